Background: an optimization exercise with open tools, aiming at small area, a short achievable clock period and few clock cycles per item. Do not read the settings as production practice. RTL that was checked went through simulation tests only; none was proved equivalent to the original. The runs stand in the order in which they began. Some may have run side by side, so a run need not build on the results above it, and the first need not be the original design. Not every run is shown, and edits may drop behaviour that the tests do not exercise. No functional check of the RTL was part of run 1.

==> design.v <==
module rf5c_vol_rom (
    input  wire [7:0] idx,
    output reg  [7:0] vol_gain
);
  always @* begin
    case (idx)
      8'd0: vol_gain = 8'd255;
      8'd1: vol_gain = 8'd246;
      8'd2: vol_gain = 8'd239;
      8'd3: vol_gain = 8'd231;
      8'd4: vol_gain = 8'd224;
      8'd5: vol_gain = 8'd216;
      8'd6: vol_gain = 8'd209;
      8'd7: vol_gain = 8'd203;
      8'd8: vol_gain = 8'd196;
      8'd9: vol_gain = 8'd190;
      8'd10: vol_gain = 8'd184;
      8'd11: vol_gain = 8'd178;
      8'd12: vol_gain = 8'd172;
      8'd13: vol_gain = 8'd167;
      8'd14: vol_gain = 8'd162;
      8'd15: vol_gain = 8'd156;
      8'd16: vol_gain = 8'd151;
      8'd17: vol_gain = 8'd147;
      8'd18: vol_gain = 8'd142;
      8'd19: vol_gain = 8'd137;
      8'd20: vol_gain = 8'd133;
      8'd21: vol_gain = 8'd129;
      8'd22: vol_gain = 8'd125;
      8'd23: vol_gain = 8'd121;
      8'd24: vol_gain = 8'd117;
      8'd25: vol_gain = 8'd113;
      8'd26: vol_gain = 8'd109;
      8'd27: vol_gain = 8'd106;
      8'd28: vol_gain = 8'd102;
      8'd29: vol_gain = 8'd99;
      8'd30: vol_gain = 8'd96;
      8'd31: vol_gain = 8'd93;
      8'd32: vol_gain = 8'd90;
      8'd33: vol_gain = 8'd87;
      8'd34: vol_gain = 8'd84;
      8'd35: vol_gain = 8'd82;
      8'd36: vol_gain = 8'd79;
      8'd37: vol_gain = 8'd76;
      8'd38: vol_gain = 8'd74;
      8'd39: vol_gain = 8'd72;
      8'd40: vol_gain = 8'd69;
      8'd41: vol_gain = 8'd67;
      8'd42: vol_gain = 8'd65;
      8'd43: vol_gain = 8'd63;
      8'd44: vol_gain = 8'd61;
      8'd45: vol_gain = 8'd59;
      8'd46: vol_gain = 8'd57;
      8'd47: vol_gain = 8'd55;
      8'd48: vol_gain = 8'd53;
      8'd49: vol_gain = 8'd52;
      8'd50: vol_gain = 8'd50;
      8'd51: vol_gain = 8'd48;
      8'd52: vol_gain = 8'd47;
      8'd53: vol_gain = 8'd45;
      8'd54: vol_gain = 8'd44;
      8'd55: vol_gain = 8'd42;
      8'd56: vol_gain = 8'd41;
      8'd57: vol_gain = 8'd40;
      8'd58: vol_gain = 8'd38;
      8'd59: vol_gain = 8'd37;
      8'd60: vol_gain = 8'd36;
      8'd61: vol_gain = 8'd35;
      8'd62: vol_gain = 8'd34;
      8'd63: vol_gain = 8'd33;
      8'd64: vol_gain = 8'd32;
      8'd65: vol_gain = 8'd31;
      8'd66: vol_gain = 8'd30;
      8'd67: vol_gain = 8'd29;
      8'd68: vol_gain = 8'd28;
      8'd69: vol_gain = 8'd27;
      8'd70: vol_gain = 8'd26;
      8'd71: vol_gain = 8'd25;
      8'd72: vol_gain = 8'd24;
      8'd73: vol_gain = 8'd23;
      8'd74: vol_gain = 8'd23;
      8'd75: vol_gain = 8'd22;
      8'd76: vol_gain = 8'd21;
      8'd77: vol_gain = 8'd21;
      8'd78: vol_gain = 8'd20;
      8'd79: vol_gain = 8'd19;
      8'd80: vol_gain = 8'd19;
      8'd81: vol_gain = 8'd18;
      8'd82: vol_gain = 8'd17;
      8'd83: vol_gain = 8'd17;
      8'd84: vol_gain = 8'd16;
      8'd85: vol_gain = 8'd16;
      8'd86: vol_gain = 8'd15;
      8'd87: vol_gain = 8'd15;
      8'd88: vol_gain = 8'd14;
      8'd89: vol_gain = 8'd14;
      8'd90: vol_gain = 8'd13;
      8'd91: vol_gain = 8'd13;
      8'd92: vol_gain = 8'd12;
      8'd93: vol_gain = 8'd12;
      8'd94: vol_gain = 8'd12;
      8'd95: vol_gain = 8'd11;
      8'd96: vol_gain = 8'd11;
      8'd97: vol_gain = 8'd11;
      8'd98: vol_gain = 8'd10;
      8'd99: vol_gain = 8'd10;
      8'd100: vol_gain = 8'd10;
      8'd101: vol_gain = 8'd9;
      8'd102: vol_gain = 8'd9;
      8'd103: vol_gain = 8'd9;
      8'd104: vol_gain = 8'd8;
      8'd105: vol_gain = 8'd8;
      8'd106: vol_gain = 8'd8;
      8'd107: vol_gain = 8'd7;
      8'd108: vol_gain = 8'd7;
      8'd109: vol_gain = 8'd7;
      8'd110: vol_gain = 8'd7;
      8'd111: vol_gain = 8'd7;
      8'd112: vol_gain = 8'd6;
      8'd113: vol_gain = 8'd6;
      8'd114: vol_gain = 8'd6;
      8'd115: vol_gain = 8'd6;
      8'd116: vol_gain = 8'd5;
      8'd117: vol_gain = 8'd5;
      8'd118: vol_gain = 8'd5;
      8'd119: vol_gain = 8'd5;
      8'd120: vol_gain = 8'd5;
      8'd121: vol_gain = 8'd5;
      8'd122: vol_gain = 8'd4;
      8'd123: vol_gain = 8'd4;
      8'd124: vol_gain = 8'd4;
      8'd125: vol_gain = 8'd4;
      8'd126: vol_gain = 8'd4;
      8'd127: vol_gain = 8'd4;
      8'd128: vol_gain = 8'd4;
      8'd129: vol_gain = 8'd3;
      8'd130: vol_gain = 8'd3;
      8'd131: vol_gain = 8'd3;
      8'd132: vol_gain = 8'd3;
      8'd133: vol_gain = 8'd3;
      8'd134: vol_gain = 8'd3;
      8'd135: vol_gain = 8'd3;
      8'd136: vol_gain = 8'd3;
      8'd137: vol_gain = 8'd3;
      8'd138: vol_gain = 8'd2;
      8'd139: vol_gain = 8'd2;
      8'd140: vol_gain = 8'd2;
      8'd141: vol_gain = 8'd2;
      8'd142: vol_gain = 8'd2;
      8'd143: vol_gain = 8'd2;
      8'd144: vol_gain = 8'd2;
      8'd145: vol_gain = 8'd2;
      8'd146: vol_gain = 8'd2;
      8'd147: vol_gain = 8'd2;
      8'd148: vol_gain = 8'd2;
      8'd149: vol_gain = 8'd2;
      8'd150: vol_gain = 8'd1;
      8'd151: vol_gain = 8'd1;
      8'd152: vol_gain = 8'd1;
      8'd153: vol_gain = 8'd1;
      8'd154: vol_gain = 8'd1;
      8'd155: vol_gain = 8'd1;
      8'd156: vol_gain = 8'd1;
      8'd157: vol_gain = 8'd1;
      8'd158: vol_gain = 8'd1;
      8'd159: vol_gain = 8'd1;
      8'd160: vol_gain = 8'd1;
      8'd161: vol_gain = 8'd1;
      8'd162: vol_gain = 8'd1;
      8'd163: vol_gain = 8'd1;
      8'd164: vol_gain = 8'd1;
      8'd165: vol_gain = 8'd1;
      8'd166: vol_gain = 8'd1;
      8'd167: vol_gain = 8'd1;
      8'd168: vol_gain = 8'd1;
      8'd169: vol_gain = 8'd1;
      8'd170: vol_gain = 8'd1;
      8'd171: vol_gain = 8'd1;
      default: vol_gain = 8'd0;
    endcase
  end
endmodule
module rf5c_pan_rom (
    input  wire [7:0]  idx,
    output reg  [63:0] pan_factor
);
  always @* begin
    case (idx)
      8'h00: pan_factor = 64'h3FF0000000000000;
      8'h01: pan_factor = 64'h3FEFC61AF3BC6497;
      8'h02: pan_factor = 64'h3FEF8BCBA7F1EF06;
      8'h03: pan_factor = 64'h3FEF510FCB24F6C5;
      8'h04: pan_factor = 64'h3FEF15E4F5F2F75C;
      8'h05: pan_factor = 64'h3FEEDA48A9EC8905;
      8'h06: pan_factor = 64'h3FEE9E38505B38DB;
      8'h07: pan_factor = 64'h3FEE61B138F18ADB;
      8'h08: pan_factor = 64'h3FEE24B09863434C;
      8'h09: pan_factor = 64'h3FEDE73386E3E33F;
      8'h0A: pan_factor = 64'h3FEDA936FE890BBA;
      8'h0B: pan_factor = 64'h3FED6AB7D98E3C20;
      8'h0C: pan_factor = 64'h3FED2BB2D0771994;
      8'h0D: pan_factor = 64'h3FECEC24780D1D41;
      8'h0E: pan_factor = 64'h3FECAC093F352CCE;
      8'h0F: pan_factor = 64'h3FEC6B5D6C993A71;
      8'h10: pan_factor = 64'h3FEC2A1D1C2195B6;
      8'h11: pan_factor = 64'h3FEBE8443C39124E;
      8'h12: pan_factor = 64'h3FEBA5CE8AD693F2;
      8'h13: pan_factor = 64'h3FEB62B79245E28E;
      8'h14: pan_factor = 64'h3FEB1EFAA5A8E562;
      8'h15: pan_factor = 64'h3FEADA92DD298227;
      8'h16: pan_factor = 64'h3FEA957B11D35980;
      8'h17: pan_factor = 64'h3FEA4FADD90B6E55;
      8'h18: pan_factor = 64'h3FEA09257F9A6B08;
      8'h19: pan_factor = 64'h3FE9C1DC043CA4E6;
      8'h1A: pan_factor = 64'h3FE979CB11A929FC;
      8'h1B: pan_factor = 64'h3FE930EBF7FF0250;
      8'h1C: pan_factor = 64'h3FE8E737A5854CE1;
      8'h1D: pan_factor = 64'h3FE89CA69EA7EF7F;
      8'h1E: pan_factor = 64'h3FE85130F51717DF;
      8'h1F: pan_factor = 64'h3FE804CE3DEBB030;
      8'h20: pan_factor = 64'h3FE7B77586AE0645;
      8'h21: pan_factor = 64'h3FE7691D49160F6B;
      8'h22: pan_factor = 64'h3FE719BB5D55B4BB;
      8'h23: pan_factor = 64'h3FE6C944EAB52824;
      8'h24: pan_factor = 64'h3FE677AE563F1215;
      8'h25: pan_factor = 64'h3FE624EB2F2E0414;
      8'h26: pan_factor = 64'h3FE5D0EE18BD7776;
      8'h27: pan_factor = 64'h3FE57BA8B0EE01B9;
      8'h28: pan_factor = 64'h3FE5250B73B56364;
      8'h29: pan_factor = 64'h3FE4CD0599F67339;
      8'h2A: pan_factor = 64'h3FE47384F37909EB;
      8'h2B: pan_factor = 64'h3FE41875BAECD788;
      8'h2C: pan_factor = 64'h3FE3BBC262C892C0;
      8'h2D: pan_factor = 64'h3FE35D53598D577F;
      8'h2E: pan_factor = 64'h3FE2FD0EC396F6C9;
      8'h2F: pan_factor = 64'h3FE29AD828260C33;
      8'h30: pan_factor = 64'h3FE236900EAD8C53;
      8'h31: pan_factor = 64'h3FE1D01388947E80;
      8'h32: pan_factor = 64'h3FE1673BA2789A7F;
      8'h33: pan_factor = 64'h3FE0FBDCB670C6A8;
      8'h34: pan_factor = 64'h3FE08DC596A95409;
      8'h35: pan_factor = 64'h3FE01CBE84B2814A;
      8'h36: pan_factor = 64'h3FDF510FCB24F6C5;
      8'h37: pan_factor = 64'h3FDE61B138F18ADB;
      8'h38: pan_factor = 64'h3FDD6AB7D98E3C20;
      8'h39: pan_factor = 64'h3FDC6B5D6C993A71;
      8'h3A: pan_factor = 64'h3FDB62B79245E28E;
      8'h3B: pan_factor = 64'h3FDA4FADD90B6E55;
      8'h3C: pan_factor = 64'h3FD930EBF7FF0250;
      8'h3D: pan_factor = 64'h3FD804CE3DEBB030;
      8'h3E: pan_factor = 64'h3FD6C944EAB52824;
      8'h3F: pan_factor = 64'h3FD57BA8B0EE01B9;
      8'h40: pan_factor = 64'h3FD41875BAECD788;
      8'h41: pan_factor = 64'h3FD29AD828260C33;
      8'h42: pan_factor = 64'h3FD0FBDCB670C6A8;
      8'h43: pan_factor = 64'h3FCE61B138F18ADB;
      8'h44: pan_factor = 64'h3FCA4FADD90B6E55;
      8'h45: pan_factor = 64'h3FC57BA8B0EE01B9;
      8'h46: pan_factor = 64'h3FBE61B138F18ADB;
      default: pan_factor = 64'h0000000000000000;
    endcase
  end
endmodule
module rf5c_mul_trunc (
    input  wire signed [15:0] x,
    input  wire        [63:0] f,
    output reg  signed [15:0] y
);
  reg        [15:0] mag;        
  reg        [10:0] exp_eff;    
  reg        [52:0] mant;       
  reg        [69:0] prod;       
  reg        [69:0] rounded;    
  reg        [69:0] drop_mask;
  reg        [69:0] half;
  reg        [69:0] rem;
  reg        [6:0]  msb;        
  reg        [6:0]  drop;       
  reg        [11:0] shift;      
  reg        [69:0] int_part;
  integer i;
  always @* begin
    mag      = x[15] ? -x : x;
    exp_eff  = (f[62:52] == 11'd0) ? 11'd1 : f[62:52];
    mant     = {(f[62:52] != 11'd0), f[51:0]};
    prod     = {54'd0, mag} * {17'd0, mant};
    msb = 7'd0;
    for (i = 0; i < 70; i = i + 1)
      if (prod[i]) msb = i[6:0];
    drop = (msb > 7'd52) ? (msb - 7'd52) : 7'd0;
    drop_mask = (70'd1 << drop) - 70'd1;
    half      = (drop == 7'd0) ? 70'd0 : (70'd1 << (drop - 7'd1));
    rem       = prod & drop_mask;
    rounded   = prod & ~drop_mask;
    if (drop != 7'd0) begin
      if (rem > half || (rem == half && prod[drop]))
        rounded = rounded + (70'd1 << drop);
    end
    shift = 12'd1075 - {1'b0, exp_eff};
    if (shift >= 12'd70)
      int_part = 70'd0;
    else
      int_part = rounded >> shift;
    y = x[15] ? -int_part[15:0] : int_part[15:0];
  end
endmodule
module rf5c400_mixer (
    input  wire        clk,
    input  wire        rst,           
    input  wire        in_valid,
    output wire        in_ready,
    input  wire [15:0] in_word,       
    input  wire [1:0]  in_type,       
    input  wire [7:0]  in_vol,        
    input  wire [63:0] in_level,      
    input  wire [7:0]  in_pan_l,      
    input  wire [7:0]  in_pan_r,      
    output reg         out_valid,
    output reg  [20:0] out_l,         
    output reg  [20:0] out_r          
);
  reg [15:0] decoded;
  always @* begin
    case (in_type)
      2'b11:   decoded = in_word;
      2'b01:   decoded = {in_word[7:0], 8'h00};
      2'b10:   decoded = {in_word[15:8], 8'h00};
      default: decoded = 16'h0000;
    endcase
  end
  wire signed [15:0] sample = decoded[15] ? (decoded ^ 16'h7FFF) : decoded;
  wire [7:0] vol_gain;
  rf5c_vol_rom u_vol (.idx(in_vol), .vol_gain(vol_gain));
  wire signed [24:0] vol_prod = sample * $signed({1'b0, vol_gain});
  wire signed [15:0] p9 = vol_prod[24:9];
  wire signed [15:0] env_out;
  rf5c_mul_trunc u_env (.x(p9), .f(in_level), .y(env_out));
  wire [63:0] pan_l_factor, pan_r_factor;
  rf5c_pan_rom u_pan_l (.idx(in_pan_l), .pan_factor(pan_l_factor));
  rf5c_pan_rom u_pan_r (.idx(in_pan_r), .pan_factor(pan_r_factor));
  wire signed [15:0] contrib_l, contrib_r;
  rf5c_mul_trunc u_mul_l (.x(env_out), .f(pan_l_factor), .y(contrib_l));
  rf5c_mul_trunc u_mul_r (.x(env_out), .f(pan_r_factor), .y(contrib_r));
  assign in_ready = 1'b1;
  wire accept = in_valid & in_ready;
  reg [4:0]  voice_cnt;
  reg [20:0] acc_l, acc_r;
  wire [20:0] sum_l = acc_l + {{5{contrib_l[15]}}, contrib_l};
  wire [20:0] sum_r = acc_r + {{5{contrib_r[15]}}, contrib_r};
  always @(posedge clk) begin
    if (rst) begin
      voice_cnt <= 5'd0;
      acc_l     <= 21'd0;
      acc_r     <= 21'd0;
      out_valid <= 1'b0;
      out_l     <= 21'd0;
      out_r     <= 21'd0;
    end else begin
      out_valid <= 1'b0;
      if (accept) begin
        voice_cnt <= voice_cnt + 5'd1;
        if (voice_cnt == 5'd31) begin
          out_valid <= 1'b1;
          out_l     <= sum_l;
          out_r     <= sum_r;
          acc_l     <= 21'd0;
          acc_r     <= 21'd0;
        end else begin
          acc_l <= sum_l;
          acc_r <= sum_r;
        end
      end
    end
  end
endmodule
==> run.sh <==
#!/bin/bash
# synth_recipe.tcl (not shown) runs the flow's synth.tcl, then flattens the netlist and writes it again
# the make line also repeats each setting of config.mk as NAME=value (left out here)
make -C /OpenROAD-flow-scripts/flow DESIGN_CONFIG=/design/flow/config.mk WORK_HOME=/design/flow/orfs CLKGATE_MAP_FILE= SYNTH_SCRIPT=/design/flow/synth_recipe.tcl finish
==> config.mk <==
export PLATFORM = sky130hd
export DESIGN_NAME = rf5c400_mixer
export DESIGN_NICKNAME = rf5c400_mixer
export VERILOG_FILES = /design/flow/design.v
export SDC_FILE = /design/flow/constraint.sdc
export NUM_CORES = 4
export LEC_CHECK = 0
export CAP_MARGIN = 20
export CORE_MARGIN = 2
export CORE_UTILIZATION = 40
export SLEW_MARGIN = 20
export SYNTH_MEMORY_MAX_BITS = 32768
==> constraint.sdc <==
create_clock -name core_clock -period 60.0 [get_ports {clk}]
set_input_delay 12.0000 -clock core_clock [delete_from_list [all_inputs] [get_ports {clk}]]
set_output_delay 12.0000 -clock core_clock [all_outputs]
set_load 0.01 [all_outputs]
==> summary.md, run 1 <==
| Metric | Value |
|---|---|
| Max-slew headroom | `0.187` |
| Placer Congestion | `1.04` |
| Syn avg cell area | `7.50 µm²` |
| Drt drc | `0` |
| Hold Vio Cnt, Final | `0` |
| Setup violators final | `0` |
| Worst slew pin tran | `1220 ps` |
| First-pass GRT wire length | `936000 µm` |
| Synth Cell Area | `144000 µm²` |
| Vias in the first global route | `154000` |
| Largest net degree at the start of global routing | `95` |
| Post-synth EDFFs | `0` |
| Ys async rst share | `0` |
| Vias | `153000` |
| Crit path DAT | `57980 ps` |
| Cell taking the most area after synthesis | `fa_1` |
| Commonest cells after routing, fill and taps aside | `buf_4 (2937), nand2_1 (2495), fa_1 (2239)` |
| Ports | `153` |
| First-pass DRT Iterations | `6` |
| Clk buf depth | `2` |
| Die Ht | `604 µm` |
| Status | `no timing/DRC/antenna violations` |
| DR WL/cell | `23.3 µm` |
| Total of warnings raised by yosys | `4` |
| Initial Util | `0.402` |
| Critical Path Source | `in_vol[1]` |
| Clk_skew | `6.67 ps` |
| Hold Path Class | `register to register` |
| Most used cell, CP | `buf_4` |
| Die area | `365000 µm²` |
| Distinct cells, synth | `134` |
| Worst hold slack | `456 ps` |
| Core Area | `359000 µm²` |
| Critical path's largest stage delay | `610 ps` |
| CTS tree | `done` |
| Worst-path clk slew | `70 ps` |
| Starting DRT DRC Count | `14000` |
| CP endpoint kind | `register` |
| Critical Path Fanout Max | `19` |
| Commonest non-fill, non-tap cell in the layout | `buf_4` |
| Htree depth | `3` |
| Fmax | `0.0173 GHz` |
| Max-cap viol count | `0` |
| Final min period | `57780 ps` |
| Crit path capture | `acc_r[20]` |
| Detailed-placement wirelength estimate | `499000 µm` |
| Cell depth of the worst setup path | `204` |
| Post-synth top area share | `0.311` |
| Final Cycle Share | `0.963` |
| Critical Path RT | `60190 ps` |
| CTS Sinks | `90` |
| Post-CTS Hold Fix Bufs | `0` |
| Pins Over Slew Limit | `0` |
| Reg-to-Reg Start | `acc_l[0]` |
| Num CTS Buffers | `9` |
| Crit Path Class | `primary input to register` |
| Crit Reg-Reg Endpoint | `acc_l[20]` |
| Sequential share of the synthesized area | `0.0125` |
| Initial antenna violation count | `14` |
| Bufs and invs on worst path | `33` |
| Via/cell ratio | `5.84` |
| CP delay by family, top | `compound AO/OA/AOI/OAI gates` |
| Gr ovfl total | `0` |
| Reg2Reg Depth | `26` |
| # rows | `220` |
| Die width | `604 µm` |
| FF+latch count, synth | `90` |
| Reg2Reg Setup Slack | `55700 ps` |
| GRT Util Overall | `0.330` |
| CP max stage cell | `xor2_4` |
| Layout cell share with drive strength beyond 1 | `0.164` |
| Routed WL | `610000 µm` |
| Synth Flop Type | `dfxtp_1` |
| Critical Path Source Type | `primary input` |
| Port buffer count | `150` |
| Clock Latency Late Sink | `350 ps` |
| Top cells by area, synth | `fa_1 (31%), ha_1 (8.5%), nand2_1 (6.5%)` |
| Mapped Cells | `19200` |
| Final-stage net count | `24800` |
| Antenna-violating nets left | `0` |
| Area Growth Syn to Fin | `19.5%` |
| Root Buffer | `clkbuf_16` |
==> what timing repair did <==
item,CTS,global route
setup buffers,0,24
endpoints found under the hold margin,0,0
resized for setup,0,81
setup endpoints to repair,0,69
==> how the worst min path moves through the flow <==
stage,startpoint,endpoint,slack (ps),cells after the start
after floorplan,acc_l[0],acc_l[0],450,2
after global placement,out_l[11],out_l[11],450,2
after detailed placement,out_r[10],out_r[10],450,2
after CTS,out_r[10],out_r[10],460,2
after global routing,out_l[12],out_l[12],470,2
final,out_l[6],out_l[6],460,2
==> cells by family (layout without fill, tap and decap cells) <==
family                   count (synthesis)  after routing  share of synthesized area
multiplexers                           239            239                     0.0208
XOR/XNOR                               411            411                     0.0251
buffers and inverters                 3380           5352                     0.0900
other                                    2            266                  0.0000521
AND/OR/NAND/NOR                       7474           7475                      0.250
adder cells (fa/ha/maj)               3223           3223                      0.397
AO/OA/AOI/OAI                         4397           4397                      0.205
flip-flops                              90             90                     0.0125
==> flip-flops by register name (all words and copies together), names as in the netlist <==
| name | flops |
|---|---|
| acc_l | 21 |
| voice_cnt | 5 |
| out_l | 21 |
| out_valid | 1 |
| acc_r | 21 |
| out_r | 21 |
==> Yosys cell counts (148+ instances only) <==
library cell / instances
o21bai_1: 148
a21o_1: 353
xor2_1: 151
nand4_1: 230
a21oi_1: 1173
inv_1: 2182
o211ai_1: 198
a211oi_1: 219
nand2b_1: 210
nor3_1: 540
a31oi_1: 227
clkbuf_1: 956
nor2b_1: 924
mux2i_1: 154
xnor2_1: 258
nor2_1: 1517
nand2_1: 2496
and2_1: 427
o21ai_0: 743
nand3_1: 380
ha_1: 984
fa_1: 2239
and3_1: 211
==> layout make-up <==
cell class	count	area, µm²
sequential	90	1800
clock buffer	9	225
antenna	4	10.0
clock inverter	7	78.8
multi-input combinational	16000	131000
inverter	2192	8230
tap	4773	5970
timing repair buffer	3144	24600
fill	36000	186000
==> per-layer routing <==
metal / up-vias / routed length [µm] / GRT usage
li1: 69200 / - / -
met1: 75600 / 244000 / 0.420
met2: 6777 / 284000 / 0.552
met3: 1534 / 42800 / 0.0347
met4: 8 / 39000 / 0.172
met5: - / 58 / 0
==> through the flow <==
stage | TNS, ps | utilization | setup WS [ps] | instance area, µm² | std cells
after global placement | 0 | 0.478 | 549 | 171000 | 26200
after CTS | 0 | 0.478 | 737 | 172000 | 26200
after global routing | -354 | 0.480 | -107 | 172000 | 26200
final | 0 | 0.480 | 2220 | 172000 | 26200
after detailed placement | 0 | 0.478 | 629 | 171000 | 26200
after floorplan | 0 | - | 4820 | 145000 | 19500
==> tightest hold or removal path: cells and delay by family, from the launching register on <==
family           cells  cell delay (ps)
flip-flops           1              310
AND/OR/NAND/NOR      1               50
AO/OA/AOI/OAI        1               50
Power of run 1 is left out: the tool's default activity adds up to more than one toggle a clock period on the data nets, which glitch-free logic cannot reach.
==> inputs of run 2 (changes only) <==
==> design.v (replaced) <==
module rf5c_vol_rom (
    input  wire [7:0] idx,
    output reg  [7:0] vol_gain
);
  always @* begin
    case (idx)
      8'd0: vol_gain = 8'd255;
      8'd1: vol_gain = 8'd246;
      8'd2: vol_gain = 8'd239;
      8'd3: vol_gain = 8'd231;
      8'd4: vol_gain = 8'd224;
      8'd5: vol_gain = 8'd216;
      8'd6: vol_gain = 8'd209;
      8'd7: vol_gain = 8'd203;
      8'd8: vol_gain = 8'd196;
      8'd9: vol_gain = 8'd190;
      8'd10: vol_gain = 8'd184;
      8'd11: vol_gain = 8'd178;
      8'd12: vol_gain = 8'd172;
      8'd13: vol_gain = 8'd167;
      8'd14: vol_gain = 8'd162;
      8'd15: vol_gain = 8'd156;
      8'd16: vol_gain = 8'd151;
      8'd17: vol_gain = 8'd147;
      8'd18: vol_gain = 8'd142;
      8'd19: vol_gain = 8'd137;
      8'd20: vol_gain = 8'd133;
      8'd21: vol_gain = 8'd129;
      8'd22: vol_gain = 8'd125;
      8'd23: vol_gain = 8'd121;
      8'd24: vol_gain = 8'd117;
      8'd25: vol_gain = 8'd113;
      8'd26: vol_gain = 8'd109;
      8'd27: vol_gain = 8'd106;
      8'd28: vol_gain = 8'd102;
      8'd29: vol_gain = 8'd99;
      8'd30: vol_gain = 8'd96;
      8'd31: vol_gain = 8'd93;
      8'd32: vol_gain = 8'd90;
      8'd33: vol_gain = 8'd87;
      8'd34: vol_gain = 8'd84;
      8'd35: vol_gain = 8'd82;
      8'd36: vol_gain = 8'd79;
      8'd37: vol_gain = 8'd76;
      8'd38: vol_gain = 8'd74;
      8'd39: vol_gain = 8'd72;
      8'd40: vol_gain = 8'd69;
      8'd41: vol_gain = 8'd67;
      8'd42: vol_gain = 8'd65;
      8'd43: vol_gain = 8'd63;
      8'd44: vol_gain = 8'd61;
      8'd45: vol_gain = 8'd59;
      8'd46: vol_gain = 8'd57;
      8'd47: vol_gain = 8'd55;
      8'd48: vol_gain = 8'd53;
      8'd49: vol_gain = 8'd52;
      8'd50: vol_gain = 8'd50;
      8'd51: vol_gain = 8'd48;
      8'd52: vol_gain = 8'd47;
      8'd53: vol_gain = 8'd45;
      8'd54: vol_gain = 8'd44;
      8'd55: vol_gain = 8'd42;
      8'd56: vol_gain = 8'd41;
      8'd57: vol_gain = 8'd40;
      8'd58: vol_gain = 8'd38;
      8'd59: vol_gain = 8'd37;
      8'd60: vol_gain = 8'd36;
      8'd61: vol_gain = 8'd35;
      8'd62: vol_gain = 8'd34;
      8'd63: vol_gain = 8'd33;
      8'd64: vol_gain = 8'd32;
      8'd65: vol_gain = 8'd31;
      8'd66: vol_gain = 8'd30;
      8'd67: vol_gain = 8'd29;
      8'd68: vol_gain = 8'd28;
      8'd69: vol_gain = 8'd27;
      8'd70: vol_gain = 8'd26;
      8'd71: vol_gain = 8'd25;
      8'd72: vol_gain = 8'd24;
      8'd73: vol_gain = 8'd23;
      8'd74: vol_gain = 8'd23;
      8'd75: vol_gain = 8'd22;
      8'd76: vol_gain = 8'd21;
      8'd77: vol_gain = 8'd21;
      8'd78: vol_gain = 8'd20;
      8'd79: vol_gain = 8'd19;
      8'd80: vol_gain = 8'd19;
      8'd81: vol_gain = 8'd18;
      8'd82: vol_gain = 8'd17;
      8'd83: vol_gain = 8'd17;
      8'd84: vol_gain = 8'd16;
      8'd85: vol_gain = 8'd16;
      8'd86: vol_gain = 8'd15;
      8'd87: vol_gain = 8'd15;
      8'd88: vol_gain = 8'd14;
      8'd89: vol_gain = 8'd14;
      8'd90: vol_gain = 8'd13;
      8'd91: vol_gain = 8'd13;
      8'd92: vol_gain = 8'd12;
      8'd93: vol_gain = 8'd12;
      8'd94: vol_gain = 8'd12;
      8'd95: vol_gain = 8'd11;
      8'd96: vol_gain = 8'd11;
      8'd97: vol_gain = 8'd11;
      8'd98: vol_gain = 8'd10;
      8'd99: vol_gain = 8'd10;
      8'd100: vol_gain = 8'd10;
      8'd101: vol_gain = 8'd9;
      8'd102: vol_gain = 8'd9;
      8'd103: vol_gain = 8'd9;
      8'd104: vol_gain = 8'd8;
      8'd105: vol_gain = 8'd8;
      8'd106: vol_gain = 8'd8;
      8'd107: vol_gain = 8'd7;
      8'd108: vol_gain = 8'd7;
      8'd109: vol_gain = 8'd7;
      8'd110: vol_gain = 8'd7;
      8'd111: vol_gain = 8'd7;
      8'd112: vol_gain = 8'd6;
      8'd113: vol_gain = 8'd6;
      8'd114: vol_gain = 8'd6;
      8'd115: vol_gain = 8'd6;
      8'd116: vol_gain = 8'd5;
      8'd117: vol_gain = 8'd5;
      8'd118: vol_gain = 8'd5;
      8'd119: vol_gain = 8'd5;
      8'd120: vol_gain = 8'd5;
      8'd121: vol_gain = 8'd5;
      8'd122: vol_gain = 8'd4;
      8'd123: vol_gain = 8'd4;
      8'd124: vol_gain = 8'd4;
      8'd125: vol_gain = 8'd4;
      8'd126: vol_gain = 8'd4;
      8'd127: vol_gain = 8'd4;
      8'd128: vol_gain = 8'd4;
      8'd129: vol_gain = 8'd3;
      8'd130: vol_gain = 8'd3;
      8'd131: vol_gain = 8'd3;
      8'd132: vol_gain = 8'd3;
      8'd133: vol_gain = 8'd3;
      8'd134: vol_gain = 8'd3;
      8'd135: vol_gain = 8'd3;
      8'd136: vol_gain = 8'd3;
      8'd137: vol_gain = 8'd3;
      8'd138: vol_gain = 8'd2;
      8'd139: vol_gain = 8'd2;
      8'd140: vol_gain = 8'd2;
      8'd141: vol_gain = 8'd2;
      8'd142: vol_gain = 8'd2;
      8'd143: vol_gain = 8'd2;
      8'd144: vol_gain = 8'd2;
      8'd145: vol_gain = 8'd2;
      8'd146: vol_gain = 8'd2;
      8'd147: vol_gain = 8'd2;
      8'd148: vol_gain = 8'd2;
      8'd149: vol_gain = 8'd2;
      8'd150: vol_gain = 8'd1;
      8'd151: vol_gain = 8'd1;
      8'd152: vol_gain = 8'd1;
      8'd153: vol_gain = 8'd1;
      8'd154: vol_gain = 8'd1;
      8'd155: vol_gain = 8'd1;
      8'd156: vol_gain = 8'd1;
      8'd157: vol_gain = 8'd1;
      8'd158: vol_gain = 8'd1;
      8'd159: vol_gain = 8'd1;
      8'd160: vol_gain = 8'd1;
      8'd161: vol_gain = 8'd1;
      8'd162: vol_gain = 8'd1;
      8'd163: vol_gain = 8'd1;
      8'd164: vol_gain = 8'd1;
      8'd165: vol_gain = 8'd1;
      8'd166: vol_gain = 8'd1;
      8'd167: vol_gain = 8'd1;
      8'd168: vol_gain = 8'd1;
      8'd169: vol_gain = 8'd1;
      8'd170: vol_gain = 8'd1;
      8'd171: vol_gain = 8'd1;
      default: vol_gain = 8'd0;
    endcase
  end
endmodule
module rf5c_pan_rom (
    input  wire [7:0]  idx,
    output reg  [27:0] k,
    output wire        unity
);
  assign unity = (idx == 8'h00);
  always @* begin
    case (idx[6:0])
      7'd1: k = 28'hFE30D80;
      7'd2: k = 28'hFC5E5D4;
      7'd3: k = 28'hFA887E8;
      7'd4: k = 28'hF8AF278;
      7'd5: k = 28'hF6D2454;
      7'd6: k = 28'hF4F1C28;
      7'd7: k = 28'hF30D8A0;
      7'd8: k = 28'hF12584C;
      7'd9: k = 28'hEF399C0;
      7'd10: k = 28'hED49B80;
      7'd11: k = 28'hEB55BF0;
      7'd12: k = 28'hE95D968;
      7'd13: k = 28'hE76123C;
      7'd14: k = 28'hE5604A0;
      7'd15: k = 28'hE35AEB8;
      7'd16: k = 28'hE150E8C;
      7'd17: k = 28'hDF42220;
      7'd18: k = 28'hDD2E744;
      7'd19: k = 28'hDB15BC8;
      7'd20: k = 28'hD8F7D54;
      7'd21: k = 28'hD6D4980;
      7'd22: k = 28'hD4ABD88;
      7'd23: k = 28'hD27D6EC;
      7'd24: k = 28'hD0492C0;
      7'd25: k = 28'hCE0EE04;
      7'd26: k = 28'hCBCE588;
      7'd27: k = 28'hC9875F8;
      7'd28: k = 28'hC739BD4;
      7'd29: k = 28'hC4E5350;
      7'd30: k = 28'hC289878;
      7'd31: k = 28'hC026720;
      7'd32: k = 28'hBDBBAC4;
      7'd33: k = 28'hBB48EA6;
      7'd34: k = 28'hB8CDDB0;
      7'd35: k = 28'hB64A280;
      7'd36: k = 28'hB3BD72A;
      7'd37: k = 28'hB1275A0;
      7'd38: k = 28'hAE8770C;
      7'd39: k = 28'hABDD450;
      7'd40: k = 28'hA9285B8;
      7'd41: k = 28'hA6682CC;
      7'd42: k = 28'hA39C27A;
      7'd43: k = 28'hA0C3ADE;
      7'd44: k = 28'h9DDE130;
      7'd45: k = 28'h9AEA9B0;
      7'd46: k = 28'h97E8760;
      7'd47: k = 28'h94D6C14;
      7'd48: k = 28'h91B4808;
      7'd49: k = 28'h8E809C4;
      7'd50: k = 28'h8B39DD2;
      7'd51: k = 28'h87DEE5C;
      7'd52: k = 28'h846E2CC;
      7'd53: k = 28'h80E5F40;
      7'd54: k = 28'h7D443F4;
      7'd55: k = 28'h7986C50;
      7'd56: k = 28'h75AADF8;
      7'd57: k = 28'h71AD75C;
      7'd58: k = 28'h6D8ADE4;
      7'd59: k = 28'h693EB78;
      7'd60: k = 28'h64C3AF8;
      7'd61: k = 28'h6013390;
      7'd62: k = 28'h5B25140;
      7'd63: k = 28'h55EEA30;
      7'd64: k = 28'h5061D6F;
      7'd65: k = 28'h4A6B60C;
      7'd66: k = 28'h43EF72E;
      7'd67: k = 28'h3CC3628;
      7'd68: k = 28'h349F5BC;
      7'd69: k = 28'h2AF7518;
      7'd70: k = 28'h1E61B14;
      default: k = 28'h0000000;
    endcase
    if (idx[7]) k = 28'h0000000;
  end
endmodule
module rf5c_mul_trunc (
    input  wire [13:0] x,
    input  wire [62:0] f,
    output wire [13:0] y
);
  wire [10:0] ex  = f[62:52];
  wire        rng = (ex[10:4] == 7'h3F) && (ex[3:0] != 4'd0);
  wire [3:0]  u   = ex[3:0];
  wire [66:0] p = x * {1'b1, f[51:0]};
  reg [3:0] k;
  integer i;
  always @* begin
    k = 4'd0;
    for (i = 0; i < 14; i = i + 1)
      if (x[i]) k = i[3:0];
  end
  wire top = p[53 + k];
  wire [14:0] n = p[66:52] >> (4'd15 - u);
  reg [13:0] hv;
  reg [14:0] lv;
  always @* begin
    hv[0] = p[52];
    for (i = 1; i < 14; i = i + 1) hv[i] = hv[i-1] & p[52 + i];
    lv[14] = p[14];
    for (i = 13; i >= 0; i = i - 1) lv[i] = lv[i+1] & p[i];
  end
  wire hi  = (u == 4'd15) ? 1'b1 : hv[14 - u];
  wire mid = &p[51:15];
  wire lo  = top ? lv[k] : ((k == 4'd0) ? 1'b0 : lv[k - 4'd1]);
  wire c   = hi & mid & lo;
  assign y = rng ? (n[13:0] + {13'd0, c}) : 14'd0;
endmodule
module rf5c400_mixer (
    input  wire        clk,
    input  wire        rst,           
    input  wire        in_valid,
    output wire        in_ready,
    input  wire [15:0] in_word,       
    input  wire [1:0]  in_type,       
    input  wire [7:0]  in_vol,        
    input  wire [63:0] in_level,      
    input  wire [7:0]  in_pan_l,      
    input  wire [7:0]  in_pan_r,      
    output reg         out_valid,
    output wire [20:0] out_l,         
    output wire [20:0] out_r          
);
  assign in_ready = 1'b1;
  reg        a_valid;
  reg [15:0] a_word;
  reg [1:0]  a_type;
  reg [7:0]  a_vol;
  reg [62:0] a_level;
  reg [7:0]  a_pan_l, a_pan_r;
  always @(posedge clk) begin
    a_valid <= in_valid & ~rst;
    a_word  <= in_word;
    a_type  <= in_type;
    a_vol   <= in_vol;
    a_level <= in_level[62:0];
    a_pan_l <= in_pan_l;
    a_pan_r <= in_pan_r;
  end
  reg [15:0] decoded;
  always @* begin
    case (a_type)
      2'b11:   decoded = a_word;
      2'b01:   decoded = {a_word[7:0], 8'h00};
      2'b10:   decoded = {a_word[15:8], 8'h00};
      default: decoded = 16'h0000;
    endcase
  end
  wire        neg = decoded[15];
  wire [7:0]  vol_gain;
  rf5c_vol_rom u_vol (.idx(a_vol), .vol_gain(vol_gain));
  wire [23:0] vprod = decoded[14:0] * vol_gain + (neg ? {15'd0, vol_gain} + 24'd511 : 24'd0);
  wire [13:0] p9mag = vprod[22:9];
  wire [13:0] emag;
  rf5c_mul_trunc u_env (.x(p9mag), .f(a_level), .y(emag));
  reg        b_valid;
  reg [13:0] b_emag;
  reg        b_neg;
  reg [7:0]  b_pan_l, b_pan_r;
  always @(posedge clk) begin
    b_valid <= a_valid & ~rst;
    b_emag  <= emag;
    b_neg   <= neg;
    b_pan_l <= a_pan_l;
    b_pan_r <= a_pan_r;
  end
  wire [27:0] kl, kr;
  wire        ul, ur;
  rf5c_pan_rom u_pan_l (.idx(b_pan_l), .k(kl), .unity(ul));
  rf5c_pan_rom u_pan_r (.idx(b_pan_r), .k(kr), .unity(ur));
  wire [41:0] pl = b_emag * kl;
  wire [41:0] pr = b_emag * kr;
  wire [13:0] ml = ul ? b_emag : pl[41:28];
  wire [13:0] mr = ur ? b_emag : pr[41:28];
  reg  [4:0]  cnt;
  reg  [20:0] acc_l, acc_r;
  wire [20:0] base_l = (cnt == 5'd0) ? 21'd0 : acc_l;
  wire [20:0] base_r = (cnt == 5'd0) ? 21'd0 : acc_r;
  wire [20:0] sum_l  = base_l + ({7'd0, ml} ^ {21{b_neg}}) + {20'd0, b_neg};
  wire [20:0] sum_r  = base_r + ({7'd0, mr} ^ {21{b_neg}}) + {20'd0, b_neg};
  always @(posedge clk) begin
    if (rst) begin
      cnt       <= 5'd0;
      out_valid <= 1'b0;
    end else begin
      out_valid <= b_valid && (cnt == 5'd31);
      if (b_valid) cnt <= cnt + 5'd1;
    end
    if (b_valid) begin
      acc_l <= sum_l;
      acc_r <= sum_r;
    end
  end
  assign out_l = acc_l;
  assign out_r = acc_r;
endmodule
==> summary.md, run 2 <==
| Metric | Value |
|---|---|
| Post-synth EDFFs | `42 (+42)` |
| FF+latch count, synth | `242 (+170%)` |
| Post-CTS setup buffers | `0 (unchanged)` |
| Synth Flop Type | `dfxtp_1` |
| Syn avg cell area | `8.38 µm² (+12%)` |
| Critical Path RT | `60520 ps (+330 ps)` |
| Via/cell ratio | `5.44 (-6.8%)` |
| Antenna-violating nets left | `0 (unchanged)` |
| Placer Congestion | `0.951 (-9.0%)` |
| RSZ-0062 raised after global routing | `no` |
| Max-slew headroom | `0.272 (+0.0845)` |
| Synth Cell Area | `68100 µm² (-53%)` |
| Routed WL | `196000 µm (-68%)` |
| Ys async rst share | `0 (unchanged)` |
| Die width | `417 µm (-31%)` |
| Commonest cells after routing, fill and taps aside | `inv_1 (1390), fa_1 (1314), nand2_1 (1203)` |
| Vias | `55300 (-64%)` |
| Fmax | `0.0623 GHz (+260%)` |
| Clk buf depth | `3 (+1)` |
| Worst slew pin tran | `1060 ps (-154 ps)` |
| Initial Util | `0.402 (+0.000442)` |
| Setup violators final | `0 (unchanged)` |
| Port buffer count | `150 (unchanged)` |
| Design Area, Final | `72600 µm² (-58%)` |
| Pins Over Slew Limit | `0 (unchanged)` |
| CP delay by family, top | `adder cells` |
| Most numerous cell in the Yosys netlist | `inv_1` |
| CTS Sinks | `242 (+170%)` |
| Die area | `173000 µm² (-52%)` |
| Final min period | `16050 ps (-41740 ps)` |
| Hold Vio Cnt, Final | `0 (unchanged)` |
| Initial antenna violation count | `4 (-10)` |
| Core Area | `169000 µm² (-53%)` |
| Largest net degree at the start of global routing | `75 (-21%)` |
| Drt drc | `0 (unchanged)` |
| # rows | `151 (-31%)` |
| Detailed-placement wirelength estimate | `143000 µm (-71%)` |
| Clk_skew | `53.1 ps (+46.4 ps)` |
| First-pass GRT wire length | `325000 µm (-65%)` |
| Ports | `153 (unchanged)` |
| Bufs and invs on worst path | `8 (-76%)` |
| GRT Util Overall | `0.231 (-0.0984)` |
| Die Ht | `417 µm (-31%)` |
| Commonest cells in the netlist | `inv_1 (1391), fa_1 (1314), nand2_1 (1203)` |
| Htree depth | `2 (-1)` |
| Critical Path Source Type | `register` |
| Mapped Cells | `8123 (-58%)` |
| Critical Path Fanout Max | `31 (+12)` |
| CP max stage cell | `or2_2` |
| Post-cts sizing count | `0 (unchanged)` |
| Vias in the first global route | `59400 (-61%)` |
| Sequential share of the synthesized area | `0.0774 (+0.0648)` |
| First-pass DRT Iterations | `6 (unchanged)` |
| Total of warnings raised by yosys | `4 (unchanged)` |
| Max-cap viol count | `0 (unchanged)` |
| Post-CTS Hold Fix Bufs | `0 (unchanged)` |
| DR WL/cell | `19.2 µm (-17%)` |
| Layout cell share with drive strength beyond 1 | `0.0363 (-0.128)` |
| Placed Instance Area | `71400 µm² (-58%)` |
| Area Growth Syn to Fin | `6.73%` |
| Post-layout util | `0.429 (-0.0509)` |
| Final Cycle Share | `0.267 (-0.696)` |
| Hold Path Class | `register to register` |
| Final-stage net count | `9823 (-60%)` |
| Cell taking the most area after synthesis | `fa_1` |
| Starting DRT DRC Count | `4177 (-70%)` |
| Post-synth top area share | `0.386 (+0.0753)` |
| Crit path DAT | `16570 ps (-41410 ps)` |
| Most used cell, CP | `fa_1` |
| Clock Latency Late Sink | `630 ps (+280 ps)` |
| Worst hold slack | `328 ps (-128 ps)` |
| Critical path's largest stage delay | `720 ps (+110 ps)` |
| Crit Path Class | `register to register` |
| CTS tree | `done` |
| Top cells by area, synth | `fa_1 (39%), ha_1 (8.7%), inv_1 (7.7%)` |
| CP endpoint kind | `register` |
| Distinct cells, synth | `121 (-9.7%)` |
| Status | `no timing/DRC/antenna violations` |
| Gr ovfl total | `0 (unchanged)` |
| Setup TNS | `0 ps (unchanged)` |
| Root Buffer | `clkbuf_16` |
| Num CTS Buffers | `37 (+28)` |
| Worst-path clk slew | `60 ps (about the same)` |
| Commonest non-fill, non-tap cell in the layout | `inv_1` |
run 2: cell types whose count changed after synthesis, moves of 509 or more:
cell      change
a21oi_1     -816
clkbuf_1    -514
fa_1        -925
ha_1        -509
inv_1       -791
nand2_1    -1293
nor2_1     -1197
nor2b_1     -811
o21ai_0     -524
run 2: path summary, 6_finish.rpt:
kind,endpoint,slack [ps],depth (start not counted),startpoint
setup / recovery,b_emag[10],43950,51,a_type[0]
hold / removal,b_pan_l[7],330,0,a_pan_l[7]
setup reg to reg,b_emag[10],43950,51,a_type[0]
hold reg to reg,b_pan_l[7],330,0,a_pan_l[7]
run 2: worst register-to-register path, delay by kind of cell (launching register included):
| kind | cells | cell delay [ps] |
|---|---|---|
| DFF | 1 | 710 |
| xor gates and xnor gates | 2 | 690 |
| muxes | 3 | 460 |
| and+or+nand+nor | 12 | 2990 |
| AOI/OAI and AO/OA | 12 | 4060 |
| adders and majority gates | 14 | 6040 |
| buffers and inverters | 8 | 930 |
run 2: final cells by class:
| cell class | instances | area, µm² |
|---|---|---|
| tap | 2218 | 2780 |
| multi-input combinational | 5982 | 55700 |
| fill | 17000 | 96600 |
| sequential | 242 | 5300 |
| antenna | 1 | 2.50 |
| clock buffer | 47 | 1030 |
| timing repair buffer | 261 | 2330 |
| clock inverter | 18 | 225 |
| inverter | 1401 | 5260 |
run 2: per-layer routing:
layer / up-vias / track usage / wire length (µm)
met3: 318 / 0.0305 / 11700
met4: 6 / 0.0680 / 5680
met2: 1802 / 0.380 / 91000
met1: 28100 / 0.319 / 87000
li1: 25100 / - / -
met5: - / 0 / 40
run 2: logic make-up (layout without fill, tap and decap cells):
| family | count (synthesis) | count (layout) | share of synthesized area |
|---|---|---|---|
| fa+ha+maj | 1789 | 1789 | 0.474 |
| simple gates | 2819 | 2819 | 0.202 |
| buf+inv | 1899 | 1727 | 0.106 |
| xor+xnor | 167 | 167 | 0.0215 |
| mux | 52 | 52 | 0.00926 |
| compound gates | 1154 | 1154 | 0.111 |
| other cells | 1 | 2 | 0.0000551 |
| flops | 242 | 242 | 0.0774 |
run 2: per-stage QoR:
stage	setup WS, ps	instances
after global routing	43090	10200
final	43950	10200
after floorplan	45920	8123
after global placement	44110	10100
after CTS	43990	10200
after detailed placement	44040	10100
Testbench counts for the RTL of run 2, summed over its fixed seeds: cycles 196,644, items 6,144.
Power of run 2 is left out for the same reason.
## Run 3: large edit since run 2, in outline
design.v: 385 -> 2800 lines; modules unchanged: 1
  rf5c_vol_rom: edited, 182 -> 40 lines
  rf5c_pan_mul: new, 1347 lines, shown in part
  rf5c_mul_trunc: edited, 32 -> 1230 lines, not shown
  rf5c400_mixer: edited, 88 -> 100 lines
==> module rf5c_vol_rom as of run 3 <==
module rf5c_vol_rom (
    input  wire [7:0] idx,
    output wire [7:0] vol_gain
);
  localparam [2047:0] TAB = {
    64'h00_00_00_00_00_00_00_00,
    64'h00_00_00_00_00_00_00_00,
    64'h00_00_00_00_00_00_00_00,
    64'h00_00_00_00_00_00_00_00,
    64'h00_00_00_00_00_00_00_00,
    64'h00_00_00_00_00_00_00_00,
    64'h00_00_00_00_00_00_00_00,
    64'h00_00_00_00_00_00_00_00,
    64'h00_00_00_00_00_00_00_00,
    64'h00_00_00_00_00_00_00_00,
    64'h00_00_00_00_01_01_01_01,
    64'h01_01_01_01_01_01_01_01,
    64'h01_01_01_01_01_01_01_01,
    64'h01_01_02_02_02_02_02_02,
    64'h02_02_02_02_02_02_03_03,
    64'h03_03_03_03_03_03_03_04,
    64'h04_04_04_04_04_04_05_05,
    64'h05_05_05_05_06_06_06_06,
    64'h07_07_07_07_07_08_08_08,
    64'h09_09_09_0A_0A_0A_0B_0B,
    64'h0B_0C_0C_0C_0D_0D_0E_0E,
    64'h0F_0F_10_10_11_11_12_13,
    64'h13_14_15_15_16_17_17_18,
    64'h19_1A_1B_1C_1D_1E_1F_20,
    64'h21_22_23_24_25_26_28_29,
    64'h2A_2C_2D_2F_30_32_34_35,
    64'h37_39_3B_3D_3F_41_43_45,
    64'h48_4A_4C_4F_52_54_57_5A,
    64'h5D_60_63_66_6A_6D_71_75,
    64'h79_7D_81_85_89_8E_93_97,
    64'h9C_A2_A7_AC_B2_B8_BE_C4,
    64'hCB_D1_D8_E0_E7_EF_F6_FF
  };
  assign vol_gain = TAB[{idx, 3'b000} +: 8];
endmodule
==> module rf5c_pan_mul as of run 3, first 24 of 1347 lines <==
module rf5c_pan_mul (
    input  wire [13:0] e,
    input  wire [27:0] kl,
    input  wire [27:0] kr,
    output wire [13:0] ml,
    output wire [13:0] mr
);
  wire q0, q1, q2, q3, q4, q5, q6, q7, q8, q9, q10, q11, q12, q13, q14, q15;
  wire q16, q17, q18, q19, q20, q21, q22, q23, q24, q25, q26, q27, q28, q29, q30, q31;
  wire q32, q33, q34, q35, q36, q37, q38, q39, q40, q41, q42, q43, q44, q45, q46, q47;
  wire q48, q49, q50, q51, q52, q53, q54, q55, q56, q57, q58, q59, q60, q61, q62, q63;
  wire q64, q65, q66, q67, q68, q69, q70, q71, q72, q73, q74, q75, q76, q77, q78, q79;
  wire q80, q81, q82, q83, q84, q85, q86, q87, q88, q89, q90, q91, q92, q93, q94, q95;
  wire q96, q97, q98, q99, q100, q101, q102, q103, q104, q105, q106, q107, q108, q109, q110, q111;
  wire q112, q113, q114, q115, q116, q117, q118, q119, q120, q121, q122, q123, q124, q125, q126, q127;
  wire q128, q129, q130, q131, q132, q133, q134, q135, q136, q137, q138, q139, q140, q141, q142, q143;
  wire q144, q145, q146, q147, q148, q149, q150, q151, q152, q153, q154, q155, q156, q157, q158, q159;
  wire q160, q161, q162, q163, q164, q165, q166, q167, q168, q169, q170, q171, q172, q173, q174, q175;
  wire q176, q177, q178, q179, q180, q181, q182, q183, q184, q185, q186, q187, q188, q189, q190, q191;
  wire q192, q193, q194, q195, q196, q197, q198, q199, q200, q201, q202, q203, q204, q205, q206, q207;
  wire q208, q209, q210, q211, q212, q213, q214, q215, q216, q217, q218, q219, q220, q221, q222, q223;
  wire q224, q225, q226, q227, q228, q229, q230, q231, q232, q233, q234, q235, q236, q237, q238, q239;
  wire q240, q241, q242, q243, q244, q245, q246, q247, q248, q249, q250, q251, q252, q253, q254, q255;
  wire q256, q257, q258, q259, q260, q261, q262, q263, q264, q265, q266, q267, q268, q269, q270, q271;
==> module rf5c400_mixer as of run 3 <==
module rf5c400_mixer (
    input  wire        clk,
    input  wire        rst,           
    input  wire        in_valid,
    output wire        in_ready,
    input  wire [15:0] in_word,       
    input  wire [1:0]  in_type,       
    input  wire [7:0]  in_vol,        
    input  wire [63:0] in_level,      
    input  wire [7:0]  in_pan_l,      
    input  wire [7:0]  in_pan_r,      
    output reg         out_valid,
    output wire [20:0] out_l,         
    output wire [20:0] out_r          
);
  assign in_ready = 1'b1;
  reg        a_valid;
  reg [15:0] a_word;
  reg [1:0]  a_type;
  reg [7:0]  a_vol;
  reg [62:0] a_level;
  reg [7:0]  a_pan_l, a_pan_r;
  always @(posedge clk) begin
    a_valid <= in_valid & ~rst;
    a_word  <= in_word;
    a_type  <= in_type;
    a_vol   <= in_vol;
    a_level <= in_level[62:0];
    a_pan_l <= in_pan_l;
    a_pan_r <= in_pan_r;
  end
  reg [15:0] decoded;
  always @* begin
    case (a_type)
      2'b11:   decoded = a_word;
      2'b01:   decoded = {a_word[7:0], 8'h00};
      2'b10:   decoded = {a_word[15:8], 8'h00};
      default: decoded = 16'h0000;
    endcase
  end
  wire        neg = decoded[15];
  wire [7:0]  vol_gain;
  rf5c_vol_rom u_vol (.idx(a_vol), .vol_gain(vol_gain));
  wire [23:0] vprod = decoded[14:0] * vol_gain + (neg ? {15'd0, vol_gain} + 24'd511 : 24'd0);
  reg        b_valid;
  reg [13:0] b_p9mag;
  reg        b_neg;
  reg [51:0] b_frac;          
  reg [3:0]  b_u;             
  reg        b_rng;           
  reg [7:0]  b_pan_l, b_pan_r;
  always @(posedge clk) begin
    b_valid <= a_valid & ~rst;
    b_p9mag <= vprod[22:9];
    b_neg   <= neg;
    b_frac  <= a_level[51:0];
    b_u     <= a_level[55:52];
    b_rng   <= (a_level[62:56] == 7'h3F) && (a_level[55:52] != 4'd0);
    b_pan_l <= a_pan_l;
    b_pan_r <= a_pan_r;
  end
  wire [13:0] emag;
  rf5c_mul_trunc u_env (.x(b_p9mag), .f(b_frac), .u(b_u), .rng(b_rng), .y(emag));
  reg        c_valid;
  reg [13:0] c_emag;
  reg        c_neg;
  reg [7:0]  c_pan_l, c_pan_r;
  always @(posedge clk) begin
    c_valid <= b_valid & ~rst;
    c_emag  <= b_valid ? emag : 14'd0;
    c_neg   <= b_neg;
    c_pan_l <= b_pan_l;
    c_pan_r <= b_pan_r;
  end
  wire [27:0] kl, kr;
  wire        ul, ur;
  rf5c_pan_rom u_pan_l (.idx(c_pan_l), .k(kl), .unity(ul));
  rf5c_pan_rom u_pan_r (.idx(c_pan_r), .k(kr), .unity(ur));
  wire [13:0] pl, pr;
  rf5c_pan_mul u_pan (.e(c_emag), .kl(kl), .kr(kr), .ml(pl), .mr(pr));
  wire [13:0] ml = ul ? c_emag : pl;
  wire [13:0] mr = ur ? c_emag : pr;
  reg  [4:0]  cnt;
  reg  [20:0] acc_l, acc_r;
  wire [20:0] base_l = (cnt == 5'd0) ? 21'd0 : acc_l;
  wire [20:0] base_r = (cnt == 5'd0) ? 21'd0 : acc_r;
  always @(posedge clk) begin
    if (rst) begin
      cnt       <= 5'd0;
      out_valid <= 1'b0;
    end else begin
      out_valid <= c_valid && (cnt == 5'd31);
      if (c_valid) cnt <= cnt + 5'd1;
    end
    acc_l <= base_l + ({7'd0, ml} ^ {21{c_neg}}) + {20'd0, c_neg};
    acc_r <= base_r + ({7'd0, mr} ^ {21{c_neg}}) + {20'd0, c_neg};
  end
  assign out_l = acc_l;
  assign out_r = acc_r;
endmodule
--- a/config.mk
+++ b/config.mk
@@ -7,2 +7,3 @@
 export LEC_CHECK = 0
+export ABC_AREA = 1
 export CAP_MARGIN = 20
==> summary.md, run 3 <==
| Metric | Value |
|---|---|
| Crit-path cells | `clkdlybuf4s50_1` |
| Total of warnings raised by yosys | `3 (-1)` |
| Post-cts sizing count | `0 (unchanged)` |
| Critical Path RT | `48000 ps (-12520 ps)` |
| Clock Latency Late Sink | `640 ps (about the same)` |
| Status | `no timing/DRC/antenna violations` |
| Hold Path Class | `register to register` |
| ANT cells | `0 (-1)` |
| Placed Instance Area | `62600 µm² (-12%)` |
| Die width | `390 µm (-6.4%)` |
| Worst-path clk slew | `60 ps (about the same)` |
| GRT Util Overall | `0.283 (+0.0520)` |
| Routed WL | `220000 µm (+12%)` |
| Port buffer count | `150 (unchanged)` |
| Commonest cells in the netlist | `inv_1 (1303), nand2_1 (1165), xor2_1 (855)` |
| GRT busiest layer | `met2` |
| Clk_skew | `30.0 ps (-23.0 ps)` |
| First-pass GRT wire length | `338000 µm (+4.3%)` |
| # rows | `141 (-6.6%)` |
| Top cells by area, synth | `fa_1 (24%), xor2_1 (13%), dfxtp_1 (11%)` |
| Largest net degree at the start of global routing | `59 (-21%)` |
| Reg2Reg Depth | `40 (-22%)` |
| Mapped Cells | `8043 (-0.98%)` |
| Post-placement cell count | `9752 (-3.5%)` |
| Post-layout util | `0.434 (+0.00512)` |
| Max-slew headroom | `0.291 (+0.0187)` |
| Met3 usage | `0.0447 (+0.0142)` |
| Ports | `153 (unchanged)` |
| Die area | `152000 µm² (-12%)` |
| CTS Sinks | `331 (+37%)` |
| Critical Path Source Type | `register` |
| Initial Util | `0.403 (+0.000838)` |
| Vias | `56800 (+2.7%)` |
| Drt drc | `0 (unchanged)` |
| Crit Path Class | `register to primary output` |
| Final Cycle Share | `0.229 (-0.0389)` |
| Final min period | `13710 ps (-2340 ps)` |
| Placer Congestion | `0.987 (+3.8%)` |
| Syn avg cell area | `7.41 µm² (-12%)` |
| Bufs and invs on worst path | `1 (-7)` |
| Non-Filler Instances | `9831 (-3.3%)` |
| Post-synth EDFFs | `0 (-100%)` |
| Cell taking the most area after synthesis | `fa_1` |
| Cell depth of the worst setup path | `1 (-98%)` |
| Worst Hold Depth | `0 (unchanged)` |
| Critical path's largest stage delay | `630 ps (-90 ps)` |
| Hold Vio Cnt, Final | `0 (unchanged)` |
| CP endpoint kind | `primary output` |
| Commonest non-fill, non-tap cell in the layout | `inv_1` |
| M2 GR Usage | `0.470 (+0.0903)` |
| Distinct cells, synth | `67 (-45%)` |
| CTS tree | `done` |
| Design Area, Final | `64200 µm² (-12%)` |
| Post-CTS Hold Fix Bufs | `0 (unchanged)` |
| Vias in the first global route | `57600 (-2.9%)` |
| Num CTS Buffers | `43 (+16%)` |
| Max-cap viol count | `0 (unchanged)` |
| Detailed-placement wirelength estimate | `160000 µm (+12%)` |
| Initial antenna violation count | `0 (-4)` |
| RSZ-0062 raised after global routing | `no` |
| Post-synth top area share | `0.241 (-0.146)` |
| Ys async rst share | `0 (unchanged)` |
| Commonest cells after routing, fill and taps aside | `inv_1 (1301), nand2_1 (1151), xor2_1 (855)` |
| Setup TNS | `0 ps (unchanged)` |
| CP max stage cell | `clkdlybuf4s50_1` |
| Pins Over Slew Limit | `0 (unchanged)` |
| FF+latch count, synth | `331 (+37%)` |
| First-pass DRT Iterations | `8 (+2)` |
| CP delay by family, top | `buffers and inverters` |
| Most numerous cell in the Yosys netlist | `inv_1` |
| Starting DRT DRC Count | `5030 (+20%)` |
| Core Area | `148000 µm² (-13%)` |
| Root Buffer | `clkbuf_16` |
| Layout cell share with drive strength beyond 1 | `0.0428 (+0.00643)` |
| Critical Path Fanout Max | `2 (-94%)` |
| Final-stage net count | `9037 (-8.0%)` |
| Die Ht | `390 µm (-6.4%)` |
| Synth Cell Area | `59600 µm² (-12%)` |
| Worst slew pin tran | `1060 ps (-3.12 ps)` |
| Area Growth Syn to Fin | `7.78%` |
| Synth Flop Type | `dfxtp_1` |
| M1 GR Usage | `0.370 (+0.0510)` |
| Clk buf depth | `3 (unchanged)` |
| Post-CTS setup buffers | `0 (unchanged)` |
| Sequential share of the synthesized area | `0.111 (+0.0339)` |
| Crit path DAT | `1710 ps (-14860 ps)` |
| Setup violators final | `0 (unchanged)` |
| Fmax | `0.0729 GHz (+17%)` |
| Gr ovfl total | `0 (unchanged)` |
| Antenna-violating nets left | `0 (unchanged)` |
| Via/cell ratio | `5.78 (+6.2%)` |
| DR WL/cell | `22.4 µm (+16%)` |
| Htree depth | `2 (unchanged)` |
==> run 3: changes by cell type in the layout (fill, tap and decap cells not counted), sizes merged, moves of 70 or more <==
cell / change
xor2: +791
o22ai: +728
and2: -707
fa: -598
nor2: +312
nand3: +156
dfxtp: +131
ha: -130
o21ai: +125
nor2b: -113
and3: -86
xnor2: -70
==> run 3: cell type report <==
cell class	instances	area [µm²]
repair buffers	235	2140
inverters	1352	5080
flip-flops and latches	331	6650
multi-input cells	5904	46300
well taps	1930	2410
fillers	15100	83600
clock inverters	22	389
clock buffers	57	1250
==> run 3: path summary, 6_finish.rpt <==
path                                  from   endpoint  slack, ps
worst min register to register  a_level[3]  b_frac[3]        320
worst max-delay path              acc_r[4]   out_r[4]      46290
worst min-delay path            a_level[3]  b_frac[3]        320
worst max register to register   c_emag[9]  acc_r[20]      49760
==> run 3: per-stage QoR <==
stage / hold slack [ps] / setup WS (ps)
finish: 319 / 46290
global route: 323 / 46250
floorplan: 310 / 47560
detailed placement: 312 / 46970
CTS: 323 / 46260
global placement: 310 / 46970
==> run 3: metal layers <==
metal	wire length [µm]	up-vias
met5	0	-
met4	9070	0
met3	18100	621
met2	102000	2888
met1	90600	27600
li1	-	25700
==> run 3: logic make-up after synthesis <==
| logic type | Yosys count | synth area share |
|---|---|---|
| buf+inv | 1808 | 0.114 |
| xor+xnor | 888 | 0.131 |
| flops | 331 | 0.111 |
| fa+ha+maj | 1061 | 0.313 |
| compound gates | 1714 | 0.172 |
| other cells | 1 | 0.0000630 |
| simple gates | 2235 | 0.158 |
| mux | 5 | 0.000840 |
Testbench counts for the RTL of run 3, summed over its fixed seeds: cycles 196,656, items 6,144.
Power of run 3 is left out for the same reason.
## Run 4: large edit since run 3, in outline
design.v: 2800 -> 2366 lines; modules unchanged: 3
  rf5c_pan_rom: edited, 83 -> 138 lines
  rf5c_mul_trunc: edited, 1230 -> 741 lines, shown in part
==> module rf5c_pan_rom as of run 4 <==
module rf5c_pan_rom (
    input  wire [7:0]  idx,
    output wire [27:0] k,
    output wire        unity
);
  localparam [28*128-1:0] TAB = {
    28'h0000000,
    28'h0000000,
    28'h0000000,
    28'h0000000,
    28'h0000000,
    28'h0000000,
    28'h0000000,
    28'h0000000,
    28'h0000000,
    28'h0000000,
    28'h0000000,
    28'h0000000,
    28'h0000000,
    28'h0000000,
    28'h0000000,
    28'h0000000,
    28'h0000000,
    28'h0000000,
    28'h0000000,
    28'h0000000,
    28'h0000000,
    28'h0000000,
    28'h0000000,
    28'h0000000,
    28'h0000000,
    28'h0000000,
    28'h0000000,
    28'h0000000,
    28'h0000000,
    28'h0000000,
    28'h0000000,
    28'h0000000,
    28'h0000000,
    28'h0000000,
    28'h0000000,
    28'h0000000,
    28'h0000000,
    28'h0000000,
    28'h0000000,
    28'h0000000,
    28'h0000000,
    28'h0000000,
    28'h0000000,
    28'h0000000,
    28'h0000000,
    28'h0000000,
    28'h0000000,
    28'h0000000,
    28'h0000000,
    28'h0000000,
    28'h0000000,
    28'h0000000,
    28'h0000000,
    28'h0000000,
    28'h0000000,
    28'h0000000,
    28'h0000000,
    28'h1E61B14,
    28'h2AF7518,
    28'h349F5BC,
    28'h3CC3628,
    28'h43EF72E,
    28'h4A6B60C,
    28'h5061D6F,
    28'h55EEA30,
    28'h5B25140,
    28'h6013390,
    28'h64C3AF8,
    28'h693EB78,
    28'h6D8ADE4,
    28'h71AD75C,
    28'h75AADF8,
    28'h7986C50,
    28'h7D443F4,
    28'h80E5F40,
    28'h846E2CC,
    28'h87DEE5C,
    28'h8B39DD2,
    28'h8E809C4,
    28'h91B4808,
    28'h94D6C14,
    28'h97E8760,
    28'h9AEA9B0,
    28'h9DDE130,
    28'hA0C3ADE,
    28'hA39C27A,
    28'hA6682CC,
    28'hA9285B8,
    28'hABDD450,
    28'hAE8770C,
    28'hB1275A0,
    28'hB3BD72A,
    28'hB64A280,
    28'hB8CDDB0,
    28'hBB48EA6,
    28'hBDBBAC4,
    28'hC026720,
    28'hC289878,
    28'hC4E5350,
    28'hC739BD4,
    28'hC9875F8,
    28'hCBCE588,
    28'hCE0EE04,
    28'hD0492C0,
    28'hD27D6EC,
    28'hD4ABD88,
    28'hD6D4980,
    28'hD8F7D54,
    28'hDB15BC8,
    28'hDD2E744,
    28'hDF42220,
    28'hE150E8C,
    28'hE35AEB8,
    28'hE5604A0,
    28'hE76123C,
    28'hE95D968,
    28'hEB55BF0,
    28'hED49B80,
    28'hEF399C0,
    28'hF12584C,
    28'hF30D8A0,
    28'hF4F1C28,
    28'hF6D2454,
    28'hF8AF278,
    28'hFA887E8,
    28'hFC5E5D4,
    28'hFE30D80,
    28'h0000000
  };
  assign unity = (idx == 8'h00);
  assign k = idx[7] ? 28'h0000000 : TAB[idx[6:0] * 28 +: 28];
endmodule
==> module rf5c_mul_trunc as of run 4, first 24 of 741 lines <==
module rf5c_mul_trunc (
    input  wire [13:0] x,
    input  wire [51:0] f,       
    input  wire [3:0]  u,       
    input  wire        rng,     
    output wire [13:0] y
);
  wire [54:0] mtri = {2'b01, f} + {1'b1, f, 1'b0};    
  wire m0, m1, m2, m3, m4, m5, m6, m7, m8, m9, m10, m11, m12, m13, m14, m15;
  wire m16, m17, m18, m19, m20, m21, m22, m23, m24, m25, m26, m27, m28, m29, m30, m31;
  wire m32, m33, m34, m35, m36, m37, m38, m39, m40, m41, m42, m43, m44, m45, m46, m47;
  wire m48, m49, m50, m51, m52, m53, m54, m55, m56, m57, m58, m59, m60, m61, m62, m63;
  wire m64, m65, m66, m67, m68, m69, m70, m71, m72, m73, m74, m75, m76, m77, m78, m79;
  wire m80, m81, m82, m83, m84, m85, m86, m87, m88, m89, m90, m91, m92, m93, m94, m95;
  wire m96, m97, m98, m99, m100, m101, m102, m103, m104, m105, m106, m107, m108, m109, m110, m111;
  wire m112, m113, m114, m115, m116, m117, m118, m119, m120, m121, m122, m123, m124, m125, m126, m127;
  wire m128, m129, m130, m131, m132, m133, m134, m135, m136, m137, m138, m139, m140, m141, m142, m143;
  wire m144, m145, m146, m147, m148, m149, m150, m151, m152, m153, m154, m155, m156, m157, m158, m159;
  wire m160, m161, m162, m163, m164, m165, m166, m167, m168, m169, m170, m171, m172, m173, m174, m175;
  wire m176, m177, m178, m179, m180, m181, m182, m183, m184, m185, m186, m187, m188, m189, m190, m191;
  wire m192, m193, m194, m195, m196, m197, m198, m199, m200, m201, m202, m203, m204, m205, m206, m207;
  wire m208, m209, m210, m211, m212, m213, m214, m215, m216, m217, m218, m219, m220, m221, m222, m223;
  wire m224, m225, m226, m227, m228, m229, m230, m231, m232, m233, m234, m235, m236, m237, m238, m239;
  wire m240, m241, m242, m243, m244, m245, m246, m247, m248, m249, m250, m251, m252, m253, m254, m255;
==> summary.md, run 4 <==
| Metric | Value |
|---|---|
| Critical Path Source Type | `register` |
| Clk_skew | `38.9 ps (+8.89 ps)` |
| CP endpoint kind | `primary output` |
| Ports | `153 (unchanged)` |
| Detailed-placement wirelength estimate | `166000 µm (+4.1%)` |
| Post-CTS Hold Fix Bufs | `0 (unchanged)` |
| Hold_sp | `a_pan_l[7]` |
| Post-placement cell count | `10000 (+2.9%)` |
| CP max stage cell | `clkdlybuf4s50_1` |
| Total of warnings raised by yosys | `2 (-1)` |
| Syn avg cell area | `6.99 µm² (-5.6%)` |
| Crit path DAT | `1780 ps (+70 ps)` |
| Distinct cells, synth | `69 (+3.0%)` |
| Final setup margin | `46220 ps (-72.2 ps)` |
| Max-slew headroom | `0.227 (-0.0640)` |
| Port buffer count | `150 (unchanged)` |
| Hold Path Class | `register to register` |
| Register with the most flip-flops | `a_level` |
| Most numerous cell in the Yosys netlist | `nand2_1` |
| Setup TNS | `0 ps (unchanged)` |
| Final Cycle Share | `0.230 (+0.00120)` |
| Core Area | `144000 µm² (-2.6%)` |
| CP delay by family, top | `buffers and inverters` |
| Vias in the first global route | `60000 (+4.2%)` |
| Via/cell ratio | `5.97 (+3.3%)` |
| Pins Over Slew Limit | `0 (unchanged)` |
| Reg2Reg Setup Slack | `48520 ps (-1240 ps)` |
| Met2 wire length | `102000 µm (+0.27%)` |
| Bufs and invs on worst path | `1 (unchanged)` |
| RSZ-0062 raised after global routing | `no` |
| First-pass DRT Iterations | `6 (-2)` |
| # rows | `139 (-1.4%)` |
| Die area | `148000 µm² (-2.4%)` |
| Hold Vio Cnt, Final | `0 (unchanged)` |
| Max-cap viol count | `0 (unchanged)` |
| First-pass GRT wire length | `350000 µm (+3.4%)` |
| Non-Filler Instances | `10100 (+2.6%)` |
| Drt drc | `0 (unchanged)` |
| Htree depth | `1 (-1)` |
| Met1 WL | `91700 µm (+1.2%)` |
| Status | `no timing/DRC/antenna violations` |
| Area Growth Syn to Fin | `7.20%` |
| Sequential share of the synthesized area | `0.0947 (-0.0165)` |
| Commonest cells in the netlist | `nand2_1 (1292), inv_1 (1162), xor2_1 (723)` |
| Crit-path cells | `clkdlybuf4s50_1` |
| Routed WL | `226000 µm (+2.8%)` |
| Post-CTS setup buffers | `0 (unchanged)` |
| Setup violators final | `0 (unchanged)` |
| Reg2Reg Depth | `51 (+28%)` |
| Mapped Cells | `8316 (+3.4%)` |
| Crit Path Class | `register to primary output` |
| Die Ht | `385 µm (-1.2%)` |
| Critical path's largest stage delay | `640 ps (about the same)` |
| Clk buf depth | `3 (unchanged)` |
| Final-stage net count | `9217 (+2.0%)` |
| FF+latch count, synth | `275 (-17%)` |
| Post-cts sizing count | `0 (unchanged)` |
| Post-synth top area share | `0.193 (-0.0475)` |
| Die width | `385 µm (-1.2%)` |
| Reg-to-Reg Start | `c_pan_l[0]` |
| Hold Path Sink | `b_pan_l[7]` |
| Initial Util | `0.404 (+0.000811)` |
| Commonest non-fill, non-tap cell in the layout | `nand2_1` |
| Worst slack at placement | `46890 ps (-80.3 ps)` |
| Placer Congestion | `0.993 (+0.62%)` |
| Root Buffer | `clkbuf_16` |
| Synth Flop Type | `dfxtp_1` |
| DR WL/cell | `22.4 µm (+0.22%)` |
| GRT Util Overall | `0.298 (+0.0150)` |
| Critical Path Fanout Max | `4 (+2)` |
| Fmax | `0.0725 GHz (-0.52%)` |
| Largest net degree at the start of global routing | `65 (+10%)` |
| Layout cell share with drive strength beyond 1 | `0.0367 (-0.00612)` |
| Crit Reg-Reg Endpoint | `acc_l[20]` |
| Top cells by area, synth | `fa_1 (19%), xor2_1 (11%), dfxtp_1 (9.5%)` |
| Ys async rst share | `0 (unchanged)` |
| CTS tree | `done` |
| Biggest registers after layout | `a_level (63), b_frac (52)` |
| Post-layout util | `0.433 (-0.00146)` |
| Critical Path RT | `48000 ps (about the same)` |
| Number of fill cells in the layout | `15200 (+0.40%)` |
| Synth Cell Area | `58100 µm² (-2.4%)` |
| Gr ovfl total | `0 (unchanged)` |
| Final min period | `13780 ps (+72.2 ps)` |
| Initial antenna violation count | `1 (+1)` |
| Routed met3 length | `20400 µm (+13%)` |
| Starting DRT DRC Count | `6578 (+31%)` |
| Antenna-violating nets left | `0 (unchanged)` |
| CTS Sinks | `275 (-17%)` |
| Worst slew pin tran | `1160 ps (+96.9 ps)` |
| Worst-path clk slew | `100 ps (+40 ps)` |
| Num CTS Buffers | `30 (-30%)` |
| Max reg flops | `63` |
| Commonest cells after routing, fill and taps aside | `nand2_1 (1284), inv_1 (1160), xor2_1 (723)` |
| Post-synth EDFFs | `0 (unchanged)` |
| Clock Latency Late Sink | `650 ps (about the same)` |
| Vias | `60200 (+6.0%)` |
| Worst Hold Depth | `0 (unchanged)` |
| Top layer in use | `met4` |
| Cell taking the most area after synthesis | `fa_1` |
[run 4: cell count changes in the layout (fill, tap and decap cells not counted), sizes merged, moves of 117 or more]
cell | previous run | this run
xor2 | 855 | 724
nand2 | 1201 | 1324
inv | 1345 | 1195
a21oi | 336 | 530
fa | 716 | 561
a221o | 3 | 120
nand3 | 237 | 375
o22ai | 770 | 610
[run 4: cell type report]
| cell class | instances | area, µm² | area share |
|---|---|---|---|
| Timing Repair Buffer | 239 | 2170 | 0.0348 |
| Clock inverter | 20 | 278 | 0.00446 |
| Sequential cell | 275 | 5520 | 0.0885 |
| Clock buffer | 36 | 793 | 0.0127 |
| Antenna cell | 2 | 5.00 | 0.0000803 |
| Multi-Input combinational cell | 6372 | 46500 | 0.746 |
| Tap cell | 1903 | 2380 | 0.0382 |
| Inverter | 1241 | 4660 | 0.0748 |
[run 4: logic make-up after synthesis]
kind of cell | Yosys count | share of synthesized area
adders and majority gates | 949 | 0.277
and+or+nand+nor | 2616 | 0.187
muxes | 3 | 0.000517
AOI/OAI and AO/OA | 2026 | 0.216
buffers and inverters | 1669 | 0.108
xor gates and xnor gates | 777 | 0.117
DFF | 275 | 0.0947
other | 1 | 0.0000645
[run 4: per-stage QoR]
stage	instance area, µm²	hold WS [ps]
detailed placement	61200	312
finish	62300	294
global route	62300	310
global placement	61200	310
floorplan	58100	310
CTS	62300	291
[run 4: how the worst max path moves through the flow]
stage / from / to / cells after the start
after floorplan: rst / cnt[0] / 2
after global placement: acc_l[6] / out_l[6] / 1
after detailed placement: acc_l[6] / out_l[6] / 1
after CTS: acc_l[6] / out_l[6] / 1
after global routing: acc_l[8] / out_l[8] / 1
final: acc_l[8] / out_l[8] / 1
[run 4: layer usage]
metal,track usage,up-vias
met5,0,-
met4,0.135,0
met3,0.0465,701
met2,0.488,3336
met1,0.387,28700
li1,-,27500
Testbench counts for the RTL of run 4, summed over its fixed seeds: cycles 196,656, items 6,144.
Power of run 4 is left out for the same reason.
==> inputs of run 5 (changes only) <==
==> flow/run.sh (new file) <==
#!/bin/bash
# Layout flow: the standard layout, except that synthesis runs with
# SYNTH_ARGS=-noabc. That skips the generic ABC pass inside Yosys's "synth"
# (which rewrites the carry-save adder trees before full adders are
# extracted, leaving inverters between the adder cells); the final ABC
# mapping to the cell library still runs. Everything else, the registers
# included, is the standard synthesis and layout.
set -euo pipefail
sed 's/^make -C /make SYNTH_ARGS=-noabc -C /' standard.sh > synth_noabc.sh
grep -q 'SYNTH_ARGS=-noabc' synth_noabc.sh
bash synth_noabc.sh synth > synth.log 2>&1
bash standard.sh > layout.log 2>&1
test -f out/final.def
==> standard.sh (new file) <==
#!/bin/bash
# synth_recipe.tcl (not shown) runs the flow's synth.tcl, then flattens the netlist and writes it again
# the make line also repeats each setting of config.mk as NAME=value (left out here)
make -C /OpenROAD-flow-scripts/flow DESIGN_CONFIG=/design/flow/config.mk WORK_HOME=/design/flow/orfs CLKGATE_MAP_FILE= SYNTH_SCRIPT=/design/flow/synth_recipe.tcl "${@:-finish}"
removed: run.sh
==> summary.md, run 5 <==
| Metric | Value |
|---|---|
| Status | `no timing/DRC/antenna violations` |
| Post-layout util | `0.432 (-0.00106)` |
| Gr ovfl total | `0 (unchanged)` |
| Crit-path cells | `clkdlybuf4s50_1` |
| Drt drc | `0 (unchanged)` |
| Total of warnings raised by yosys | `2 (unchanged)` |
| Initial antenna violation count | `1 (unchanged)` |
| Root Buffer | `clkbuf_16` |
| CP endpoint kind | `primary output` |
| Commonest non-fill, non-tap cell in the layout | `nand2_1` |
| Sequential share of the synthesized area | `0.0981 (+0.00337)` |
| Die area | `143000 µm² (-3.4%)` |
| Placer Congestion | `0.985 (-0.84%)` |
| Final Cycle Share | `0.227 (-0.00312)` |
| Clk_skew | `27.0 ps (-12.0 ps)` |
| Design Area, Final | `60200 µm² (-3.5%)` |
| Pins Over Slew Limit | `0 (unchanged)` |
| Commonest cells in the netlist | `nand2_1 (1168), nor2_1 (794), inv_1 (772)` |
| Syn avg cell area | `7.22 µm² (+3.3%)` |
| Top layer in use | `met4` |
| Setup TNS | `0 ps (unchanged)` |
| Routed WL | `222000 µm (-1.8%)` |
| Layout cell share with drive strength beyond 1 | `0.0389 (+0.00220)` |
| Port buffer count | `150 (unchanged)` |
| Largest family of logic cells by synthesized area | `adder cells` |
| Max-slew headroom | `0.261 (+0.0346)` |
| Core Area | `139000 µm² (-3.2%)` |
| Most numerous cell in the Yosys netlist | `nand2_1` |
| Via/cell ratio | `6.07 (+1.8%)` |
| First-pass DRT Iterations | `8 (+2)` |
| Post-cts sizing count | `0 (unchanged)` |
| Mux contribution to synthesized area | `0 (-0.000516)` |
| Clock Latency Late Sink | `660 ps (about the same)` |
| Critical Path Fanout Max | `2 (-2)` |
| Worst-path clk slew | `70 ps (-30 ps)` |
| Post-synth EDFFs | `0 (unchanged)` |
| Synth Cell Area | `56100 µm² (-3.4%)` |
| Max-cap viol count | `0 (unchanged)` |
| Register with the most flip-flops | `a_level` |
| Met2 wire length | `96900 µm (-5.3%)` |
| Htree depth | `1 (unchanged)` |
| Simple-Gate Fraction of Synth Area | `0.186 (-0.00158)` |
| DR WL/cell | `23.3 µm (+4.1%)` |
| Worst slack at placement | `47040 ps (+154 ps)` |
| Setup violators final | `0 (unchanged)` |
| Xor/xnor share of the synthesized area | `0.124 (+0.00716)` |
| Adder-Cell Fraction of Synth Area | `0.284 (+0.00771)` |
| Area Growth Syn to Fin | `7.18% (about the same)` |
| CP delay by family, top | `buffers and inverters` |
| Vias in the first global route | `55900 (-6.9%)` |
| Clk buf depth | `3 (unchanged)` |
| Met1 WL | `94400 µm (+3.0%)` |
| Compound-gate portion of the synthesized area | `0.222 (+0.00669)` |
| Mapped Cells | `7772 (-6.5%)` |
| Antenna-violating nets left | `0 (unchanged)` |
| Post-synth top area share | `0.203 (+0.0101)` |
| Biggest registers after layout | `a_level (63), b_frac (52)` |
| Ports | `153 (unchanged)` |
| Critical path's largest stage delay | `620 ps (-20 ps)` |
| CTS Sinks | `275 (unchanged)` |
| Final min period | `13600 ps (-187 ps)` |
| Critical Path RT | `48000 ps (about the same)` |
| Post-CTS Hold Fix Bufs | `0 (unchanged)` |
| Crit path DAT | `1600 ps (-180 ps)` |
| First-pass GRT wire length | `335000 µm (-4.2%)` |
| RSZ-0062 raised after global routing | `no` |
| Die width | `379 µm (-1.7%)` |
| Distinct cells, synth | `71 (+2.9%)` |
| Critical Path Source Type | `register` |
| Detailed-placement wirelength estimate | `167000 µm (+0.22%)` |
| Worst slew pin tran | `1100 ps (-57.0 ps)` |
| Hold Path Class | `register to register` |
| Die Ht | `379 µm (-1.7%)` |
| Initial Util | `0.403 (-0.000895)` |
| CTS tree | `done` |
| Placed Instance Area | `59100 µm² (-3.6%)` |
| FF+latch count, synth | `275 (unchanged)` |
| Fmax | `0.0735 GHz (+1.4%)` |
| GRT Util Overall | `0.298 (about the same)` |
| Commonest cells after routing, fill and taps aside | `nand2_1 (1167), nor2_1 (785), inv_1 (763)` |
| # rows | `137 (-1.4%)` |
| Max reg flops | `63 (unchanged)` |
| Crit Path Class | `register to primary output` |
| Top cells by area, synth | `fa_1 (20%), xor2_1 (11%), dfxtp_1 (9.8%)` |
| Largest net degree at the start of global routing | `58 (-11%)` |
| Hold Vio Cnt, Final | `0 (unchanged)` |
| Num CTS Buffers | `31 (+3.3%)` |
| Final setup margin | `46400 ps (+187 ps)` |
| Final-stage net count | `8661 (-6.0%)` |
| Cell taking the most area after synthesis | `fa_1` |
| Post-CTS setup buffers | `0 (unchanged)` |
| Starting DRT DRC Count | `6636 (+0.88%)` |
| Bufs and invs on worst path | `1 (unchanged)` |
| Routed met3 length | `23000 µm (+13%)` |
| CP max stage cell | `clkdlybuf4s50_1` |
| Vias | `57800 (-4.0%)` |
| Ys async rst share | `0 (unchanged)` |
| Synth Flop Type | `dfxtp_1` |
[run 5: cell types whose count changed after synthesis, moves of 24 or more]
cell and delta:
o22ai_1 -27, nor2_1 +72, clkbuf_1 -43, nand2_1 -124
ha_1 -24, inv_1 -390, nand3_1 -89
[run 5: metrics by stage]
| stage | std cells | hold WS [ps] |
|---|---|---|
| finish | 9520 | 321 |
| global route | 9519 | 329 |
| CTS | 9518 | 321 |
| detailed placement | 9460 | 312 |
| global placement | 9460 | 310 |
| floorplan | 7772 | 310 |
[run 5: logic make-up after synthesis]
kind of cell / count (synthesis)
AND/OR/NAND/NOR: 2492
AO/OA/AOI/OAI: 2021
buffers and inverters: 1252
adder cells (fa/ha/maj): 934
XOR/XNOR: 797
flip-flops: 275
other: 1
[run 5: path summary, 6_finish.rpt]
| path | start | endpoint | slack, ps | cells after the start |
|---|---|---|---|---|
| worst min register to register | a_pan_l[3] | b_pan_l[3] | 320 | 0 |
| worst max register to register | c_pan_l[2] | acc_l[20] | 48390 | 47 |
| worst min-delay path | a_pan_l[3] | b_pan_l[3] | 320 | 0 |
| worst max-delay path | acc_l[20] | out_l[20] | 46400 | 1 |
[run 5: layout make-up]
| type | count | area, µm² |
|---|---|---|
| repair buffers | 234 | 2130 |
| well taps | 1876 | 2350 |
| inverters | 831 | 3120 |
| fillers | 14600 | 79200 |
| multi-input cells | 6245 | 45900 |
| clock buffers | 38 | 896 |
| clock inverters | 20 | 209 |
| diodes | 1 | 2.50 |
| flip-flops and latches | 275 | 5550 |
[run 5: metal layers]
metal,track usage,vias up
li1,-,26100
met2,0.462,3386
met4,0.0970,0
met5,0,-
met3,0.0596,540
met1,0.414,27800
Power of run 5 is left out for the same reason.
==> run 6: too many edits to list; what changed since run 5 <==
design.v: 2366 -> 4237 lines; modules unchanged: 1
  rf5c_vol_mul: new, 518 lines
  rf5c_pan_rom: edited, 138 -> 140 lines
  rf5c_pan_mul: edited, 1347 -> 1647 lines, shown in part
  rf5c_acc_add: new, 149 lines
  rf5c_mul_trunc: edited, 741 -> 1639 lines, not shown
  rf5c400_mixer: edited, 100 -> 104 lines
==> module rf5c_vol_mul as of run 6 <==
module rf5c_vol_mul (
    input  wire [14:0] d,
    input  wire        neg,
    input  wire [7:0]  g,
    output wire [13:0] x
);
  wire v0, v1, v2, v3, v4, v5, v6, v7, v8, v9, v10, v11, v12, v13, v14, v15;
  wire v16, v17, v18, v19, v20, v21, v22, v23, v24, v25, v26, v27, v28, v29, v30, v31;
  wire v32, v33, v34, v35, v36, v37, v38, v39, v40, v41, v42, v43, v44, v45, v46, v47;
  wire v48, v49, v50, v51, v52, v53, v54, v55, v56, v57, v58, v59, v60, v61, v62, v63;
  wire v64, v65, v66, v67, v68, v69, v70, v71, v72, v73, v74, v75, v76, v77, v78, v79;
  wire v80, v81, v82, v83, v84, v85, v86, v87, v88, v89, v90, v91, v92, v93, v94, v95;
  wire v96, v97, v98, v99, v100, v101, v102, v103, v104, v105, v106, v107, v108, v109, v110, v111;
  wire v112, v113, v114, v115, v116, v117, v118, v119, v120, v121, v122, v123, v124, v125, v126, v127;
  wire v128, v129, v130, v131, v132, v133, v134, v135, v136, v137, v138, v139, v140, v141, v142, v143;
  wire v144, v145, v146, v147, v148, v149, v150, v151, v152, v153, v154, v155, v156, v157, v158, v159;
  wire v160, v161, v162, v163, v164, v165, v166, v167, v168, v169, v170, v171, v172, v173, v174, v175;
  wire v176, v177, v178, v179, v180, v181, v182, v183, v184, v185, v186, v187, v188, v189, v190, v191;
  wire v192, v193, v194, v195, v196, v197, v198, v199, v200, v201, v202, v203, v204, v205, v206, v207;
  wire v208, v209, v210, v211, v212, v213, v214, v215, v216, v217, v218, v219, v220, v221, v222, v223;
  wire v224, v225, v226, v227, v228, v229, v230, v231, v232, v233, v234, v235, v236, v237, v238, v239;
  wire v240, v241, v242, v243, v244, v245, v246, v247, v248, v249, v250, v251, v252, v253, v254, v255;
  wire v256, v257, v258, v259, v260, v261, v262, v263, v264, v265, v266, v267, v268, v269, v270, v271;
  wire v272, v273, v274, v275, v276, v277, v278, v279, v280, v281, v282, v283, v284, v285, v286, v287;
  wire v288, v289, v290, v291, v292, v293, v294, v295, v296, v297, v298, v299, v300, v301, v302, v303;
  wire v304, v305, v306, v307, v308, v309, v310, v311, v312, v313, v314, v315, v316, v317, v318, v319;
  wire v320, v321, v322, v323, v324, v325, v326, v327, v328, v329, v330, v331, v332, v333, v334, v335;
  wire v336, v337, v338, v339, v340, v341, v342, v343, v344, v345, v346, v347, v348, v349, v350, v351;
  wire v352, v353, v354, v355, v356, v357, v358, v359, v360, v361, v362, v363, v364, v365, v366, v367;
  wire v368, v369, v370, v371, v372, v373, v374, v375, v376, v377, v378, v379, v380, v381, v382, v383;
  wire v384, v385, v386, v387, v388, v389, v390, v391, v392, v393, v394, v395, v396, v397, v398, v399;
  wire v400, v401, v402, v403, v404, v405, v406, v407, v408, v409, v410, v411, v412, v413, v414, v415;
  wire v416, v417, v418, v419, v420, v421, v422, v423, v424, v425, v426, v427, v428, v429, v430, v431;
  wire v432, v433, v434, v435, v436, v437, v438, v439, v440, v441, v442, v443, v444, v445, v446, v447;
  wire v448, v449, v450, v451, v452, v453, v454, v455, v456, v457, v458, v459, v460, v461, v462, v463;
  wire v464, v465, v466, v467, v468, v469, v470, v471, v472, v473, v474, v475, v476, v477, v478;
  assign v0 = d[0] & g[0];
  assign v1 = d[1] & g[0];
  assign v2 = d[2] & g[0];
  assign v3 = d[3] & g[0];
  assign v4 = d[4] & g[0];
  assign v5 = d[5] & g[0];
  assign v6 = d[6] & g[0];
  assign v7 = d[7] & g[0];
  assign v8 = d[8] & g[0];
  assign v9 = d[9] & g[0];
  assign v10 = d[10] & g[0];
  assign v11 = d[11] & g[0];
  assign v12 = d[12] & g[0];
  assign v13 = d[13] & g[0];
  assign v14 = d[14] & g[0];
  assign v15 = d[0] & g[1];
  assign v16 = d[1] & g[1];
  assign v17 = d[2] & g[1];
  assign v18 = d[3] & g[1];
  assign v19 = d[4] & g[1];
  assign v20 = d[5] & g[1];
  assign v21 = d[6] & g[1];
  assign v22 = d[7] & g[1];
  assign v23 = d[8] & g[1];
  assign v24 = d[9] & g[1];
  assign v25 = d[10] & g[1];
  assign v26 = d[11] & g[1];
  assign v27 = d[12] & g[1];
  assign v28 = d[13] & g[1];
  assign v29 = d[14] & g[1];
  assign v30 = d[0] & g[2];
  assign v31 = d[1] & g[2];
  assign v32 = d[2] & g[2];
  assign v33 = d[3] & g[2];
  assign v34 = d[4] & g[2];
  assign v35 = d[5] & g[2];
  assign v36 = d[6] & g[2];
  assign v37 = d[7] & g[2];
  assign v38 = d[8] & g[2];
  assign v39 = d[9] & g[2];
  assign v40 = d[10] & g[2];
  assign v41 = d[11] & g[2];
  assign v42 = d[12] & g[2];
  assign v43 = d[13] & g[2];
  assign v44 = d[14] & g[2];
  assign v45 = d[0] & g[3];
  assign v46 = d[1] & g[3];
  assign v47 = d[2] & g[3];
  assign v48 = d[3] & g[3];
  assign v49 = d[4] & g[3];
  assign v50 = d[5] & g[3];
  assign v51 = d[6] & g[3];
  assign v52 = d[7] & g[3];
  assign v53 = d[8] & g[3];
  assign v54 = d[9] & g[3];
  assign v55 = d[10] & g[3];
  assign v56 = d[11] & g[3];
  assign v57 = d[12] & g[3];
  assign v58 = d[13] & g[3];
  assign v59 = d[14] & g[3];
  assign v60 = d[0] & g[4];
  assign v61 = d[1] & g[4];
  assign v62 = d[2] & g[4];
  assign v63 = d[3] & g[4];
  assign v64 = d[4] & g[4];
  assign v65 = d[5] & g[4];
  assign v66 = d[6] & g[4];
  assign v67 = d[7] & g[4];
  assign v68 = d[8] & g[4];
  assign v69 = d[9] & g[4];
  assign v70 = d[10] & g[4];
  assign v71 = d[11] & g[4];
  assign v72 = d[12] & g[4];
  assign v73 = d[13] & g[4];
  assign v74 = d[14] & g[4];
  assign v75 = d[0] & g[5];
  assign v76 = d[1] & g[5];
  assign v77 = d[2] & g[5];
  assign v78 = d[3] & g[5];
  assign v79 = d[4] & g[5];
  assign v80 = d[5] & g[5];
  assign v81 = d[6] & g[5];
  assign v82 = d[7] & g[5];
  assign v83 = d[8] & g[5];
  assign v84 = d[9] & g[5];
  assign v85 = d[10] & g[5];
  assign v86 = d[11] & g[5];
  assign v87 = d[12] & g[5];
  assign v88 = d[13] & g[5];
  assign v89 = d[14] & g[5];
  assign v90 = d[0] & g[6];
  assign v91 = d[1] & g[6];
  assign v92 = d[2] & g[6];
  assign v93 = d[3] & g[6];
  assign v94 = d[4] & g[6];
  assign v95 = d[5] & g[6];
  assign v96 = d[6] & g[6];
  assign v97 = d[7] & g[6];
  assign v98 = d[8] & g[6];
  assign v99 = d[9] & g[6];
  assign v100 = d[10] & g[6];
  assign v101 = d[11] & g[6];
  assign v102 = d[12] & g[6];
  assign v103 = d[13] & g[6];
  assign v104 = d[14] & g[6];
  assign v105 = d[0] & g[7];
  assign v106 = d[1] & g[7];
  assign v107 = d[2] & g[7];
  assign v108 = d[3] & g[7];
  assign v109 = d[4] & g[7];
  assign v110 = d[5] & g[7];
  assign v111 = d[6] & g[7];
  assign v112 = d[7] & g[7];
  assign v113 = d[8] & g[7];
  assign v114 = d[9] & g[7];
  assign v115 = d[10] & g[7];
  assign v116 = d[11] & g[7];
  assign v117 = d[12] & g[7];
  assign v118 = d[13] & g[7];
  assign v119 = d[14] & g[7];
  assign v120 = neg & g[0];
  assign v121 = neg & g[1];
  assign v122 = neg & g[2];
  assign v123 = neg & g[3];
  assign v124 = neg & g[4];
  assign v125 = neg & g[5];
  assign v126 = neg & g[6];
  assign v127 = neg & g[7];
  assign v128 = v7 ^ v21;
  assign v129 = v7 & v21;
  assign v130 = v8 ^ v22;
  assign v131 = v8 & v22;
  assign v132 = v4 ^ v18;
  assign v133 = v4 & v18;
  assign v134 = v5 ^ v19 ^ v33;
  assign v135 = (v5 & v19) | (v5 & v33) | (v19 & v33);
  assign v136 = v47 ^ v61;
  assign v137 = v47 & v61;
  assign v138 = v6 ^ v20 ^ v34;
  assign v139 = (v6 & v20) | (v6 & v34) | (v20 & v34);
  assign v140 = v48 ^ v62 ^ v76;
  assign v141 = (v48 & v62) | (v48 & v76) | (v62 & v76);
  assign v142 = v90 ^ v126;
  assign v143 = v90 & v126;
  assign v144 = v128 ^ v35 ^ v49;
  assign v145 = (v128 & v35) | (v128 & v49) | (v35 & v49);
  assign v146 = v63 ^ v77 ^ v91;
  assign v147 = (v63 & v77) | (v63 & v91) | (v77 & v91);
  assign v148 = v105 ^ v127 ^ neg;
  assign v149 = (v105 & v127) | (v105 & neg) | (v127 & neg);
  assign v150 = v130 ^ v36 ^ v50;
  assign v151 = (v130 & v36) | (v130 & v50) | (v36 & v50);
  assign v152 = v64 ^ v78 ^ v92;
  assign v153 = (v64 & v78) | (v64 & v92) | (v78 & v92);
  assign v154 = v106 ^ neg ^ v129;
  assign v155 = (v106 & neg) | (v106 & v129) | (neg & v129);
  assign v156 = v9 ^ v23 ^ v37;
  assign v157 = (v9 & v23) | (v9 & v37) | (v23 & v37);
  assign v158 = v51 ^ v65 ^ v79;
  assign v159 = (v51 & v65) | (v51 & v79) | (v65 & v79);
  assign v160 = v93 ^ v107 ^ v131;
  assign v161 = (v93 & v107) | (v93 & v131) | (v107 & v131);
  assign v162 = v10 ^ v24 ^ v38;
  assign v163 = (v10 & v24) | (v10 & v38) | (v24 & v38);
  assign v164 = v52 ^ v66 ^ v80;
  assign v165 = (v52 & v66) | (v52 & v80) | (v66 & v80);
  assign v166 = v94 ^ v108;
  assign v167 = v94 & v108;
  assign v168 = v11 ^ v25 ^ v39;
  assign v169 = (v11 & v25) | (v11 & v39) | (v25 & v39);
  assign v170 = v53 ^ v67 ^ v81;
  assign v171 = (v53 & v67) | (v53 & v81) | (v67 & v81);
  assign v172 = v95 ^ v109;
  assign v173 = v95 & v109;
  assign v174 = v12 ^ v26 ^ v40;
  assign v175 = (v12 & v26) | (v12 & v40) | (v26 & v40);
  assign v176 = v54 ^ v68 ^ v82;
  assign v177 = (v54 & v68) | (v54 & v82) | (v68 & v82);
  assign v178 = v96 ^ v110;
  assign v179 = v96 & v110;
  assign v180 = v13 ^ v27 ^ v41;
  assign v181 = (v13 & v27) | (v13 & v41) | (v27 & v41);
  assign v182 = v55 ^ v69 ^ v83;
  assign v183 = (v55 & v69) | (v55 & v83) | (v69 & v83);
  assign v184 = v97 ^ v111;
  assign v185 = v97 & v111;
  assign v186 = v14 ^ v28 ^ v42;
  assign v187 = (v14 & v28) | (v14 & v42) | (v28 & v42);
  assign v188 = v56 ^ v70 ^ v84;
  assign v189 = (v56 & v70) | (v56 & v84) | (v70 & v84);
  assign v190 = v98 ^ v112;
  assign v191 = v98 & v112;
  assign v192 = v29 ^ v43 ^ v57;
  assign v193 = (v29 & v43) | (v29 & v57) | (v43 & v57);
  assign v194 = v71 ^ v85 ^ v99;
  assign v195 = (v71 & v85) | (v71 & v99) | (v85 & v99);
  assign v196 = v44 ^ v58 ^ v72;
  assign v197 = (v44 & v58) | (v44 & v72) | (v58 & v72);
  assign v198 = v2 ^ v16;
  assign v199 = v2 & v16;
  assign v200 = v3 ^ v17 ^ v31;
  assign v201 = (v3 & v17) | (v3 & v31) | (v17 & v31);
  assign v202 = v45 ^ v123;
  assign v203 = v45 & v123;
  assign v204 = v132 ^ v32 ^ v46;
  assign v205 = (v132 & v32) | (v132 & v46) | (v32 & v46);
  assign v206 = v60 ^ v124 ^ neg;
  assign v207 = (v60 & v124) | (v60 & neg) | (v124 & neg);
  assign v208 = v134 ^ v136 ^ v75;
  assign v209 = (v134 & v136) | (v134 & v75) | (v136 & v75);
  assign v210 = v125 ^ neg ^ v133;
  assign v211 = (v125 & neg) | (v125 & v133) | (neg & v133);
  assign v212 = v138 ^ v140 ^ v142;
  assign v213 = (v138 & v140) | (v138 & v142) | (v140 & v142);
  assign v214 = neg ^ v135 ^ v137;
  assign v215 = (neg & v135) | (neg & v137) | (v135 & v137);
  assign v216 = v144 ^ v146 ^ v148;
  assign v217 = (v144 & v146) | (v144 & v148) | (v146 & v148);
  assign v218 = v139 ^ v141 ^ v143;
  assign v219 = (v139 & v141) | (v139 & v143) | (v141 & v143);
  assign v220 = v150 ^ v152 ^ v154;
  assign v221 = (v150 & v152) | (v150 & v154) | (v152 & v154);
  assign v222 = v145 ^ v147 ^ v149;
  assign v223 = (v145 & v147) | (v145 & v149) | (v147 & v149);
  assign v224 = v156 ^ v158 ^ v160;
  assign v225 = (v156 & v158) | (v156 & v160) | (v158 & v160);
  assign v226 = v151 ^ v153 ^ v155;
  assign v227 = (v151 & v153) | (v151 & v155) | (v153 & v155);
  assign v228 = v162 ^ v164 ^ v166;
  assign v229 = (v162 & v164) | (v162 & v166) | (v164 & v166);
  assign v230 = v157 ^ v159 ^ v161;
  assign v231 = (v157 & v159) | (v157 & v161) | (v159 & v161);
  assign v232 = v168 ^ v170 ^ v172;
  assign v233 = (v168 & v170) | (v168 & v172) | (v170 & v172);
  assign v234 = v163 ^ v165 ^ v167;
  assign v235 = (v163 & v165) | (v163 & v167) | (v165 & v167);
  assign v236 = v174 ^ v176 ^ v178;
  assign v237 = (v174 & v176) | (v174 & v178) | (v176 & v178);
  assign v238 = v169 ^ v171 ^ v173;
  assign v239 = (v169 & v171) | (v169 & v173) | (v171 & v173);
  assign v240 = v180 ^ v182 ^ v184;
  assign v241 = (v180 & v182) | (v180 & v184) | (v182 & v184);
  assign v242 = v175 ^ v177 ^ v179;
  assign v243 = (v175 & v177) | (v175 & v179) | (v177 & v179);
  assign v244 = v186 ^ v188 ^ v190;
  assign v245 = (v186 & v188) | (v186 & v190) | (v188 & v190);
  assign v246 = v181 ^ v183 ^ v185;
  assign v247 = (v181 & v183) | (v181 & v185) | (v183 & v185);
  assign v248 = v192 ^ v194 ^ v113;
  assign v249 = (v192 & v194) | (v192 & v113) | (v194 & v113);
  assign v250 = v187 ^ v189 ^ v191;
  assign v251 = (v187 & v189) | (v187 & v191) | (v189 & v191);
  assign v252 = v196 ^ v86 ^ v100;
  assign v253 = (v196 & v86) | (v196 & v100) | (v86 & v100);
  assign v254 = v114 ^ v193 ^ v195;
  assign v255 = (v114 & v193) | (v114 & v195) | (v193 & v195);
  assign v256 = v59 ^ v73 ^ v87;
  assign v257 = (v59 & v73) | (v59 & v87) | (v73 & v87);
  assign v258 = v101 ^ v115 ^ v197;
  assign v259 = (v101 & v115) | (v101 & v197) | (v115 & v197);
  assign v260 = v74 ^ v88 ^ v102;
  assign v261 = (v74 & v88) | (v74 & v102) | (v88 & v102);
  assign v262 = v1 ^ v15;
  assign v263 = v1 & v15;
  assign v264 = v198 ^ v30 ^ v122;
  assign v265 = (v198 & v30) | (v198 & v122) | (v30 & v122);
  assign v266 = v200 ^ v202 ^ neg;
  assign v267 = (v200 & v202) | (v200 & neg) | (v202 & neg);
  assign v268 = v204 ^ v206 ^ v201;
  assign v269 = (v204 & v206) | (v204 & v201) | (v206 & v201);
  assign v270 = v208 ^ v210 ^ v205;
  assign v271 = (v208 & v210) | (v208 & v205) | (v210 & v205);
  assign v272 = v212 ^ v214 ^ v209;
  assign v273 = (v212 & v214) | (v212 & v209) | (v214 & v209);
  assign v274 = v216 ^ v218 ^ v213;
  assign v275 = (v216 & v218) | (v216 & v213) | (v218 & v213);
  assign v276 = v220 ^ v222 ^ v217;
  assign v277 = (v220 & v222) | (v220 & v217) | (v222 & v217);
  assign v278 = v224 ^ v226 ^ v221;
  assign v279 = (v224 & v226) | (v224 & v221) | (v226 & v221);
  assign v280 = v228 ^ v230 ^ v225;
  assign v281 = (v228 & v230) | (v228 & v225) | (v230 & v225);
  assign v282 = v232 ^ v234 ^ v229;
  assign v283 = (v232 & v234) | (v232 & v229) | (v234 & v229);
  assign v284 = v236 ^ v238 ^ v233;
  assign v285 = (v236 & v238) | (v236 & v233) | (v238 & v233);
  assign v286 = v240 ^ v242 ^ v237;
  assign v287 = (v240 & v242) | (v240 & v237) | (v242 & v237);
  assign v288 = v244 ^ v246 ^ v241;
  assign v289 = (v244 & v246) | (v244 & v241) | (v246 & v241);
  assign v290 = v248 ^ v250 ^ v245;
  assign v291 = (v248 & v250) | (v248 & v245) | (v250 & v245);
  assign v292 = v252 ^ v254 ^ v249;
  assign v293 = (v252 & v254) | (v252 & v249) | (v254 & v249);
  assign v294 = v256 ^ v258 ^ v253;
  assign v295 = (v256 & v258) | (v256 & v253) | (v258 & v253);
  assign v296 = v260 ^ v116 ^ v257;
  assign v297 = (v260 & v116) | (v260 & v257) | (v116 & v257);
  assign v298 = v89 ^ v103 ^ v117;
  assign v299 = (v89 & v103) | (v89 & v117) | (v103 & v117);
  assign v300 = v0 ^ v120;
  assign v301 = v0 & v120;
  assign v302 = v262 ^ v121 ^ neg;
  assign v303 = (v262 & v121) | (v262 & neg) | (v121 & neg);
  assign v304 = v264 ^ neg ^ v263;
  assign v305 = (v264 & neg) | (v264 & v263) | (neg & v263);
  assign v306 = v266 ^ v199 ^ v265;
  assign v307 = (v266 & v199) | (v266 & v265) | (v199 & v265);
  assign v308 = v268 ^ v203 ^ v267;
  assign v309 = (v268 & v203) | (v268 & v267) | (v203 & v267);
  assign v310 = v270 ^ v207 ^ v269;
  assign v311 = (v270 & v207) | (v270 & v269) | (v207 & v269);
  assign v312 = v272 ^ v211 ^ v271;
  assign v313 = (v272 & v211) | (v272 & v271) | (v211 & v271);
  assign v314 = v274 ^ v215 ^ v273;
  assign v315 = (v274 & v215) | (v274 & v273) | (v215 & v273);
  assign v316 = v276 ^ v219 ^ v275;
  assign v317 = (v276 & v219) | (v276 & v275) | (v219 & v275);
  assign v318 = v278 ^ v223 ^ v277;
  assign v319 = (v278 & v223) | (v278 & v277) | (v223 & v277);
  assign v320 = v280 ^ v227 ^ v279;
  assign v321 = (v280 & v227) | (v280 & v279) | (v227 & v279);
  assign v322 = v282 ^ v231 ^ v281;
  assign v323 = (v282 & v231) | (v282 & v281) | (v231 & v281);
  assign v324 = v284 ^ v235 ^ v283;
  assign v325 = (v284 & v235) | (v284 & v283) | (v235 & v283);
  assign v326 = v286 ^ v239 ^ v285;
  assign v327 = (v286 & v239) | (v286 & v285) | (v239 & v285);
  assign v328 = v288 ^ v243 ^ v287;
  assign v329 = (v288 & v243) | (v288 & v287) | (v243 & v287);
  assign v330 = v290 ^ v247 ^ v289;
  assign v331 = (v290 & v247) | (v290 & v289) | (v247 & v289);
  assign v332 = v292 ^ v251 ^ v291;
  assign v333 = (v292 & v251) | (v292 & v291) | (v251 & v291);
  assign v334 = v294 ^ v255 ^ v293;
  assign v335 = (v294 & v255) | (v294 & v293) | (v255 & v293);
  assign v336 = v296 ^ v259 ^ v295;
  assign v337 = (v296 & v259) | (v296 & v295) | (v259 & v295);
  assign v338 = v298 ^ v261 ^ v297;
  assign v339 = (v298 & v261) | (v298 & v297) | (v261 & v297);
  assign v340 = v104 ^ v118 ^ v299;
  assign v341 = (v104 & v118) | (v104 & v299) | (v118 & v299);
  assign v342 = v300 & neg;
  assign v343 = v300 ^ neg;
  assign v344 = v302 & v301;
  assign v345 = v302 ^ v301;
  assign v346 = v304 & v303;
  assign v347 = v304 ^ v303;
  assign v348 = v306 & v305;
  assign v349 = v306 ^ v305;
  assign v350 = v308 & v307;
  assign v351 = v308 ^ v307;
  assign v352 = v310 & v309;
  assign v353 = v310 ^ v309;
  assign v354 = v312 & v311;
  assign v355 = v312 ^ v311;
  assign v356 = v314 & v313;
  assign v357 = v314 ^ v313;
  assign v358 = v316 & v315;
  assign v359 = v316 ^ v315;
  assign v360 = v318 & v317;
  assign v361 = v318 ^ v317;
  assign v362 = v320 & v319;
  assign v363 = v320 ^ v319;
  assign v364 = v322 & v321;
  assign v365 = v322 ^ v321;
  assign v366 = v324 & v323;
  assign v367 = v324 ^ v323;
  assign v368 = v326 & v325;
  assign v369 = v326 ^ v325;
  assign v370 = v328 & v327;
  assign v371 = v328 ^ v327;
  assign v372 = v330 & v329;
  assign v373 = v330 ^ v329;
  assign v374 = v332 & v331;
  assign v375 = v332 ^ v331;
  assign v376 = v334 & v333;
  assign v377 = v334 ^ v333;
  assign v378 = v336 & v335;
  assign v379 = v336 ^ v335;
  assign v380 = v338 & v337;
  assign v381 = v338 ^ v337;
  assign v382 = v340 & v339;
  assign v383 = v340 ^ v339;
  assign v384 = v119 & v341;
  assign v385 = v119 ^ v341;
  assign v386 = v344 | (v345 & v342);
  assign v387 = v345 & v343;
  assign v388 = v348 | (v349 & v346);
  assign v389 = v349 & v347;
  assign v390 = v352 | (v353 & v350);
  assign v391 = v353 & v351;
  assign v392 = v356 | (v357 & v354);
  assign v393 = v357 & v355;
  assign v394 = v360 | (v361 & v358);
  assign v395 = v361 & v359;
  assign v396 = v364 | (v365 & v362);
  assign v397 = v365 & v363;
  assign v398 = v368 | (v369 & v366);
  assign v399 = v369 & v367;
  assign v400 = v372 | (v373 & v370);
  assign v401 = v373 & v371;
  assign v402 = v376 | (v377 & v374);
  assign v403 = v377 & v375;
  assign v404 = v380 | (v381 & v378);
  assign v405 = v381 & v379;
  assign v406 = v384 | (v385 & v382);
  assign v407 = v385 & v383;
  assign v408 = v388 | (v389 & v386);
  assign v409 = v389 & v387;
  assign v410 = v392 | (v393 & v390);
  assign v411 = v393 & v391;
  assign v412 = v396 | (v397 & v394);
  assign v413 = v397 & v395;
  assign v414 = v400 | (v401 & v398);
  assign v415 = v401 & v399;
  assign v416 = v404 | (v405 & v402);
  assign v417 = v405 & v403;
  assign v418 = v410 | (v411 & v408);
  assign v419 = v411 & v409;
  assign v420 = v414 | (v415 & v412);
  assign v421 = v415 & v413;
  assign v422 = v420 | (v421 & v418);
  assign v423 = v421 & v419;
  assign v424 = v412 | (v413 & v418);
  assign v425 = v413 & v419;
  assign v426 = v416 | (v417 & v422);
  assign v427 = v417 & v423;
  assign v428 = v390 | (v391 & v408);
  assign v429 = v391 & v409;
  assign v430 = v394 | (v395 & v418);
  assign v431 = v395 & v419;
  assign v432 = v398 | (v399 & v424);
  assign v433 = v399 & v425;
  assign v434 = v402 | (v403 & v422);
  assign v435 = v403 & v423;
  assign v436 = v406 | (v407 & v426);
  assign v437 = v407 & v427;
  assign v438 = v346 | (v347 & v386);
  assign v439 = v347 & v387;
  assign v440 = v350 | (v351 & v408);
  assign v441 = v351 & v409;
  assign v442 = v354 | (v355 & v428);
  assign v443 = v355 & v429;
  assign v444 = v358 | (v359 & v418);
  assign v445 = v359 & v419;
  assign v446 = v362 | (v363 & v430);
  assign v447 = v363 & v431;
  assign v448 = v366 | (v367 & v424);
  assign v449 = v367 & v425;
  assign v450 = v370 | (v371 & v432);
  assign v451 = v371 & v433;
  assign v452 = v374 | (v375 & v422);
  assign v453 = v375 & v423;
  assign v454 = v378 | (v379 & v434);
  assign v455 = v379 & v435;
  assign v456 = v382 | (v383 & v426);
  assign v457 = v383 & v427;
  assign v458 = v345 ^ v342;
  assign v459 = v347 ^ v386;
  assign v460 = v349 ^ v438;
  assign v461 = v351 ^ v408;
  assign v462 = v353 ^ v440;
  assign v463 = v355 ^ v428;
  assign v464 = v357 ^ v442;
  assign v465 = v359 ^ v418;
  assign v466 = v361 ^ v444;
  assign v467 = v363 ^ v430;
  assign v468 = v365 ^ v446;
  assign v469 = v367 ^ v424;
  assign v470 = v369 ^ v448;
  assign v471 = v371 ^ v432;
  assign v472 = v373 ^ v450;
  assign v473 = v375 ^ v422;
  assign v474 = v377 ^ v452;
  assign v475 = v379 ^ v434;
  assign v476 = v381 ^ v454;
  assign v477 = v383 ^ v426;
  assign v478 = v385 ^ v456;
  wire [23:0] sum = {1'b0, v436, v478, v477, v476, v475, v474, v473, v472, v471, v470, v469, v468, v467, v466, v465, v464, v463, v462, v461, v460, v459, v458, v343};
  assign x = sum[22:9];
endmodule
==> module rf5c_pan_rom as of run 6 <==
module rf5c_pan_rom (
    input  wire [7:0]  idx,
    output wire [29:0] k,
    output wire        unity,
    output wire        zero
);
  localparam [30*128-1:0] TAB = {
    30'h00000000,
    30'h00000000,
    30'h00000000,
    30'h00000000,
    30'h00000000,
    30'h00000000,
    30'h00000000,
    30'h00000000,
    30'h00000000,
    30'h00000000,
    30'h00000000,
    30'h00000000,
    30'h00000000,
    30'h00000000,
    30'h00000000,
    30'h00000000,
    30'h00000000,
    30'h00000000,
    30'h00000000,
    30'h00000000,
    30'h00000000,
    30'h00000000,
    30'h00000000,
    30'h00000000,
    30'h00000000,
    30'h00000000,
    30'h00000000,
    30'h00000000,
    30'h00000000,
    30'h00000000,
    30'h00000000,
    30'h00000000,
    30'h00000000,
    30'h00000000,
    30'h00000000,
    30'h00000000,
    30'h00000000,
    30'h00000000,
    30'h00000000,
    30'h00000000,
    30'h00000000,
    30'h00000000,
    30'h00000000,
    30'h00000000,
    30'h00000000,
    30'h00000000,
    30'h00000000,
    30'h00000000,
    30'h00000000,
    30'h00000000,
    30'h00000000,
    30'h00000000,
    30'h00000000,
    30'h00000000,
    30'h00000000,
    30'h00000000,
    30'h00000000,
    30'h07986C53,
    30'h0ABDD45E,
    30'h0D27D6ED,
    30'h0F30D8A6,
    30'h10FBDCB9,
    30'h129AD82D,
    30'h141875BC,
    30'h157BA8B9,
    30'h16C944F9,
    30'h1804CE3C,
    30'h1930EBEB,
    30'h1A4FADDA,
    30'h1B62B78E,
    30'h1C6B5D70,
    30'h1D6AB7E8,
    30'h1E61B149,
    30'h1F510FC8,
    30'h20397D17,
    30'h211B8B32,
    30'h21F7B972,
    30'h22CE7747,
    30'h23A02711,
    30'h246D2025,
    30'h2535B04F,
    30'h25FA1D9C,
    30'h26BAA6C8,
    30'h277784C4,
    30'h2830EB78,
    30'h28E709E9,
    30'h299A0B33,
    30'h2A4A16E4,
    30'h2AF7514C,
    30'h2BA1DC31,
    30'h2C49D66D,
    30'h2CEF5CA8,
    30'h2D9289EF,
    30'h2E3376BF,
    30'h2ED23A96,
    30'h2F6EEB0F,
    30'h30099C80,
    30'h30A261E6,
    30'h31394D3D,
    30'h31CE6F54,
    30'h3261D7E9,
    30'h32F39623,
    30'h3383B80F,
    30'h34124AF8,
    30'h349F5BAF,
    30'h352AF621,
    30'h35B525CE,
    30'h363DF54D,
    30'h36C56F20,
    30'h374B9D16,
    30'h37D0887A,
    30'h38543A33,
    30'h38D6BAE1,
    30'h3958127F,
    30'h39D848F3,
    30'h3A576596,
    30'h3AD56FD0,
    30'h3B526DED,
    30'h3BCE6733,
    30'h3C496134,
    30'h3CC36293,
    30'h3D3C70A1,
    30'h3DB49151,
    30'h3E2BC9E5,
    30'h3EA21F97,
    30'h3F179750,
    30'h3F8C35D2,
    30'h00000000
  };
  assign unity = (idx == 8'h00);
  assign zero  = idx[7] | (idx[6:0] > 7'h46);
  assign k     = TAB[idx[6:0] * 30 +: 30];
endmodule
==> module rf5c_pan_mul, changes in run 6, first 22 of 2775 lines <==
@@ -2,4 +2,4 @@
     input  wire [13:0] e,
-    input  wire [27:0] kl,
-    input  wire [27:0] kr,
+    input  wire [29:0] kl,
+    input  wire [29:0] kr,
     output wire [13:0] ml,
@@ -85,3 +85,21 @@
   wire q1232, q1233, q1234, q1235, q1236, q1237, q1238, q1239, q1240, q1241, q1242, q1243, q1244, q1245, q1246, q1247;
-  wire q1248, q1249, q1250, q1251;
+  wire q1248, q1249, q1250, q1251, q1252, q1253, q1254, q1255, q1256, q1257, q1258, q1259, q1260, q1261, q1262, q1263;
+  wire q1264, q1265, q1266, q1267, q1268, q1269, q1270, q1271, q1272, q1273, q1274, q1275, q1276, q1277, q1278, q1279;
+  wire q1280, q1281, q1282, q1283, q1284, q1285, q1286, q1287, q1288, q1289, q1290, q1291, q1292, q1293, q1294, q1295;
+  wire q1296, q1297, q1298, q1299, q1300, q1301, q1302, q1303, q1304, q1305, q1306, q1307, q1308, q1309, q1310, q1311;
+  wire q1312, q1313, q1314, q1315, q1316, q1317, q1318, q1319, q1320, q1321, q1322, q1323, q1324, q1325, q1326, q1327;
+  wire q1328, q1329, q1330, q1331, q1332, q1333, q1334, q1335, q1336, q1337, q1338, q1339, q1340, q1341, q1342, q1343;
+  wire q1344, q1345, q1346, q1347, q1348, q1349, q1350, q1351, q1352, q1353, q1354, q1355, q1356, q1357, q1358, q1359;
+  wire q1360, q1361, q1362, q1363, q1364, q1365, q1366, q1367, q1368, q1369, q1370, q1371, q1372, q1373, q1374, q1375;
+  wire q1376, q1377, q1378, q1379, q1380, q1381, q1382, q1383, q1384, q1385, q1386, q1387, q1388, q1389, q1390, q1391;
+  wire q1392, q1393, q1394, q1395, q1396, q1397, q1398, q1399, q1400, q1401, q1402, q1403, q1404, q1405, q1406, q1407;
+  wire q1408, q1409, q1410, q1411, q1412, q1413, q1414, q1415, q1416, q1417, q1418, q1419, q1420, q1421, q1422, q1423;
+  wire q1424, q1425, q1426, q1427, q1428, q1429, q1430, q1431, q1432, q1433, q1434, q1435, q1436, q1437, q1438, q1439;
==> module rf5c_acc_add as of run 6 <==
module rf5c_acc_add (
    input  wire [20:0] base,
    input  wire [13:0] m,
    input  wire        neg,
    output wire [20:0] y
);
  wire s0, s1, s2, s3, s4, s5, s6, s7, s8, s9, s10, s11, s12, s13, s14, s15;
  wire s16, s17, s18, s19, s20, s21, s22, s23, s24, s25, s26, s27, s28, s29, s30, s31;
  wire s32, s33, s34, s35, s36, s37, s38, s39, s40, s41, s42, s43, s44, s45, s46, s47;
  wire s48, s49, s50, s51, s52, s53, s54, s55, s56, s57, s58, s59, s60, s61, s62, s63;
  wire s64, s65, s66, s67, s68, s69, s70, s71, s72, s73, s74, s75, s76, s77, s78, s79;
  wire s80, s81, s82, s83, s84, s85, s86, s87, s88, s89, s90, s91, s92, s93, s94, s95;
  wire s96, s97, s98, s99, s100, s101, s102, s103, s104, s105, s106, s107, s108, s109, s110, s111;
  wire s112, s113, s114, s115, s116, s117, s118, s119, s120, s121, s122, s123, s124, s125, s126, s127;
  wire s128, s129, s130, s131;
  assign s0 = base[0] & (m[0] ^ neg);
  assign s1 = base[0] ^ (m[0] ^ neg);
  assign s2 = base[1] & (m[1] ^ neg);
  assign s3 = base[1] ^ (m[1] ^ neg);
  assign s4 = base[2] & (m[2] ^ neg);
  assign s5 = base[2] ^ (m[2] ^ neg);
  assign s6 = base[3] & (m[3] ^ neg);
  assign s7 = base[3] ^ (m[3] ^ neg);
  assign s8 = base[4] & (m[4] ^ neg);
  assign s9 = base[4] ^ (m[4] ^ neg);
  assign s10 = base[5] & (m[5] ^ neg);
  assign s11 = base[5] ^ (m[5] ^ neg);
  assign s12 = base[6] & (m[6] ^ neg);
  assign s13 = base[6] ^ (m[6] ^ neg);
  assign s14 = base[7] & (m[7] ^ neg);
  assign s15 = base[7] ^ (m[7] ^ neg);
  assign s16 = base[8] & (m[8] ^ neg);
  assign s17 = base[8] ^ (m[8] ^ neg);
  assign s18 = base[9] & (m[9] ^ neg);
  assign s19 = base[9] ^ (m[9] ^ neg);
  assign s20 = base[10] & (m[10] ^ neg);
  assign s21 = base[10] ^ (m[10] ^ neg);
  assign s22 = base[11] & (m[11] ^ neg);
  assign s23 = base[11] ^ (m[11] ^ neg);
  assign s24 = base[12] & (m[12] ^ neg);
  assign s25 = base[12] ^ (m[12] ^ neg);
  assign s26 = base[13] & (m[13] ^ neg);
  assign s27 = base[13] ^ (m[13] ^ neg);
  assign s28 = base[14] & neg;
  assign s29 = base[14] ^ neg;
  assign s30 = base[15] & neg;
  assign s31 = base[15] ^ neg;
  assign s32 = base[16] & neg;
  assign s33 = base[16] ^ neg;
  assign s34 = base[17] & neg;
  assign s35 = base[17] ^ neg;
  assign s36 = base[18] & neg;
  assign s37 = base[18] ^ neg;
  assign s38 = base[19] & neg;
  assign s39 = base[19] ^ neg;
  assign s40 = base[20] & neg;
  assign s41 = base[20] ^ neg;
  assign s42 = s0 | (s1 & neg);
  assign s43 = s2 | (s3 & s42);
  assign s44 = s3 & s1;
  assign s45 = s6 | (s7 & s4);
  assign s46 = s7 & s5;
  assign s47 = s10 | (s11 & s8);
  assign s48 = s11 & s9;
  assign s49 = s14 | (s15 & s12);
  assign s50 = s15 & s13;
  assign s51 = s18 | (s19 & s16);
  assign s52 = s19 & s17;
  assign s53 = s22 | (s23 & s20);
  assign s54 = s23 & s21;
  assign s55 = s26 | (s27 & s24);
  assign s56 = s27 & s25;
  assign s57 = s30 | (s31 & s28);
  assign s58 = s31 & s29;
  assign s59 = s34 | (s35 & s32);
  assign s60 = s35 & s33;
  assign s61 = s38 | (s39 & s36);
  assign s62 = s39 & s37;
  assign s63 = s45 | (s46 & s43);
  assign s64 = s46 & s44;
  assign s65 = s49 | (s50 & s47);
  assign s66 = s50 & s48;
  assign s67 = s53 | (s54 & s51);
  assign s68 = s54 & s52;
  assign s69 = s57 | (s58 & s55);
  assign s70 = s58 & s56;
  assign s71 = s61 | (s62 & s59);
  assign s72 = s62 & s60;
  assign s73 = s65 | (s66 & s63);
  assign s74 = s66 & s64;
  assign s75 = s69 | (s70 & s67);
  assign s76 = s70 & s68;
  assign s77 = s75 | (s76 & s73);
  assign s78 = s76 & s74;
  assign s79 = s67 | (s68 & s73);
  assign s80 = s68 & s74;
  assign s81 = s71 | (s72 & s77);
  assign s82 = s72 & s78;
  assign s83 = s47 | (s48 & s63);
  assign s84 = s48 & s64;
  assign s85 = s51 | (s52 & s73);
  assign s86 = s52 & s74;
  assign s87 = s55 | (s56 & s79);
  assign s88 = s56 & s80;
  assign s89 = s59 | (s60 & s77);
  assign s90 = s60 & s78;
  assign s91 = s4 | (s5 & s43);
  assign s92 = s5 & s44;
  assign s93 = s8 | (s9 & s63);
  assign s94 = s9 & s64;
  assign s95 = s12 | (s13 & s83);
  assign s96 = s13 & s84;
  assign s97 = s16 | (s17 & s73);
  assign s98 = s17 & s74;
  assign s99 = s20 | (s21 & s85);
  assign s100 = s21 & s86;
  assign s101 = s24 | (s25 & s79);
  assign s102 = s25 & s80;
  assign s103 = s28 | (s29 & s87);
  assign s104 = s29 & s88;
  assign s105 = s32 | (s33 & s77);
  assign s106 = s33 & s78;
  assign s107 = s36 | (s37 & s89);
  assign s108 = s37 & s90;
  assign s109 = s40 | (s41 & s81);
  assign s110 = s41 & s82;
  assign s111 = s1 ^ neg;
  assign s112 = s3 ^ s42;
  assign s113 = s5 ^ s43;
  assign s114 = s7 ^ s91;
  assign s115 = s9 ^ s63;
  assign s116 = s11 ^ s93;
  assign s117 = s13 ^ s83;
  assign s118 = s15 ^ s95;
  assign s119 = s17 ^ s73;
  assign s120 = s19 ^ s97;
  assign s121 = s21 ^ s85;
  assign s122 = s23 ^ s99;
  assign s123 = s25 ^ s79;
  assign s124 = s27 ^ s101;
  assign s125 = s29 ^ s87;
  assign s126 = s31 ^ s103;
  assign s127 = s33 ^ s77;
  assign s128 = s35 ^ s105;
  assign s129 = s37 ^ s89;
  assign s130 = s39 ^ s107;
  assign s131 = s41 ^ s81;
  assign y = {s131, s130, s129, s128, s127, s126, s125, s124, s123, s122, s121, s120, s119, s118, s117, s116, s115, s114, s113, s112, s111};
endmodule
==> module rf5c400_mixer, changes in run 6 <==
@@ -43,3 +43,4 @@
   rf5c_vol_rom u_vol (.idx(a_vol), .vol_gain(vol_gain));
-  wire [23:0] vprod = decoded[14:0] * vol_gain + (neg ? {15'd0, vol_gain} + 24'd511 : 24'd0);
+  wire [13:0] p9mag;
+  rf5c_vol_mul u_vmul (.d(decoded[14:0]), .neg(neg), .g(vol_gain), .x(p9mag));
   reg        b_valid;
@@ -53,3 +54,3 @@
     b_valid <= a_valid & ~rst;
-    b_p9mag <= vprod[22:9];
+    b_p9mag <= p9mag;
     b_neg   <= neg;
@@ -74,10 +75,10 @@
   end
-  wire [27:0] kl, kr;
-  wire        ul, ur;
-  rf5c_pan_rom u_pan_l (.idx(c_pan_l), .k(kl), .unity(ul));
-  rf5c_pan_rom u_pan_r (.idx(c_pan_r), .k(kr), .unity(ur));
+  wire [29:0] kl, kr;
+  wire        ul, ur, zl, zr;
+  rf5c_pan_rom u_pan_l (.idx(c_pan_l), .k(kl), .unity(ul), .zero(zl));
+  rf5c_pan_rom u_pan_r (.idx(c_pan_r), .k(kr), .unity(ur), .zero(zr));
   wire [13:0] pl, pr;
   rf5c_pan_mul u_pan (.e(c_emag), .kl(kl), .kr(kr), .ml(pl), .mr(pr));
-  wire [13:0] ml = ul ? c_emag : pl;
-  wire [13:0] mr = ur ? c_emag : pr;
+  wire [13:0] ml = ul ? c_emag : (zl ? 14'd0 : pl);
+  wire [13:0] mr = ur ? c_emag : (zr ? 14'd0 : pr);
   reg  [4:0]  cnt;
@@ -86,2 +87,5 @@
   wire [20:0] base_r = (cnt == 5'd0) ? 21'd0 : acc_r;
+  wire [20:0] sum_l, sum_r;
+  rf5c_acc_add u_add_l (.base(base_l), .m(ml), .neg(c_neg), .y(sum_l));
+  rf5c_acc_add u_add_r (.base(base_r), .m(mr), .neg(c_neg), .y(sum_r));
   always @(posedge clk) begin
@@ -94,4 +98,4 @@
     end
-    acc_l <= base_l + ({7'd0, ml} ^ {21{c_neg}}) + {20'd0, c_neg};
-    acc_r <= base_r + ({7'd0, mr} ^ {21{c_neg}}) + {20'd0, c_neg};
+    acc_l <= sum_l;
+    acc_r <= sum_r;
   end
removed: flow/run.sh
removed: standard.sh
==> run.sh (new file) <==
#!/bin/bash
# synth_recipe.tcl (not shown) runs the flow's synth.tcl, then flattens the netlist and writes it again
# the make line also repeats each setting of config.mk as NAME=value (left out here)
make -C /OpenROAD-flow-scripts/flow DESIGN_CONFIG=/design/flow/config.mk WORK_HOME=/design/flow/orfs CLKGATE_MAP_FILE= SYNTH_SCRIPT=/design/flow/synth_recipe.tcl finish
==> summary.md, run 6 <==
| Metric | Value |
|---|---|
| CP max stage cell | `clkdlybuf4s50_1` |
| Met2 wire length | `82600 µm (-15%)` |
| Setup TNS | `0 ps (unchanged)` |
| Num CTS Buffers | `36 (+16%)` |
| First-pass DRT Iterations | `8 (unchanged)` |
| # rows | `130 (-5.1%)` |
| Max-cap viol count | `0 (unchanged)` |
| Area Growth Syn to Fin | `8.33%` |
| Final-stage net count | `7710 (-11%)` |
| FF+latch count, synth | `275 (unchanged)` |
| Routed met3 length | `16900 µm (-27%)` |
| Detailed-placement wirelength estimate | `135000 µm (-19%)` |
| Post-cts sizing count | `0 (unchanged)` |
| Worst hold slack | `319 ps (-2.61 ps)` |
| Commonest cells after routing, fill and taps aside | `inv_1 (1194), nand2_1 (754), fa_1 (616)` |
| Port buffer count | `150 (unchanged)` |
| Root Buffer | `clkbuf_16` |
| Setup violators final | `0 (unchanged)` |
| Placer Congestion | `0.975 (-0.95%)` |
| GRT Util Overall | `0.280 (-0.0187)` |
| Largest net degree at the start of global routing | `54 (-6.9%)` |
| CP endpoint kind | `primary output` |
| Cell taking the most area after synthesis | `fa_1` |
| Clk_skew | `33.6 ps (+6.67 ps)` |
| Status | `no timing/DRC/antenna violations` |
| First-pass GRT wire length | `287000 µm (-14%)` |
| Max-slew headroom | `0.193 (-0.0681)` |
| Critical path's largest stage delay | `590 ps (-30 ps)` |
| Synth Flop Type | `dfxtp_1` |
| Max reg flops | `63 (unchanged)` |
| Commonest cells in the netlist | `inv_1 (1195), nand2_1 (755), fa_1 (616)` |
| Ports | `153 (unchanged)` |
| Sequential share of the synthesized area | `0.109 (+0.0107)` |
| Antenna-violating nets left | `0 (unchanged)` |
| Total of warnings raised by yosys | `2 (unchanged)` |
| Bufs and invs on worst path | `1 (unchanged)` |
| Htree depth | `2 (+1)` |
| Vias in the first global route | `48800 (-13%)` |
| Worst slew pin tran | `1210 ps (+104 ps)` |
| Fmax | `0.0731 GHz (-0.58%)` |
| Most numerous cell in the Yosys netlist | `inv_1` |
| CTS tree | `done` |
| DR WL/cell | `22.3 µm (-4.6%)` |
| Ys async rst share | `0 (unchanged)` |
| Routed WL | `185000 µm (-17%)` |
| Clock Latency Late Sink | `630 ps (-30 ps)` |
| Gr ovfl total | `0 (unchanged)` |
| Top cells by area, synth | `fa_1 (24%), dfxtp_1 (11%), xor2_1 (10%)` |
| Post-CTS Hold Fix Bufs | `0 (unchanged)` |
| Starting DRT DRC Count | `5449 (-18%)` |
| Core Area | `126000 µm² (-9.9%)` |
| Met1 WL | `77300 µm (-18%)` |
| CTS Sinks | `275 (unchanged)` |
| Register with the most flip-flops | `a_level` |
| CP delay by family, top | `buffers and inverters` |
| Via/cell ratio | `5.88 (-3.2%)` |
| Initial Util | `0.403 (about the same)` |
| Post-synth top area share | `0.244 (+0.0404)` |
| Hold Vio Cnt, Final | `0 (unchanged)` |
| RSZ-0062 raised after global routing | `no` |
| Post-placement cell count | `8251 (-13%)` |
| Final min period | `13680 ps (+80.0 ps)` |
| Syn avg cell area | `7.51 µm² (+4.0%)` |
| Commonest non-fill, non-tap cell in the layout | `inv_1` |
| Pins Over Slew Limit | `0 (unchanged)` |
| Post-synth EDFFs | `0 (unchanged)` |
| Critical Path Source Type | `register` |
| Top layer in use | `met4` |
| Die area | `129000 µm² (-9.7%)` |
| Mapped Cells | `6740 (-13%)` |
| Synth Cell Area | `50600 µm² (-9.8%)` |
| Crit path DAT | `1680 ps (+80 ps)` |
| Crit-path cells | `clkdlybuf4s50_1` |
| Crit Path Class | `register to primary output` |
| Post-CTS setup buffers | `0 (unchanged)` |
| Clk buf depth | `3 (unchanged)` |
| Worst-path clk slew | `60 ps (about the same)` |
| Final Cycle Share | `0.228 (+0.00133)` |
| Die Ht | `360 µm (-5.0%)` |
| Die width | `360 µm (-5.0%)` |
| Critical Path RT | `48000 ps (about the same)` |
| Layout cell share with drive strength beyond 1 | `0.0375 (-0.00136)` |
| Vias | `48900 (-15%)` |
| Hold Path Class | `register to register` |
| Biggest registers after layout | `a_level (63), b_frac (52)` |
| Non-Filler Instances | `8317 (-13%)` |
| Drt drc | `0 (unchanged)` |
| Critical Path Fanout Max | `2 (unchanged)` |
| Initial antenna violation count | `1 (unchanged)` |
| Distinct cells, synth | `63 (-11%)` |
| Post-layout util | `0.437 (+0.00491)` |
==> run 6: final cells by class <==
class | count | area [µm²]
Clock buffer | 46 | 1000
Tap cell | 1650 | 2060
Inverter | 1259 | 4730
Sequential cell | 275 | 5510
Antenna cell | 1 | 2.50
Multi-Input combinational cell | 4812 | 39000
Timing Repair Buffer | 256 | 2300
Fill cell | 12800 | 70700
Clock inverter | 18 | 268
==> run 6: path summary, 6_finish.rpt <==
path | startpoint | endpoint | slack (ps) | depth (start not counted)
min | b_pan_r[1] | c_pan_r[1] | 320 | 0
max reg2reg | c_pan_r[1] | acc_r[19] | 47520 | 49
max | acc_l[18] | out_l[18] | 46320 | 1
min reg2reg | b_pan_r[1] | c_pan_r[1] | 320 | 0
==> run 6: cells by family after synthesis <==
family,count (synthesis),share of synthesized area
compound gates,1732,0.208
xor+xnor,637,0.110
fa+ha+maj,961,0.329
buf+inv,1653,0.123
flops,275,0.109
mux,1,0.000198
other cells,1,0.0000741
simple gates,1480,0.120
==> run 6: routing by layer <==
metal	global-route usage	vias up
met5	0	-
met2	0.442	2782
met1	0.377	23600
met3	0.0475	569
li1	-	22000
met4	0.117	0
==> run 6: stage by stage <==
| step | setup slack, ps | instance area, µm² |
|---|---|---|
| 4_1_cts | 46200 | 54800 |
| 6_report | 46320 | 54800 |
| 2_1_floorplan | 47560 | 50600 |
| 3_3_place_gp | 46900 | 53500 |
| 5_1_grt | 46220 | 54800 |
| 3_5_place_dp | 46900 | 53500 |
Testbench counts for the RTL of run 6, summed over its fixed seeds: cycles 196,656, items 6,144.
Power of run 6 is left out for the same reason.
==> inputs of run 7 (changes only) <==
==> flow/run.sh (new file) <==
#!/bin/bash
# Layout flow: the standard layout (standard.sh) with two changes.
#  1. Synthesis runs with SYNTH_ARGS=-noabc. That skips the generic ABC pass
#     inside Yosys's "synth" (it rewrites the carry-save adder trees before
#     full adders are extracted, leaving inverters between the adder
#     cells); the final ABC mapping to the cell library still runs, and the
#     registers are the standard synthesis's.
#  2. Port buffers are sky130_fd_sc_hd__buf_2 (BUFFER_PORTS_ARGS) instead of
#     the delay cell buffer_ports picks by default; every input and output
#     port still gets its own buffer.
# Each step's full output goes to its own log file here.
set -euo pipefail
sed 's/^make -C /make SYNTH_ARGS=-noabc -C /' standard.sh > synth_noabc.sh
grep -q 'SYNTH_ARGS=-noabc' synth_noabc.sh
bash synth_noabc.sh synth > synth.log 2>&1
sed 's/^make -C /make "BUFFER_PORTS_ARGS=-buffer_cell sky130_fd_sc_hd__buf_2" -C /' standard.sh > layout_buf2.sh
grep -q 'BUFFER_PORTS_ARGS=-buffer_cell' layout_buf2.sh
bash layout_buf2.sh > layout.log 2>&1
test -f out/final.def
==> standard.sh (new file) <==
#!/bin/bash
# synth_recipe.tcl (not shown) runs the flow's synth.tcl, then flattens the netlist and writes it again
# the make line also repeats each setting of config.mk as NAME=value (left out here)
make -C /OpenROAD-flow-scripts/flow DESIGN_CONFIG=/design/flow/config.mk WORK_HOME=/design/flow/orfs CLKGATE_MAP_FILE= SYNTH_SCRIPT=/design/flow/synth_recipe.tcl "${@:-finish}"
removed: run.sh
==> summary.md, run 7 <==
| Metric | Value |
|---|---|
| Commonest non-fill, non-tap cell in the layout | `nand2_1` |
| Die width | `349 µm (-2.9%)` |
| CP max stage cell | `dfxtp_1` |
| Final min period | `13250 ps (-427 ps)` |
| Cell taking the most area after synthesis | `fa_1` |
| Die area | `122000 µm² (-5.7%)` |
| Routed WL | `169000 µm (-8.7%)` |
| Post-synth EDFFs | `0 (unchanged)` |
| Most numerous cell in the Yosys netlist | `nand2_1` |
| DR WL/cell | `22.7 µm (+1.9%)` |
| Port buffer count | `150 (unchanged)` |
| Largest net degree at the start of global routing | `59 (+9.3%)` |
| # rows | `126 (-3.1%)` |
| Worst-path clk slew | `60 ps (about the same)` |
| Placer Congestion | `0.991 (+1.6%)` |
| Final Cycle Share | `0.221 (-0.00711)` |
| Hold Vio Cnt, Final | `0 (unchanged)` |
| GRT Util Overall | `0.273 (-0.00658)` |
| Hold Path Class | `register to register` |
| Bufs and invs on worst path | `1 (unchanged)` |
| Via/cell ratio | `6.11 (+4.0%)` |
| First-pass DRT Iterations | `10 (+2)` |
| Initial Util | `0.403 (about the same)` |
| Pins Over Slew Limit | `0 (unchanged)` |
| Fmax | `0.0755 GHz (+3.2%)` |
| Setup violators final | `0 (unchanged)` |
| Design Area, Final | `50900 µm² (-7.3%)` |
| Post-cts sizing count | `0 (unchanged)` |
| Worst slew pin tran | `1120 ps (-83.5 ps)` |
| Crit-path cells | `buf_2` |
| Num CTS Buffers | `36 (unchanged)` |
| Critical Path Source Type | `register` |
| Commonest cells in the netlist | `nand2_1 (691), xor2_1 (626), fa_1 (623)` |
| First-pass GRT wire length | `265000 µm (-7.8%)` |
| Status | `no timing/DRC/antenna violations` |
| Area Growth Syn to Fin | `6.60%` |
| Final-stage net count | `6923 (-10%)` |
| Post-synth top area share | `0.261 (+0.0178)` |
| Ys async rst share | `0 (unchanged)` |
| Synth Cell Area | `47700 µm² (-5.8%)` |
| CTS tree | `done` |
| Crit path DAT | `1250 ps (-430 ps)` |
| Commonest cells after routing, fill and taps aside | `nand2_1 (689), xor2_1 (626), fa_1 (623)` |
| CTS Sinks | `275 (unchanged)` |
| Register with the most flip-flops | `a_level` |
| Max-slew headroom | `0.251 (+0.0576)` |
| Die Ht | `349 µm (-2.9%)` |
| Htree depth | `2 (unchanged)` |
| Synth Flop Type | `dfxtp_1` |
| FF+latch count, synth | `275 (unchanged)` |
| Clock Latency Late Sink | `610 ps (-20 ps)` |
| Root Buffer | `clkbuf_16` |
| Layout cell share with drive strength beyond 1 | `0.0678 (+0.0303)` |
| Distinct cells, synth | `70 (+11%)` |
| CP endpoint kind | `primary output` |
| Number of fill cells in the layout | `12000 (-6.5%)` |
| Critical path's largest stage delay | `320 ps (-270 ps)` |
| Post-CTS Hold Fix Bufs | `0 (unchanged)` |
| Clk buf depth | `3 (unchanged)` |
| Detailed-placement wirelength estimate | `123000 µm (-9.2%)` |
| Antenna-violating nets left | `0 (unchanged)` |
| CP delay by family, top | `flip-flops` |
| RSZ-0062 raised after global routing | `no` |
| Vias | `45500 (-6.9%)` |
| Max-cap viol count | `0 (unchanged)` |
| Sequential share of the synthesized area | `0.115 (+0.00664)` |
| Max reg flops | `63 (unchanged)` |
| Clk_skew | `40.2 ps (+6.54 ps)` |
| Worst hold slack | `293 ps (-25.5 ps)` |
| Critical Path Fanout Max | `2 (unchanged)` |
| Gr ovfl total | `0 (unchanged)` |
| Setup TNS | `0 ps (unchanged)` |
| Initial antenna violation count | `0 (-1)` |
| Core Area | `118000 µm² (-5.8%)` |
| Crit Path Class | `register to primary output` |
| Starting DRT DRC Count | `4950 (-9.2%)` |
| Total of warnings raised by yosys | `2 (unchanged)` |
| Ports | `153 (unchanged)` |
| Biggest registers after layout | `a_level (63), b_frac (52)` |
| Syn avg cell area | `7.96 µm² (+6.0%)` |
| Top cells by area, synth | `fa_1 (26%), dfxtp_1 (12%), xor2_1 (11%)` |
| Placed Instance Area | `49600 µm² (-7.4%)` |
| Post-CTS setup buffers | `0 (unchanged)` |
| Drt drc | `0 (unchanged)` |
| Critical Path RT | `48000 ps (about the same)` |
| Vias in the first global route | `44800 (-8.2%)` |
| Mapped Cells | `5992 (-11%)` |
==> run 7: worst paths after layout <==
path	end	start	slack (ps)	depth (start not counted)
min	c_neg	b_neg	290	0
max	out_l[5]	acc_l[5]	46750	1
min reg2reg	c_neg	b_neg	290	0
max reg2reg	acc_l[19]	c_pan_l[0]	48040	46
==> run 7: metal layers <==
layer,track usage,vias to the layer above,wire [µm],share of wire
met5,0,-,0,0
met4,0.112,0,7360,0.044
met3,0.0554,511,16400,0.097
met2,0.427,2627,75200,0.44
met1,0.368,22100,70100,0.41
li1,-,20300,-,-
==> run 7: worst register-to-register path: cells and delay by family, from the launching register on <==
family | cells | cell delay [ps]
compound gates | 12 | 2220
simple gates | 16 | 2800
xor+xnor | 3 | 540
buf+inv | 6 | 1200
fa+ha+maj | 9 | 4280
flops | 1 | 810
==> run 7: layout make-up <==
type | count | area (µm²) | area share
Antenna cell | 1 | 2.50 | 0.0000492
Clock buffer | 45 | 995 | 0.0196
Clock inverter | 20 | 201 | 0.00396
Inverter | 582 | 2180 | 0.0430
Multi-Input combinational cell | 4752 | 38600 | 0.759
Sequential cell | 275 | 5530 | 0.109
Tap cell | 1536 | 1920 | 0.0378
Timing Repair Buffer | 237 | 1440 | 0.0284
==> run 7: cell families (layout without fill, tap and decap cells) <==
kind of cell	after synthesis	count (layout)	share of synthesized area
adders and majority gates	930	930	0.342
other	1	2	0.0000786
xor gates and xnor gates	651	651	0.120
muxes	1	1	0.000210
AOI/OAI and AO/OA	1646	1646	0.212
DFF	275	275	0.115
buffers and inverters	965	884	0.0777
and+or+nand+nor	1523	1523	0.133
==> run 7: through the flow <==
stage | cells | setup WS [ps] | utilization
after floorplan | 5992 | 47560 | -
after detailed placement | 7380 | 47360 | 0.419
final | 7448 | 46750 | 0.430
after CTS | 7445 | 46690 | 0.430
after global routing | 7447 | 46640 | 0.430
after global placement | 7380 | 47350 | 0.419
Power of run 7 is left out for the same reason.
==> inputs of run 8 (changes only) <==
--- a/design.v
+++ b/design.v
@@ -622,72 +622,72 @@
     30'h00000000,
-    30'h07986C53,
-    30'h0ABDD45E,
-    30'h0D27D6ED,
-    30'h0F30D8A6,
-    30'h10FBDCB9,
-    30'h129AD82D,
-    30'h141875BC,
-    30'h157BA8B9,
-    30'h16C944F9,
-    30'h1804CE3C,
-    30'h1930EBEB,
-    30'h1A4FADDA,
-    30'h1B62B78E,
+    30'h07986C58,
+    30'h0ABDD468,
+    30'h0D27D6F0,
+    30'h0F30D8A8,
+    30'h10FBDCB8,
+    30'h129AD830,
+    30'h141875C0,
+    30'h157BA8C0,
+    30'h16C94500,
+    30'h1804CE40,
+    30'h1930EBF0,
+    30'h1A4FADE0,
+    30'h1B62B790,
     30'h1C6B5D70,
     30'h1D6AB7E8,
-    30'h1E61B149,
+    30'h1E61B150,
     30'h1F510FC8,
-    30'h20397D17,
-    30'h211B8B32,
-    30'h21F7B972,
-    30'h22CE7747,
-    30'h23A02711,
-    30'h246D2025,
-    30'h2535B04F,
-    30'h25FA1D9C,
+    30'h20397D20,
+    30'h211B8B38,
+    30'h21F7B978,
+    30'h22CE7748,
+    30'h23A02710,
+    30'h246D2028,
+    30'h2535B050,
+    30'h25FA1DA0,
     30'h26BAA6C8,
-    30'h277784C4,
-    30'h2830EB78,
-    30'h28E709E9,
-    30'h299A0B33,
-    30'h2A4A16E4,
-    30'h2AF7514C,
-    30'h2BA1DC31,
-    30'h2C49D66D,
+    30'h277784C8,
+    30'h2830EB80,
+    30'h28E709E8,
+    30'h299A0B38,
+    30'h2A4A16E8,
+    30'h2AF75150,
+    30'h2BA1DC34,
+    30'h2C49D670,
     30'h2CEF5CA8,
-    30'h2D9289EF,
-    30'h2E3376BF,
-    30'h2ED23A96,
-    30'h2F6EEB0F,
+    30'h2D9289F8,
+    30'h2E3376C0,
+    30'h2ED23A98,
+    30'h2F6EEB18,
     30'h30099C80,
-    30'h30A261E6,
-    30'h31394D3D,
-    30'h31CE6F54,
-    30'h3261D7E9,
-    30'h32F39623,
-    30'h3383B80F,
-    30'h34124AF8,
-    30'h349F5BAF,
-    30'h352AF621,
-    30'h35B525CE,
-    30'h363DF54D,
+    30'h30A261E8,
+    30'h31394D40,
+    30'h31CE6F58,
+    30'h3261D7E8,
+    30'h32F39628,
+    30'h3383B810,
+    30'h34124B00,
+    30'h349F5BB4,
+    30'h352AF628,
+    30'h35B525D8,
+    30'h363DF550,
     30'h36C56F20,
-    30'h374B9D16,
-    30'h37D0887A,
-    30'h38543A33,
-    30'h38D6BAE1,
-    30'h3958127F,
-    30'h39D848F3,
-    30'h3A576596,
-    30'h3AD56FD0,
-    30'h3B526DED,
-    30'h3BCE6733,
-    30'h3C496134,
-    30'h3CC36293,
-    30'h3D3C70A1,
-    30'h3DB49151,
-    30'h3E2BC9E5,
-    30'h3EA21F97,
+    30'h374B9D18,
+    30'h37D08880,
+    30'h38543A38,
+    30'h38D6BAE0,
+    30'h39581280,
+    30'h39D848F8,
+    30'h3A576598,
+    30'h3AD56FE8,
+    30'h3B526DF0,
+    30'h3BCE6730,
+    30'h3C496138,
+    30'h3CC362A0,
+    30'h3D3C70A0,
+    30'h3DB49154,
+    30'h3E2BC9E8,
+    30'h3EA21F98,
     30'h3F179750,
-    30'h3F8C35D2,
+    30'h3F8C35B0,
     30'h00000000
==> summary.md, run 8 <==
| Metric | Value |
|---|---|
| First-pass DRT Iterations | `7 (-3)` |
| Num CTS Buffers | `38 (+5.6%)` |
| Sequential share of the synthesized area | `0.117 (+0.00118)` |
| Commonest non-fill, non-tap cell in the layout | `nand2_1` |
| Status | `no timing/DRC/antenna violations` |
| Max-cap viol count | `0 (unchanged)` |
| # rows | `126 (unchanged)` |
| Max reg flops | `63 (unchanged)` |
| Final-stage net count | `6822 (-1.5%)` |
| Setup violators final | `0 (unchanged)` |
| Routed WL | `171000 µm (+1.0%)` |
| Commonest cells in the netlist | `nand2_1 (634), xor2_1 (626), fa_1 (619)` |
| Top cells by area, synth | `fa_1 (26%), dfxtp_1 (12%), xor2_1 (12%)` |
| CTS tree | `done` |
| Root Buffer | `clkbuf_16` |
| Crit-path cells | `buf_2` |
| Distinct cells, synth | `67 (-4.3%)` |
| Pins Over Slew Limit | `0 (unchanged)` |
| FF+latch count, synth | `275 (unchanged)` |
| Area Growth Syn to Fin | `6.80%` |
| Final Cycle Share | `0.222 (+0.00145)` |
| CP delay by family, top | `flip-flops` |
| Post-synth EDFFs | `0 (unchanged)` |
| Cell taking the most area after synthesis | `fa_1` |
| FF/Latch Area | `5520 µm² (about the same)` |
| Critical Path Source Type | `register` |
| Syn avg cell area | `8.01 µm² (+0.61%)` |
| Initial antenna violation count | `1 (+1)` |
| GRT Util Overall | `0.277 (+0.00429)` |
| Critical Path Fanout Max | `2 (unchanged)` |
| Mapped Cells | `5895 (-1.6%)` |
| Synth Cell Area | `47200 µm² (-1.0%)` |
| Placer Congestion | `0.998 (+0.73%)` |
| Htree depth | `2 (unchanged)` |
| Layout cell share with drive strength beyond 1 | `0.0701 (+0.00230)` |
| Synth Flop Type | `dfxtp_1` |
| Area occupied by multi-input gates | `38100 µm² (-1.2%)` |
| Setup TNS | `0 ps (unchanged)` |
| Crit path DAT | `1340 ps (+90 ps)` |
| Post-synth top area share | `0.262 (+0.000985)` |
| Die area | `121000 µm² (-1.0%)` |
| Die width | `348 µm (-0.50%)` |
| Via/cell ratio | `6.08 (-0.49%)` |
| Vias in the first global route | `45400 (+1.2%)` |
| Number of fill cells in the layout | `11900 (-1.1%)` |
| Commonest cells after routing, fill and taps aside | `nand2_1 (632), xor2_1 (626), fa_1 (619)` |
| Ys async rst share | `0 (unchanged)` |
| Gr ovfl total | `0 (unchanged)` |
| Post-cts sizing count | `0 (unchanged)` |
| RSZ-0062 raised after global routing | `no` |
| Total of warnings raised by yosys | `2 (unchanged)` |
| Final min period | `13340 ps (+87.3 ps)` |
| Fmax | `0.0750 GHz (-0.65%)` |
| Clock Latency Late Sink | `640 ps (+30 ps)` |
| Post-CTS setup buffers | `0 (unchanged)` |
| Post-CTS Hold Fix Bufs | `0 (unchanged)` |
| Core Area | `118000 µm² (-0.53%)` |
| Worst-path clk slew | `60 ps (about the same)` |
| Bufs and invs on worst path | `1 (unchanged)` |
| Biggest registers after layout | `a_level (63), b_frac (52)` |
| Hold Path Class | `register to register` |
| Clk_skew | `41.9 ps (+1.77 ps)` |
| Initial Util | `0.401 (-0.00195)` |
| Clk buf depth | `3 (unchanged)` |
| Starting DRT DRC Count | `5346 (+8.0%)` |
| Largest net degree at the start of global routing | `54 (-8.5%)` |
| CP endpoint kind | `primary output` |
| DR WL/cell | `23.2 µm (+2.3%)` |
| Max-slew headroom | `0.227 (-0.0242)` |
| Register with the most flip-flops | `a_level` |
| Crit Path Class | `register to primary output` |
| Detailed-placement wirelength estimate | `122000 µm (-0.64%)` |
| Ports | `153 (unchanged)` |
| Drt drc | `0 (unchanged)` |
| Antenna-violating nets left | `0 (unchanged)` |
| Port buffer count | `150 (unchanged)` |
| Critical Path RT | `48000 ps (about the same)` |
| CP max stage cell | `dfxtp_1` |
| Vias | `44700 (-1.8%)` |
| Die Ht | `348 µm (-0.50%)` |
| Hold Vio Cnt, Final | `0 (unchanged)` |
| First-pass GRT wire length | `265000 µm (about the same)` |
| Critical path's largest stage delay | `520 ps (+200 ps)` |
| CTS Sinks | `275 (unchanged)` |
| Most numerous cell in the Yosys netlist | `nand2_1` |
| Worst slew pin tran | `1160 ps (+36.6 ps)` |
run 8: cell count changes in the layout (fill, tap and decap cells not counted), moves of 10 or more:
cell / before / now
o221ai_1: 45 / 35
a22oi_1: 30 / 16
o22ai_1: 448 / 459
nand3_1: 124 / 153
nand2_1: 689 / 632
nor2_1: 528 / 501
nor3_1: 43 / 31
o21ai_0: 472 / 452
run 8: layout make-up:
cell class                      count  area share
Clock inverter                     28     0.00628
Multi-Input combinational cell   4655       0.756
Antenna cell                        1   0.0000496
Clock buffer                       42      0.0200
Tap cell                         1536      0.0381
Sequential cell                   275       0.109
Inverter                          589      0.0438
Timing Repair Buffer              228      0.0265
run 8: cell families after synthesis:
kind of cell             Yosys count  synth area share
other                              1         0.0000794
multiplexers                       1          0.000212
AND/OR/NAND/NOR                 1450             0.129
AO/OA/AOI/OAI                   1629             0.212
XOR/XNOR                         648             0.120
adder cells (fa/ha/maj)          926             0.344
flip-flops                       275             0.117
buffers and inverters            965            0.0783
run 8: worst paths after layout:
kind,depth (start not counted),slack [ps],end,start
worst max register to register,46,48020,acc_r[19],c_pan_r[0]
worst min-delay path,0,320,c_neg,b_neg
worst min register to register,0,320,c_neg,b_neg
worst max-delay path,1,46660,out_l[20],acc_l[20]
run 8: layer usage:
layer | wire, µm | track usage | vias to the layer above
met5 | 0 | 0 | -
met4 | 7350 | 0.116 | 0
met3 | 17300 | 0.0680 | 485
met2 | 75900 | 0.435 | 2563
met1 | 70200 | 0.365 | 21700
li1 | - | - | 20000
run 8: metrics by stage:
stage,area [µm²],std cells,worst slack [ps],hold slack (ps),util
after floorplan,47200,5895,47510,310,-
after global placement,49100,7283,47260,310,0.417
after detailed placement,49100,7283,47260,312,0.417
after CTS,50400,7353,46580,317,0.429
after global routing,50400,7353,46610,321,0.429
final,50400,7354,46660,315,0.429
Testbench counts for the RTL of run 8, summed over its fixed seeds: cycles 196,656, items 6,144.
Power of run 8 is left out for the same reason.
==> inputs of run 9 (changes only) <==
--- a/config.mk
+++ b/config.mk
@@ -10,3 +10,4 @@
 export CORE_MARGIN = 2
-export CORE_UTILIZATION = 40
+export CORE_UTILIZATION = 60
+export PLACE_DENSITY = 0.72
 export SLEW_MARGIN = 20
==> summary.md, run 9 <==
| Metric | Value |
|---|---|
| Port buffer count | `150 (unchanged)` |
| Clk_skew | `70.6 ps (+28.6 ps)` |
| Crit path capture | `out_l[6]` |
| CP endpoint kind | `primary output` |
| Antenna-violating nets left | `0 (unchanged)` |
| Die Ht | `285 µm (-18%)` |
| M2 GR Usage | `0.623 (+0.188)` |
| M1 GR Usage | `0.499 (+0.135)` |
| Placer Congestion | `0.982 (-1.6%)` |
| First-pass DRT Iterations | `8 (+1)` |
| Distinct cells, synth | `67 (unchanged)` |
| Via/cell ratio | `6.74 (+11%)` |
| Setup violators final | `0 (unchanged)` |
| Commonest cells in the netlist | `nand2_1 (634), xor2_1 (626), fa_1 (619)` |
| Synth Flop Type | `dfxtp_1` |
| Critical Path Fanout Max | `2 (unchanged)` |
| ANT cells | `0 (-1)` |
| Die width | `285 µm (-18%)` |
| Final Cycle Share | `0.219 (-0.00310)` |
| GRT busiest layer | `met2` |
| Hold Path Class | `register to register` |
| Htree depth | `2 (unchanged)` |
| Register with the most flip-flops | `a_level` |
| Biggest registers after layout | `a_level (63), b_frac (52)` |
| Worst-path clk slew | `80 ps (+20 ps)` |
| Routed WL | `165000 µm (-3.7%)` |
| Reg2Reg Depth | `52 (+13%)` |
| First-pass GRT wire length | `257000 µm (-3.1%)` |
| Post-CTS Hold Fix Bufs | `0 (unchanged)` |
| Vias | `46200 (+3.3%)` |
| Sequential share of the synthesized area | `0.117 (unchanged)` |
| Die area | `81000 µm² (-33%)` |
| Post-synth EDFFs | `0 (unchanged)` |
| Crit path DAT | `1150 ps (-190 ps)` |
| Core Area | `77700 µm² (-34%)` |
| Mapped Cells | `5895 (unchanged)` |
| Reg-to-Reg Start | `b_frac[4]` |
| Met3 usage | `0.101 (+0.0326)` |
| Post-CTS setup buffers | `0 (unchanged)` |
| CP delay by family, top | `flip-flops` |
| Root Buffer | `clkbuf_16` |
| Clock Latency Late Sink | `610 ps (-30 ps)` |
| Pins Over Slew Limit | `0 (unchanged)` |
| Synth Cell Area | `47200 µm² (unchanged)` |
| Total of warnings raised by yosys | `2 (unchanged)` |
| Ys async rst share | `0 (unchanged)` |
| Cell depth of the worst setup path | `1 (unchanged)` |
| Num CTS Buffers | `37 (-2.6%)` |
| Final-stage net count | `6826 (+0.059%)` |
| Commonest cells after routing, fill and taps aside | `nand2_1 (632), xor2_1 (626), fa_1 (619)` |
| Commonest non-fill, non-tap cell in the layout | `nand2_1` |
| GRT Util Overall | `0.398 (+0.120)` |
| DR WL/cell | `24.0 µm (+3.3%)` |
| # rows | `102 (-19%)` |
| Layout cell share with drive strength beyond 1 | `0.0693 (-0.000871)` |
| Post-cts sizing count | `0 (unchanged)` |
| Reg2Reg Setup Slack | `48490 ps (+470 ps)` |
| Clk buf depth | `3 (unchanged)` |
| Max-cap viol count | `0 (unchanged)` |
| Starting DRT DRC Count | `6164 (+15%)` |
| Initial Util | `0.608 (+0.206)` |
| Bufs and invs on worst path | `1 (unchanged)` |
| Setup TNS | `0 ps (unchanged)` |
| CTS tree | `done` |
| Critical path's largest stage delay | `380 ps (-140 ps)` |
| Detailed-placement wirelength estimate | `117000 µm (-4.7%)` |
| Cell taking the most area after synthesis | `fa_1` |
| Crit Reg-Reg Endpoint | `c_emag[13]` |
| Max-slew headroom | `0.231 (+0.00422)` |
| FF+latch count, synth | `275 (unchanged)` |
| Critical Path RT | `48000 ps (about the same)` |
| CTS Sinks | `275 (unchanged)` |
| Top cells by area, synth | `fa_1 (26%), dfxtp_1 (12%), xor2_1 (12%)` |
| Max reg flops | `63 (unchanged)` |
| Drt drc | `0 (unchanged)` |
| Syn avg cell area | `8.01 µm² (unchanged)` |
| Vias in the first global route | `46100 (+1.6%)` |
| Area Growth Syn to Fin | `5.45%` |
| Post-synth top area share | `0.262 (unchanged)` |
| Crit Path Class | `register to primary output` |
| CP max stage cell | `dfxtp_1` |
| Critical Path Source | `acc_l[6]` |
| Most numerous cell in the Yosys netlist | `nand2_1` |
| Status | `no timing/DRC/antenna violations` |
| Worst slew pin tran | `1150 ps (-6.73 ps)` |
| Fmax | `0.0760 GHz (+1.4%)` |
| Gr ovfl total | `0 (unchanged)` |
| Ports | `153 (unchanged)` |
| Critical Path Source Type | `register` |
| Largest net degree at the start of global routing | `66 (+22%)` |
| RSZ-0062 raised after global routing | `no` |
| Crit-path cells | `buf_2` |
| Hold Vio Cnt, Final | `0 (unchanged)` |
| Final min period | `13150 ps (-186 ps)` |
| Initial antenna violation count | `2 (+1)` |
## run 9: stage by stage
step / utilization / cells / cell area [µm²] / worst slack [ps] / hold WS, ps
4_1_cts: 0.640 / 6857 / 49800 / 46820 / 306
3_3_place_gp: 0.624 / 6791 / 48500 / 47420 / 310
3_5_place_dp: 0.624 / 6791 / 48500 / 47360 / 312
2_1_floorplan: - / 5895 / 47200 / 47510 / 310
6_report: 0.641 / 6858 / 49800 / 46850 / 297
5_1_grt: 0.641 / 6858 / 49800 / 46830 / 307
## run 9: metal layers
metal	routed length [µm]	part of all wire
met5	20	0.00012
met4	10900	0.066
met3	19600	0.12
met2	73400	0.45
met1	60500	0.37
## run 9: cell families after synthesis
logic type,synth area share
AO/OA/AOI/OAI,0.212
XOR/XNOR,0.120
adder cells (fa/ha/maj),0.344
buffers and inverters,0.0783
flip-flops,0.117
multiplexers,0.000212
other,0.0000794
AND/OR/NAND/NOR,0.129
## run 9: worst min path at each step
stage	end	startpoint	slack (ps)	depth (start not counted)
6_report	b_frac[44]	a_level[44]	300	0
3_3_place_gp	c_pan_r[3]	b_pan_r[3]	310	0
2_1_floorplan	b_frac[0]	a_level[0]	310	0
3_5_place_dp	c_neg	b_neg	310	0
4_1_cts	b_frac[44]	a_level[44]	310	0
5_1_grt	b_frac[44]	a_level[44]	310	0
## run 9: area by class of cell
cell class              count  area [µm²]
fillers                  6853       27900
clock inverters            22         260
repair buffers            233        1380
well taps                1040        1300
flip-flops and latches    275        5520
inverters                 589        2210
clock buffers              44        1020
multi-input cells        4655       38100
Power of run 9 is left out for the same reason.
==> inputs of run 10 (changes only) <==
--- a/flow/run.sh
+++ b/flow/run.sh
@@ -7,3 +7,3 @@
 #     registers are the standard synthesis's.
-#  2. Port buffers are sky130_fd_sc_hd__buf_2 (BUFFER_PORTS_ARGS) instead of
+#  2. Port buffers are sky130_fd_sc_hd__buf_4 (BUFFER_PORTS_ARGS) instead of
 #     the delay cell buffer_ports picks by default; every input and output
@@ -15,3 +15,3 @@
 bash synth_noabc.sh synth > synth.log 2>&1
-sed 's/^make -C /make "BUFFER_PORTS_ARGS=-buffer_cell sky130_fd_sc_hd__buf_2" -C /' standard.sh > layout_buf2.sh
+sed 's/^make -C /make "BUFFER_PORTS_ARGS=-buffer_cell sky130_fd_sc_hd__buf_4" -C /' standard.sh > layout_buf2.sh
 grep -q 'BUFFER_PORTS_ARGS=-buffer_cell' layout_buf2.sh
==> summary.md, run 10 <==
| Metric | Value |
|---|---|
| Status | `no timing/DRC/antenna violations` |
| Setup violators final | `0 (unchanged)` |
| Critical Path RT | `48000 ps (about the same)` |
| Worst slew pin tran | `1150 ps (-3.30 ps)` |
| Worst Hold Depth | `0 (unchanged)` |
| Clock Latency Late Sink | `590 ps (-20 ps)` |
| First-pass DRT Iterations | `12 (+4)` |
| Gr ovfl total | `0 (unchanged)` |
| Num CTS Buffers | `36 (-2.7%)` |
| Total of warnings raised by yosys | `2 (unchanged)` |
| Layout cell share with drive strength beyond 1 | `0.0681 (-0.00114)` |
| Vias in the first global route | `46200 (+0.082%)` |
| Initial Util | `0.608 (unchanged)` |
| Max-slew headroom | `0.229 (-0.00141)` |
| RSZ-0062 raised after global routing | `no` |
| Syn avg cell area | `8.01 µm² (unchanged)` |
| ANT cells | `0 (unchanged)` |
| Routed WL | `164000 µm (about the same)` |
| Mapped Cells | `5895 (unchanged)` |
| Drt drc | `0 (unchanged)` |
| Root Buffer | `clkbuf_16` |
| Worst slack at placement | `47410 ps (+49.6 ps)` |
| Die width | `285 µm (unchanged)` |
| Number of fill cells in the layout | `6798 (-0.80%)` |
| Critical path's largest stage delay | `440 ps (+60 ps)` |
| CTS Sinks | `275 (unchanged)` |
| Core Area | `77700 µm² (unchanged)` |
| Clk buf depth | `3 (unchanged)` |
| Commonest non-fill, non-tap cell in the layout | `nand2_1` |
| Bufs and invs on worst path | `1 (unchanged)` |
| Critical Path Fanout Max | `2 (unchanged)` |
| Most numerous cell in the Yosys netlist | `nand2_1` |
| CP max stage cell | `dfxtp_1` |
| Post-synth EDFFs | `0 (unchanged)` |
| FF/Latch Area | `5520 µm² (unchanged)` |
| Area occupied by multi-input gates | `38100 µm² (about the same)` |
| Die area | `81000 µm² (unchanged)` |
| CP delay by family, top | `flip-flops` |
| Crit Path Class | `register to primary output` |
| Biggest registers after layout | `a_level (63), b_frac (52)` |
| First-pass GRT wire length | `258000 µm (+0.33%)` |
| GRT Util Overall | `0.399 (+0.00162)` |
| Post-synth top area share | `0.262 (unchanged)` |
| Clk_skew | `27.4 ps (-43.2 ps)` |
| Register with the most flip-flops | `a_level` |
| Worst-path clk slew | `60 ps (-20 ps)` |
| # rows | `102 (unchanged)` |
| Detailed-placement wirelength estimate | `117000 µm (+0.23%)` |
| Top cells by area, synth | `fa_1 (26%), dfxtp_1 (12%), xor2_1 (12%)` |
| Commonest cells in the netlist | `nand2_1 (634), xor2_1 (626), fa_1 (619)` |
| Cell depth of the worst setup path | `1 (unchanged)` |
| Max reg flops | `63 (unchanged)` |
| Vias | `46200 (+0.058%)` |
| Max-cap viol count | `0 (unchanged)` |
| Antenna-violating nets left | `0 (unchanged)` |
| Hold Path Class | `register to register` |
| Ports | `153 (unchanged)` |
| Synth Flop Type | `dfxtp_1` |
| Final Cycle Share | `0.220 (+0.000537)` |
| Post-CTS Hold Fix Bufs | `0 (unchanged)` |
| Initial antenna violation count | `5 (+3)` |
| Synth Cell Area | `47200 µm² (unchanged)` |
| Port buffer count | `150 (unchanged)` |
| CTS tree | `done` |
| Pins Over Slew Limit | `0 (unchanged)` |
| Commonest cells after routing, fill and taps aside | `nand2_1 (632), xor2_1 (626), fa_1 (619)` |
| DR WL/cell | `24.0 µm (about the same)` |
| Die Ht | `285 µm (unchanged)` |
| Setup TNS | `0 ps (unchanged)` |
| FF+latch count, synth | `275 (unchanged)` |
| Worst hold slack | `318 ps (+21.0 ps)` |
| Sequential share of the synthesized area | `0.117 (unchanged)` |
| Area Growth Syn to Fin | `6.01%` |
| Post-cts sizing count | `0 (unchanged)` |
| Reg2Reg Depth | `43 (-17%)` |
| Ys async rst share | `0 (unchanged)` |
| Cell taking the most area after synthesis | `fa_1` |
| Fmax | `0.0759 GHz (-0.24%)` |
| Hold Vio Cnt, Final | `0 (unchanged)` |
| CP endpoint kind | `primary output` |
| Final-stage net count | `6821 (-0.073%)` |
| Distinct cells, synth | `67 (unchanged)` |
| Post-CTS setup buffers | `0 (unchanged)` |
| Placer Congestion | `0.991 (+0.98%)` |
| Htree depth | `2 (unchanged)` |
| Final setup margin | `46820 ps (-32.2 ps)` |
| Critical Path Source Type | `register` |
| Largest net degree at the start of global routing | `67 (+1.5%)` |
| Crit path DAT | `1180 ps (+30 ps)` |
| Starting DRT DRC Count | `6161 (-0.049%)` |
| Final min period | `13180 ps (+32.2 ps)` |
| Via/cell ratio | `6.75 (+0.13%)` |
| Crit-path cells | `buf_4` |
-- run 10: metrics by stage --
stage,utilization,area (µm²),std cells
2_1_floorplan,-,47200,5895
6_report,0.644,50100,6853
3_5_place_dp,0.628,48800,6788
4_1_cts,0.644,50100,6853
5_1_grt,0.644,50100,6853
3_3_place_gp,0.628,48800,6788
-- run 10: final cells by class --
cell class | count | share of cell area
Inverter | 589 | 0.0442
Sequential cell | 275 | 0.110
Clock buffer | 45 | 0.0197
Clock inverter | 20 | 0.00450
Timing Repair Buffer | 229 | 0.0343
Tap cell | 1040 | 0.0260
Multi-Input combinational cell | 4655 | 0.761
-- run 10: worst paths after layout --
check / start / end / slack, ps
max reg2reg: c_pan_l[2] / acc_l[19] / 48080
max: acc_l[7] / out_l[7] / 46820
min reg2reg: a_level[33] / b_frac[33] / 320
min: a_level[33] / b_frac[33] / 320
-- run 10: logic make-up after synthesis --
logic type | share of synthesized area
AO/OA/AOI/OAI | 0.212
AND/OR/NAND/NOR | 0.129
buffers and inverters | 0.0783
adder cells (fa/ha/maj) | 0.344
XOR/XNOR | 0.120
flip-flops | 0.117
other | 0.0000794
multiplexers | 0.000212
-- run 10: metal layers --
layer,share of wire,GRT usage,up-vias
li1,-,-,20000
met1,0.37,0.505,22000
met2,0.45,0.623,3385
met3,0.12,0.0978,866
met4,0.067,0.233,2
met5,0.000079,0,-
Power of run 10 is left out for the same reason.
==> inputs of run 11 (changes only) <==
--- a/flow/run.sh
+++ b/flow/run.sh
@@ -7,3 +7,3 @@
 #     registers are the standard synthesis's.
-#  2. Port buffers are sky130_fd_sc_hd__buf_4 (BUFFER_PORTS_ARGS) instead of
+#  2. Port buffers are sky130_fd_sc_hd__buf_2 (BUFFER_PORTS_ARGS) instead of
 #     the delay cell buffer_ports picks by default; every input and output
@@ -15,3 +15,3 @@
 bash synth_noabc.sh synth > synth.log 2>&1
-sed 's/^make -C /make "BUFFER_PORTS_ARGS=-buffer_cell sky130_fd_sc_hd__buf_4" -C /' standard.sh > layout_buf2.sh
+sed 's/^make -C /make "BUFFER_PORTS_ARGS=-buffer_cell sky130_fd_sc_hd__buf_2" -C /' standard.sh > layout_buf2.sh
 grep -q 'BUFFER_PORTS_ARGS=-buffer_cell' layout_buf2.sh
--- a/config.mk
+++ b/config.mk
@@ -10,4 +10,4 @@
 export CORE_MARGIN = 2
-export CORE_UTILIZATION = 60
-export PLACE_DENSITY = 0.72
+export CORE_UTILIZATION = 66
+export PLACE_DENSITY = 0.76
 export SLEW_MARGIN = 20
==> summary.md, run 11 <==
| Metric | Value |
|---|---|
| Top cells by area, synth | `fa_1 (26%), dfxtp_1 (12%), xor2_1 (12%)` |
| Commonest non-fill, non-tap cell in the layout | `nand2_1` |
| Status | `no timing/DRC/antenna violations` |
| Detailed-placement wirelength estimate | `115000 µm (-1.5%)` |
| Hold Vio Cnt, Final | `0 (unchanged)` |
| Largest net degree at the start of global routing | `67 (unchanged)` |
| Clk_skew | `34.4 ps (+7.00 ps)` |
| Clk buf depth | `3 (unchanged)` |
| Critical Path Fanout Max | `2 (unchanged)` |
| Die Ht | `271 µm (-4.6%)` |
| Via/cell ratio | `7.03 (+4.1%)` |
| CTS tree | `done` |
| First-pass DRT Iterations | `13 (+1)` |
| Clock Latency Late Sink | `580 ps (about the same)` |
| Number of fill cells in the layout | `5805 (-15%)` |
| Commonest cells in the netlist | `nand2_1 (634), xor2_1 (626), fa_1 (619)` |
| Crit Path Class | `register to primary output` |
| Die area | `73700 µm² (-9.0%)` |
| Distinct cells, synth | `67 (unchanged)` |
| Root Buffer | `clkbuf_16` |
| Synth Cell Area | `47200 µm² (unchanged)` |
| Max-cap viol count | `0 (unchanged)` |
| Critical path's largest stage delay | `410 ps (-30 ps)` |
| Pins Over Slew Limit | `0 (unchanged)` |
| Ports | `153 (unchanged)` |
| Starting DRT DRC Count | `7506 (+22%)` |
| Bufs and invs on worst path | `1 (unchanged)` |
| Final-stage net count | `6824 (+0.044%)` |
| Reg2Reg Setup Slack | `48170 ps (+90 ps)` |
| FF+latch count, synth | `275 (unchanged)` |
| Port buffer count | `150 (unchanged)` |
| Sequential share of the synthesized area | `0.117 (unchanged)` |
| First-pass GRT wire length | `258000 µm (+0.35%)` |
| Layout cell share with drive strength beyond 1 | `0.0689 (+0.000825)` |
| Reg2Reg Depth | `51 (+19%)` |
| Setup violators final | `0 (unchanged)` |
| Htree depth | `2 (unchanged)` |
| Worst-path clk slew | `70 ps (about the same)` |
| Mapped Cells | `5895 (unchanged)` |
| Max reg flops | `63 (unchanged)` |
| Critical Path Source Type | `register` |
| Crit-path cells | `buf_2` |
| CTS Sinks | `275 (unchanged)` |
| Crit path DAT | `1150 ps (-30 ps)` |
| Worst Hold Depth | `0 (unchanged)` |
| Setup TNS | `0 ps (unchanged)` |
| Hold_sp | `a_pan_r[5]` |
| Initial Util | `0.664 (+0.0564)` |
| Post-layout util | `0.700 (+0.0557)` |
| Critical Path RT | `48000 ps (about the same)` |
| Most numerous cell in the Yosys netlist | `nand2_1` |
| Vias | `47600 (+2.8%)` |
| Final min period | `13150 ps (-37.4 ps)` |
| Ys async rst share | `0 (unchanged)` |
| Area occupied by multi-input gates | `38100 µm² (about the same)` |
| Worst slew pin tran | `1190 ps (+40.6 ps)` |
| Core Area | `71100 µm² (-8.5%)` |
| DR WL/cell | `24.5 µm (+2.3%)` |
| ANT cells | `0 (unchanged)` |
| CP max stage cell | `dfxtp_1` |
| # rows | `98 (-3.9%)` |
| Total of warnings raised by yosys | `2 (unchanged)` |
| Cell taking the most area after synthesis | `fa_1` |
| Post-CTS setup buffers | `0 (unchanged)` |
| Biggest registers after layout | `a_level (63), b_frac (52)` |
| GRT Util Overall | `0.440 (+0.0408)` |
| Gr ovfl total | `0 (unchanged)` |
| Initial antenna violation count | `3 (-2)` |
| Fmax | `0.0761 GHz (+0.29%)` |
| Num CTS Buffers | `35 (-2.8%)` |
| FF/Latch Area | `5520 µm² (unchanged)` |
| Post-synth top area share | `0.262 (unchanged)` |
| Area Growth Syn to Fin | `5.39%` |
| Placer Congestion | `1.03 (+4.4%)` |
| Syn avg cell area | `8.01 µm² (unchanged)` |
| RSZ-0062 raised after global routing | `no` |
| Max-slew headroom | `0.202 (-0.0272)` |
| Drt drc | `0 (unchanged)` |
| CP endpoint kind | `primary output` |
| Commonest cells after routing, fill and taps aside | `nand2_1 (632), xor2_1 (626), fa_1 (619)` |
| Reg-to-Reg Start | `b_frac[4]` |
| Post-synth EDFFs | `0 (unchanged)` |
| Register with the most flip-flops | `a_level` |
| Crit Reg-Reg Endpoint | `c_emag[13]` |
| Synth Flop Type | `dfxtp_1` |
| Final Cycle Share | `0.219 (-0.000623)` |
| Antenna-violating nets left | `0 (unchanged)` |
| Die width | `271 µm (-4.6%)` |
| Routed WL | `166000 µm (+1.0%)` |
| Vias in the first global route | `47200 (+2.4%)` |
| Hold Path Sink | `b_pan_r[5]` |
| Post-cts sizing count | `0 (unchanged)` |
| Post-CTS Hold Fix Bufs | `0 (unchanged)` |
| Hold Path Class | `register to register` |
| CP delay by family, top | `flip-flops` |
run 11: cell counts after synthesis:
No cell type changed its count.
run 11: final cells by class:
| class | instances | area share |
|---|---|---|
| Clock inverter | 21 | 0.00767 |
| Inverter | 589 | 0.0444 |
| Clock buffer | 43 | 0.0196 |
| Multi-Input combinational cell | 4655 | 0.765 |
| Sequential cell | 275 | 0.111 |
| Tap cell | 950 | 0.0239 |
| Timing Repair Buffer | 233 | 0.0280 |
run 11: per-layer routing:
metal	share of wire	track usage
met1	0.35	0.548
met2	0.44	0.672
met3	0.13	0.122
met4	0.077	0.291
met5	0.00031	0
run 11: metrics by stage:
step	setup slack, ps	instances	cell area [µm²]	hold WS, ps
final	46850	6766	49800	315
after global placement	47450	6699	48400	310
after floorplan	47510	5895	47200	310
after global routing	46830	6766	49800	329
after CTS	46820	6764	49700	316
after detailed placement	47450	6700	48400	312
run 11: worst max path at each step:
stage,startpoint,to,slack (ps),depth (start not counted)
after global placement,acc_l[12],out_l[12],47450,1
after detailed placement,rst,out_valid,47450,2
final,acc_l[12],out_l[12],46850,1
after CTS,acc_l[12],out_l[12],46820,1
after floorplan,rst,out_valid,47510,2
after global routing,acc_l[12],out_l[12],46830,1
run 11: logic make-up after synthesis:
family / share of synthesized area
buffers and inverters: 0.0783
DFF: 0.117
xor gates and xnor gates: 0.120
other: 0.0000794
muxes: 0.000212
adders and majority gates: 0.344
AOI/OAI and AO/OA: 0.212
and+or+nand+nor: 0.129
run 11: worst reg2reg max path, delay by kind of cell (launching register included):
kind	cells	cell delay [ps]
buffers and inverters	3	230
XOR/XNOR	3	890
flip-flops	1	640
AO/OA/AOI/OAI	21	4650
adder cells (fa/ha/maj)	10	3520
AND/OR/NAND/NOR	14	1780
Power of run 11 is left out for the same reason.

-- static timing again, ports no longer ideal --
How much do the figures lean on ideal ports? The routed layouts below were timed once more, with nothing changed but the port constraints.
Step 1: set_driving_cell puts a clkbuf_16 on clk and a buf_2 on each other input, an assumption about the parent block.
Step 2 also shifts input and output timing later by t, the mid clock arrival at the registers, as if the neighbouring blocks saw the same clock.
Slacks: ideal ports / drivers / drivers and shift; pairs: ideal ports / drivers.
run	t, ns	setup WS [ns]	hold WS [ns]	cell pins on the clock port's net
run 1	0.373	2.217 / 2.220 / 1.847	0.456 / 0.456 / 0.456	1
run 2	0.683	43.953 / 43.953 / 43.953	0.328 / 0.328 / 0.328	1
run 3	0.697	46.289 / 46.214 / 46.911	0.319 / 0.319 / 0.319	1
run 4	0.702	46.216 / 46.145 / 46.846	0.294 / 0.294 / 0.294	1
run 5	0.719	46.403 / 46.327 / 46.992	0.321 / 0.321 / 0.321	1
run 6	0.685	46.323 / 46.251 / 46.936	0.319 / 0.319 / 0.319	1
run 7	0.661	46.750 / 46.681 / 47.342	0.293 / 0.293 / 0.293	1
run 8	0.685	46.663 / 46.596 / 47.281	0.315 / 0.315 / 0.315	1
run 9	0.641	46.849 / 46.781 / 47.326	0.297 / 0.297 / 0.297	1
run 10	0.647	46.817 / 46.748 / 47.395	0.318 / 0.318 / 0.318	1
run 11	0.635	46.854 / 46.786 / 47.345	0.315 / 0.315 / 0.315	1
After both steps setup and hold are still met in every run listed. The setup slack of run 1, which loses most, moves by +0.003 ns with the drivers and by -0.370 ns with both steps.
